From an optimization exercise on the open Yosys and OpenROAD flow, aimed at small area; shortcuts taken in it are not production practice.
In this exercise RTL edits were held to simulation tests only and were not proved equivalent to the original.
The runs stand in the order in which they began. Some may have run side by side, so a run need not build on the results above it, and the first need not be the original design.
Some runs may be left out. An edit can pass the tests and still lose a function that they never use.
Power figures rest on the tool's default switching activity, not on a simulated workload.

==> design/flow/config.mk <==
export PLATFORM = sky130hd
export DESIGN_NAME = crc_link
export DESIGN_NICKNAME = crc_link
export VERILOG_FILES = /design/flow/design.v
export SDC_FILE = /design/flow/constraint.sdc
export NUM_CORES = 4
export LEC_CHECK = 0
export CAP_MARGIN = 20
export CORE_MARGIN = 2
export CORE_UTILIZATION = 40
export SLEW_MARGIN = 20
==> design/flow/constraint.sdc <==
create_clock -name core_clock -period 10.0 [get_ports {clk}]
set_input_delay 2.0000 -clock core_clock [delete_from_list [all_inputs] [get_ports {clk}]]
set_output_delay 2.0000 -clock core_clock [all_outputs]
set_load 0.01 [all_outputs]
==> design/flow/design.v <==
module crc16_step (
    input  wire [15:0] crc_in,
    input  wire [7:0]  data,
    output wire [15:0] crc_out
);
    wire [7:0] idx = crc_in[15:8] ^ data;
    reg  [15:0] crc16_tab;
    always @* begin
        case (idx)
      8'h00: crc16_tab = 16'h0000;
      8'h01: crc16_tab = 16'h1021;
      8'h02: crc16_tab = 16'h2042;
      8'h03: crc16_tab = 16'h3063;
      8'h04: crc16_tab = 16'h4084;
      8'h05: crc16_tab = 16'h50A5;
      8'h06: crc16_tab = 16'h60C6;
      8'h07: crc16_tab = 16'h70E7;
      8'h08: crc16_tab = 16'h8108;
      8'h09: crc16_tab = 16'h9129;
      8'h0A: crc16_tab = 16'hA14A;
      8'h0B: crc16_tab = 16'hB16B;
      8'h0C: crc16_tab = 16'hC18C;
      8'h0D: crc16_tab = 16'hD1AD;
      8'h0E: crc16_tab = 16'hE1CE;
      8'h0F: crc16_tab = 16'hF1EF;
      8'h10: crc16_tab = 16'h1231;
      8'h11: crc16_tab = 16'h0210;
      8'h12: crc16_tab = 16'h3273;
      8'h13: crc16_tab = 16'h2252;
      8'h14: crc16_tab = 16'h52B5;
      8'h15: crc16_tab = 16'h4294;
      8'h16: crc16_tab = 16'h72F7;
      8'h17: crc16_tab = 16'h62D6;
      8'h18: crc16_tab = 16'h9339;
      8'h19: crc16_tab = 16'h8318;
      8'h1A: crc16_tab = 16'hB37B;
      8'h1B: crc16_tab = 16'hA35A;
      8'h1C: crc16_tab = 16'hD3BD;
      8'h1D: crc16_tab = 16'hC39C;
      8'h1E: crc16_tab = 16'hF3FF;
      8'h1F: crc16_tab = 16'hE3DE;
      8'h20: crc16_tab = 16'h2462;
      8'h21: crc16_tab = 16'h3443;
      8'h22: crc16_tab = 16'h0420;
      8'h23: crc16_tab = 16'h1401;
      8'h24: crc16_tab = 16'h64E6;
      8'h25: crc16_tab = 16'h74C7;
      8'h26: crc16_tab = 16'h44A4;
      8'h27: crc16_tab = 16'h5485;
      8'h28: crc16_tab = 16'hA56A;
      8'h29: crc16_tab = 16'hB54B;
      8'h2A: crc16_tab = 16'h8528;
      8'h2B: crc16_tab = 16'h9509;
      8'h2C: crc16_tab = 16'hE5EE;
      8'h2D: crc16_tab = 16'hF5CF;
      8'h2E: crc16_tab = 16'hC5AC;
      8'h2F: crc16_tab = 16'hD58D;
      8'h30: crc16_tab = 16'h3653;
      8'h31: crc16_tab = 16'h2672;
      8'h32: crc16_tab = 16'h1611;
      8'h33: crc16_tab = 16'h0630;
      8'h34: crc16_tab = 16'h76D7;
      8'h35: crc16_tab = 16'h66F6;
      8'h36: crc16_tab = 16'h5695;
      8'h37: crc16_tab = 16'h46B4;
      8'h38: crc16_tab = 16'hB75B;
      8'h39: crc16_tab = 16'hA77A;
      8'h3A: crc16_tab = 16'h9719;
      8'h3B: crc16_tab = 16'h8738;
      8'h3C: crc16_tab = 16'hF7DF;
      8'h3D: crc16_tab = 16'hE7FE;
      8'h3E: crc16_tab = 16'hD79D;
      8'h3F: crc16_tab = 16'hC7BC;
      8'h40: crc16_tab = 16'h48C4;
      8'h41: crc16_tab = 16'h58E5;
      8'h42: crc16_tab = 16'h6886;
      8'h43: crc16_tab = 16'h78A7;
      8'h44: crc16_tab = 16'h0840;
      8'h45: crc16_tab = 16'h1861;
      8'h46: crc16_tab = 16'h2802;
      8'h47: crc16_tab = 16'h3823;
      8'h48: crc16_tab = 16'hC9CC;
      8'h49: crc16_tab = 16'hD9ED;
      8'h4A: crc16_tab = 16'hE98E;
      8'h4B: crc16_tab = 16'hF9AF;
      8'h4C: crc16_tab = 16'h8948;
      8'h4D: crc16_tab = 16'h9969;
      8'h4E: crc16_tab = 16'hA90A;
      8'h4F: crc16_tab = 16'hB92B;
      8'h50: crc16_tab = 16'h5AF5;
      8'h51: crc16_tab = 16'h4AD4;
      8'h52: crc16_tab = 16'h7AB7;
      8'h53: crc16_tab = 16'h6A96;
      8'h54: crc16_tab = 16'h1A71;
      8'h55: crc16_tab = 16'h0A50;
      8'h56: crc16_tab = 16'h3A33;
      8'h57: crc16_tab = 16'h2A12;
      8'h58: crc16_tab = 16'hDBFD;
      8'h59: crc16_tab = 16'hCBDC;
      8'h5A: crc16_tab = 16'hFBBF;
      8'h5B: crc16_tab = 16'hEB9E;
      8'h5C: crc16_tab = 16'h9B79;
      8'h5D: crc16_tab = 16'h8B58;
      8'h5E: crc16_tab = 16'hBB3B;
      8'h5F: crc16_tab = 16'hAB1A;
      8'h60: crc16_tab = 16'h6CA6;
      8'h61: crc16_tab = 16'h7C87;
      8'h62: crc16_tab = 16'h4CE4;
      8'h63: crc16_tab = 16'h5CC5;
      8'h64: crc16_tab = 16'h2C22;
      8'h65: crc16_tab = 16'h3C03;
      8'h66: crc16_tab = 16'h0C60;
      8'h67: crc16_tab = 16'h1C41;
      8'h68: crc16_tab = 16'hEDAE;
      8'h69: crc16_tab = 16'hFD8F;
      8'h6A: crc16_tab = 16'hCDEC;
      8'h6B: crc16_tab = 16'hDDCD;
      8'h6C: crc16_tab = 16'hAD2A;
      8'h6D: crc16_tab = 16'hBD0B;
      8'h6E: crc16_tab = 16'h8D68;
      8'h6F: crc16_tab = 16'h9D49;
      8'h70: crc16_tab = 16'h7E97;
      8'h71: crc16_tab = 16'h6EB6;
      8'h72: crc16_tab = 16'h5ED5;
      8'h73: crc16_tab = 16'h4EF4;
      8'h74: crc16_tab = 16'h3E13;
      8'h75: crc16_tab = 16'h2E32;
      8'h76: crc16_tab = 16'h1E51;
      8'h77: crc16_tab = 16'h0E70;
      8'h78: crc16_tab = 16'hFF9F;
      8'h79: crc16_tab = 16'hEFBE;
      8'h7A: crc16_tab = 16'hDFDD;
      8'h7B: crc16_tab = 16'hCFFC;
      8'h7C: crc16_tab = 16'hBF1B;
      8'h7D: crc16_tab = 16'hAF3A;
      8'h7E: crc16_tab = 16'h9F59;
      8'h7F: crc16_tab = 16'h8F78;
      8'h80: crc16_tab = 16'h9188;
      8'h81: crc16_tab = 16'h81A9;
      8'h82: crc16_tab = 16'hB1CA;
      8'h83: crc16_tab = 16'hA1EB;
      8'h84: crc16_tab = 16'hD10C;
      8'h85: crc16_tab = 16'hC12D;
      8'h86: crc16_tab = 16'hF14E;
      8'h87: crc16_tab = 16'hE16F;
      8'h88: crc16_tab = 16'h1080;
      8'h89: crc16_tab = 16'h00A1;
      8'h8A: crc16_tab = 16'h30C2;
      8'h8B: crc16_tab = 16'h20E3;
      8'h8C: crc16_tab = 16'h5004;
      8'h8D: crc16_tab = 16'h4025;
      8'h8E: crc16_tab = 16'h7046;
      8'h8F: crc16_tab = 16'h6067;
      8'h90: crc16_tab = 16'h83B9;
      8'h91: crc16_tab = 16'h9398;
      8'h92: crc16_tab = 16'hA3FB;
      8'h93: crc16_tab = 16'hB3DA;
      8'h94: crc16_tab = 16'hC33D;
      8'h95: crc16_tab = 16'hD31C;
      8'h96: crc16_tab = 16'hE37F;
      8'h97: crc16_tab = 16'hF35E;
      8'h98: crc16_tab = 16'h02B1;
      8'h99: crc16_tab = 16'h1290;
      8'h9A: crc16_tab = 16'h22F3;
      8'h9B: crc16_tab = 16'h32D2;
      8'h9C: crc16_tab = 16'h4235;
      8'h9D: crc16_tab = 16'h5214;
      8'h9E: crc16_tab = 16'h6277;
      8'h9F: crc16_tab = 16'h7256;
      8'hA0: crc16_tab = 16'hB5EA;
      8'hA1: crc16_tab = 16'hA5CB;
      8'hA2: crc16_tab = 16'h95A8;
      8'hA3: crc16_tab = 16'h8589;
      8'hA4: crc16_tab = 16'hF56E;
      8'hA5: crc16_tab = 16'hE54F;
      8'hA6: crc16_tab = 16'hD52C;
      8'hA7: crc16_tab = 16'hC50D;
      8'hA8: crc16_tab = 16'h34E2;
      8'hA9: crc16_tab = 16'h24C3;
      8'hAA: crc16_tab = 16'h14A0;
      8'hAB: crc16_tab = 16'h0481;
      8'hAC: crc16_tab = 16'h7466;
      8'hAD: crc16_tab = 16'h6447;
      8'hAE: crc16_tab = 16'h5424;
      8'hAF: crc16_tab = 16'h4405;
      8'hB0: crc16_tab = 16'hA7DB;
      8'hB1: crc16_tab = 16'hB7FA;
      8'hB2: crc16_tab = 16'h8799;
      8'hB3: crc16_tab = 16'h97B8;
      8'hB4: crc16_tab = 16'hE75F;
      8'hB5: crc16_tab = 16'hF77E;
      8'hB6: crc16_tab = 16'hC71D;
      8'hB7: crc16_tab = 16'hD73C;
      8'hB8: crc16_tab = 16'h26D3;
      8'hB9: crc16_tab = 16'h36F2;
      8'hBA: crc16_tab = 16'h0691;
      8'hBB: crc16_tab = 16'h16B0;
      8'hBC: crc16_tab = 16'h6657;
      8'hBD: crc16_tab = 16'h7676;
      8'hBE: crc16_tab = 16'h4615;
      8'hBF: crc16_tab = 16'h5634;
      8'hC0: crc16_tab = 16'hD94C;
      8'hC1: crc16_tab = 16'hC96D;
      8'hC2: crc16_tab = 16'hF90E;
      8'hC3: crc16_tab = 16'hE92F;
      8'hC4: crc16_tab = 16'h99C8;
      8'hC5: crc16_tab = 16'h89E9;
      8'hC6: crc16_tab = 16'hB98A;
      8'hC7: crc16_tab = 16'hA9AB;
      8'hC8: crc16_tab = 16'h5844;
      8'hC9: crc16_tab = 16'h4865;
      8'hCA: crc16_tab = 16'h7806;
      8'hCB: crc16_tab = 16'h6827;
      8'hCC: crc16_tab = 16'h18C0;
      8'hCD: crc16_tab = 16'h08E1;
      8'hCE: crc16_tab = 16'h3882;
      8'hCF: crc16_tab = 16'h28A3;
      8'hD0: crc16_tab = 16'hCB7D;
      8'hD1: crc16_tab = 16'hDB5C;
      8'hD2: crc16_tab = 16'hEB3F;
      8'hD3: crc16_tab = 16'hFB1E;
      8'hD4: crc16_tab = 16'h8BF9;
      8'hD5: crc16_tab = 16'h9BD8;
      8'hD6: crc16_tab = 16'hABBB;
      8'hD7: crc16_tab = 16'hBB9A;
      8'hD8: crc16_tab = 16'h4A75;
      8'hD9: crc16_tab = 16'h5A54;
      8'hDA: crc16_tab = 16'h6A37;
      8'hDB: crc16_tab = 16'h7A16;
      8'hDC: crc16_tab = 16'h0AF1;
      8'hDD: crc16_tab = 16'h1AD0;
      8'hDE: crc16_tab = 16'h2AB3;
      8'hDF: crc16_tab = 16'h3A92;
      8'hE0: crc16_tab = 16'hFD2E;
      8'hE1: crc16_tab = 16'hED0F;
      8'hE2: crc16_tab = 16'hDD6C;
      8'hE3: crc16_tab = 16'hCD4D;
      8'hE4: crc16_tab = 16'hBDAA;
      8'hE5: crc16_tab = 16'hAD8B;
      8'hE6: crc16_tab = 16'h9DE8;
      8'hE7: crc16_tab = 16'h8DC9;
      8'hE8: crc16_tab = 16'h7C26;
      8'hE9: crc16_tab = 16'h6C07;
      8'hEA: crc16_tab = 16'h5C64;
      8'hEB: crc16_tab = 16'h4C45;
      8'hEC: crc16_tab = 16'h3CA2;
      8'hED: crc16_tab = 16'h2C83;
      8'hEE: crc16_tab = 16'h1CE0;
      8'hEF: crc16_tab = 16'h0CC1;
      8'hF0: crc16_tab = 16'hEF1F;
      8'hF1: crc16_tab = 16'hFF3E;
      8'hF2: crc16_tab = 16'hCF5D;
      8'hF3: crc16_tab = 16'hDF7C;
      8'hF4: crc16_tab = 16'hAF9B;
      8'hF5: crc16_tab = 16'hBFBA;
      8'hF6: crc16_tab = 16'h8FD9;
      8'hF7: crc16_tab = 16'h9FF8;
      8'hF8: crc16_tab = 16'h6E17;
      8'hF9: crc16_tab = 16'h7E36;
      8'hFA: crc16_tab = 16'h4E55;
      8'hFB: crc16_tab = 16'h5E74;
      8'hFC: crc16_tab = 16'h2E93;
      8'hFD: crc16_tab = 16'h3EB2;
      8'hFE: crc16_tab = 16'h0ED1;
      8'hFF: crc16_tab = 16'h1EF0;
      default: crc16_tab = 16'h0000;
        endcase
    end
    assign crc_out = crc16_tab ^ {crc_in[7:0], 8'h00};
endmodule
module uart_tx #(
    parameter CPB = 8
) (
    input  wire       clk,
    input  wire       rst,
    input  wire       load,
    input  wire [7:0] data,
    output wire       idle,
    output reg        txd
);
    localparam BW = $clog2(CPB);
    localparam [BW-1:0] BIT_LAST = CPB - 1;
    reg [8:0]    sr;      
    reg [3:0]    n;       
    reg [BW-1:0] bcnt;    
    assign idle = (n == 4'd0);
    always @(posedge clk) begin
        if (rst) begin
            sr   <= 9'h1FF;
            n    <= 4'd0;
            bcnt <= {BW{1'b0}};
            txd  <= 1'b1;
        end else if (n == 4'd0) begin
            if (load) begin
                txd  <= 1'b0;
                sr   <= {1'b1, data};
                n    <= 4'd10;
                bcnt <= BIT_LAST;
            end
        end else if (bcnt != {BW{1'b0}}) begin
            bcnt <= bcnt - 1'b1;
        end else begin
            n <= n - 4'd1;
            if (n != 4'd1) begin
                txd  <= sr[0];
                sr   <= {1'b1, sr[8:1]};
                bcnt <= BIT_LAST;
            end
        end
    end
endmodule
module uart_rx #(
    parameter CPB = 8
) (
    input  wire       clk,
    input  wire       rst,
    input  wire       rxd,
    output reg        push,
    output reg  [7:0] data,
    output reg        ferr
);
    localparam BW = $clog2(CPB + CPB / 2);
    localparam [BW-1:0] BIT_LAST   = CPB - 1;
    localparam [BW-1:0] FIRST_LAST = CPB + CPB / 2 - 1;
    reg          rxd_m, rxd_s;
    reg [3:0]    n;       
    reg [BW-1:0] bcnt;
    always @(posedge clk) begin
        if (rst) begin
            rxd_m <= 1'b1;
            rxd_s <= 1'b1;
            n     <= 4'd0;
            bcnt  <= {BW{1'b0}};
            data  <= 8'h00;
            push  <= 1'b0;
            ferr  <= 1'b0;
        end else begin
            rxd_m <= rxd;
            rxd_s <= rxd_m;
            push  <= 1'b0;
            ferr  <= 1'b0;
            if (n == 4'd0) begin
                if (!rxd_s) begin
                    n    <= 4'd1;
                    bcnt <= FIRST_LAST;
                end
            end else if (bcnt != {BW{1'b0}}) begin
                bcnt <= bcnt - 1'b1;
            end else if (n != 4'd9) begin
                data <= {rxd_s, data[7:1]};
                n    <= n + 4'd1;
                bcnt <= BIT_LAST;
            end else begin
                if (rxd_s)
                    push <= 1'b1;
                else
                    ferr <= 1'b1;
                n <= 4'd0;
            end
        end
    end
endmodule
module rx_fifo #(
    parameter DEPTH = 8
) (
    input  wire       clk,
    input  wire       rst,
    input  wire       push,
    input  wire [7:0] din,
    input  wire       pop,
    output wire [7:0] dout,
    output wire       not_empty,
    output wire       overrun
);
    localparam AW = $clog2(DEPTH);
    reg [7:0]  mem [0:DEPTH-1];
    reg [AW-1:0] wp, rp;
    reg [AW:0]   count;
    wire full   = (count == DEPTH);
    wire do_push = push && !full;
    wire do_pop  = pop && not_empty;
    assign not_empty = (count != 0);
    assign dout      = mem[rp];
    assign overrun   = push && full;
    always @(posedge clk) begin
        if (do_push)
            mem[wp] <= din;
    end
    always @(posedge clk) begin
        if (rst) begin
            wp    <= {AW{1'b0}};
            rp    <= {AW{1'b0}};
            count <= {(AW+1){1'b0}};
        end else begin
            if (do_push)
                wp <= wp + 1'b1;
            if (do_pop)
                rp <= rp + 1'b1;
            count <= count + do_push - do_pop;
        end
    end
endmodule
module framer (
    input  wire       clk,
    input  wire       rst,
    input  wire       start,       
    input  wire [7:0] len,
    output reg        busy,        
    output wire       txm_re,
    output wire [7:0] txm_addr,
    input  wire [7:0] txm_rdata,
    input  wire       utx_idle,
    output wire       utx_load,
    output reg  [7:0] utx_data
);
    reg [7:0]  txlen;
    reg [8:0]  txpos;       
    reg        fetch;       
    reg [15:0] tcrc;
    wire [8:0] txtotal   = {1'b0, txlen} + 9'd5;
    wire       is_payload = (txpos >= 9'd2) && (txpos < {1'b0, txlen} + 9'd2);
    wire [15:0] tcrc_next;
    crc16_step u_crc (
        .crc_in (tcrc),
        .data   (txm_rdata),
        .crc_out(tcrc_next)
    );
    assign txm_re   = busy && !fetch && utx_idle && is_payload;
    assign txm_addr = txpos[7:0] - 8'd2;
    assign utx_load = busy && fetch;
    always @* begin
        if (txpos == 9'd0)
            utx_data = 8'h02;
        else if (txpos == 9'd1)
            utx_data = txlen;
        else if (is_payload)
            utx_data = txm_rdata;
        else if (txpos == txtotal - 9'd3)
            utx_data = tcrc[15:8];
        else if (txpos == txtotal - 9'd2)
            utx_data = tcrc[7:0];
        else
            utx_data = 8'h03;
    end
    always @(posedge clk) begin
        if (rst) begin
            busy  <= 1'b0;
            txlen <= 8'h00;
            txpos <= 9'd0;
            fetch <= 1'b0;
            tcrc  <= 16'h0000;
        end else if (!busy) begin
            if (start) begin
                busy  <= 1'b1;
                txlen <= len;
                txpos <= 9'd0;
                fetch <= 1'b0;
                tcrc  <= 16'h0000;
            end
        end else if (fetch) begin
            if (is_payload)
                tcrc <= tcrc_next;
            txpos <= txpos + 9'd1;
            fetch <= 1'b0;
        end else if (utx_idle) begin
            if (txpos == txtotal)
                busy <= 1'b0;
            else
                fetch <= 1'b1;
        end
    end
endmodule
module deframer (
    input  wire        clk,
    input  wire        rst,
    input  wire        start,       
    input  wire        tick,
    input  wire        link_err,    
    input  wire        fifo_ne,
    input  wire [7:0]  fifo_dout,
    output wire        fifo_pop,
    output wire        receiving,
    output wire        done,
    output reg  [2:0]  rxerr,
    output reg  [7:0]  rxlen,
    output reg  [15:0] crccalc,
    output reg  [15:0] crcrecv,
    output wire        rxm_we,
    output wire [8:0]  rxm_addr,
    output wire [7:0]  rxm_wdata
);
    localparam RX_IDLE = 2'd0, RX_RECEIVING = 2'd1, RX_DONE = 2'd2;
    localparam ST_OK = 3'd0, ST_TRANSPORT = 3'd1, ST_TIMEOUT = 3'd2,
               ST_UNSUPPORTED = 3'd3, ST_MISMATCH = 3'd4, ST_MALFORMED = 3'd5;
    localparam RX_TIMEOUT = 7'd100;
    reg [1:0]  rxstate;
    reg [8:0]  rxcnt;
    reg [8:0]  rxtotal;
    reg [6:0]  rxtimer;
    reg [15:0] rcrc;        
    reg [7:0]  first;       
    reg [7:0]  prev1;       
    reg [7:0]  prev2;       
    wire [8:0] cnt_next = rxcnt + 9'd1;
    wire       in_payload = (rxcnt >= 9'd2) && (rxcnt < {1'b0, rxlen} + 9'd2);
    wire [15:0] rcrc_next;
    crc16_step u_crc (
        .crc_in (rcrc),
        .data   (fifo_dout),
        .crc_out(rcrc_next)
    );
    assign receiving = (rxstate == RX_RECEIVING);
    assign done      = (rxstate == RX_DONE);
    assign fifo_pop  = receiving && !link_err && fifo_ne;
    assign rxm_we    = fifo_pop;
    assign rxm_addr  = rxcnt;
    assign rxm_wdata = fifo_dout;
    always @(posedge clk) begin
        if (rst) begin
            rxstate <= RX_IDLE;
            rxcnt   <= 9'd0;
            rxlen   <= 8'h00;
            rxtotal <= 9'd0;
            rxtimer <= 7'd0;
            rxerr   <= ST_OK;
            crccalc <= 16'h0000;
            crcrecv <= 16'h0000;
            rcrc    <= 16'h0000;
            first   <= 8'h00;
            prev1   <= 8'h00;
            prev2   <= 8'h00;
        end else if (!receiving) begin
            if (start) begin
                rxstate <= RX_RECEIVING;
                rxcnt   <= 9'd0;
                rxlen   <= 8'h00;
                rxtotal <= 9'd0;
                rxtimer <= 7'd0;
                rxerr   <= ST_OK;
                crccalc <= 16'h0000;
                crcrecv <= 16'h0000;
                rcrc    <= 16'h0000;
            end
        end else if (link_err) begin
            rxstate <= RX_DONE;
            rxerr   <= ST_TRANSPORT;
        end else begin : take
            reg finished;
            finished = 1'b0;
            if (fifo_ne) begin
                rxcnt <= cnt_next;
                prev1 <= fifo_dout;
                prev2 <= prev1;
                if (cnt_next == 9'd1) begin
                    first <= fifo_dout;
                end else if (cnt_next == 9'd2) begin
                    if (first == 8'h02) begin
                        rxlen   <= fifo_dout;
                        rxtotal <= {1'b0, fifo_dout} + 9'd5;
                    end else begin
                        finished = 1'b1;
                        rxerr    <= ST_UNSUPPORTED;
                    end
                end else if (cnt_next == rxtotal) begin
                    finished = 1'b1;
                    if (fifo_dout != 8'h03) begin
                        rxerr <= ST_MALFORMED;
                    end else begin
                        crccalc <= rcrc;
                        crcrecv <= {prev2, prev1};
                        rxerr   <= (rcrc == {prev2, prev1}) ? ST_OK : ST_MISMATCH;
                    end
                end else if (in_payload) begin
                    rcrc <= rcrc_next;
                end
            end
            if (!finished && tick) begin
                rxtimer <= rxtimer + 7'd1;
                if (rxtimer + 7'd1 == RX_TIMEOUT) begin
                    finished = 1'b1;
                    rxerr    <= ST_TIMEOUT;
                end
            end
            if (finished)
                rxstate <= RX_DONE;
        end
    end
endmodule
module crc_link (
    input  wire        clk,
    input  wire        rst,
    input  wire        op_valid,
    input  wire [3:0]  op_code,
    input  wire [7:0]  op_arg,
    input  wire        tick,
    output wire [5:0]  stat,          
    output reg  [2:0]  op_status,
    output reg  [15:0] crc,
    output wire [2:0]  rx_err,
    output wire [7:0]  rx_len,
    output wire [15:0] rx_crc_calc,
    output wire [15:0] rx_crc_recv,
    output wire        txm_re,
    output wire [7:0]  txm_addr,
    input  wire [7:0]  txm_rdata,
    output wire        rxm_we,
    output wire [8:0]  rxm_addr,
    output wire [7:0]  rxm_wdata,
    output wire        txd,
    input  wire        rxd
);
    localparam CPB = 8;             
    localparam RX_FIFO_DEPTH = 8;
    localparam OP_CRC_INIT = 4'h1, OP_CRC_BYTE = 4'h2,
               OP_TX_FRAME = 4'h4, OP_RX_START = 4'h5;
    localparam ST_OK = 3'd0, ST_TRANSPORT = 3'd1;
    wire op_crc_init = op_valid && (op_code == OP_CRC_INIT);
    wire op_crc_byte = op_valid && (op_code == OP_CRC_BYTE);
    wire op_tx_frame = op_valid && (op_code == OP_TX_FRAME);
    wire op_rx_start = op_valid && (op_code == OP_RX_START);
    wire [15:0] crc_next;
    crc16_step u_crc (
        .crc_in (crc),
        .data   (op_arg),
        .crc_out(crc_next)
    );
    always @(posedge clk) begin
        if (rst)
            crc <= 16'h0000;
        else if (op_crc_init)
            crc <= 16'h0000;
        else if (op_crc_byte)
            crc <= crc_next;
    end
    wire       tx_busy;
    wire       utx_idle;
    wire       utx_load;
    wire [7:0] utx_data;
    framer u_framer (
        .clk      (clk),
        .rst      (rst),
        .start    (op_tx_frame),
        .len      (op_arg),
        .busy     (tx_busy),
        .txm_re   (txm_re),
        .txm_addr (txm_addr),
        .txm_rdata(txm_rdata),
        .utx_idle (utx_idle),
        .utx_load (utx_load),
        .utx_data (utx_data)
    );
    uart_tx #(.CPB(CPB)) u_utx (
        .clk (clk),
        .rst (rst),
        .load(utx_load),
        .data(utx_data),
        .idle(utx_idle),
        .txd (txd)
    );
    wire       urx_push;
    wire [7:0] urx_data;
    wire       urx_ferr;
    wire       fifo_ne;
    wire       fifo_pop;
    wire [7:0] fifo_dout;
    wire       fifo_ovr;
    wire       rx_busy;
    wire       rx_done;
    reg        ferr_flag;
    reg        ovr_flag;
    uart_rx #(.CPB(CPB)) u_urx (
        .clk (clk),
        .rst (rst),
        .rxd (rxd),
        .push(urx_push),
        .data(urx_data),
        .ferr(urx_ferr)
    );
    rx_fifo #(.DEPTH(RX_FIFO_DEPTH)) u_fifo (
        .clk      (clk),
        .rst      (rst),
        .push     (urx_push),
        .din      (urx_data),
        .pop      (fifo_pop),
        .dout     (fifo_dout),
        .not_empty(fifo_ne),
        .overrun  (fifo_ovr)
    );
    deframer u_deframer (
        .clk        (clk),
        .rst        (rst),
        .start      (op_rx_start && !rx_busy),
        .tick       (tick),
        .link_err   (ferr_flag || ovr_flag),
        .fifo_ne    (fifo_ne),
        .fifo_dout  (fifo_dout),
        .fifo_pop   (fifo_pop),
        .receiving  (rx_busy),
        .done       (rx_done),
        .rxerr      (rx_err),
        .rxlen      (rx_len),
        .crccalc    (rx_crc_calc),
        .crcrecv    (rx_crc_recv),
        .rxm_we     (rxm_we),
        .rxm_addr   (rxm_addr),
        .rxm_wdata  (rxm_wdata)
    );
    always @(posedge clk) begin
        if (rst) begin
            ferr_flag <= 1'b0;
            ovr_flag  <= 1'b0;
        end else begin
            if (urx_ferr)
                ferr_flag <= 1'b1;
            else if (op_rx_start && !rx_busy)
                ferr_flag <= 1'b0;
            if (fifo_ovr)
                ovr_flag <= 1'b1;
            else if (op_rx_start && !rx_busy)
                ovr_flag <= 1'b0;
        end
    end
    always @(posedge clk) begin
        if (rst)
            op_status <= ST_OK;
        else if (op_tx_frame)
            op_status <= tx_busy ? ST_TRANSPORT : ST_OK;
        else if (op_rx_start)
            op_status <= rx_busy ? ST_TRANSPORT : ST_OK;
    end
    assign stat = {ovr_flag, ferr_flag, fifo_ne, rx_done, rx_busy, tx_busy};
endmodule
==> design/flow/run.sh <==
#!/bin/bash
# synth_recipe.tcl (not shown) runs the flow's synth.tcl, then flattens the netlist and writes it again
# the make line also repeats each setting of config.mk as NAME=value (left out here)
make -C /OpenROAD-flow-scripts/flow DESIGN_CONFIG=/design/flow/config.mk WORK_HOME=/design/flow/orfs CLKGATE_MAP_FILE= SYNTH_SCRIPT=/design/flow/synth_recipe.tcl finish
==> impl_metrics.toml, run 1 <==
[die]
fp.dieH_microns = 197
coreArea_sq_um = 36600
die_area_sq_um = 38700
die_w_microns = 197
ioPinCount = 121
fp-row-count = 70
initial_core_util_pct = 40.6

[logic_synthesis]
yosysWarnings = 7
synth_edf_count = 64
synth.most_common_cell = "dfxtp_1"
synth_cell_type_count = 95
ys_top_cells_by_area = "dfxtp_1 29%, edfxtp_1 13%, xnor2_1 5.1%"
synth_seq_cells = 277
postSynthAreaPerCell_sq_um = 9.21
yosysTopAreaCellShare_pct = 28.7
ys_top_cells_by_count = "213 x dfxtp_1, 167 x nand2_1, 142 x a21oi_1, 126 x nor2_1, 86 x xnor2_1"
ys_dominant_reg_cell = "dfxtp_1"
postSynthCellCount = 1614
yosysSeqAreaShare_pct = 41.6
synth_area_sq_um = 14900
async_flop_share_pct = 0
yosys.area.top_type = "dfxtp_1"

[hold_path]
hp-start = "u_urx.rxd_m"
min_path_type = "reg -> reg"
worstHoldPathCells = 1
min_to = "u_urx.rxd_s"

[sta]
post-route-min-period_ns = 5.80
finalSetupTns_ns = 0
setup_viol = 0
hold_viol_final = 0
rsz0062_at_grt = "no"
hold_ws_ns = 0.413
tightest_slew_ns = 1.07
fmax_mhz = 172
drv_slew = 0
fin_crit_sh_pct = 58.0
fin_ws_ns = 4.20
finClkSkew_ns = 0.0176
timing.slew.headroom_pct = 28.9

[clocking]
htree_levels = 1
cts-root-buf = "clkbuf_16"
clk_latency_ns = 0.58
clk_path_buf_depth = 3
post_cts_buffers = 0
numCtsBuffers = 31
cts_hold_buf = 0
cts.sinks = 277
cts.repair.resized = 0
path_clk_slew_ns = 0.07
cts_tree = "built"

[grt]
grt_overflow_total = 0
grtUsageTotal_pct = 19.6
antenna_found_initial = 0
grt_max_degree = 110
grt_pass1_wl_microns = 61900
grt_pass1_vias = 11500

[job]
maxCapViolCount = 0

[place]
portBuffers = 118
hpwlAfterDp_microns = 26200
dpl-instance-area_sq_um = 16200
gp_congestion = 0.853
place_ws_ns = 4.86
dp.cells = 2099

[pwr]
power_mw = 2.71
leakagePower_nw = 5.99
cellPowerDensity_nw_per_um2 = 157
vdd_drop_max_uv = 125

[routing]
wl_per_cell_microns = 17.8
dr.pass1.iters = 5
drtIter0Drc = 916
vias_per_cell = 5.59
drc = 0
ant_nets = 0
vias = 12100
routed_wirelength_microns = 38300

[worst_setup_path]
crit-reg2reg-launch = "u_framer.txlen[2]"
regToRegSetupSlack_ns = 5.94
crit_fanout = 22
start_kind = "register"
end_kind = "output pin"
timing.rr.end = "u_utx.sr[6]"
critPathKind = "reg -> out"
r2r_cells = 9
required_ns = 8.00
crit_arrival_ns = 3.80

[final_layout]
n_fill_cell = 3507
syn_to_final_growth_pct = 16.2
final_cells = 2157
final_util_pct = 47.2
antenna_cells = 0
drive_gt1_share_pct = 6.99
final_area_sq_um = 17300
nNetsFinal = 1742

[status]
run_status = "complete, no violations"
[registers in the layout (all words and copies together), names as in the netlist, 4 cells and up, named ones only]
register and count:
u_deframer.prev1 8, u_deframer.crcrecv 16, u_deframer.rxlen 8, u_utx.sr 8, u_deframer.rcrc 16, u_framer.txpos 9, u_deframer.prev2 8, u_deframer.rxtotal 9
u_deframer.rxtimer 7, u_urx.n 4, u_deframer.crccalc 16, u_framer.txlen 8, u_utx.n 4, u_urx.bcnt 4, u_fifo.count 4, u_framer.tcrc 16
u_deframer.rxcnt 9, crc 16, u_urx.data 8, u_fifo.mem 64, u_deframer.first 8
[worst max-delay path: stages, from the launching register on]
cell,delay (ns)
dfxtp_1,0.79
ha_1,0.34
nand3_1,0.11
xor2_1,0.18
ha_1,0.20
a21o_1,0.16
a21oi_1,0.14
o21ai_0,0.13
a21o_1,0.32
nor3_1,0.23
clkdlybuf4s50_1,0.61
[power by group]
part	leakage [nW]	total, mW	internal, mW	switching (mW)
clock network	0.530	1.22	0.741	0.476
logic	3.14	0.289	0.115	0.173
registers	2.31	1.20	1.17	0.0276
[layout by cell type (no fill, tap or decap), types with 34 or more instances in the layout]
cell type / n
dfxtp_1: 213
nand2_1: 167
a21oi_1: 141
nor2_1: 125
clkdlybuf4s50_1: 117
xnor2_1: 86
nand4_1: 82
o21ai_0: 64
edfxtp_1: 64
xor2_1: 58
ha_1: 52
inv_1: 51
nor3_1: 40
nand3_1: 34
[how the worst max path moves through the flow]
stage	startpoint	to
2_1_floorplan	u_framer.txlen[6]	txm_re
3_3_place_gp	u_framer.txlen[4]	txm_re
3_5_place_dp	u_framer.txlen[3]	txm_re
4_1_cts	u_framer.txlen[3]	txm_re
5_1_grt	u_framer.txlen[2]	txm_re
6_report	u_framer.txlen[2]	txm_re
[cell type report]
cell class / instances / area (sq um) / share of cell area [%]
multi-input combinational: 1167 / 7910 / 45.8
timing repair buffer: 133 / 1300 / 7.52
clock inverter: 18 / 260 / 1.51
sequential: 277 / 6190 / 35.8
tap: 468 / 586 / 3.39
clock buffer: 40 / 830 / 4.80
inverter: 54 / 203 / 1.17
[layer usage]
| layer | GRT usage [%] | part of all wire [%] |
|---|---|---|
| met5 | 0 | 0 |
| met4 | 4.79 | 1.8 |
| met3 | 3.27 | 5.0 |
| met2 | 32.9 | 47 |
| met1 | 26.5 | 47 |
[logic make-up after synthesis]
family,count (synthesis),synth area share [%]
xor+xnor,145,8.64
buf+inv,171,5.48
other cells,1,0.0252
compound gates,367,16.4
simple gates,559,18.7
mux,41,4.59
fa+ha+maj,53,4.51
flops,277,41.6
==> inputs of run 2 (changes only) <==
==> design/flow/design.v (replaced) <==
module crc_link (
    input  wire        clk,
    input  wire        rst,
    input  wire        op_valid,
    input  wire [3:0]  op_code,
    input  wire [7:0]  op_arg,
    input  wire        tick,
    output wire [5:0]  stat,          
    output wire [2:0]  op_status,
    output reg  [15:0] crc,
    output reg  [2:0]  rx_err,
    output reg  [7:0]  rx_len,
    output wire [15:0] rx_crc_calc,
    output wire [15:0] rx_crc_recv,
    output wire        txm_re,
    output wire [7:0]  txm_addr,
    input  wire [7:0]  txm_rdata,
    output wire        rxm_we,
    output wire [8:0]  rxm_addr,
    output wire [7:0]  rxm_wdata,
    output wire        txd,
    input  wire        rxd
);
    function [15:0] crc_step;
        input [15:0] c;
        input [7:0]  d;
        reg   [7:0]  x;
        begin
            x = c[15:8] ^ d;
            x = x ^ {4'h0, x[7:4]};
            crc_step = {c[7:0], 8'h00} ^ {x[3:0], 12'h000} ^ {3'b000, x, 5'b00000}
                     ^ {8'h00, x};
        end
    endfunction
    wire op_crc_init = op_valid && (op_code == 4'h1);
    wire op_crc_byte = op_valid && (op_code == 4'h2);
    wire op_tx_frame = op_valid && (op_code == 4'h4);
    wire op_rx_start = op_valid && (op_code == 4'h5);
    always @(posedge clk) begin
        if (rst || op_crc_init)
            crc <= 16'h0000;
        else if (op_crc_byte)
            crc <= crc_step(crc, op_arg);
    end
    localparam [2:0] T_IDLE = 3'd0, T_S = 3'd1, T_H0 = 3'd2, T_H1 = 3'd3,
                     T_PY = 3'd4, T_CH = 3'd5, T_CL = 3'd6, T_E = 3'd7;
    reg  [2:0]  tp;       
    reg  [7:0]  ta;       
    reg  [7:0]  tlen;
    reg  [15:0] tcrc;     
    reg  [10:0] tsr;
    reg  [2:0]  tbc;      
    wire tx_busy  = |tp;
    wire t_idle   = ~|tsr[10:1];
    wire t_fetch  = tsr[10] & tsr[0];
    wire t_start  = tsr[10] & ~tsr[0];    
    wire t_adv    = tx_busy & t_idle;
    wire t_more   = (ta != tlen);
    wire t_crc    = tp[2] & ~(tp[1] & tp[0]);  
    reg  [2:0]  tp_next;
    always @* begin
        case (tp)
            T_S:     tp_next = T_H0;
            T_H0:    tp_next = T_H1;
            T_H1,
            T_PY:    tp_next = t_more ? T_PY : T_CH;
            T_CH:    tp_next = T_CL;
            T_CL:    tp_next = T_E;
            default: tp_next = T_IDLE;
        endcase
    end
    reg  [7:0]  t_byte;
    always @* begin
        case (tp)
            T_H0:    t_byte = 8'h02;
            T_H1:    t_byte = tlen;
            T_PY:    t_byte = txm_rdata;
            T_CH,
            T_CL:    t_byte = tcrc[15:8];
            default: t_byte = 8'h03;
        endcase
    end
    assign txm_re   = t_adv && (tp == T_H1 || tp == T_PY) && t_more;
    assign txm_addr = ta;
    assign txd      = tsr[0];
    wire t_bit = tsr[tbc + 4'd1];
    wire t_fb  = tcrc[15] ^ t_bit;
    always @(posedge clk) begin
        if (rst) begin
            tp   <= T_IDLE;
            tsr  <= 11'd1;
            tcrc <= 16'h0000;
        end else begin
            if (!tx_busy) begin
                if (op_tx_frame) begin
                    tp   <= T_S;
                    tlen <= op_arg;
                    ta   <= 8'h00;
                end
            end else if (t_adv) begin
                tp <= tp_next;
                if (tp != T_E)
                    tsr[10] <= 1'b1;
            end
            if (t_fetch) begin
                tsr <= {2'b11, t_byte, 1'b0};
                if (tp == T_PY)
                    ta <= ta + 8'd1;
            end else if (!t_idle && tbc == 3'd0) begin
                tsr <= {1'b0, tsr[10:1]};
            end
            if (t_start && t_crc)
                tcrc <= {tcrc[14:0], 1'b0} ^ (t_fb ? 16'h1021 : 16'h0000);
        end
        tbc <= t_fetch ? 3'd7 : tbc - 3'd1;
    end
    reg         rxd_m, rxd_s;
    reg  [10:0] rsr;
    reg  [2:0]  rbc;
    wire r_done  = rsr[0];
    wire r_ready = r_done | ~|rsr[10:1];
    wire urx_push = r_done & rsr[10];
    wire urx_ferr = r_done & ~rsr[10];
    wire [7:0] urx_data = rsr[9:2];
    always @(posedge clk) begin
        if (rst) begin
            rxd_m <= 1'b1;
            rxd_s <= 1'b1;
            rsr   <= 11'd0;
        end else begin
            rxd_m <= rxd;
            rxd_s <= rxd_m;
            if (r_ready)
                rsr <= rxd_s ? 11'd0 : 11'h400;
            else if (rbc == 3'd0)
                rsr <= {rxd_s, rsr[10:1]};
        end
        rbc <= r_ready ? 3'd3 : rbc - 3'd1;
    end
    reg  [63:0] fmem;
    reg  [3:0]  fcnt;
    wire       f_ne    = ~fcnt[3];
    wire       f_full  = (fcnt == 4'd7);
    wire       f_push  = urx_push & ~f_full;
    wire       f_ovr   = urx_push & f_full;
    wire [7:0] f_dout  = fmem[{fcnt[2:0], 3'b000} +: 8];
    wire       f_pop;
    always @(posedge clk) begin
        if (f_push)
            fmem <= {fmem[55:0], urx_data};
        if (rst)
            fcnt <= 4'hF;
        else if (f_push != f_pop)
            fcnt <= f_push ? fcnt + 4'd1 : fcnt - 4'd1;
    end
    reg  ferr_flag, ovr_flag;
    reg  d_rcv, d_done;
    wire rx_go = op_rx_start && !d_rcv;
    always @(posedge clk) begin
        if (rst) begin
            ferr_flag <= 1'b0;
            ovr_flag  <= 1'b0;
        end else begin
            if (urx_ferr)
                ferr_flag <= 1'b1;
            else if (rx_go)
                ferr_flag <= 1'b0;
            if (f_ovr)
                ovr_flag <= 1'b1;
            else if (rx_go)
                ovr_flag <= 1'b0;
        end
    end
    localparam [6:0] TIM_LAST = 7'b1001011;   
    reg  [8:0]  dcnt;
    reg  [6:0]  dtim;     
    reg  [15:0] rcrc;
    reg  [7:0]  p1, p2;   
    wire link_err = ferr_flag | ovr_flag;
    assign f_pop  = d_rcv & ~link_err & f_ne;
    wire d_at1    = (dcnt == 9'd1);
    wire d_end    = (dcnt == {1'b0, rx_len} + 9'd4);
    wire d_badhdr = d_at1 & (p1 != 8'h02);
    wire d_crcen  = (|dcnt[8:2]) & ~d_end;
    wire d_fin    = f_pop & (d_badhdr | d_end);
    wire d_tmo    = tick & (dtim == TIM_LAST) & ~d_fin;
    wire [6:0] dtim_next = {dtim[5:0], ~(dtim[6] ^ dtim[5])};
    wire [2:0] d_verdict = d_badhdr            ? 3'd3 :
                           (f_dout != 8'h03)   ? 3'd5 :
                           (rcrc == {p2, p1})  ? 3'd0 : 3'd4;
    always @(posedge clk) begin
        if (rst) begin
            d_rcv  <= 1'b0;
            d_done <= 1'b0;
            rx_len <= 8'h00;
            rx_err <= 3'd0;
        end else if (!d_rcv) begin
            if (rx_go) begin
                d_rcv  <= 1'b1;
                d_done <= 1'b0;
                rx_len <= 8'h00;
                rx_err <= 3'd0;
            end
        end else if (link_err) begin
            d_rcv  <= 1'b0;
            d_done <= 1'b1;
            rx_err <= 3'd1;
        end else begin
            if (f_pop && d_at1 && !d_badhdr)
                rx_len <= f_dout;
            if (d_fin) begin
                d_rcv  <= 1'b0;
                d_done <= 1'b1;
                rx_err <= d_verdict;
            end else if (d_tmo) begin
                d_rcv  <= 1'b0;
                d_done <= 1'b1;
                rx_err <= 3'd2;
            end
        end
    end
    always @(posedge clk) begin
        if (rx_go) begin
            dcnt <= 9'd0;
            dtim <= 7'd0;
            rcrc <= 16'h0000;
        end else begin
            if (f_pop) begin
                dcnt <= dcnt + 9'd1;
                if (!d_end)
                    {p2, p1} <= {p1, f_dout};
                if (d_crcen)
                    rcrc <= crc_step(rcrc, p2);
            end
            if (d_rcv && !link_err && tick)
                dtim <= dtim_next;
        end
    end
    wire crc_vis = d_done & ~rx_err[1] & ~rx_err[0];    
    assign rx_crc_calc = crc_vis ? rcrc : 16'h0000;
    assign rx_crc_recv = crc_vis ? {p2, p1} : 16'h0000;
    assign rxm_we      = f_pop;
    assign rxm_addr    = dcnt;
    assign rxm_wdata   = f_dout;
    reg ost;
    always @(posedge clk) begin
        if (rst)
            ost <= 1'b0;
        else if (op_tx_frame)
            ost <= tx_busy;
        else if (op_rx_start)
            ost <= d_rcv;
    end
    assign op_status = {2'b00, ost};
    assign stat = {ovr_flag, ferr_flag, f_ne, d_done, d_rcv, tx_busy};
endmodule
==> impl_metrics.toml, run 2 <==
[pwr]
sw_frac_of_total_pct = 25.2
intPower_mw = 1.65
p_sw_uw = 556
leakagePower_nw = 4.21
pwr-share-comb_pct = 13.3
seq_power_share_pct = 46.0
cellPowerDensity_nw_per_um2 = 184
vdd_drop_max_uv = 113
clkPwrFrac_pct = 40.7
power_mw = 2.21

[worst_setup_path]
crit_fanout = 12
end_kind = "output pin"
crit-reg2reg-launch = "ferr_flag"
required_ns = 8.00
crit_arrival_ns = 2.79
critPathKind = "reg -> out"
start_kind = "register"
startpoint = "ferr_flag"

[clocking]
clk_latency_ns = 0.51
cts-root-buf = "clkbuf_16"
cts_hold_buf = 0
clk_path_buf_depth = 3
htree_levels = 1
cts.sinks = 213
cts.repair.resized = 0
post_cts_buffers = 0
path_clk_slew_ns = 0.06
cts_tree = "built"
numCtsBuffers = 24

[final_layout]
syn_to_final_growth_pct = 22.3
drive_gt1_share_pct = 8.55
antenna_cells = 0
largest_reg_flops = 64
layout_common_cells = "117 x dfxtp_1, 117 x clkdlybuf4s50_1, 105 x nor2_1"
final_area_sq_um = 12000
regMostFlops = "fmem"
final_cells = 1353
nNetsFinal = 1048
final_util_pct = 49.7
n_fill_cell = 2155

[die]
fp.dieH_microns = 161
ioPinCount = 121
die_area_sq_um = 25800
initial_core_util_pct = 40.6
fp-row-count = 57
die_w_microns = 161
coreArea_sq_um = 24200

[sta]
hold_ws_ns = 0.380
rsz0062_at_grt = "no"
fmax_mhz = 209
finClkSkew_ns = 0.0220
post-route-min-period_ns = 4.79
hold_viol_final = 0
setup_viol = 0
tightest_slew_ns = 1.00
fin_crit_sh_pct = 47.9
fin_ws_ns = 5.21
timing.slew.headroom_pct = 33.2
drv_slew = 0
finalSetupTns_ns = 0

[routing]
drt-met1-wl_microns = 10700
vias = 6832
wl_met3_microns = 1240
dr_wl_met2_microns = 9610
dr.pass1.iters = 5
drc = 0
ant_nets = 0
routed_wirelength_microns = 21900
vias_per_cell = 5.05
drtIter0Drc = 532
wl_per_cell_microns = 16.2
dr.max_layer_used = "met4"

[logic_synthesis]
synth_compound_area_share_pct = 7.35
synth_area_sq_um = 9820
ys_top_cells_by_count = "117 x dfxtp_1, 107 x nor2_1, 96 x edfxtp_1, 92 x nand2_1, 60 x xnor2_1"
synthSimpleGateAreaFrac_pct = 16.6
synth_seq_cells = 213
synth-xor-area-share_pct = 8.21
async_flop_share_pct = 0
synth.most_common_cell = "dfxtp_1"
yosysWarnings = 1
ys_top_cells_by_area = "edfxtp_1 29%, dfxtp_1 24%, xnor2_1 5.4%"
synth_edf_count = 96
postSynthCellCount = 913
ys_dominant_reg_cell = "dfxtp_1"
yosys-mux-area-fraction_pct = 9.57
yosys.area.top_type = "edfxtp_1"
postSynthAreaPerCell_sq_um = 10.8
synth_fa_ha_area_share_pct = 1.48
yosysTopAreaCellShare_pct = 29.4
synth_comb_area_leader = "simple AND/OR/NAND/NOR gates"
yosysSeqAreaShare_pct = 53.2
synth_cell_type_count = 63

[place]
dpl-instance-area_sq_um = 11200
portBuffers = 118
hpwlAfterDp_microns = 15200
gp_congestion = 0.805
place_ws_ns = 5.57
dp.cells = 1310

[grt]
grt_max_degree = 65
grt_overflow_total = 0
grt_pass1_vias = 6609
grtUsageTotal_pct = 17.0
grt_pass1_wl_microns = 35500
antenna_found_initial = 0

[status]
run_status = "complete, no violations"

[job]
maxCapViolCount = 0

[hold_path]
hp-start = "rbc[0]"
min_path_type = "reg -> reg"
[run 2: cell type report]
class / count / area, sq um / share of cell area [%]
repair buffers: 124 / 1220 / 10.2
flip-flops and latches: 213 / 5230 / 43.5
inverters: 20 / 75.1 / 0.625
well taps: 324 / 405 / 3.38
clock buffers: 36 / 697 / 5.80
multi-input cells: 629 / 4270 / 35.6
clock inverters: 7 / 111 / 0.927
[run 2: critical path: stages, from the launching register on]
cell and delay [ns]:
dfxtp_1 0.33, nor2_1 0.27, nand2_1 0.23, nor2_1 0.76, clkdlybuf4s50_1 0.69
[run 2: metal layers]
layer  track usage, %  up-vias
met4             3.69        0
li1                 -     3404
met2             26.0      151
met5                0        -
met3             3.59       25
met1             24.8     3252
[run 2: path summary, 6_finish.rpt]
check	end	slack, ns	cells after the start
worst max-delay path	rxm_we	5.21	4
worst min-delay path	rbc[0]	0.38	1
worst max register to register	p2[6]	7.27	4
worst min register to register	rbc[0]	0.38	1
[run 2: cell families after synthesis]
kind of cell,Yosys count
and+or+nand+nor,333
muxes,75
adders and majority gates,11
buffers and inverters,72
other,1
xor gates and xnor gates,92
DFF,213
AOI/OAI and AO/OA,116
[run 2: power groups by stage]
stage | sequential (mW) | clock (mW) | combinational (mW)
floorplan | 1.01 | 0 | 0.221
global placement | 1.03 | 0 | 0.291
detailed placement | 1.04 | 0 | 0.293
CTS | 1.02 | 0.921 | 0.295
global route | 1.03 | 0.958 | 0.326
finish | 1.02 | 0.899 | 0.293
==> inputs of run 3 (changes only) <==
--- a/design/flow/config.mk
+++ b/design/flow/config.mk
@@ -5,6 +5,7 @@
 export SDC_FILE = /design/flow/constraint.sdc
 export NUM_CORES = 4
 export LEC_CHECK = 0
+export ABC_AREA = 1
 export CAP_MARGIN = 20
 export CORE_MARGIN = 2
 export CORE_UTILIZATION = 40
==> impl_metrics.toml, run 3 <==
[final_layout]
antenna_cells = 0
final_cells = 1674
syn_to_final_growth_pct = 22.3
final_area_sq_um = 12300
nNetsFinal = 1362
layout_commonest_cell = "nand2_1"
drive_gt1_share_pct = 5.21
regMostFlops = "fmem"
layout_common_cells = "285 x nand2_1, 180 x inv_1, 118 x clkdlybuf4s50_1"
final_util_pct = 49.3
largest_reg_flops = 64

[logic_synthesis]
yosysSeqAreaShare_pct = 51.9
ys_top_cells_by_count = "286 x nand2_1, 180 x inv_1, 117 x dfxtp_1, 102 x nor2_1, 96 x edfxtp_1"
yosys.area.top_type = "edfxtp_1"
synth.most_common_cell = "nand2_1"
synthSimpleGateAreaFrac_pct = 22.0
synth_edf_count = 96
synth-xor-area-share_pct = 5.29
synth_comb_area_leader = "simple AND/OR/NAND/NOR gates"
yosysTopAreaCellShare_pct = 28.6
ys_dominant_reg_cell = "dfxtp_1"
postSynthAreaPerCell_sq_um = 8.28
async_flop_share_pct = 0
synth_area_sq_um = 10100
synth_cell_type_count = 50
yosys-mux-area-fraction_pct = 0.199
ys_top_cells_by_area = "edfxtp_1 29%, dfxtp_1 23%, nand2_1 11%"
postSynthCellCount = 1216
synth_seq_cells = 213
yosysWarnings = 1
synth_compound_area_share_pct = 9.89
synth_fa_ha_area_share_pct = 1.44

[sta]
rsz0062_at_grt = "no"
drv_slew = 0
fmax_mhz = 193
hold_viol_final = 0
setup_viol = 0
finClkSkew_ns = 0.0111
hold_ws_ns = 0.388
tightest_slew_ns = 0.986
fin_crit_sh_pct = 51.9
timing.slew.headroom_pct = 34.1
post-route-min-period_ns = 5.19
fin_ws_ns = 4.81
finalSetupTns_ns = 0

[worst_setup_path]
cp_num_buf_inv = 3
crit_chain = "clkinv_1, nand3_1, nand3_1, nand2_1, inv_1, clkdlybuf4s50_1"
crit-reg2reg-launch = "fcnt[1]"
crit_fanout = 20
required_ns = 8.00
slowest_delay_ns = 0.89
cpMaxStageDelayCell = "dfxtp_1"
crit_arrival_ns = 3.19
startpoint = "fcnt[1]"
start_kind = "register"
cp_top_family = "buffers and inverters"
end_kind = "output pin"
critPathKind = "reg -> out"
path_common_cell = "nand3_1"

[pwr]
sw_frac_of_total_pct = 24.9
pwr-share-comb_pct = 11.4
p_sw_uw = 529
seq_power_share_pct = 46.2
vdd_drop_max_uv = 120
leakagePower_nw = 5.16
clkPwrFrac_pct = 42.4
power_mw = 2.13
intPower_mw = 1.60
cellPowerDensity_nw_per_um2 = 173

[place]
gp_congestion = 0.861
place_ws_ns = 5.40
dpl-instance-area_sq_um = 11500
dp.cells = 1630
hpwlAfterDp_microns = 17000
portBuffers = 118

[clocking]
path_clk_slew_ns = 0.06
numCtsBuffers = 24
post_cts_buffers = 0
cts-root-buf = "clkbuf_16"
clk_path_buf_depth = 3
cts_hold_buf = 0
clk_latency_ns = 0.51
cts.sinks = 213
htree_levels = 1
cts.repair.resized = 0
cts_tree = "built"

[grt]
grt_pass1_vias = 7599
grt_overflow_total = 0
grt_max_degree = 67
antenna_found_initial = 0
grt_pass1_wl_microns = 38900
grtUsageTotal_pct = 18.1

[job]
maxCapViolCount = 0

[die]
fp-row-count = 58
fp.dieH_microns = 163
initial_core_util_pct = 40.3
die_area_sq_um = 26500
die_w_microns = 163
ioPinCount = 121
coreArea_sq_um = 25000

[routing]
vias = 8193
dr.pass1.iters = 5
vias_per_cell = 4.89
wl_per_cell_microns = 14.4
drtIter0Drc = 529
drc = 0
routed_wirelength_microns = 24100
ant_nets = 0

[hold_path]
min_path_type = "reg -> reg"
hp-start = "rbc[0]"

[status]
run_status = "complete, no violations"
[run 3: cell types whose count changed after synthesis, sizes merged, moves of 11 or more]
cell,previous run,this run
a21oi,52,72
mux2i,50,2
nand2,92,291
inv,19,185
mux2,11,0
xnor2,60,31
nand3,16,74
mux4,14,0
and2,34,0
o21ai,20,72
[run 3: cells by family after synthesis]
| family | after synthesis |
|---|---|
| simple gates | 519 |
| fa+ha+maj | 11 |
| mux | 2 |
| xor+xnor | 60 |
| compound gates | 180 |
| other cells | 1 |
| buf+inv | 230 |
| flops | 213 |
[run 3: worst register-to-register path, cell delays in order, from the launching register on]
cell      delay [ns]
dfxtp_1         0.59
nand4_1         0.26
inv_1           0.10
nor3_4          0.10
buf_4           0.67
inv_1           0.31
ha_1            0.40
nand2_1         0.08
nor2_1          0.04
a211oi_1        0.35
o31ai_1         0.12
o21ai_0         0.17
nand2_1         0.06
[run 3: layout make-up]
class,instances,area [sq um]
Clock buffer,31,678
Clock inverter,13,139
Timing Repair Buffer,124,1230
Tap cell,330,413
Fill cell,2404,12700
Inverter,189,709
Multi-Input combinational cell,774,3920
Sequential cell,213,5230
[run 3: power groups by stage]
stage / Combinational (mW) / Sequential [mW] / Clock (mW)
2_1_floorplan: 0.168 / 0.992 / 0
3_3_place_gp: 0.240 / 0.999 / 0
3_5_place_dp: 0.244 / 0.998 / 0
4_1_cts: 0.245 / 0.980 / 0.926
5_1_grt: 0.279 / 0.986 / 0.960
6_report: 0.243 / 0.981 / 0.901
[run 3: layer usage]
metal / vias to the layer above / global-route usage, % / share of wire [%]
li1: 4156 / - / -
met1: 3748 / 25.0 / 47
met2: 244 / 28.0 / 44
met3: 45 / 4.35 / 7.2
met4: 0 / 5.95 / 2.3
met5: - / 0 / 0
[run 3: final timing paths]
| check | slack, ns | depth (start not counted) | to |
|---|---|---|---|
| max | 4.81 | 6 | rxm_wdata[6] |
| min | 0.39 | 1 | rbc[0] |
| max reg2reg | 6.63 | 12 | fcnt[3] |
| min reg2reg | 0.39 | 1 | rbc[0] |
==> inputs of run 4 (changes only) <==
--- a/design/flow/config.mk
+++ b/design/flow/config.mk
@@ -5,8 +5,10 @@
 export SDC_FILE = /design/flow/constraint.sdc
 export NUM_CORES = 4
 export LEC_CHECK = 0
-export ABC_AREA = 1
 export CAP_MARGIN = 20
 export CORE_MARGIN = 2
 export CORE_UTILIZATION = 40
+export CTS_BUF_LIST = sky130_fd_sc_hd__clkbuf_8
+export CTS_CLUSTER_DIAMETER = 60
+export CTS_CLUSTER_SIZE = 25
 export SLEW_MARGIN = 20
==> impl_metrics.toml, run 4 <==
[routing]
ant_nets = 0
dr.pass1.iters = 5
drtIter0Drc = 530
routed_wirelength_microns = 21900
vias = 6813
drc = 0
dr_wl_met2_microns = 9630
dr.max_layer_used = "met4"
wl_per_cell_microns = 16.3
wl_met3_microns = 1270
vias_per_cell = 5.07
drt-met1-wl_microns = 10700

[clocking]
path_clk_slew_ns = 0.10
clk_path_buf_depth = 3
cts.repair.resized = 0
cts.sinks = 213
clk_latency_ns = 0.55
cts_tree = "built"
post_cts_buffers = 0
htree_levels = 1
cts_hold_buf = 0
cts-root-buf = "clkbuf_8"
numCtsBuffers = 19

[worst_setup_path]
crit_fanout = 12
required_ns = 8.00
start_kind = "register"
timing.rr.end = "p1[6]"
crit_path_end = "rxm_we"
critPathKind = "reg -> out"
startpoint = "ferr_flag"
end_kind = "output pin"
r2r_cells = 4
crit_arrival_ns = 2.88
regToRegSetupSlack_ns = 7.19
crit-reg2reg-launch = "ferr_flag"

[logic_synthesis]
async_flop_share_pct = 0
synth_area_sq_um = 9820
ys_dominant_reg_cell = "dfxtp_1"
synth.most_common_cell = "dfxtp_1"
synth_seq_cells = 213
yosys.area.top_type = "edfxtp_1"
ys_top_cells_by_area = "edfxtp_1 29%, dfxtp_1 24%, xnor2_1 5.4%"
postSynthCellCount = 913
synth_edf_count = 96
yosysSeqAreaShare_pct = 53.2
ys_top_cells_by_count = "117 x dfxtp_1, 107 x nor2_1, 96 x edfxtp_1, 92 x nand2_1, 60 x xnor2_1"
yosysTopAreaCellShare_pct = 29.4
yosysWarnings = 1
synth_cell_type_count = 63
postSynthAreaPerCell_sq_um = 10.8

[grt]
grt_pass1_wl_microns = 35200
grt_pass1_vias = 6528
grtUsageTotal_pct = 16.9
antenna_found_initial = 0
grt_overflow_total = 0
grt_max_degree = 65

[final_layout]
n_fill_cell = 2209
regMostFlops = "fmem"
layout_common_cells = "117 x dfxtp_1, 117 x clkdlybuf4s50_1, 105 x nor2_1"
nNetsFinal = 1043
syn_to_final_growth_pct = 18.3
antenna_cells = 0
largest_reg_flops = 64
seqCellArea_sq_um = 5230
multi_input_area_sq_um = 4270
drive_gt1_share_pct = 8.53

[place]
place_ws_ns = 5.57
gp_congestion = 0.805
portBuffers = 118
hpwlAfterDp_microns = 15200

[sta]
finalSetupTns_ns = 0
fin_ws_ns = 5.12
drv_slew = 0
hold_ws_ns = 0.389
finClkSkew_ns = 0.0324
fin_crit_sh_pct = 48.8
rsz0062_at_grt = "no"
hold_viol_final = 0
fmax_mhz = 205
timing.slew.headroom_pct = 30.8
post-route-min-period_ns = 4.88
setup_viol = 0
tightest_slew_ns = 1.04

[die]
initial_core_util_pct = 40.6
fp.dieH_microns = 161
fp-row-count = 57
die_w_microns = 161
coreArea_sq_um = 24200
ioPinCount = 121
die_area_sq_um = 25800

[status]
run_status = "complete, no violations"

[pwr]
leakagePower_nw = 4.03
cellPowerDensity_nw_per_um2 = 160
vdd_drop_max_uv = 67.8

[hold_path]
min_path_type = "reg -> reg"

[job]
maxCapViolCount = 0
[run 4: critical path, cell delays in order (launching register included)]
cell and delay, ns:
dfxtp_1 0.35, nor2_1 0.28, nand2_1 0.24, nor2_1 0.78, clkdlybuf4s50_1 0.69
[run 4: cell families (layout without fill, tap and decap cells)]
| group | Yosys count | count (layout) | share of synthesized area (%) |
|---|---|---|---|
| muxes | 75 | 75 | 9.57 |
| DFF | 213 | 213 | 53.2 |
| buffers and inverters | 72 | 178 | 3.52 |
| xor gates and xnor gates | 92 | 92 | 8.21 |
| and+or+nand+nor | 333 | 333 | 16.6 |
| AOI/OAI and AO/OA | 116 | 116 | 7.35 |
| adders and majority gates | 11 | 11 | 1.48 |
| other | 1 | 2 | 0.0382 |
[run 4: worst min-delay path by stage]
stage / from / end / slack [ns] / cells after the start
after global placement: rbc[0] / rbc[0] / 0.37 / 1
after floorplan: rbc[0] / rbc[0] / 0.36 / 1
after CTS: rbc[0] / rbc[0] / 0.39 / 1
after global routing: rbc[0] / rbc[0] / 0.42 / 1
after detailed placement: rbc[0] / rbc[0] / 0.37 / 1
final: rbc[0] / rbc[0] / 0.39 / 1
[run 4: report_power, final]
group | internal [mW] | switching, mW
clock network | 0.237 | 0.315
logic | 0.148 | 0.146
registers | 0.947 | 0.0686
total | 1.33 | 0.529
[run 4: final cells by class]
cell class,instances,share of cell area [%]
flip-flops and latches,213,45.0
multi-input cells,629,36.8
repair buffers,124,10.5
well taps,324,3.49
clock buffers,22,2.61
clock inverters,12,0.948
inverters,20,0.646
[run 4: routing by layer]
| metal | up-vias | global-route usage (%) |
|---|---|---|
| met5 | - | 0 |
| met4 | 0 | 4.01 |
| met3 | 23 | 3.38 |
| met2 | 170 | 25.8 |
| met1 | 3235 | 24.7 |
| li1 | 3385 | - |
[run 4: metrics by stage]
stage | instances | instance area (sq um) | utilization, % | total power [mW]
after floorplan | 914 | 9820 | - | 1.23
after global routing | 1344 | 11600 | 48.0 | 1.96
final | 1344 | 11600 | 48.0 | 1.86
after detailed placement | 1310 | 11200 | 46.3 | 1.33
after global placement | 1310 | 11200 | 46.3 | 1.33
after CTS | 1344 | 11600 | 48.0 | 1.89
==> inputs of run 5 (changes only) <==
==> design/flow/flow/run.sh (new file) <==
#!/bin/bash
set -euo pipefail
cd "$(dirname "$0")/.."
export BUFFER_PORTS_ARGS="-buffer_cell sky130_fd_sc_hd__buf_1"
bash standard.sh > standard.log 2>&1
==> design/flow/standard.sh (new file) <==
#!/bin/bash
# synth_recipe.tcl (not shown) runs the flow's synth.tcl, then flattens the netlist and writes it again
# the make line also repeats each setting of config.mk as NAME=value (left out here)
make -C /OpenROAD-flow-scripts/flow DESIGN_CONFIG=/design/flow/config.mk WORK_HOME=/design/flow/orfs CLKGATE_MAP_FILE= SYNTH_SCRIPT=/design/flow/synth_recipe.tcl "${@:-finish}"
--- a/design/flow/config.mk
+++ b/design/flow/config.mk
@@ -8,7 +8,4 @@
 export CAP_MARGIN = 20
 export CORE_MARGIN = 2
 export CORE_UTILIZATION = 40
-export CTS_BUF_LIST = sky130_fd_sc_hd__clkbuf_8
-export CTS_CLUSTER_DIAMETER = 60
-export CTS_CLUSTER_SIZE = 25
 export SLEW_MARGIN = 20
removed: design/flow/run.sh
==> impl_metrics.toml, run 5 <==
[worst_setup_path]
cp_num_buf_inv = 3
cp_top_family = "multiplexers"
critPathKind = "reg -> out"
cpMaxStageDelayCell = "mux4_2"
start_kind = "register"
crit_chain = "buf_4, mux4_2, mux2i_1, inv_1, buf_1"
crit_fanout = 28
end_kind = "output pin"
required_ns = 8.00
slowest_delay_ns = 0.56
crit_arrival_ns = 2.37

[logic_synthesis]
ys_dominant_reg_cell = "dfxtp_1"
postSynthCellCount = 913
async_flop_share_pct = 0
yosysTopAreaCellShare_pct = 29.4
yosys.area.top_type = "edfxtp_1"
ys_top_cells_by_area = "edfxtp_1 29%, dfxtp_1 24%, xnor2_1 5.4%"
yosysSeqAreaShare_pct = 53.2
synth_edf_count = 96
synth_seq_cells = 213
synth_cell_type_count = 63
postSynthAreaPerCell_sq_um = 10.8
synth.most_common_cell = "dfxtp_1"
synth_area_sq_um = 9820
yosysWarnings = 1
ys_top_cells_by_count = "117 x dfxtp_1, 107 x nor2_1, 96 x edfxtp_1, 92 x nand2_1, 60 x xnor2_1"

[sta]
hold_ws_ns = 0.384
hold_viol_final = 0
fin_ws_ns = 5.63
post-route-min-period_ns = 4.37
timing.slew.headroom_pct = 29.0
fin_crit_sh_pct = 43.7
setup_viol = 0
fmax_mhz = 229
finClkSkew_ns = 0.0130
drv_slew = 0
tightest_slew_ns = 1.06
finalSetupTns_ns = 0
rsz0062_at_grt = "no"

[final_layout]
n_fill_cell = 2250
final_area_sq_um = 11300
seqCellArea_sq_um = 5230
largest_reg_flops = 64
antenna_cells = 0
syn_to_final_growth_pct = 15.1
nNetsFinal = 1051
drive_gt1_share_pct = 9.01
layout_common_cells = "117 x dfxtp_1, 117 x buf_1, 106 x nor2_1"
multi_input_area_sq_um = 4270
final_cells = 1356
final_util_pct = 46.8
regMostFlops = "fmem"

[place]
dpl-instance-area_sq_um = 10500
portBuffers = 118
gp_congestion = 0.787
place_ws_ns = 5.97
hpwlAfterDp_microns = 14900
dp.cells = 1312

[pwr]
power_mw = 2.18
cellPowerDensity_nw_per_um2 = 193
leakagePower_nw = 3.95
p_sw_uw = 561
clkPwrFrac_pct = 41.3
seq_power_share_pct = 46.5
sw_frac_of_total_pct = 25.7
intPower_mw = 1.62
pwr-share-comb_pct = 12.2
vdd_drop_max_uv = 119

[routing]
drtIter0Drc = 428
wl_per_cell_microns = 15.6
vias = 6772
routed_wirelength_microns = 21200
dr.pass1.iters = 5
vias_per_cell = 4.99
ant_nets = 0
drc = 0

[clocking]
clk_path_buf_depth = 3
cts.sinks = 213
cts-root-buf = "clkbuf_16"
post_cts_buffers = 0
htree_levels = 1
cts.repair.resized = 0
cts_tree = "built"
cts_hold_buf = 0
numCtsBuffers = 25
clk_latency_ns = 0.52
path_clk_slew_ns = 0.06

[grt]
grtUsageTotal_pct = 16.3
grt_overflow_total = 0
antenna_found_initial = 0
grt_pass1_vias = 6406
grt_pass1_wl_microns = 34500
grt_max_degree = 65

[die]
coreArea_sq_um = 24200
initial_core_util_pct = 40.6
ioPinCount = 121
die_w_microns = 161
fp.dieH_microns = 161
fp-row-count = 57
die_area_sq_um = 25800

[status]
run_status = "complete, no violations"

[job]
maxCapViolCount = 0

[hold_path]
min_path_type = "reg -> reg"
run 5: cell counts after synthesis:
Identical to the previous run, type by type.
run 5: cell families after synthesis:
logic type | after synthesis | synth area share (%)
xor+xnor | 92 | 8.21
buf+inv | 72 | 3.52
compound gates | 116 | 7.35
simple gates | 333 | 16.6
flops | 213 | 53.2
other cells | 1 | 0.0382
mux | 75 | 9.57
fa+ha+maj | 11 | 1.48
run 5: layout make-up:
type / instances / area share (%)
inverter: 20 / 0.664
clock inverter: 11 / 1.31
clock buffer: 33 / 5.98
tap: 324 / 3.59
multi-input combinational: 629 / 37.8
timing repair buffer: 126 / 4.46
sequential: 213 / 46.2
run 5: power groups by stage:
stage	clock network, mW	registers (mW)	logic (mW)
finish	0.902	1.02	0.267
global route	0.960	1.02	0.302
CTS	0.927	1.02	0.269
floorplan	0	1.01	0.221
detailed placement	0	1.03	0.267
global placement	0	1.03	0.264
run 5: final timing paths:
path	start	end	slack [ns]	cells past startpoint
setup reg to reg	rx_len[2]	rcrc[6]	6.71	8
setup / recovery	fcnt[1]	rxm_wdata[7]	5.63	5
hold / removal	rbc[0]	rbc[0]	0.38	1
hold reg to reg	rbc[0]	rbc[0]	0.38	1
run 5: metal layers:
metal  wire length (microns)  vias up  GRT usage [%]
met4                     400        0           3.85
met3                    1230       29           3.18
li1                        -     3406              -
met2                    9270      137           25.4
met5                       0        -              0
met1                   10300     3200           23.6
==> inputs of run 6 (changes only) <==
--- a/design/flow/config.mk
+++ b/design/flow/config.mk
@@ -8,4 +8,7 @@
 export CAP_MARGIN = 20
 export CORE_MARGIN = 2
 export CORE_UTILIZATION = 40
+export CTS_BUF_LIST = sky130_fd_sc_hd__clkbuf_8
+export CTS_CLUSTER_DIAMETER = 60
+export CTS_CLUSTER_SIZE = 25
 export SLEW_MARGIN = 20
==> impl_metrics.toml, run 6 <==
[worst_setup_path]
crit_chain = "buf_4, mux4_2, mux2i_1, inv_1, buf_1"
cpMaxStageDelayCell = "mux4_2"
slowest_delay_ns = 0.56
crit_arrival_ns = 2.40
required_ns = 8.00
crit_cells = 5
regToRegSetupSlack_ns = 6.69
r2r_cells = 8
cp_top_family = "multiplexers"
end_kind = "output pin"
crit_fanout = 28
start_kind = "register"
critPathKind = "reg -> out"
cp_num_buf_inv = 3

[grt]
grt_pass1_wl_microns = 34200
antenna_found_initial = 0
grtUsageTotal_pct = 16.2
grt_max_degree = 65
grt_pass1_vias = 6325
grt_overflow_total = 0

[routing]
dr.pass1.iters = 4
ant_nets = 0
vias_per_cell = 5.01
drc = 0
vias = 6739
routed_wirelength_microns = 21000
wl_per_cell_microns = 15.6
drtIter0Drc = 500

[die]
initial_core_util_pct = 40.6
die_w_microns = 161
fp-row-count = 57
ioPinCount = 121
coreArea_sq_um = 24200
die_area_sq_um = 25800
fp.dieH_microns = 161

[logic_synthesis]
synth.most_common_cell = "dfxtp_1"
ys_top_cells_by_area = "edfxtp_1 29%, dfxtp_1 24%, xnor2_1 5.4%"
synth_seq_cells = 213
ys_dominant_reg_cell = "dfxtp_1"
yosysTopAreaCellShare_pct = 29.4
yosysWarnings = 1
postSynthAreaPerCell_sq_um = 10.8
yosysSeqAreaShare_pct = 53.2
postSynthCellCount = 913
yosys.area.top_type = "edfxtp_1"
synth_cell_type_count = 63
async_flop_share_pct = 0
ys_top_cells_by_count = "117 x dfxtp_1, 107 x nor2_1, 96 x edfxtp_1, 92 x nand2_1, 60 x xnor2_1"
synth_area_sq_um = 9820
synth_edf_count = 96

[sta]
finClkSkew_ns = 0.0263
fmax_mhz = 227
finalSetupTns_ns = 0
drv_slew = 0
post-route-min-period_ns = 4.40
hold_viol_final = 0
rsz0062_at_grt = "no"
timing.slew.headroom_pct = 28.1
setup_viol = 0
tightest_slew_ns = 1.08
fin_crit_sh_pct = 44.0
hold_ws_ns = 0.396

[place]
portBuffers = 118
hpwlAfterDp_microns = 14900
gp_congestion = 0.787

[clocking]
cts-root-buf = "clkbuf_8"
path_clk_slew_ns = 0.10
clk_latency_ns = 0.54
htree_levels = 1
cts_hold_buf = 0
numCtsBuffers = 19
cts.repair.resized = 0
cts.sinks = 213
post_cts_buffers = 0
clk_path_buf_depth = 3
cts_tree = "built"

[hold_path]
worstHoldPathCells = 1
min_path_type = "reg -> reg"

[final_layout]
antenna_cells = 0
syn_to_final_growth_pct = 11.2
drive_gt1_share_pct = 8.71
largest_reg_flops = 64
nNetsFinal = 1045
layout_common_cells = "117 x dfxtp_1, 117 x buf_1, 106 x nor2_1"
regMostFlops = "fmem"
n_fill_cell = 2287

[pwr]
cellPowerDensity_nw_per_um2 = 170
power_mw = 1.85
leakagePower_nw = 3.77
vdd_drop_max_uv = 84.5

[status]
run_status = "complete, no violations"

[job]
maxCapViolCount = 0
-- run 6: cell counts after synthesis --
No cell type changed its count.
-- run 6: routing by layer --
layer	global-route usage, %	vias up	wire length [microns]
met2	25.3	139	9260
met3	3.56	20	1300
li1	-	3391	-
met1	23.3	3189	10200
met5	0	-	0
met4	3.32	0	289
-- run 6: cell type report --
cell class	count	area (sq um)	area share, %
Timing Repair Buffer	126	504	4.62
Sequential cell	213	5230	47.8
Tap cell	324	405	3.71
Clock buffer	19	262	2.39
Inverter	20	75.1	0.687
Multi-Input combinational cell	629	4270	39.1
Clock inverter	15	180	1.65
-- run 6: final timing paths --
path | startpoint | endpoint
setup / recovery | fcnt[1] | rxm_wdata[7]
hold / removal | rbc[0] | rbc[0]
setup reg to reg | rx_len[2] | rcrc[6]
hold reg to reg | rbc[0] | rbc[0]
-- run 6: where the power goes --
group          switching (mW)  internal (mW)
combinational           0.146          0.122
clock                   0.340          0.234
sequential             0.0661          0.947
-- run 6: per-stage QoR --
step	instances	cell area (sq um)	setup slack (ns)	util [%]
2_1_floorplan	914	9820	6.41	-
3_3_place_gp	1312	10500	5.99	43.3
3_5_place_dp	1312	10500	5.97	43.3
4_1_cts	1346	10900	5.52	45.2
5_1_grt	1346	10900	5.41	45.2
6_report	1346	10900	5.60	45.2
-- run 6: cells by family (layout without fill, tap and decap cells) --
family	after synthesis	count (layout)	share of synthesized area [%]
and+or+nand+nor	333	333	16.6
DFF	213	213	53.2
AOI/OAI and AO/OA	116	116	7.35
xor gates and xnor gates	92	92	8.21
muxes	75	75	9.57
buffers and inverters	72	180	3.52
adders and majority gates	11	11	1.48
other	1	2	0.0382
==> inputs of run 7 (changes only) <==
==> design/flow/flow/run.sh (replaced) <==
#!/bin/bash
set -euo pipefail
cd "$(dirname "$0")/.."
export BUFFER_PORTS_ARGS="-buffer_cell sky130_fd_sc_hd__buf_1"
export CTS_ARGS="-sink_clustering_enable -repair_clock_nets -dont_use_dummy_load -sink_clustering_size 35 -sink_clustering_max_diameter 60 -buf_list sky130_fd_sc_hd__clkbuf_16"
bash standard.sh > standard.log 2>&1
==> impl_metrics.toml, run 7 <==
[clocking]
cts-root-buf = "clkbuf_16"
htree_levels = 1
cts_hold_buf = 0
post_cts_buffers = 0
numCtsBuffers = 19
cts.repair.resized = 0
cts.sinks = 213
clk_latency_ns = 0.51
cts_tree = "built"
path_clk_slew_ns = 0.06
clk_path_buf_depth = 3

[sta]
fmax_mhz = 231
setup_viol = 0
post-route-min-period_ns = 4.32
timing.slew.headroom_pct = 29.0
hold_viol_final = 0
rsz0062_at_grt = "no"
fin_crit_sh_pct = 43.2
drv_slew = 0
finClkSkew_ns = 0.0429
finalSetupTns_ns = 0
tightest_slew_ns = 1.06

[routing]
ant_nets = 0
wl_met3_microns = 1140
drt-met1-wl_microns = 10300
vias_per_cell = 5.04
vias = 6704
drc = 0
dr.max_layer_used = "met4"
dr.pass1.iters = 4
dr_wl_met2_microns = 9380
drtIter0Drc = 450
wl_per_cell_microns = 15.9
routed_wirelength_microns = 21200

[die]
fp-row-count = 57
die_area_sq_um = 25800
die_w_microns = 161
coreArea_sq_um = 24200
fp.dieH_microns = 161
initial_core_util_pct = 40.6
ioPinCount = 121

[worst_setup_path]
end_kind = "output pin"
startpoint = "fcnt[1]"
crit_arrival_ns = 2.32
required_ns = 8.00
start_kind = "register"
crit-reg2reg-launch = "rx_len[2]"
crit_fanout = 28
critPathKind = "reg -> out"

[grt]
grt_pass1_wl_microns = 34200
antenna_found_initial = 0
grtUsageTotal_pct = 16.2
grt_max_degree = 65
grt_overflow_total = 0
grt_pass1_vias = 6357

[logic_synthesis]
async_flop_share_pct = 0
synth_cell_type_count = 63
yosysWarnings = 1
postSynthCellCount = 913
synth_edf_count = 96
synth_area_sq_um = 9820
synth.most_common_cell = "dfxtp_1"
yosysTopAreaCellShare_pct = 29.4
ys_top_cells_by_area = "edfxtp_1 29%, dfxtp_1 24%, xnor2_1 5.4%"
synth_seq_cells = 213
ys_dominant_reg_cell = "dfxtp_1"
postSynthAreaPerCell_sq_um = 10.8
yosysSeqAreaShare_pct = 53.2
ys_top_cells_by_count = "117 x dfxtp_1, 107 x nor2_1, 96 x edfxtp_1, 92 x nand2_1, 60 x xnor2_1"
yosys.area.top_type = "edfxtp_1"

[final_layout]
antenna_cells = 0
multi_input_area_sq_um = 4270
seqCellArea_sq_um = 5230
largest_reg_flops = 64
nNetsFinal = 1045
n_fill_cell = 2292
syn_to_final_growth_pct = 11.6
drive_gt1_share_pct = 7.45
layout_common_cells = "117 x dfxtp_1, 117 x buf_1, 106 x nor2_1"
final_util_pct = 45.3
regMostFlops = "fmem"

[job]
maxCapViolCount = 0

[pwr]
vdd_drop_max_uv = 84.4
power_mw = 1.91
leakagePower_nw = 3.78
cellPowerDensity_nw_per_um2 = 174

[place]
gp_congestion = 0.787
portBuffers = 118
hpwlAfterDp_microns = 14900

[hold_path]
hp-start = "rbc[0]"
min_path_type = "reg -> reg"

[status]
run_status = "complete, no violations"
==> run 7: cell counts after synthesis <==
No cell type changed its count.
==> run 7: worst paths after layout <==
check	end	slack [ns]	cells after the start
worst min register to register	rbc[0]	0.39	1
worst max-delay path	rxm_wdata[7]	5.68	5
worst max register to register	rcrc[6]	6.70	8
worst min-delay path	rbc[0]	0.39	1
==> run 7: layout make-up <==
type,instances,area share [%]
Clock buffer,19,4.34
Inverter,20,0.685
Multi-Input combinational cell,629,39.0
Sequential cell,213,47.7
Tap cell,324,3.70
Timing Repair Buffer,126,4.60
==> run 7: critical path, cell delays in order (launching register included) <==
cell,delay [ns]
dfxtp_1,0.30
buf_4,0.39
mux4_2,0.56
mux2i_1,0.27
inv_1,0.16
buf_1,0.16
==> run 7: cells by family after synthesis <==
group	share of synthesized area, %
AO/OA/AOI/OAI	7.35
XOR/XNOR	8.21
adder cells (fa/ha/maj)	1.48
buffers and inverters	3.52
flip-flops	53.2
multiplexers	9.57
other	0.0382
AND/OR/NAND/NOR	16.6
==> run 7: routing by layer <==
layer	vias up	GRT usage, %
met5	-	0
met4	0	4.01
met3	26	2.89
met2	134	25.4
met1	3170	23.5
li1	3374	-
==> run 7: metrics by stage <==
stage,hold WS [ns],std cells,cell area (sq um),worst slack (ns)
finish,0.388,1331,11000,5.68
global placement,0.366,1312,10500,5.99
global route,0.421,1331,11000,5.50
detailed placement,0.376,1312,10500,5.97
floorplan,0.358,914,9820,6.41
CTS,0.392,1331,11000,5.60
==> run 7: power breakdown <==
group	switching [mW]	leakage, nW	total [mW]	internal (mW)
sequential	0.0663	1.69	1.01	0.948
clock	0.290	0.234	0.624	0.334
combinational	0.146	1.86	0.268	0.122
total	0.503	3.78	1.91	1.40
==> inputs of run 8 (changes only) <==
==> design/flow/flow/run.sh (replaced) <==
#!/bin/bash
set -euo pipefail
cd "$(dirname "$0")/.."
export BUFFER_PORTS_ARGS="-buffer_cell sky130_fd_sc_hd__buf_1"
export CTS_ARGS="-sink_clustering_enable -repair_clock_nets -dont_use_dummy_load -sink_clustering_size 25 -sink_clustering_max_diameter 60 -buf_list sky130_fd_sc_hd__clkbuf_8"
bash standard.sh > standard.log 2>&1
==> impl_metrics.toml, run 8 <==
[pwr]
clkPwrFrac_pct = 25.5
p_sw_uw = 480
intPower_mw = 1.24
cellPowerDensity_nw_per_um2 = 160
leakagePower_nw = 3.68
seq_power_share_pct = 59.0
pwr-share-comb_pct = 15.5
sw_frac_of_total_pct = 27.9
vdd_drop_max_uv = 75.0
power_mw = 1.72

[worst_setup_path]
cpMaxStageDelayCell = "mux4_2"
crit_fanout = 28
slowest_delay_ns = 0.56
crit_chain = "buf_4, mux4_2, mux2i_1, inv_1, buf_1"
critPathKind = "reg -> out"
end_kind = "output pin"
required_ns = 8.00
start_kind = "register"
crit_arrival_ns = 2.37

[clocking]
cts.repair.resized = 0
clk_latency_ns = 0.54
numCtsBuffers = 19
cts_tree = "built"
cts_hold_buf = 0
htree_levels = 1
post_cts_buffers = 0
cts.sinks = 213
clk_path_buf_depth = 3
path_clk_slew_ns = 0.12
cts-root-buf = "clkbuf_8"

[sta]
drv_slew = 0
finClkSkew_ns = 0.0681
fin_ws_ns = 5.63
hold_ws_ns = 0.379
timing.slew.headroom_pct = 28.7
fin_crit_sh_pct = 43.7
rsz0062_at_grt = "no"
post-route-min-period_ns = 4.37
fmax_mhz = 229
finalSetupTns_ns = 0
setup_viol = 0
hold_viol_final = 0
tightest_slew_ns = 1.07

[grt]
grt_pass1_vias = 6281
grt_max_degree = 65
grt_overflow_total = 0
antenna_found_initial = 0
grtUsageTotal_pct = 16.2
grt_pass1_wl_microns = 34100

[job]
maxCapViolCount = 0

[logic_synthesis]
synth_edf_count = 96
yosys.area.top_type = "edfxtp_1"
synth_area_sq_um = 9820
postSynthCellCount = 913
async_flop_share_pct = 0
synth_cell_type_count = 63
yosysWarnings = 1
yosysTopAreaCellShare_pct = 29.4
yosysSeqAreaShare_pct = 53.2
synth_seq_cells = 213
ys_top_cells_by_area = "edfxtp_1 29%, dfxtp_1 24%, xnor2_1 5.4%"
postSynthAreaPerCell_sq_um = 10.8
ys_top_cells_by_count = "117 x dfxtp_1, 107 x nor2_1, 96 x edfxtp_1, 92 x nand2_1, 60 x xnor2_1"
synth.most_common_cell = "dfxtp_1"
ys_dominant_reg_cell = "dfxtp_1"

[routing]
wl_per_cell_microns = 15.8
vias = 6711
dr.pass1.iters = 5
routed_wirelength_microns = 21000
ant_nets = 0
vias_per_cell = 5.04
drtIter0Drc = 501
drc = 0

[place]
gp_congestion = 0.787
dp.cells = 1312
place_ws_ns = 5.97
portBuffers = 118
hpwlAfterDp_microns = 14900

[die]
coreArea_sq_um = 24200
fp-row-count = 57
initial_core_util_pct = 40.6
die_area_sq_um = 25800
die_w_microns = 161
fp.dieH_microns = 161
ioPinCount = 121

[final_layout]
drive_gt1_share_pct = 7.45
seqCellArea_sq_um = 5230
regMostFlops = "fmem"
nNetsFinal = 1045
final_cells = 1331
antenna_cells = 0
multi_input_area_sq_um = 4270
layout_common_cells = "117 x dfxtp_1, 117 x buf_1, 106 x nor2_1"
largest_reg_flops = 64
n_fill_cell = 2306
syn_to_final_growth_pct = 9.40

[hold_path]
min_path_type = "reg -> reg"

[status]
run_status = "complete, no violations"
## run 8: cell types whose count changed in the layout (fill, tap and decap cells not counted)
cell       delta
clkbuf_16    -19
clkbuf_8     +19
## run 8: logic make-up after synthesis
| logic type | count (synthesis) | share of synthesized area, % |
|---|---|---|
| AOI/OAI and AO/OA | 116 | 7.35 |
| xor gates and xnor gates | 92 | 8.21 |
| adders and majority gates | 11 | 1.48 |
| buffers and inverters | 72 | 3.52 |
| DFF | 213 | 53.2 |
| muxes | 75 | 9.57 |
| other | 1 | 0.0382 |
| and+or+nand+nor | 333 | 16.6 |
## run 8: final timing paths
check             startpoint           end  slack (ns)  depth (start not counted)
setup / recovery     fcnt[1]  rxm_wdata[7]        5.63                          5
setup reg to reg   rx_len[2]       rcrc[6]        6.70                          8
hold reg to reg      fmem[1]       fmem[9]        0.38                          0
hold / removal       fmem[1]       fmem[9]        0.38                          0
## run 8: through the flow
stage	util, %	area [sq um]
after floorplan	-	9820
after global placement	43.3	10500
after detailed placement	43.3	10500
after CTS	44.4	10700
after global routing	44.4	10700
final	44.4	10700
## run 8: critical path, delay by kind of cell (launching register included)
| kind | cells | cell delay [ns] |
|---|---|---|
| muxes | 2 | 0.84 |
| DFF | 1 | 0.31 |
| buffers and inverters | 3 | 0.71 |
## run 8: power by group through the flow
stage | clock network, mW | logic, mW | registers [mW]
global route | 0.490 | 0.302 | 1.02
floorplan | 0 | 0.221 | 1.01
global placement | 0 | 0.264 | 1.03
detailed placement | 0 | 0.267 | 1.03
finish | 0.438 | 0.267 | 1.01
CTS | 0.457 | 0.269 | 1.01
## run 8: final cells by class
type | instances | share of cell area [%]
Clock buffer | 19 | 2.43
Inverter | 20 | 0.699
Multi-Input combinational cell | 629 | 39.8
Sequential cell | 213 | 48.6
Tap cell | 324 | 3.77
Timing Repair Buffer | 126 | 4.69
## run 8: routing by layer
layer  GRT usage, %  vias up  routed length (microns)
li1               -     3372                        -
met1           23.6     3186                    10400
met2           25.1      130                     9190
met3           3.20       23                     1180
met4           3.15        0                      287
met5              0        -                        0
==> inputs of run 9 (changes only) <==
==> design/flow/flow/run.sh (replaced) <==
#!/bin/bash
# The standard layout (standard.sh) with three changes to how the layout is
# made: an area-oriented ABC script for the combinational logic (flow/area.abc,
# everything else in synthesis as synth_recipe.tcl does it), the smallest buffer
# cell for the port buffers, and clock-tree settings for a small clock tree.
set -euo pipefail
cd "$(dirname "$0")/.."
W=$PWD
export BUFFER_PORTS_ARGS="-buffer_cell sky130_fd_sc_hd__buf_1"
export CTS_ARGS="-sink_clustering_enable -repair_clock_nets -dont_use_dummy_load -sink_clustering_size 14 -sink_clustering_max_diameter 40 -buf_list sky130_fd_sc_hd__clkbuf_4"
{
  printf 'proc abc {args} {\n'
  printf '  set i [lsearch -exact $args -script]\n'
  printf '  if {$i >= 0} { lset args [expr {$i + 1}] %s }\n' "$W/flow/area.abc"
  printf '  yosys abc {*}$args\n}\n'
  cat synth_recipe.tcl
} > own_synth.tcl
sed "s|SYNTH_SCRIPT=[^ ]*|SYNTH_SCRIPT=$W/own_synth.tcl|" standard.sh > own_standard.sh
grep -q "SYNTH_SCRIPT=$W/own_synth.tcl" own_standard.sh
bash own_standard.sh > standard.log 2>&1
==> design/flow/flow/area.abc (new file) <==
&get -n
&st
&dch
&nf -a -F 4 -A 8
&st
&dch
&nf -a -F 4 -A 8
&st
&dch
&nf -a -F 4 -A 8
&put
--- a/design/flow/config.mk
+++ b/design/flow/config.mk
@@ -8,7 +8,4 @@
 export CAP_MARGIN = 20
 export CORE_MARGIN = 2
 export CORE_UTILIZATION = 40
-export CTS_BUF_LIST = sky130_fd_sc_hd__clkbuf_8
-export CTS_CLUSTER_DIAMETER = 60
-export CTS_CLUSTER_SIZE = 25
 export SLEW_MARGIN = 20
==> impl_metrics.toml, run 9 <==
[status]
run_status = "complete, no violations"

[routing]
ant_nets = 0
routed_wirelength_microns = 20800
drc = 0
vias = 6790
dr.pass1.iters = 8
wl_per_cell_microns = 16.3
vias_per_cell = 5.31
drtIter0Drc = 483

[clocking]
cts.sinks = 213
cts_tree = "built"
path_clk_slew_ns = 0.12
numCtsBuffers = 35
htree_levels = 2
post_cts_buffers = 0
clk_latency_ns = 0.64
cts-root-buf = "clkbuf_4"
clk_path_buf_depth = 3
cts_hold_buf = 0
cts.repair.resized = 0

[die]
fp.dieH_microns = 156
coreArea_sq_um = 22600
fp-row-count = 55
die_area_sq_um = 24300
initial_core_util_pct = 40.8
ioPinCount = 121
die_w_microns = 156

[worst_setup_path]
crit_fanout = 28
cp_top_family = "flip-flops"
cp_num_buf_inv = 1
crit_arrival_ns = 2.55
required_ns = 8.00
cpMaxStageDelayCell = "dfxtp_1"
slowest_delay_ns = 0.98
critPathKind = "reg -> out"
start_kind = "register"
crit_chain = "o21ai_0, o221a_1, nor2_1, buf_1"
end_kind = "output pin"

[logic_synthesis]
ys_dominant_reg_cell = "dfxtp_1"
postSynthAreaPerCell_sq_um = 11.0
yosysWarnings = 1
synth_edf_count = 96
yosys.area.top_type = "edfxtp_1"
synth_cell_type_count = 51
yosysTopAreaCellShare_pct = 31.2
ys_top_cells_by_count = "117 x dfxtp_1, 114 x nor2_1, 96 x edfxtp_1, 50 x a21oi_1, 48 x xnor2_1"
ys_top_cells_by_area = "edfxtp_1 31%, dfxtp_1 25%, nor2_1 4.6%"
postSynthCellCount = 839
synth.most_common_cell = "dfxtp_1"
synth_area_sq_um = 9240
yosysSeqAreaShare_pct = 56.6
synth_seq_cells = 213
async_flop_share_pct = 0

[pwr]
cellPowerDensity_nw_per_um2 = 158
vdd_drop_max_uv = 68.7
leakagePower_nw = 3.45
power_mw = 1.64

[sta]
finClkSkew_ns = 0.100
setup_viol = 0
timing.slew.headroom_pct = 27.9
finalSetupTns_ns = 0
tightest_slew_ns = 1.07
fin_crit_sh_pct = 45.5
hold_viol_final = 0
post-route-min-period_ns = 4.55
rsz0062_at_grt = "no"
fmax_mhz = 220
drv_slew = 0

[grt]
grt_pass1_wl_microns = 33500
grtUsageTotal_pct = 17.2
grt_overflow_total = 0
grt_pass1_vias = 6256
antenna_found_initial = 1
grt_max_degree = 69

[final_layout]
nNetsFinal = 1030
largest_reg_flops = 64
drive_gt1_share_pct = 6.05
final_util_pct = 45.6
final_area_sq_um = 10300
layout_common_cells = "117 x dfxtp_1, 117 x buf_1, 111 x nor2_1"
final_cells = 1278
regMostFlops = "fmem"
n_fill_cell = 2175
syn_to_final_growth_pct = 11.9

[place]
dpl-instance-area_sq_um = 10100
dp.cells = 1242
portBuffers = 118
gp_congestion = 0.822
hpwlAfterDp_microns = 14700

[job]
maxCapViolCount = 0

[hold_path]
min_path_type = "reg -> reg"
## run 9: final timing paths
path                            startpoint            to  slack [ns]  cells after the start
worst max register to register     fcnt[1]       fcnt[3]        6.67                     10
worst min-delay path              fmem[41]      fmem[49]        0.38                      0
worst max-delay path               fcnt[1]  rxm_wdata[3]        5.45                      4
worst min register to register    fmem[41]      fmem[49]        0.38                      0
## run 9: power breakdown
| group | internal [mW] | switching (mW) |
|---|---|---|
| clock | 0.161 | 0.278 |
| combinational | 0.0832 | 0.115 |
| sequential | 0.944 | 0.0538 |
| total | 1.19 | 0.447 |
## run 9: routing by layer
| metal | GRT usage (%) | up-vias | wire length (microns) |
|---|---|---|---|
| li1 | - | 3387 | - |
| met1 | 24.8 | 3206 | 10200 |
| met2 | 25.7 | 158 | 9190 |
| met3 | 3.81 | 39 | 1020 |
| met4 | 5.37 | 0 | 438 |
| met5 | 0 | - | 0 |
## run 9: cells by family (layout without fill, tap and decap cells)
kind of cell | Yosys count | count (layout) | share of synthesized area, %
AOI/OAI and AO/OA | 169 | 169 | 11.8
DFF | 213 | 213 | 56.6
xor gates and xnor gates | 78 | 78 | 7.40
adders and majority gates | 11 | 11 | 1.57
and+or+nand+nor | 310 | 310 | 16.5
other | 1 | 3 | 0.0406
buffers and inverters | 26 | 178 | 1.42
muxes | 31 | 31 | 4.73
## run 9: layout make-up
class	instances	area (sq um)	area share [%]
diodes	1	2.50	0.0242
clock buffers	35	263	2.54
inverters	17	63.8	0.618
multi-input cells	601	3920	37.9
flip-flops and latches	213	5230	50.6
well taps	285	357	3.45
repair buffers	126	504	4.88
## run 9: per-stage QoR
step,hold slack (ns),setup WS [ns]
2_1_floorplan,0.362,3.99
4_1_cts,0.386,5.36
6_report,0.384,5.45
3_5_place_dp,0.383,6.05
3_3_place_gp,0.372,6.11
5_1_grt,0.387,5.23
==> inputs of run 10 (changes only) <==
--- a/design/flow/flow/run.sh
+++ b/design/flow/flow/run.sh
@@ -7,7 +7,7 @@
 cd "$(dirname "$0")/.."
 W=$PWD
 export BUFFER_PORTS_ARGS="-buffer_cell sky130_fd_sc_hd__buf_1"
-export CTS_ARGS="-sink_clustering_enable -repair_clock_nets -dont_use_dummy_load -sink_clustering_size 14 -sink_clustering_max_diameter 40 -buf_list sky130_fd_sc_hd__clkbuf_4"
+export CTS_ARGS="-sink_clustering_enable -repair_clock_nets -dont_use_dummy_load -sink_clustering_size 25 -sink_clustering_max_diameter 60 -buf_list sky130_fd_sc_hd__clkbuf_8"
 {
   printf 'proc abc {args} {\n'
   printf '  set i [lsearch -exact $args -script]\n'
==> impl_metrics.toml, run 10 <==
[routing]
dr.max_layer_used = "met4"
ant_nets = 0
wl_per_cell_microns = 16.3
dr_wl_met2_microns = 9080
wl_met3_microns = 802
drc = 0
vias_per_cell = 5.29
vias = 6650
routed_wirelength_microns = 20500
dr.pass1.iters = 7
drtIter0Drc = 428
drt-met1-wl_microns = 10300

[worst_setup_path]
required_ns = 8.00
critPathKind = "reg -> out"
crit_chain = "o21ai_0, o221a_1, nor2_1, buf_1"
startpoint = "fcnt[1]"
cpMaxStageDelayCell = "dfxtp_1"
cp_num_buf_inv = 1
crit-reg2reg-launch = "fcnt[1]"
timing.rr.end = "fcnt[3]"
crit_arrival_ns = 2.51
r2r_cells = 10
start_kind = "register"
slowest_delay_ns = 1.00
end_kind = "output pin"
cp_top_family = "flip-flops"
crit_fanout = 28
regToRegSetupSlack_ns = 6.61

[logic_synthesis]
synth.most_common_cell = "dfxtp_1"
synth_area_sq_um = 9240
yosysTopAreaCellShare_pct = 31.2
postSynthAreaPerCell_sq_um = 11.0
async_flop_share_pct = 0
ys_dominant_reg_cell = "dfxtp_1"
ys_top_cells_by_count = "117 x dfxtp_1, 114 x nor2_1, 96 x edfxtp_1, 50 x a21oi_1, 48 x xnor2_1"
yosys.area.top_type = "edfxtp_1"
postSynthCellCount = 839
synth_seq_cells = 213
ys_top_cells_by_area = "edfxtp_1 31%, dfxtp_1 25%, nor2_1 4.6%"
yosysSeqAreaShare_pct = 56.6
synth_cell_type_count = 51
yosysWarnings = 1
synth_edf_count = 96

[pwr]
vdd_drop_max_uv = 63.1
p_sw_uw = 422
clkPwrFrac_pct = 25.0
leakagePower_nw = 3.40
sw_frac_of_total_pct = 26.5
seq_power_share_pct = 62.6
pwr-share-comb_pct = 12.4
intPower_mw = 1.17
cellPowerDensity_nw_per_um2 = 155

[sta]
finalSetupTns_ns = 0
hold_ws_ns = 0.398
timing.slew.headroom_pct = 25.2
finClkSkew_ns = 0.0523
post-route-min-period_ns = 4.51
tightest_slew_ns = 1.11
fin_crit_sh_pct = 45.1
setup_viol = 0
rsz0062_at_grt = "no"
drv_slew = 0
fmax_mhz = 222
hold_viol_final = 0

[grt]
grtUsageTotal_pct = 16.7
antenna_found_initial = 0
grt_overflow_total = 0
grt_pass1_vias = 6102
grt_max_degree = 69
grt_pass1_wl_microns = 32900

[hold_path]
min_path_type = "reg -> reg"
hp-start = "rbc[0]"
min_to = "rbc[0]"
worstHoldPathCells = 1

[die]
initial_core_util_pct = 40.8
die_w_microns = 156
fp-row-count = 55
die_area_sq_um = 24300
ioPinCount = 121
coreArea_sq_um = 22600
fp.dieH_microns = 156

[status]
run_status = "complete, no violations"

[clocking]
post_cts_buffers = 0
cts-root-buf = "clkbuf_8"
path_clk_slew_ns = 0.12
clk_path_buf_depth = 3
cts.repair.resized = 0
cts.sinks = 213
htree_levels = 1
cts_tree = "built"
cts_hold_buf = 0
numCtsBuffers = 16
clk_latency_ns = 0.51

[final_layout]
multi_input_area_sq_um = 3920
seqCellArea_sq_um = 5230
regMostFlops = "fmem"
nNetsFinal = 1011
largest_reg_flops = 64
antenna_cells = 0
syn_to_final_growth_pct = 11.4
final_cells = 1258
drive_gt1_share_pct = 4.21
n_fill_cell = 2153
layout_common_cells = "117 x dfxtp_1, 117 x buf_1, 111 x nor2_1"

[job]
maxCapViolCount = 0

[place]
hpwlAfterDp_microns = 14700
portBuffers = 118
gp_congestion = 0.822
dp.cells = 1242
==> run 10: cell counts after synthesis <==
Identical to the previous run, type by type.
==> run 10: power by group through the flow <==
stage | sequential [mW] | combinational [mW] | clock [mW]
4_1_cts | 0.997 | 0.198 | 0.419
5_1_grt | 1.01 | 0.224 | 0.449
2_1_floorplan | 1.01 | 0.141 | 0
3_3_place_gp | 1.02 | 0.196 | 0
3_5_place_dp | 1.02 | 0.197 | 0
6_report | 0.998 | 0.197 | 0.399
==> run 10: logic make-up (layout without fill, tap and decap cells) <==
group / Yosys count / count (layout) / synth area share, %
xor+xnor: 78 / 78 / 7.40
simple gates: 310 / 310 / 16.5
fa+ha+maj: 11 / 11 / 1.57
flops: 213 / 213 / 56.6
mux: 31 / 31 / 4.73
other cells: 1 / 2 / 0.0406
buf+inv: 26 / 159 / 1.42
compound gates: 169 / 169 / 11.8
==> run 10: per-stage QoR <==
stage | area, sq um | total power [mW] | setup WS (ns) | utilization [%]
after detailed placement | 10100 | 1.21 | 6.05 | 44.4
after global placement | 10100 | 1.21 | 6.11 | 44.4
after global routing | 10300 | 1.68 | 5.24 | 45.4
after CTS | 10300 | 1.61 | 5.41 | 45.4
after floorplan | 9240 | 1.15 | 3.99 | -
final | 10300 | 1.59 | 5.49 | 45.4
==> run 10: worst max-delay path by stage <==
stage              endpoint  depth (start not counted)
2_1_floorplan       fcnt[3]                          9
3_3_place_gp         rsr[7]                          5
5_1_grt        rxm_wdata[3]                          4
6_report       rxm_wdata[3]                          4
3_5_place_dp   rxm_wdata[3]                          4
4_1_cts        rxm_wdata[3]                          4
==> run 10: worst reg2reg max path, stage by stage, from the launching register on <==
cell	delay, ns
dfxtp_1	0.66
and4_1	0.42
nor2_4	0.08
buf_4	0.63
clkinv_1	0.31
ha_1	0.35
a21o_1	0.18
a21o_1	0.18
nand2_1	0.08
o21ai_0	0.09
a221o_1	0.29
==> run 10: per-layer routing <==
metal / GRT usage (%) / vias up
li1: - / 3332
met3: 2.17 / 19
met5: 0 / -
met4: 4.63 / 0
met2: 25.4 / 127
met1: 25.0 / 3172
==> run 10: cell type report <==
cell class / count / area share (%)
inverters: 17 / 0.620
multi-input cells: 601 / 38.1
well taps: 285 / 3.47
repair buffers: 126 / 4.90
flip-flops and latches: 213 / 50.8
clock buffers: 16 / 2.14
==> inputs of run 11 (changes only) <==
--- a/design/flow/design.v
+++ b/design/flow/design.v
@@ -179,7 +179,10 @@
     wire link_err = ferr_flag | ovr_flag;
     assign f_pop  = d_rcv & ~link_err & f_ne;
     wire d_at1    = (dcnt == 9'd1);
-    wire d_end    = (dcnt == {1'b0, rx_len} + 9'd4);
+    wire [6:0] de_a   = dcnt[8:2];
+    wire [6:0] de_b   = ~{1'b0, rx_len[7:2]};
+    wire       d_end  = (dcnt[1:0] == rx_len[1:0]) &&
+                        ((de_a ^ de_b) == {de_a[5:0] | de_b[5:0], 1'b0});
     wire d_badhdr = d_at1 & (p1 != 8'h02);
     wire d_crcen  = (|dcnt[8:2]) & ~d_end;
     wire d_fin    = f_pop & (d_badhdr | d_end);
==> impl_metrics.toml, run 11 <==
[status]
run_status = "complete, no violations"

[worst_setup_path]
required_ns = 8.00
critPathKind = "reg -> out"
end_kind = "output pin"
crit_arrival_ns = 2.40
crit_fanout = 7
slowest_delay_ns = 0.75
cpMaxStageDelayCell = "nor3b_1"
crit_chain = "nor3b_1, nand2_1, clkinv_1, buf_1"
start_kind = "register"

[final_layout]
layout_common_cells = "119 x nor2_1, 117 x buf_1, 116 x dfxtp_1"
syn_to_final_growth_pct = 11.5
antenna_cells = 0
regMostFlops = "fmem"
drive_gt1_share_pct = 4.10
layout_commonest_cell = "nor2_1"
nNetsFinal = 1018
largest_reg_flops = 64
final_cells = 1260

[sta]
tightest_slew_ns = 0.882
finClkSkew_ns = 0.0364
timing.slew.headroom_pct = 40.7
rsz0062_at_grt = "no"
hold_viol_final = 0
drv_slew = 0
finalSetupTns_ns = 0
post-route-min-period_ns = 4.40
fin_crit_sh_pct = 44.0
setup_viol = 0
fmax_mhz = 227
fin_ws_ns = 5.60

[logic_synthesis]
synth_cell_type_count = 54
async_flop_share_pct = 0
postSynthCellCount = 840
yosysSeqAreaShare_pct = 56.7
synth_edf_count = 96
ys_top_cells_by_count = "119 x nor2_1, 117 x dfxtp_1, 96 x edfxtp_1, 51 x o21ai_0, 45 x a21oi_1"
synth_area_sq_um = 9210
yosysTopAreaCellShare_pct = 31.3
yosys.area.top_type = "edfxtp_1"
ys_top_cells_by_area = "edfxtp_1 31%, dfxtp_1 25%, nor2_1 4.8%"
synth_seq_cells = 213
yosysWarnings = 1
postSynthAreaPerCell_sq_um = 11.0
synth.most_common_cell = "nor2_1"
ys_dominant_reg_cell = "dfxtp_1"

[die]
coreArea_sq_um = 22600
initial_core_util_pct = 40.7
die_area_sq_um = 24300
fp-row-count = 55
die_w_microns = 156
fp.dieH_microns = 156
ioPinCount = 121

[clocking]
htree_levels = 1
cts_hold_buf = 0
clk_path_buf_depth = 3
numCtsBuffers = 18
post_cts_buffers = 0
cts.sinks = 213
cts-root-buf = "clkbuf_8"
cts.repair.resized = 0
path_clk_slew_ns = 0.10
clk_latency_ns = 0.51
cts_tree = "built"

[grt]
antenna_found_initial = 0
grtUsageTotal_pct = 16.9
grt_max_degree = 65
grt_pass1_vias = 6213
grt_overflow_total = 0
grt_pass1_wl_microns = 33400

[pwr]
vdd_drop_max_uv = 75.9
cellPowerDensity_nw_per_um2 = 160
power_mw = 1.65
leakagePower_nw = 3.44

[place]
portBuffers = 118
hpwlAfterDp_microns = 14700
place_ws_ns = 5.96
dp.cells = 1242
gp_congestion = 0.846

[job]
maxCapViolCount = 0

[routing]
drtIter0Drc = 556
vias_per_cell = 5.40
routed_wirelength_microns = 20600
wl_per_cell_microns = 16.4
dr.pass1.iters = 5
drc = 0
ant_nets = 0
vias = 6798

[hold_path]
min_path_type = "reg -> reg"
## run 11: changes by cell type in the layout (fill, tap and decap cells not counted), sizes merged, moves of 6 or more
cell and change:
o21a +6, xnor2 -9, nor3 -9, nand2b -6
clkinv +15, o21ai +9, a211oi +7
## run 11: worst paths after layout
path         cells past startpoint  startpoint  slack [ns]  endpoint
min reg2reg                      1      rbc[0]        0.39    rbc[0]
max                              4       d_rcv        5.60    rxm_we
min                              1      rbc[0]        0.39    rbc[0]
max reg2reg                      8       d_rcv        6.64   rcrc[5]
## run 11: area by class of cell
class | instances | area [sq um]
clock buffers | 18 | 248
fillers | 2151 | 12400
inverters | 33 | 124
multi-input cells | 586 | 3820
flip-flops and latches | 213 | 5230
well taps | 285 | 357
repair buffers | 125 | 497
## run 11: power by group
| part | switching (mW) | internal (mW) | total, mW |
|---|---|---|---|
| registers | 0.0529 | 0.945 | 0.998 |
| clock network | 0.264 | 0.162 | 0.427 |
| logic | 0.131 | 0.0901 | 0.222 |
| total | 0.449 | 1.20 | 1.65 |
## run 11: cells by family (layout without fill, tap and decap cells)
logic type,count (synthesis),count (layout),synth area share [%]
AO/OA/AOI/OAI,188,188,13.2
XOR/XNOR,64,64,6.08
multiplexers,30,30,4.50
adder cells (fa/ha/maj),16,16,2.25
other,1,2,0.0407
AND/OR/NAND/NOR,286,286,15.1
flip-flops,213,213,56.7
buffers and inverters,42,176,2.08
## run 11: routing by layer
| metal | wire length, microns | GRT usage (%) | vias up | part of all wire [%] |
|---|---|---|---|---|
| met3 | 1180 | 3.25 | 23 | 5.7 |
| met4 | 296 | 2.84 | 0 | 1.4 |
| li1 | - | - | 3355 | - |
| met1 | 10100 | 25.6 | 3240 | 49 |
| met2 | 8990 | 25.5 | 180 | 44 |
| met5 | 0 | 0 | - | 0 |
## run 11: worst max-delay path: cells and delay by family, from the launching register on
kind / cells / cell delay (ns)
flip-flops: 1 / 0.44
buffers and inverters: 2 / 0.38
AND/OR/NAND/NOR: 2 / 1.07
## run 11: per-stage QoR
stage               utilization (%)  cell area (sq um)  hold slack (ns)
floorplan                         -               9220            0.362
global placement               44.2              10000            0.371
detailed placement             44.2              10000            0.373
CTS                            45.3              10300            0.394
global route                   45.4              10300            0.401
finish                         45.4              10300            0.393
==> inputs of run 12 (changes only) <==
==> design/flow/flow/run.sh (replaced) <==
#!/bin/bash
# The standard layout (standard.sh) with three changes to how the layout is
# made: an area-oriented ABC script for the combinational logic (flow/area.abc;
# the rest of synthesis is synth_recipe.tcl unchanged), the smallest buffer cell
# for the port buffers, and clock-tree settings for a small clock tree.
# standard.sh's own output goes to standard.log; ORFS keeps each step's log
# under orfs/logs/.
set -euo pipefail
cd "$(dirname "$0")/.."
W=$PWD
export BUFFER_PORTS_ARGS="-buffer_cell sky130_fd_sc_hd__buf_1"
export CTS_ARGS="-sink_clustering_enable -repair_clock_nets -dont_use_dummy_load -sink_clustering_size 20 -sink_clustering_max_diameter 60 -buf_list {sky130_fd_sc_hd__clkbuf_4 sky130_fd_sc_hd__clkbuf_8}"
{
  printf 'proc abc {args} {\n'
  printf '  set i [lsearch -exact $args -script]\n'
  printf '  if {$i >= 0} { lset args [expr {$i + 1}] %s }\n' "$W/flow/area.abc"
  printf '  yosys abc {*}$args\n}\n'
  cat synth_recipe.tcl
} > own_synth.tcl
sed "s|SYNTH_SCRIPT=[^ ]*|SYNTH_SCRIPT=$W/own_synth.tcl|" standard.sh > own_standard.sh
grep -q "SYNTH_SCRIPT=$W/own_synth.tcl" own_standard.sh
bash own_standard.sh > standard.log 2>&1
==> design/flow/flow/area.abc (replaced) <==
&get -n
&st
&deepsyn -J 100 -T 600
&dch -f
&nf -a -F 8 -A 16
&st
&dch -f
&nf -a -F 8 -A 16
&st
&dch -f
&nf -a -F 8 -A 16
&put
==> impl_metrics.toml, run 12 <==
[status]
run_status = "complete, no violations"

[sta]
post-route-min-period_ns = 4.61
tightest_slew_ns = 1.09
hold_viol_final = 0
finalSetupTns_ns = 0
fin_crit_sh_pct = 46.1
drv_slew = 0
rsz0062_at_grt = "no"
fmax_mhz = 217
fin_ws_ns = 5.39
finClkSkew_ns = 0.0658
setup_viol = 0
timing.slew.headroom_pct = 27.3

[logic_synthesis]
ys_top_cells_by_count = "117 x dfxtp_1, 96 x edfxtp_1, 60 x nand2_1, 43 x nor2_1, 39 x and2_0"
yosysSeqAreaShare_pct = 58.8
yosysTopAreaCellShare_pct = 32.4
synth.most_common_cell = "dfxtp_1"
postSynthCellCount = 773
yosys.area.top_type = "edfxtp_1"
ys_dominant_reg_cell = "dfxtp_1"
synth_seq_cells = 213
postSynthAreaPerCell_sq_um = 11.5
synth_cell_type_count = 57
synth_area_sq_um = 8890
yosysWarnings = 1
ys_top_cells_by_area = "edfxtp_1 32%, dfxtp_1 26%, a22o_1 3.7%"
async_flop_share_pct = 0
synth_edf_count = 96

[clocking]
cts_tree = "built"
numCtsBuffers = 19
cts-root-buf = "clkbuf_8"
cts.repair.resized = 0
cts.sinks = 213
clk_latency_ns = 0.53
path_clk_slew_ns = 0.11
cts_hold_buf = 0
post_cts_buffers = 0
clk_path_buf_depth = 3
htree_levels = 1

[hold_path]
min_path_type = "reg -> reg"
worstHoldPathCells = 1
min_to = "rbc[0]"
hp-start = "rbc[0]"

[place]
gp_congestion = 0.816
place_ws_ns = 5.54
portBuffers = 118
dp.cells = 1168
hpwlAfterDp_microns = 14600

[die]
initial_core_util_pct = 40.7
ioPinCount = 121
fp.dieH_microns = 153
die_w_microns = 153
die_area_sq_um = 23400
coreArea_sq_um = 21800
fp-row-count = 54

[worst_setup_path]
required_ns = 8.00
r2r_cells = 9
timing.rr.end = "rcrc[7]"
regToRegSetupSlack_ns = 6.38
critPathKind = "reg -> out"
start_kind = "register"
end_kind = "output pin"
crit_arrival_ns = 2.61
crit_fanout = 17
crit-reg2reg-launch = "dcnt[7]"

[final_layout]
antenna_cells = 0
layout_common_cells = "118 x buf_1, 117 x dfxtp_1, 96 x edfxtp_1"
nNetsFinal = 950
layout_commonest_cell = "buf_1"
drive_gt1_share_pct = 3.31
final_cells = 1187
largest_reg_flops = 64
regMostFlops = "fmem"
syn_to_final_growth_pct = 11.8

[grt]
grt_pass1_vias = 6054
busiest_layer = "met2"
use_met1_pct = 25.1
grt_use_met2_pct = 26.2
antenna_found_initial = 0
grt_pass1_wl_microns = 33000
grt_use_met3_pct = 2.95
grt_max_degree = 65
grt_overflow_total = 0
grtUsageTotal_pct = 17.1

[pwr]
power_mw = 1.64
cellPowerDensity_nw_per_um2 = 165
leakagePower_nw = 3.54
vdd_drop_max_uv = 74.8

[routing]
drc = 0
wl_per_cell_microns = 17.3
drtIter0Drc = 466
routed_wirelength_microns = 20600
vias = 6490
ant_nets = 0
vias_per_cell = 5.47
dr.pass1.iters = 5

[job]
maxCapViolCount = 0
## run 12: final cells by class
type / count / area (sq um)
timing repair buffer: 123 / 480
sequential: 213 / 5230
multi-input combinational: 522 / 3500
clock buffer: 19 / 262
inverter: 30 / 113
fill: 2116 / 11900
tap: 280 / 350
## run 12: metal layers
| layer | wire length, microns | vias to the layer above |
|---|---|---|
| li1 | - | 3168 |
| met1 | 9890 | 3121 |
| met2 | 9100 | 173 |
| met3 | 1170 | 28 |
| met4 | 405 | 0 |
| met5 | 0 | - |
## run 12: logic make-up (layout without fill, tap and decap cells)
group	count (synthesis)	in the layout	synth area share, %
simple gates	251	251	14.5
flops	213	213	58.8
compound gates	192	192	15.9
xor+xnor	54	54	5.32
buf+inv	39	172	2.03
fa+ha+maj	16	16	2.34
mux	7	7	1.10
other cells	1	2	0.0422
## run 12: worst max-delay path, cell delays in order (launching register included)
cell and delay [ns]:
dfxtp_1 0.67, and2_0 0.49, a22oi_1 0.17, a22oi_1 0.55, buf_1 0.21
## run 12: worst max-delay path by stage
stage / from / to / slack, ns
floorplan: rst / tcrc[10] / 5.98
global placement: rst / tcrc[1] / 5.60
detailed placement: rst / tcrc[9] / 5.54
CTS: fcnt[0] / rxm_wdata[1] / 5.37
global route: fcnt[1] / rxm_wdata[7] / 5.15
finish: fcnt[0] / rxm_wdata[1] / 5.39
## run 12: power by group
part           total, mW  switching [mW]  internal (mW)  leakage [nW]
clock network      0.441           0.270          0.171         0.137
logic              0.200           0.117         0.0834          1.50
registers          0.996          0.0521          0.943          1.89
## run 12: metrics by stage
step / cell area [sq um] / util, % / hold slack, ns
after floorplan: 8890 / - / 0.362
after global placement: 9660 / 44.3 / 0.371
after detailed placement: 9670 / 44.3 / 0.375
after CTS: 9930 / 45.5 / 0.399
after global routing: 9930 / 45.5 / 0.425
final: 9930 / 45.5 / 0.398
==> inputs of run 13 (changes only) <==
--- a/design/flow/flow/run.sh
+++ b/design/flow/flow/run.sh
@@ -9,7 +9,7 @@
 cd "$(dirname "$0")/.."
 W=$PWD
 export BUFFER_PORTS_ARGS="-buffer_cell sky130_fd_sc_hd__buf_1"
-export CTS_ARGS="-sink_clustering_enable -repair_clock_nets -dont_use_dummy_load -sink_clustering_size 20 -sink_clustering_max_diameter 60 -buf_list {sky130_fd_sc_hd__clkbuf_4 sky130_fd_sc_hd__clkbuf_8}"
+export CTS_ARGS="-sink_clustering_enable -repair_clock_nets -dont_use_dummy_load -sink_clustering_size 30 -sink_clustering_max_diameter 120 -buf_list sky130_fd_sc_hd__clkbuf_16"
 {
   printf 'proc abc {args} {\n'
   printf '  set i [lsearch -exact $args -script]\n'
--- a/design/flow/config.mk
+++ b/design/flow/config.mk
@@ -7,5 +7,5 @@
 export LEC_CHECK = 0
 export CAP_MARGIN = 20
 export CORE_MARGIN = 2
-export CORE_UTILIZATION = 40
+export CORE_UTILIZATION = 60
 export SLEW_MARGIN = 20
==> impl_metrics.toml, run 13 <==
[grt]
antenna_found_initial = 0
grt_max_degree = 65
grt_pass1_vias = 6326
grtUsageTotal_pct = 24.5
grt_overflow_total = 0
grt_pass1_wl_microns = 32000

[logic_synthesis]
async_flop_share_pct = 0
postSynthAreaPerCell_sq_um = 11.5
ys_top_cells_by_area = "edfxtp_1 32%, dfxtp_1 26%, a22o_1 3.7%"
yosysSeqAreaShare_pct = 58.8
yosysWarnings = 1
yosys.area.top_type = "edfxtp_1"
synth_compound_area_share_pct = 15.9
synth_area_sq_um = 8890
yosys-mux-area-fraction_pct = 1.10
synth_edf_count = 96
ys_dominant_reg_cell = "dfxtp_1"
synth_comb_area_leader = "compound AO/OA/AOI/OAI gates"
synthSimpleGateAreaFrac_pct = 14.5
synth-xor-area-share_pct = 5.32
synth_fa_ha_area_share_pct = 2.34
synth.most_common_cell = "dfxtp_1"
synth_seq_cells = 213
synth_cell_type_count = 57
ys_top_cells_by_count = "117 x dfxtp_1, 96 x edfxtp_1, 60 x nand2_1, 43 x nor2_1, 39 x and2_0"
yosysTopAreaCellShare_pct = 32.4
postSynthCellCount = 773

[pwr]
pwr-share-comb_pct = 12.2
vdd_drop_max_uv = 113
cellPowerDensity_nw_per_um2 = 168
leakagePower_nw = 3.53
intPower_mw = 1.23
p_sw_uw = 423
sw_frac_of_total_pct = 25.6
seq_power_share_pct = 60.4
clkPwrFrac_pct = 27.4

[place]
portBuffers = 118
hpwlAfterDp_microns = 14500
dpl-instance-area_sq_um = 9530
gp_congestion = 0.906

[routing]
vias_per_cell = 6.21
dr.pass1.iters = 6
drc = 0
drtIter0Drc = 589
wl_per_cell_microns = 18.4
routed_wirelength_microns = 20000
ant_nets = 0
vias = 6724

[clocking]
numCtsBuffers = 11
htree_levels = 1
clk_path_buf_depth = 3
clk_latency_ns = 0.46
post_cts_buffers = 0
path_clk_slew_ns = 0.11
cts.sinks = 213
cts.repair.resized = 0
cts_hold_buf = 0
cts_tree = "built"
cts-root-buf = "clkbuf_16"

[worst_setup_path]
required_ns = 8.00
start_kind = "register"
crit_arrival_ns = 2.79
crit_fanout = 17
critPathKind = "reg -> out"
end_kind = "output pin"

[die]
ioPinCount = 121
coreArea_sq_um = 14500
die_area_sq_um = 15800
initial_core_util_pct = 61.4
die_w_microns = 126
fp.dieH_microns = 126
fp-row-count = 44

[sta]
timing.slew.headroom_pct = 25.7
drv_slew = 0
fin_crit_sh_pct = 47.9
hold_viol_final = 0
tightest_slew_ns = 1.11
finalSetupTns_ns = 0
fmax_mhz = 209
post-route-min-period_ns = 4.79
setup_viol = 0
finClkSkew_ns = 0.0703
rsz0062_at_grt = "no"

[status]
run_status = "complete, no violations"

[final_layout]
final_area_sq_um = 9820
largest_reg_flops = 64
drive_gt1_share_pct = 2.34
regMostFlops = "fmem"
layout_common_cells = "118 x buf_1, 117 x dfxtp_1, 96 x edfxtp_1"
syn_to_final_growth_pct = 10.5
n_fill_cell = 1105
antenna_cells = 0
nNetsFinal = 941
layout_commonest_cell = "buf_1"

[job]
maxCapViolCount = 0

[hold_path]
min_path_type = "reg -> reg"
[run 13: worst paths after layout]
kind / from / end / slack (ns) / cells past startpoint
hold / removal: rbc[0] / rbc[0] / 0.40 / 1
hold reg to reg: rbc[0] / rbc[0] / 0.40 / 1
setup / recovery: fcnt[0] / rxm_wdata[2] / 5.21 / 5
setup reg to reg: dcnt[7] / rcrc[5] / 6.31 / 10
[run 13: critical path, cell delays in order, from the launching register on]
cell and delay (ns):
dfxtp_1 0.70, and2_0 0.64, a222oi_1 0.16, and3_1 0.25, nor2_1 0.39, buf_1 0.20
[run 13: per-layer routing]
| metal | share of wire, % | vias up | GRT usage [%] | wire length [microns] |
|---|---|---|---|---|
| met5 | 0 | - | 0 | 0 |
| met4 | 2.5 | 0 | 7.12 | 497 |
| met3 | 6.0 | 38 | 3.23 | 1190 |
| met2 | 49 | 257 | 41.8 | 9830 |
| met1 | 42 | 3269 | 33.0 | 8430 |
| li1 | - | 3160 | - | - |
[run 13: kinds of logic (layout without fill, tap and decap cells)]
group / after synthesis / count (layout)
and+or+nand+nor: 251 / 251
DFF: 213 / 213
AOI/OAI and AO/OA: 192 / 192
xor gates and xnor gates: 54 / 54
buffers and inverters: 39 / 163
adders and majority gates: 16 / 16
muxes: 7 / 7
other: 1 / 2
[run 13: final cells by class]
cell class              instances  area (sq um)  share of cell area, %
repair buffers                122           473                   4.82
inverters                      30           113                   1.15
well taps                     184           230                   2.34
multi-input cells             522          3500                   35.7
flip-flops and latches        213          5230                   53.2
clock buffers                  11           275                   2.80
[run 13: per-stage QoR]
stage	worst slack (ns)	total power, mW	util, %	instances	hold WS, ns
6_report	5.21	1.65	67.8	1082	0.404
5_1_grt	5.10	1.72	67.8	1082	0.425
4_1_cts	5.26	1.65	67.7	1082	0.408
3_5_place_dp	5.24	1.21	65.8	1071	0.382
3_3_place_gp	5.37	1.20	65.8	1071	0.370
2_1_floorplan	5.98	1.15	-	774	0.362
[run 13: power by group through the flow]
| stage | Combinational [mW] | Sequential [mW] | Clock [mW] |
|---|---|---|---|
| detailed placement | 0.197 | 1.01 | 0 |
| finish | 0.201 | 0.995 | 0.452 |
| global placement | 0.190 | 1.01 | 0 |
| global route | 0.225 | 1.00 | 0.490 |
| CTS | 0.199 | 0.993 | 0.462 |
| floorplan | 0.146 | 1.00 | 0 |
==> inputs of run 14 (changes only) <==
==> design/flow/flow/run.sh (replaced) <==
#!/bin/bash
# The standard layout (standard.sh) with these changes to how the layout
# is made:
#  - an area-oriented ABC script (flow/area.abc) maps the combinational logic;
#    the rest of synthesis is synth_recipe.tcl unchanged, so the registers are
#    the standard synthesis's;
#  - yosys's pass-through buffers (insbuf) and the port buffers use the
#    smallest buffer cell, sky130_fd_sc_hd__buf_1;
#  - clock-tree settings for a small clock tree without dummy loads.
# standard.sh's output goes to standard.log here; ORFS keeps each step's log
# under orfs/logs/.
set -euo pipefail
cd "$(dirname "$0")/.."
W=$PWD
export BUFFER_PORTS_ARGS="-buffer_cell sky130_fd_sc_hd__buf_1"
export CTS_ARGS="-sink_clustering_enable -repair_clock_nets -dont_use_dummy_load -sink_clustering_size 25 -sink_clustering_max_diameter 60 -buf_list sky130_fd_sc_hd__clkbuf_8"
{
  printf 'proc abc {args} {\n'
  printf '  set i [lsearch -exact $args -script]\n'
  printf '  if {$i >= 0} { lset args [expr {$i + 1}] %s }\n' "$W/flow/area.abc"
  printf '  yosys abc {*}$args\n}\n'
  cat synth_recipe.tcl
} > own_synth.tcl
sed -e "s|SYNTH_SCRIPT=[^ ]*|SYNTH_SCRIPT=$W/own_synth.tcl MIN_BUF_CELL_AND_PORTS='sky130_fd_sc_hd__buf_1 A X'|" \
  standard.sh > own_standard.sh
grep -q "SYNTH_SCRIPT=$W/own_synth.tcl MIN_BUF" own_standard.sh
bash own_standard.sh > standard.log 2>&1
==> design/flow/flow/area.abc (replaced) <==
&get -n
&st
&deepsyn -J 2000 -T 3000
&dch -f
&nf -a -F 8 -A 16
&st
&dch -f
&nf -a -F 8 -A 16
&st
&dch -f
&nf -a -F 8 -A 16
&put
--- a/design/flow/config.mk
+++ b/design/flow/config.mk
@@ -7,5 +7,5 @@
 export LEC_CHECK = 0
 export CAP_MARGIN = 20
 export CORE_MARGIN = 2
-export CORE_UTILIZATION = 60
+export CORE_UTILIZATION = 40
 export SLEW_MARGIN = 20
==> impl_metrics.toml, run 14 <==
[final_layout]
antenna_cells = 0
layout_common_cells = "118 x buf_1, 117 x dfxtp_1, 96 x edfxtp_1"
n_fill_cell = 2039
multi_input_area_sq_um = 3470
nNetsFinal = 938
final_cells = 1175
seqCellArea_sq_um = 5230
regMostFlops = "fmem"
largest_reg_flops = 64
final_area_sq_um = 9900
syn_to_final_growth_pct = 12.5
drive_gt1_share_pct = 3.69
layout_commonest_cell = "buf_1"

[status]
run_status = "complete, no violations"

[pwr]
leakagePower_nw = 3.49
power_mw = 1.65
cellPowerDensity_nw_per_um2 = 167
vdd_drop_max_uv = 86.4

[logic_synthesis]
synth_cell_type_count = 55
synth_edf_count = 96
synth_area_sq_um = 8800
ys_top_cells_by_area = "edfxtp_1 33%, dfxtp_1 27%, a22o_1 4.1%"
yosysTopAreaCellShare_pct = 32.7
ys_dominant_reg_cell = "dfxtp_1"
ys_top_cells_by_count = "117 x dfxtp_1, 96 x edfxtp_1, 56 x nand2_1, 41 x a22o_1"
synth_seq_cells = 213
postSynthAreaPerCell_sq_um = 11.6
yosys.area.top_type = "edfxtp_1"
postSynthCellCount = 759
synth.most_common_cell = "dfxtp_1"
async_flop_share_pct = 0
yosysSeqAreaShare_pct = 59.4
yosysWarnings = 1

[routing]
routed_wirelength_microns = 20100
vias_per_cell = 5.42
dr.pass1.iters = 5
wl_per_cell_microns = 17.1
drtIter0Drc = 466
ant_nets = 0
vias = 6366
drc = 0

[job]
maxCapViolCount = 0

[worst_setup_path]
cp_top_family = "compound AO/OA/AOI/OAI gates"
critPathKind = "reg -> out"
end_kind = "output pin"
crit_fanout = 15
slowest_delay_ns = 0.62
start_kind = "register"
required_ns = 8.00
path_common_cell = "a22oi_1"
cp_num_buf_inv = 1
crit_chain = "nor2b_1, a22oi_1, a22oi_1, buf_1"
cpMaxStageDelayCell = "dfxtp_1"
crit_arrival_ns = 2.66

[grt]
grt_pass1_wl_microns = 32300
grt_pass1_vias = 5943
grt_max_degree = 65
grt_overflow_total = 0
grtUsageTotal_pct = 16.8
antenna_found_initial = 0

[sta]
finalSetupTns_ns = 0
timing.slew.headroom_pct = 26.9
finClkSkew_ns = 0.0469
hold_ws_ns = 0.396
fmax_mhz = 215
setup_viol = 0
post-route-min-period_ns = 4.66
fin_crit_sh_pct = 46.6
rsz0062_at_grt = "no"
tightest_slew_ns = 1.09
hold_viol_final = 0
drv_slew = 0

[place]
gp_congestion = 0.833
portBuffers = 118
dpl-instance-area_sq_um = 9640
hpwlAfterDp_microns = 14600
dp.cells = 1156

[clocking]
cts_hold_buf = 0
clk_path_buf_depth = 3
numCtsBuffers = 19
cts.sinks = 213
post_cts_buffers = 0
htree_levels = 1
path_clk_slew_ns = 0.10
cts-root-buf = "clkbuf_8"
cts.repair.resized = 0
cts_tree = "built"
clk_latency_ns = 0.52

[die]
die_area_sq_um = 23200
initial_core_util_pct = 40.6
fp.dieH_microns = 152
ioPinCount = 121
fp-row-count = 54
coreArea_sq_um = 21700
die_w_microns = 152

[hold_path]
min_path_type = "reg -> reg"
## run 14: cell types whose count changed in the layout (fill, tap and decap cells not counted), sizes merged, moves of 3 or more
cell    delta
o21ai      -7
nor2       -5
a222oi     -4
clkinv     -3
xnor2      +7
buf        +3
a221o      -4
clkbuf     +8
nand2      -4
xor2       -7
a22o       +3
a22oi     +10
## run 14: worst register-to-register path: stages, from the launching register on
cell and delay, ns:
dfxtp_1 0.45, clkinv_1 0.10, ha_1 0.30, a22o_1 0.21, or4_1 0.45, nor4_1 0.61
nor3_2 0.25, nor2_1 0.89, a22oi_1 0.20, o21ai_0 0.10
## run 14: cell families after synthesis
logic type	count (synthesis)	share of synthesized area, %
other cells	1	0.0426
buf+inv	36	1.53
fa+ha+maj	16	2.36
mux	6	0.995
xor+xnor	54	5.37
simple gates	239	14.0
compound gates	194	16.3
flops	213	59.4
## run 14: worst paths after layout
path	from	end	slack, ns	depth (start not counted)
max	fcnt[0]	rxm_wdata[1]	5.34	4
min	rbc[0]	rbc[0]	0.40	1
max reg2reg	dcnt[3]	rcrc[6]	6.36	9
min reg2reg	rbc[0]	rbc[0]	0.40	1
## run 14: through the flow
| stage | util, % | worst slack (ns) |
|---|---|---|
| floorplan | - | 5.92 |
| global placement | 44.4 | 5.51 |
| finish | 45.7 | 5.34 |
| detailed placement | 44.4 | 5.46 |
| global route | 45.7 | 5.15 |
| CTS | 45.6 | 5.29 |
## run 14: metal layers
metal | wire length, microns | GRT usage [%]
met1 | 9790 | 24.2
met4 | 234 | 3.25
met3 | 1150 | 3.64
met5 | 0 | 0
met2 | 8970 | 26.3
## run 14: where the power goes
part / switching (mW) / internal (mW)
Clock: 0.262 / 0.171
Sequential: 0.0545 / 0.946
Combinational: 0.130 / 0.0866
Total: 0.446 / 1.20
## run 14: final cells by class
| cell class | instances | area share (%) |
|---|---|---|
| Sequential cell | 213 | 52.8 |
| Multi-Input combinational cell | 511 | 35.0 |
| Timing Repair Buffer | 125 | 5.00 |
| Tap cell | 280 | 3.54 |
| Clock buffer | 19 | 2.64 |
| Inverter | 27 | 1.02 |
==> inputs of run 15 (changes only) <==
--- a/design/flow/flow/run.sh
+++ b/design/flow/flow/run.sh
@@ -13,7 +13,7 @@
 cd "$(dirname "$0")/.."
 W=$PWD
 export BUFFER_PORTS_ARGS="-buffer_cell sky130_fd_sc_hd__buf_1"
-export CTS_ARGS="-sink_clustering_enable -repair_clock_nets -dont_use_dummy_load -sink_clustering_size 25 -sink_clustering_max_diameter 60 -buf_list sky130_fd_sc_hd__clkbuf_8"
+export CTS_ARGS="-sink_clustering_enable -repair_clock_nets -dont_use_dummy_load -sink_clustering_size 20 -sink_clustering_max_diameter 50 -buf_list sky130_fd_sc_hd__clkbuf_8"
 {
   printf 'proc abc {args} {\n'
   printf '  set i [lsearch -exact $args -script]\n'
==> design/flow/flow/area.abc (replaced) <==
&get -n
&st
&deepsyn -J 100 -T 600
&dch -f
&nf -a -F 8 -A 16
&st
&dch -f
&nf -a -F 8 -A 16
&st
&dch -f
&nf -a -F 8 -A 16
&put
==> impl_metrics.toml, run 15 <==
[status]
run_status = "complete, no violations"

[grt]
grt_pass1_wl_microns = 32600
grt_pass1_vias = 6011
grtUsageTotal_pct = 17.0
grt_overflow_total = 0
grt_max_degree = 65
antenna_found_initial = 0

[logic_synthesis]
yosysWarnings = 1
synth_fa_ha_area_share_pct = 2.35
synth.most_common_cell = "dfxtp_1"
ys_top_cells_by_area = "edfxtp_1 33%, dfxtp_1 26%, a22o_1 3.8%"
synthSimpleGateAreaFrac_pct = 14.6
synth_seq_cells = 213
synth_area_sq_um = 8850
synth_cell_type_count = 57
yosysSeqAreaShare_pct = 59.0
yosysTopAreaCellShare_pct = 32.6
async_flop_share_pct = 0
postSynthCellCount = 773
ys_dominant_reg_cell = "dfxtp_1"
synth_compound_area_share_pct = 15.9
synth_comb_area_leader = "compound AO/OA/AOI/OAI gates"
synth_edf_count = 96
synth-xor-area-share_pct = 5.34
postSynthAreaPerCell_sq_um = 11.5
yosys-mux-area-fraction_pct = 1.10
yosys.area.top_type = "edfxtp_1"
ys_top_cells_by_count = "117 x dfxtp_1, 96 x edfxtp_1, 60 x nand2_1, 43 x nor2_1, 39 x and2_0"

[routing]
drtIter0Drc = 416
wl_per_cell_microns = 17.1
drc = 0
ant_nets = 0
vias = 6448
dr.pass1.iters = 7
vias_per_cell = 5.40
routed_wirelength_microns = 20400

[worst_setup_path]
cpMaxStageDelayCell = "dfxtp_1"
crit_arrival_ns = 2.57
r2r_cells = 10
cp_num_buf_inv = 1
slowest_delay_ns = 0.63
crit_cells = 4
regToRegSetupSlack_ns = 6.69
critPathKind = "reg -> out"
start_kind = "register"
end_kind = "output pin"
required_ns = 8.00
cp_top_family = "compound AO/OA/AOI/OAI gates"
crit_chain = "nor2b_1, a221oi_1, a22oi_1, buf_1"
crit_fanout = 16

[sta]
finalSetupTns_ns = 0
drv_slew = 0
fin_ws_ns = 5.43
rsz0062_at_grt = "no"
finClkSkew_ns = 0.0348
tightest_slew_ns = 1.04
hold_viol_final = 0
setup_viol = 0
timing.slew.headroom_pct = 30.1
fin_crit_sh_pct = 45.7
fmax_mhz = 219
post-route-min-period_ns = 4.57

[clocking]
cts.sinks = 213
cts.repair.resized = 0
cts_hold_buf = 0
clk_path_buf_depth = 3
path_clk_slew_ns = 0.06
cts-root-buf = "clkbuf_8"
numCtsBuffers = 24
cts_tree = "built"
clk_latency_ns = 0.53
htree_levels = 1
post_cts_buffers = 0

[hold_path]
worstHoldPathCells = 1
min_path_type = "reg -> reg"

[final_layout]
layout_common_cells = "118 x buf_1, 117 x dfxtp_1, 96 x edfxtp_1"
drive_gt1_share_pct = 4.16
regMostFlops = "fmem"
nNetsFinal = 956
layout_commonest_cell = "buf_1"
syn_to_final_growth_pct = 13.1
antenna_cells = 0
final_area_sq_um = 10000
largest_reg_flops = 64

[pwr]
cellPowerDensity_nw_per_um2 = 168
leakagePower_nw = 3.58
vdd_drop_max_uv = 74.1

[place]
gp_congestion = 0.829
place_ws_ns = 5.50
dpl-instance-area_sq_um = 9670
portBuffers = 118
hpwlAfterDp_microns = 14700

[die]
ioPinCount = 121
die_w_microns = 153
die_area_sq_um = 23300
fp-row-count = 54
coreArea_sq_um = 21800
fp.dieH_microns = 153
initial_core_util_pct = 40.7

[job]
maxCapViolCount = 0
run 15: logic make-up after synthesis:
group                    count (synthesis)
other                                    1
XOR/XNOR                                54
flip-flops                             213
AO/OA/AOI/OAI                          192
multiplexers                             7
AND/OR/NAND/NOR                        251
buffers and inverters                   39
adder cells (fa/ha/maj)                 16
run 15: routing by layer:
layer / vias up / wire [microns] / part of all wire (%) / GRT usage (%)
met5: - / 0 / 0 / 0
met4: 0 / 377 / 1.8 / 4.63
met3: 28 / 1310 / 6.4 / 3.64
met2: 166 / 9050 / 44 / 26.2
met1: 3051 / 9690 / 47 / 24.4
li1: 3203 / - / - / -
run 15: power breakdown:
part | leakage (nW) | internal, mW | switching (mW)
clock | 0.173 | 0.213 | 0.279
sequential | 1.89 | 0.944 | 0.0518
combinational | 1.51 | 0.0835 | 0.115
total | 3.58 | 1.24 | 0.447
run 15: worst paths after layout:
kind                 from            to
setup / recovery  fcnt[1]  rxm_wdata[7]
hold / removal     rbc[0]        rbc[0]
setup reg to reg  dcnt[7]       rcrc[5]
hold reg to reg    rbc[0]        rbc[0]
run 15: final cells by class:
cell class | count | area (sq um)
Clock buffer | 24 | 330
Fill cell | 2089 | 11700
Inverter | 30 | 113
Multi-Input combinational cell | 522 | 3510
Sequential cell | 213 | 5230
Tap cell | 280 | 350
Timing Repair Buffer | 124 | 488
run 15: metrics by stage:
step / hold slack [ns] / total power, mW / util [%] / std cells
2_1_floorplan: 0.362 / 1.15 / - / 774
3_3_place_gp: 0.370 / 1.21 / 44.4 / 1169
3_5_place_dp: 0.375 / 1.21 / 44.5 / 1169
4_1_cts: 0.388 / 1.71 / 46.0 / 1193
5_1_grt: 0.398 / 1.77 / 46.0 / 1193
6_report: 0.383 / 1.69 / 46.0 / 1193
==> inputs of run 16 (changes only) <==
--- a/design/flow/flow/run.sh
+++ b/design/flow/flow/run.sh
@@ -13,7 +13,7 @@
 cd "$(dirname "$0")/.."
 W=$PWD
 export BUFFER_PORTS_ARGS="-buffer_cell sky130_fd_sc_hd__buf_1"
-export CTS_ARGS="-sink_clustering_enable -repair_clock_nets -dont_use_dummy_load -sink_clustering_size 20 -sink_clustering_max_diameter 50 -buf_list sky130_fd_sc_hd__clkbuf_8"
+export CTS_ARGS="-sink_clustering_enable -repair_clock_nets -dont_use_dummy_load -sink_clustering_size 30 -sink_clustering_max_diameter 120 -buf_list sky130_fd_sc_hd__clkbuf_16"
 {
   printf 'proc abc {args} {\n'
   printf '  set i [lsearch -exact $args -script]\n'
==> impl_metrics.toml, run 16 <==
[status]
run_status = "complete, no violations"

[final_layout]
final_cells = 1180
largest_reg_flops = 64
regMostFlops = "fmem"
layout_common_cells = "118 x buf_1, 117 x dfxtp_1, 96 x edfxtp_1"
antenna_cells = 0
drive_gt1_share_pct = 2.78
syn_to_final_growth_pct = 12.5
nNetsFinal = 943
layout_commonest_cell = "buf_1"

[logic_synthesis]
yosys.area.top_type = "edfxtp_1"
yosysWarnings = 1
yosysSeqAreaShare_pct = 59.0
synth_seq_cells = 213
postSynthCellCount = 773
ys_dominant_reg_cell = "dfxtp_1"
ys_top_cells_by_area = "edfxtp_1 33%, dfxtp_1 26%, a22o_1 3.8%"
async_flop_share_pct = 0
postSynthAreaPerCell_sq_um = 11.5
synth_area_sq_um = 8850
synth_edf_count = 96
yosysTopAreaCellShare_pct = 32.6
synth_cell_type_count = 57
synth.most_common_cell = "dfxtp_1"
ys_top_cells_by_count = "117 x dfxtp_1, 96 x edfxtp_1, 60 x nand2_1, 43 x nor2_1, 39 x and2_0"

[clocking]
cts.sinks = 213
path_clk_slew_ns = 0.12
cts.repair.resized = 0
numCtsBuffers = 11
clk_path_buf_depth = 3
htree_levels = 1
cts_hold_buf = 0
post_cts_buffers = 0
clk_latency_ns = 0.47
cts_tree = "built"
cts-root-buf = "clkbuf_16"

[pwr]
vdd_drop_max_uv = 92.0
cellPowerDensity_nw_per_um2 = 166
leakagePower_nw = 3.54

[place]
gp_congestion = 0.829
place_ws_ns = 5.50
dp.cells = 1169
portBuffers = 118
hpwlAfterDp_microns = 14700

[sta]
drv_slew = 0
fin_crit_sh_pct = 45.3
tightest_slew_ns = 1.05
fmax_mhz = 221
finClkSkew_ns = 0.0708
hold_viol_final = 0
fin_ws_ns = 5.47
setup_viol = 0
timing.slew.headroom_pct = 29.7
finalSetupTns_ns = 0
post-route-min-period_ns = 4.53
rsz0062_at_grt = "no"

[worst_setup_path]
crit_fanout = 16
crit_arrival_ns = 2.53
end_kind = "output pin"
critPathKind = "reg -> out"
required_ns = 8.00
start_kind = "register"

[routing]
ant_nets = 0
dr.pass1.iters = 5
routed_wirelength_microns = 20200
vias = 6391
drc = 0
vias_per_cell = 5.42
wl_per_cell_microns = 17.1
drtIter0Drc = 448

[grt]
grt_overflow_total = 0
grt_pass1_vias = 5891
grtUsageTotal_pct = 16.7
antenna_found_initial = 0
grt_pass1_wl_microns = 32200
grt_max_degree = 65

[die]
ioPinCount = 121
coreArea_sq_um = 21800
fp.dieH_microns = 153
die_area_sq_um = 23300
initial_core_util_pct = 40.7
die_w_microns = 153
fp-row-count = 54

[job]
maxCapViolCount = 0

[hold_path]
min_path_type = "reg -> reg"
## run 16: changes by cell type in the layout (fill, tap and decap cells not counted), sizes merged
cell | before | now
clkbuf | 24 | 11
## run 16: report_power, final
part	switching (mW)	internal, mW	leakage (nW)	total (mW)
Clock	0.264	0.199	0.136	0.463
Combinational	0.115	0.0835	1.51	0.199
Sequential	0.0515	0.943	1.89	0.995
Total	0.431	1.23	3.54	1.66
## run 16: logic make-up (layout without fill, tap and decap cells)
group	Yosys count	in the layout	share of synthesized area [%]
AOI/OAI and AO/OA	192	192	15.9
xor gates and xnor gates	54	54	5.34
adders and majority gates	16	16	2.35
buffers and inverters	39	165	1.65
DFF	213	213	59.0
muxes	7	7	1.10
other	1	2	0.0424
and+or+nand+nor	251	251	14.6
## run 16: final timing paths
check | from | to | slack, ns | depth (start not counted)
setup / recovery | fcnt[1] | rxm_wdata[7] | 5.47 | 4
setup reg to reg | dcnt[7] | rcrc[5] | 6.67 | 10
hold / removal | rbc[0] | rbc[0] | 0.40 | 1
hold reg to reg | rbc[0] | rbc[0] | 0.40 | 1
## run 16: per-layer routing
metal	up-vias	GRT usage, %	part of all wire [%]	wire length (microns)
li1	3170	-	-	-
met1	3036	24.4	48	9790
met2	160	25.9	44	8960
met3	25	3.13	5.7	1160
met4	0	3.70	1.5	301
met5	-	0	0	0
## run 16: stage by stage
step                      util [%]  power [mW]  cell area, sq um  hold slack [ns]
after floorplan                  -        1.15              8860            0.362
after global placement        44.4        1.21              9670            0.370
after detailed placement      44.5        1.21              9670            0.375
after CTS                     45.7        1.67              9950            0.403
after global routing          45.8        1.74              9960            0.414
final                         45.8        1.66              9960            0.400
## run 16: final cells by class
class	count	area [sq um]
fillers	2080	11800
repair buffers	124	488
well taps	280	350
flip-flops and latches	213	5230
multi-input cells	522	3510
inverters	30	113
clock buffers	11	275
## run 16: critical path: stages (launching register included)
cell      delay, ns
dfxtp_1        0.64
nor2b_1        0.51
a221oi_1       0.16
a22oi_1        0.56
buf_1          0.21
==> inputs of run 17 (changes only) <==
--- a/design/flow/flow/run.sh
+++ b/design/flow/flow/run.sh
@@ -13,7 +13,7 @@
 cd "$(dirname "$0")/.."
 W=$PWD
 export BUFFER_PORTS_ARGS="-buffer_cell sky130_fd_sc_hd__buf_1"
-export CTS_ARGS="-sink_clustering_enable -repair_clock_nets -dont_use_dummy_load -sink_clustering_size 30 -sink_clustering_max_diameter 120 -buf_list sky130_fd_sc_hd__clkbuf_16"
+export CTS_ARGS="-sink_clustering_enable -repair_clock_nets -dont_use_dummy_load -sink_clustering_size 22 -sink_clustering_max_diameter 55 -buf_list sky130_fd_sc_hd__clkbuf_8"
 {
   printf 'proc abc {args} {\n'
   printf '  set i [lsearch -exact $args -script]\n'
==> impl_metrics.toml, run 17 <==
[worst_setup_path]
crit_fanout = 16
path_common_cell = "a22oi_1"
end_kind = "output pin"
slowest_delay_ns = 0.65
startpoint = "fcnt[1]"
crit_chain = "nor2b_1, a22oi_1, a22oi_1, buf_1"
cpMaxStageDelayCell = "dfxtp_1"
required_ns = 8.00
crit_path_end = "rxm_wdata[1]"
start_kind = "register"
cp_num_buf_inv = 1
timing.rr.end = "rcrc[5]"
cp_top_family = "compound AO/OA/AOI/OAI gates"
critPathKind = "reg -> out"
crit_cells = 4
r2r_cells = 10
regToRegSetupSlack_ns = 6.71
crit-reg2reg-launch = "dcnt[7]"
crit_arrival_ns = 2.60

[logic_synthesis]
synth.most_common_cell = "dfxtp_1"
ys_top_cells_by_count = "117 x dfxtp_1, 96 x edfxtp_1, 60 x nand2_1, 43 x nor2_1, 39 x and2_0"
ys_top_cells_by_area = "edfxtp_1 33%, dfxtp_1 26%, a22o_1 3.8%"
synth_seq_cells = 213
postSynthAreaPerCell_sq_um = 11.5
synth_area_sq_um = 8850
yosys.area.top_type = "edfxtp_1"
synth_cell_type_count = 57
postSynthCellCount = 773
yosysSeqAreaShare_pct = 59.0
yosysTopAreaCellShare_pct = 32.6
synth_edf_count = 96
yosysWarnings = 1
ys_dominant_reg_cell = "dfxtp_1"
async_flop_share_pct = 0

[clocking]
numCtsBuffers = 21
cts.repair.resized = 0
htree_levels = 1
cts_hold_buf = 0
cts.sinks = 213
post_cts_buffers = 0
clk_path_buf_depth = 3
clk_latency_ns = 0.54
cts_tree = "built"
cts-root-buf = "clkbuf_8"
path_clk_slew_ns = 0.12

[place]
place_ws_ns = 5.50
dp.cells = 1169
gp_congestion = 0.829
portBuffers = 118
hpwlAfterDp_microns = 14700
dpl-instance-area_sq_um = 9670

[sta]
finalSetupTns_ns = 0
post-route-min-period_ns = 4.60
fin_crit_sh_pct = 46.0
drv_slew = 0
rsz0062_at_grt = "no"
setup_viol = 0
timing.slew.headroom_pct = 29.1
finClkSkew_ns = 0.0585
hold_viol_final = 0
hold_ws_ns = 0.382
fin_ws_ns = 5.40
fmax_mhz = 217
tightest_slew_ns = 1.06

[final_layout]
nNetsFinal = 953
final_area_sq_um = 9980
layout_common_cells = "118 x buf_1, 117 x dfxtp_1, 96 x edfxtp_1"
layout_commonest_cell = "buf_1"
n_fill_cell = 2077
final_util_pct = 45.9
drive_gt1_share_pct = 3.85
regMostFlops = "fmem"
largest_reg_flops = 64
final_cells = 1190
syn_to_final_growth_pct = 12.7
antenna_cells = 0

[status]
run_status = "complete, no violations"

[die]
initial_core_util_pct = 40.7
fp.dieH_microns = 153
die_area_sq_um = 23300
coreArea_sq_um = 21800
ioPinCount = 121
die_w_microns = 153
fp-row-count = 54

[hold_path]
min_path_type = "reg -> reg"
worstHoldPathCells = 0

[job]
maxCapViolCount = 0

[pwr]
leakagePower_nw = 3.56
cellPowerDensity_nw_per_um2 = 166
vdd_drop_max_uv = 78.5
power_mw = 1.65

[grt]
grt_pass1_vias = 5969
grt_overflow_total = 0
grtUsageTotal_pct = 16.9
antenna_found_initial = 0
grt_max_degree = 65
grt_pass1_wl_microns = 32500

[routing]
routed_wirelength_microns = 20400
drc = 0
drtIter0Drc = 386
vias_per_cell = 5.42
dr.pass1.iters = 7
vias = 6455
wl_per_cell_microns = 17.1
ant_nets = 0
-- run 17: layout make-up --
cell class	count	area (sq um)	share of cell area [%]
multi-input cells	522	3510	35.2
flip-flops and latches	213	5230	52.4
inverters	30	113	1.13
well taps	280	350	3.51
repair buffers	124	488	4.89
clock buffers	21	289	2.90
-- run 17: logic make-up after synthesis --
| kind of cell | count (synthesis) | share of synthesized area [%] |
|---|---|---|
| AOI/OAI and AO/OA | 192 | 15.9 |
| xor gates and xnor gates | 54 | 5.34 |
| adders and majority gates | 16 | 2.35 |
| buffers and inverters | 39 | 1.65 |
| DFF | 213 | 59.0 |
| muxes | 7 | 1.10 |
| other | 1 | 0.0424 |
| and+or+nand+nor | 251 | 14.6 |
-- run 17: worst min-delay path by stage --
stage | start | to | slack [ns]
6_report | fmem[29] | fmem[37] | 0.38
5_1_grt | fmem[49] | fmem[57] | 0.39
4_1_cts | fmem[29] | fmem[37] | 0.39
3_5_place_dp | rbc[0] | rbc[0] | 0.37
3_3_place_gp | rbc[0] | rbc[0] | 0.37
2_1_floorplan | rbc[0] | rbc[0] | 0.36
-- run 17: where the power goes --
part	internal [mW]	total (mW)	leakage (nW)	switching, mW
combinational	0.0835	0.199	1.51	0.115
clock	0.188	0.460	0.151	0.272
sequential	0.943	0.995	1.89	0.0517
total	1.21	1.65	3.56	0.440
-- run 17: routing by layer --
| metal | share of wire [%] | vias to the layer above | global-route usage, % |
|---|---|---|---|
| met5 | 0 | - | 0 |
| met4 | 1.2 | 0 | 4.10 |
| met3 | 6.7 | 18 | 3.87 |
| met2 | 44 | 169 | 25.9 |
| met1 | 48 | 3076 | 24.5 |
| li1 | - | 3192 | - |
==> inputs of run 18 (changes only) <==
--- a/design/flow/flow/run.sh
+++ b/design/flow/flow/run.sh
@@ -13,7 +13,7 @@
 cd "$(dirname "$0")/.."
 W=$PWD
 export BUFFER_PORTS_ARGS="-buffer_cell sky130_fd_sc_hd__buf_1"
-export CTS_ARGS="-sink_clustering_enable -repair_clock_nets -dont_use_dummy_load -sink_clustering_size 22 -sink_clustering_max_diameter 55 -buf_list sky130_fd_sc_hd__clkbuf_8"
+export CTS_ARGS="-sink_clustering_enable -repair_clock_nets -dont_use_dummy_load -sink_clustering_size 24 -sink_clustering_max_diameter 100 -buf_list sky130_fd_sc_hd__clkbuf_16"
 {
   printf 'proc abc {args} {\n'
   printf '  set i [lsearch -exact $args -script]\n'
==> impl_metrics.toml, run 18 <==
[status]
run_status = "complete, no violations"

[worst_setup_path]
regToRegSetupSlack_ns = 6.68
crit_fanout = 16
r2r_cells = 10
crit-reg2reg-launch = "dcnt[7]"
end_kind = "output pin"
crit_arrival_ns = 2.54
start_kind = "register"
required_ns = 8.00
timing.rr.end = "rcrc[5]"
critPathKind = "reg -> out"

[logic_synthesis]
synth_area_sq_um = 8850
yosysSeqAreaShare_pct = 59.0
ys_dominant_reg_cell = "dfxtp_1"
synth_seq_cells = 213
ys_top_cells_by_count = "117 x dfxtp_1, 96 x edfxtp_1, 60 x nand2_1, 43 x nor2_1, 39 x and2_0"
async_flop_share_pct = 0
ys_top_cells_by_area = "edfxtp_1 33%, dfxtp_1 26%, a22o_1 3.8%"
yosys.area.top_type = "edfxtp_1"
yosysTopAreaCellShare_pct = 32.6
synth_edf_count = 96
synth.most_common_cell = "dfxtp_1"
yosysWarnings = 1
synth_cell_type_count = 57
postSynthCellCount = 773
postSynthAreaPerCell_sq_um = 11.5

[clocking]
numCtsBuffers = 12
cts-root-buf = "clkbuf_16"
clk_latency_ns = 0.48
cts.repair.resized = 0
post_cts_buffers = 0
path_clk_slew_ns = 0.09
htree_levels = 1
cts_tree = "built"
cts_hold_buf = 0
clk_path_buf_depth = 3
cts.sinks = 213

[final_layout]
layout_commonest_cell = "buf_1"
regMostFlops = "fmem"
layout_common_cells = "118 x buf_1, 117 x dfxtp_1, 96 x edfxtp_1"
nNetsFinal = 944
syn_to_final_growth_pct = 12.8
antenna_cells = 0
drive_gt1_share_pct = 2.89
largest_reg_flops = 64

[routing]
routed_wirelength_microns = 20200
drtIter0Drc = 416
vias = 6411
dr.pass1.iters = 5
vias_per_cell = 5.43
wl_per_cell_microns = 17.1
drc = 0
ant_nets = 0

[sta]
hold_viol_final = 0
timing.slew.headroom_pct = 30.7
fmax_mhz = 220
finClkSkew_ns = 0.0479
rsz0062_at_grt = "no"
setup_viol = 0
post-route-min-period_ns = 4.54
tightest_slew_ns = 1.04
finalSetupTns_ns = 0
fin_ws_ns = 5.46
fin_crit_sh_pct = 45.4
drv_slew = 0

[die]
coreArea_sq_um = 21800
fp.dieH_microns = 153
fp-row-count = 54
die_area_sq_um = 23300
die_w_microns = 153
initial_core_util_pct = 40.7
ioPinCount = 121

[grt]
grt_overflow_total = 0
grtUsageTotal_pct = 16.8
grt_pass1_wl_microns = 32300
grt_pass1_vias = 5864
antenna_found_initial = 0
grt_max_degree = 65

[place]
hpwlAfterDp_microns = 14700
place_ws_ns = 5.50
portBuffers = 118
gp_congestion = 0.829

[pwr]
vdd_drop_max_uv = 81.3
cellPowerDensity_nw_per_um2 = 168
leakagePower_nw = 3.56

[job]
maxCapViolCount = 0

[hold_path]
min_path_type = "reg -> reg"
hp-start = "rbc[0]"
min_to = "rbc[0]"
worstHoldPathCells = 1
[run 18: layout make-up]
class                   instances  area (sq um)
clock buffers                  12           300
multi-input cells             522          3510
flip-flops and latches        213          5230
fillers                      2078         11800
well taps                     280           350
repair buffers                124           488
inverters                      30           113
[run 18: kinds of logic after synthesis]
logic type	after synthesis	share of synthesized area [%]
adder cells (fa/ha/maj)	16	2.35
other	1	0.0424
AND/OR/NAND/NOR	251	14.6
multiplexers	7	1.10
buffers and inverters	39	1.65
XOR/XNOR	54	5.34
AO/OA/AOI/OAI	192	15.9
flip-flops	213	59.0
[run 18: per-layer routing]
layer	GRT usage (%)	routed length, microns	share of wire [%]
met5	0	0	0
met4	3.88	320	1.6
met3	3.07	1150	5.7
met2	26.0	9000	44
met1	24.5	9780	48
[run 18: metrics by stage]
| step | area [sq um] | instances | util, % | hold WS, ns | total power [mW] |
|---|---|---|---|---|---|
| floorplan | 8860 | 774 | - | 0.362 | 1.15 |
| global placement | 9670 | 1169 | 44.4 | 0.370 | 1.21 |
| detailed placement | 9670 | 1169 | 44.5 | 0.375 | 1.21 |
| CTS | 9970 | 1181 | 45.8 | 0.398 | 1.69 |
| global route | 9990 | 1181 | 45.9 | 0.410 | 1.76 |
| finish | 9990 | 1181 | 45.9 | 0.393 | 1.67 |
[run 18: worst max path at each step]
stage               cells after the start           end     from  slack [ns]
CTS                                     4  rxm_wdata[7]  fcnt[1]        5.42
global placement                        8      tcrc[13]      rst        5.61
detailed placement                      8       tcrc[3]      rst        5.50
global route                            4  rxm_wdata[7]  fcnt[1]        5.23
floorplan                               5      tcrc[10]      rst        5.98
finish                                  4  rxm_wdata[7]  fcnt[1]        5.46
[run 18: worst max-delay path: stages (launching register included)]
cell      delay (ns)
dfxtp_1         0.64
nor2b_1         0.50
a221oi_1        0.16
a22oi_1         0.55
buf_1           0.21
[run 18: where the power goes]
group          leakage (nW)  total (mW)  internal (mW)  switching (mW)
Combinational          1.51       0.199         0.0836           0.115
Clock                 0.148       0.480          0.216           0.264
Sequential             1.89       0.995          0.943          0.0520
Total                  3.56        1.67           1.24           0.431
==> inputs of run 19 (changes only) <==
==> design/flow/flow/area.abc (replaced) <==
&get -n
&st
&deepsyn -J 2000 -T 3000
&dch -f
&nf -a -F 8 -A 16
&st
&dch -f
&nf -a -F 8 -A 16
&st
&dch -f
&nf -a -F 8 -A 16
&put
==> impl_metrics.toml, run 19 <==
[sta]
hold_ws_ns = 0.392
setup_viol = 0
tightest_slew_ns = 1.09
post-route-min-period_ns = 4.64
finClkSkew_ns = 0.0117
fin_crit_sh_pct = 46.4
timing.slew.headroom_pct = 27.0
fmax_mhz = 216
fin_ws_ns = 5.36
drv_slew = 0
hold_viol_final = 0
finalSetupTns_ns = 0
rsz0062_at_grt = "no"

[worst_setup_path]
start_kind = "register"
r2r_cells = 9
end_kind = "output pin"
crit_fanout = 15
crit-reg2reg-launch = "dcnt[3]"
path_common_cell = "a22oi_1"
required_ns = 8.00
crit_arrival_ns = 2.64
cpMaxStageDelayCell = "dfxtp_1"
crit_chain = "nor2b_1, a22oi_1, a22oi_1, buf_1"
critPathKind = "reg -> out"
startpoint = "fcnt[0]"
slowest_delay_ns = 0.62

[logic_synthesis]
async_flop_share_pct = 0
synth_cell_type_count = 55
yosysSeqAreaShare_pct = 59.4
synth.most_common_cell = "dfxtp_1"
yosys.area.top_type = "edfxtp_1"
ys_dominant_reg_cell = "dfxtp_1"
synth_seq_cells = 213
synth_edf_count = 96
postSynthCellCount = 759
ys_top_cells_by_area = "edfxtp_1 33%, dfxtp_1 27%, a22o_1 4.1%"
yosysTopAreaCellShare_pct = 32.7
yosysWarnings = 1
postSynthAreaPerCell_sq_um = 11.6
synth_area_sq_um = 8800
ys_top_cells_by_count = "117 x dfxtp_1, 96 x edfxtp_1, 56 x nand2_1, 41 x a22o_1"

[grt]
grt_pass1_vias = 5923
grt_max_degree = 65
grtUsageTotal_pct = 16.8
grt_overflow_total = 0
grt_pass1_wl_microns = 32300
antenna_found_initial = 0

[die]
initial_core_util_pct = 40.6
fp.dieH_microns = 152
ioPinCount = 121
fp-row-count = 54
die_w_microns = 152
die_area_sq_um = 23200
coreArea_sq_um = 21700

[final_layout]
largest_reg_flops = 64
final_area_sq_um = 9940
antenna_cells = 0
drive_gt1_share_pct = 2.93
nNetsFinal = 931
regMostFlops = "fmem"
syn_to_final_growth_pct = 12.9
layout_common_cells = "118 x buf_1, 117 x dfxtp_1, 96 x edfxtp_1"
final_cells = 1168
final_util_pct = 45.8
layout_commonest_cell = "buf_1"

[job]
maxCapViolCount = 0

[pwr]
vdd_drop_max_uv = 119
cellPowerDensity_nw_per_um2 = 171
power_mw = 1.70
leakagePower_nw = 3.50

[hold_path]
min_path_type = "reg -> reg"
worstHoldPathCells = 1
hp-start = "rbc[0]"

[place]
portBuffers = 118
gp_congestion = 0.833
hpwlAfterDp_microns = 14600
dpl-instance-area_sq_um = 9640
place_ws_ns = 5.46
dp.cells = 1156

[clocking]
cts_tree = "built"
cts_hold_buf = 0
htree_levels = 1
numCtsBuffers = 12
post_cts_buffers = 0
path_clk_slew_ns = 0.10
cts-root-buf = "clkbuf_16"
clk_latency_ns = 0.46
cts.repair.resized = 0
cts.sinks = 213
clk_path_buf_depth = 3

[routing]
dr.pass1.iters = 5
vias_per_cell = 5.42
ant_nets = 0
drtIter0Drc = 485
drc = 0
wl_per_cell_microns = 17.2
vias = 6325
routed_wirelength_microns = 20100

[status]
run_status = "complete, no violations"
run 19: cell types whose count changed in the layout (fill, tap and decap cells not counted), moves of 5 or more:
cell     previous run  this run
nor2_1             43        38
xor2_1             23        16
a22oi_1            21        31
xnor2_1            31        38
o21ai_0            32        25
run 19: per-layer routing:
layer	track usage [%]	wire, microns	share of wire [%]	vias to the layer above
met4	3.96	320	1.6	0
met3	2.67	1040	5.2	21
met1	24.3	9680	48	3018
li1	-	-	-	3134
met2	26.6	9030	45	152
met5	0	0	0	-
run 19: logic make-up (layout without fill, tap and decap cells):
| logic type | count (synthesis) | count (layout) | synth area share, % |
|---|---|---|---|
| xor+xnor | 54 | 54 | 5.37 |
| other cells | 1 | 2 | 0.0426 |
| fa+ha+maj | 16 | 16 | 2.36 |
| compound gates | 194 | 194 | 16.3 |
| flops | 213 | 213 | 59.4 |
| buf+inv | 36 | 164 | 1.53 |
| mux | 6 | 6 | 0.995 |
| simple gates | 239 | 239 | 14.0 |
run 19: critical path, delay by kind of cell, from the launching register on:
| family | cells | cell delay, ns |
|---|---|---|
| DFF | 1 | 0.62 |
| AOI/OAI and AO/OA | 2 | 0.76 |
| buffers and inverters | 1 | 0.21 |
| and+or+nand+nor | 1 | 0.57 |
run 19: final cells by class:
cell class / count / area (sq um)
clock buffer: 12 / 300
tap: 280 / 350
inverter: 27 / 101
fill: 2034 / 11700
sequential: 213 / 5230
timing repair buffer: 125 / 495
multi-input combinational: 511 / 3470
run 19: power by group:
group	total, mW	internal, mW	switching, mW	leakage [nW]
Combinational	0.215	0.0866	0.128	1.46
Clock	0.482	0.216	0.265	0.148
Sequential	1.00	0.946	0.0541	1.90
run 19: worst paths after layout:
check,end,slack [ns]
worst min register to register,rbc[0],0.39
worst min-delay path,rbc[0],0.39
worst max register to register,rcrc[6],6.39
worst max-delay path,rxm_wdata[1],5.36
==> inputs of run 20 (changes only) <==
==> design/flow/flow/area.abc (replaced) <==
&get -n
&st
&deepsyn -J 100 -T 600
&dch -f
&nf -a -F 8 -A 16
&st
&dch -f
&nf -a -F 8 -A 16
&st
&dch -f
&nf -a -F 8 -A 16
&put
--- a/design/flow/config.mk
+++ b/design/flow/config.mk
@@ -5,7 +5,7 @@
 export SDC_FILE = /design/flow/constraint.sdc
 export NUM_CORES = 4
 export LEC_CHECK = 0
-export CAP_MARGIN = 20
+export CAP_MARGIN = 0
 export CORE_MARGIN = 2
 export CORE_UTILIZATION = 40
-export SLEW_MARGIN = 20
+export SLEW_MARGIN = 0
==> impl_metrics.toml, run 20 <==
[place]
portBuffers = 118
gp_congestion = 0.829
dpl-instance-area_sq_um = 9670
hpwlAfterDp_microns = 14700
place_ws_ns = 5.49

[sta]
finClkSkew_ns = 0.0172
finalSetupTns_ns = 0
tightest_slew_ns = 1.35
drv_slew = 0
setup_viol = 0
fmax_mhz = 223
rsz0062_at_grt = "no"
fin_ws_ns = 5.51
hold_viol_final = 0
fin_crit_sh_pct = 44.9
timing.slew.headroom_pct = 9.24
post-route-min-period_ns = 4.49

[worst_setup_path]
cpMaxStageDelayCell = "dfxtp_1"
slowest_delay_ns = 0.63
critPathKind = "reg -> out"
cp_top_family = "compound AO/OA/AOI/OAI gates"
end_kind = "output pin"
crit_arrival_ns = 2.49
crit_fanout = 16
cp_num_buf_inv = 1
crit_chain = "nor2b_1, a221oi_1, a22oi_1, buf_1"
required_ns = 8.00
start_kind = "register"

[final_layout]
regMostFlops = "fmem"
drive_gt1_share_pct = 2.44
largest_reg_flops = 64
layout_commonest_cell = "buf_1"
nNetsFinal = 944
n_fill_cell = 2077
final_area_sq_um = 9970
syn_to_final_growth_pct = 12.6
layout_common_cells = "118 x buf_1, 117 x dfxtp_1, 96 x edfxtp_1"
antenna_cells = 0

[logic_synthesis]
yosys.area.top_type = "edfxtp_1"
async_flop_share_pct = 0
yosysTopAreaCellShare_pct = 32.6
postSynthAreaPerCell_sq_um = 11.5
yosysWarnings = 1
ys_top_cells_by_count = "117 x dfxtp_1, 96 x edfxtp_1, 60 x nand2_1, 43 x nor2_1, 39 x and2_0"
synth_cell_type_count = 57
yosysSeqAreaShare_pct = 59.0
ys_dominant_reg_cell = "dfxtp_1"
synth.most_common_cell = "dfxtp_1"
synth_edf_count = 96
synth_area_sq_um = 8850
synth_seq_cells = 213
postSynthCellCount = 773
ys_top_cells_by_area = "edfxtp_1 33%, dfxtp_1 26%, a22o_1 3.8%"

[clocking]
post_cts_buffers = 0
cts-root-buf = "clkbuf_16"
cts_tree = "built"
clk_latency_ns = 0.47
cts.repair.resized = 0
path_clk_slew_ns = 0.10
cts.sinks = 213
numCtsBuffers = 12
cts_hold_buf = 0
clk_path_buf_depth = 3
htree_levels = 1

[pwr]
cellPowerDensity_nw_per_um2 = 168
vdd_drop_max_uv = 83.8
leakagePower_nw = 3.55
power_mw = 1.67

[die]
die_area_sq_um = 23300
fp.dieH_microns = 153
initial_core_util_pct = 40.7
die_w_microns = 153
coreArea_sq_um = 21800
ioPinCount = 121
fp-row-count = 54

[grt]
grt_max_degree = 65
grt_pass1_vias = 5855
grt_pass1_wl_microns = 32300
grt_overflow_total = 0
antenna_found_initial = 0
grtUsageTotal_pct = 16.8

[routing]
routed_wirelength_microns = 20200
drc = 0
wl_per_cell_microns = 17.1
dr.pass1.iters = 5
vias = 6389
ant_nets = 0
vias_per_cell = 5.41
drtIter0Drc = 428

[status]
run_status = "complete, no violations"

[hold_path]
min_path_type = "reg -> reg"

[job]
maxCapViolCount = 0
run 20: report_power, final:
group          total, mW  leakage, nW  internal (mW)  switching [mW]
combinational      0.198         1.51         0.0828           0.115
sequential         0.994         1.89          0.943          0.0512
clock              0.482        0.148          0.216           0.266
total               1.67         3.55           1.24           0.432
run 20: per-stage QoR:
step                utilization [%]  cells  hold slack (ns)
finish                         45.8   1181            0.396
global route                   45.8   1181            0.411
CTS                            45.8   1181            0.399
detailed placement             44.4   1169            0.375
global placement               44.4   1169            0.370
floorplan                         -    774            0.362
run 20: cells by family (layout without fill, tap and decap cells):
| kind of cell | count (synthesis) | after routing | synth area share (%) |
|---|---|---|---|
| AO/OA/AOI/OAI | 192 | 192 | 15.9 |
| XOR/XNOR | 54 | 54 | 5.34 |
| adder cells (fa/ha/maj) | 16 | 16 | 2.35 |
| buffers and inverters | 39 | 166 | 1.65 |
| flip-flops | 213 | 213 | 59.0 |
| multiplexers | 7 | 7 | 1.10 |
| other | 1 | 2 | 0.0424 |
| AND/OR/NAND/NOR | 251 | 251 | 14.6 |
run 20: path summary, 6_finish.rpt:
path           start           end  slack (ns)  depth (start not counted)
max          fcnt[1]  rxm_wdata[7]        5.51                          4
min           rbc[0]        rbc[0]        0.40                          1
max reg2reg  dcnt[7]       rcrc[5]        6.38                         10
min reg2reg   rbc[0]        rbc[0]        0.40                          1
run 20: layer usage:
metal	share of wire, %	up-vias	GRT usage [%]
met5	0	-	0
met4	1.3	0	3.31
met3	6.1	21	3.30
met1	48	3036	24.5
met2	44	152	26.1
li1	-	3180	-
run 20: cell type report:
class | instances | area [sq um] | share of cell area [%]
sequential | 213 | 5230 | 52.4
multi-input combinational | 522 | 3490 | 35.0
timing repair buffer | 124 | 488 | 4.90
tap | 280 | 350 | 3.51
clock buffer | 12 | 300 | 3.01
inverter | 30 | 113 | 1.13
run 20: worst register-to-register path: stages, from the launching register on:
cell      delay, ns
dfxtp_1        0.45
clkinv_1       0.10
ha_1           0.29
xor2_1         0.16
o221ai_1       0.12
a211o_1        0.28
nor4_1         0.41
or3_1          0.51
nor2b_1        0.92
a22oi_1        0.21
o21ai_0        0.11
==> inputs of run 21 (changes only) <==
--- a/design/flow/flow/run.sh
+++ b/design/flow/flow/run.sh
@@ -13,7 +13,7 @@
 cd "$(dirname "$0")/.."
 W=$PWD
 export BUFFER_PORTS_ARGS="-buffer_cell sky130_fd_sc_hd__buf_1"
-export CTS_ARGS="-sink_clustering_enable -repair_clock_nets -dont_use_dummy_load -sink_clustering_size 24 -sink_clustering_max_diameter 100 -buf_list sky130_fd_sc_hd__clkbuf_16"
+export CTS_ARGS="-sink_clustering_enable -repair_clock_nets -dont_use_dummy_load -sink_clustering_size 30 -sink_clustering_max_diameter 40 -buf_list sky130_fd_sc_hd__clkbuf_16"
 {
   printf 'proc abc {args} {\n'
   printf '  set i [lsearch -exact $args -script]\n'
==> design/flow/config.mk (replaced) <==
export PLATFORM = sky130hd
export DESIGN_NAME = crc_link
export DESIGN_NICKNAME = crc_link
export VERILOG_FILES = /design/flow/design.v
export SDC_FILE = /design/flow/constraint.sdc
export NUM_CORES = 4
export LEC_CHECK = 0
export CAP_MARGIN = 20
export CORE_MARGIN = 2
export CORE_UTILIZATION = 70
export SLEW_MARGIN = 20
==> impl_metrics.toml, run 21 <==
[pwr]
cellPowerDensity_nw_per_um2 = 193
leakagePower_nw = 3.72
clkPwrFrac_pct = 38.7
pwr-share-comb_pct = 10.4
vdd_drop_max_uv = 178
p_sw_uw = 482
sw_frac_of_total_pct = 24.5
power_mw = 1.96
seq_power_share_pct = 50.9
intPower_mw = 1.48

[worst_setup_path]
slowest_delay_ns = 0.75
required_ns = 8.00
critPathKind = "reg -> out"
start_kind = "register"
cp_top_family = "compound AO/OA/AOI/OAI gates"
end_kind = "output pin"
crit_chain = "nor2b_1, a2111oi_0, o2bb2ai_1, buf_1"
cp_num_buf_inv = 1
crit_arrival_ns = 2.79
cpMaxStageDelayCell = "a2111oi_0"
crit_fanout = 17

[final_layout]
antenna_cells = 0
drive_gt1_share_pct = 3.94
syn_to_final_growth_pct = 14.9
largest_reg_flops = 64
final_area_sq_um = 10200
layout_common_cells = "118 x buf_1, 117 x dfxtp_1, 96 x edfxtp_1"
layout_commonest_cell = "buf_1"
nNetsFinal = 956
regMostFlops = "fmem"
final_util_pct = 81.6
final_cells = 1085

[logic_synthesis]
yosysWarnings = 1
synth_cell_type_count = 57
ys_top_cells_by_area = "edfxtp_1 33%, dfxtp_1 26%, a22o_1 3.8%"
synth.most_common_cell = "dfxtp_1"
async_flop_share_pct = 0
yosysTopAreaCellShare_pct = 32.6
yosysSeqAreaShare_pct = 59.0
ys_top_cells_by_count = "117 x dfxtp_1, 96 x edfxtp_1, 60 x nand2_1, 43 x nor2_1, 39 x and2_0"
synth_edf_count = 96
synth_seq_cells = 213
synth_area_sq_um = 8850
postSynthCellCount = 773
postSynthAreaPerCell_sq_um = 11.5
yosys.area.top_type = "edfxtp_1"
ys_dominant_reg_cell = "dfxtp_1"

[routing]
drc = 0
vias_per_cell = 6.34
routed_wirelength_microns = 20900
wl_per_cell_microns = 19.2
vias = 6877
drtIter0Drc = 563
ant_nets = 0
dr.pass1.iters = 7

[clocking]
post_cts_buffers = 0
numCtsBuffers = 26
cts-root-buf = "clkbuf_16"
cts.repair.resized = 0
cts_tree = "built"
clk_path_buf_depth = 3
cts_hold_buf = 0
clk_latency_ns = 0.52
cts.sinks = 213
path_clk_slew_ns = 0.07
htree_levels = 1

[sta]
finalSetupTns_ns = 0
hold_viol_final = 0
drv_slew = 0
tightest_slew_ns = 1.05
fmax_mhz = 209
fin_ws_ns = 5.21
finClkSkew_ns = 0.0277
fin_crit_sh_pct = 47.9
hold_ws_ns = 0.391
timing.slew.headroom_pct = 29.3
post-route-min-period_ns = 4.79
rsz0062_at_grt = "no"
setup_viol = 0

[die]
ioPinCount = 121
fp-row-count = 41
initial_core_util_pct = 71.0
die_w_microns = 116
coreArea_sq_um = 12500
fp.dieH_microns = 116
die_area_sq_um = 13600

[grt]
grt_pass1_vias = 6720
antenna_found_initial = 0
grt_use_met3_pct = 5.24
grt_overflow_total = 0
grt_max_degree = 65
busiest_layer = "met2"
grt_pass1_wl_microns = 33100
grt_use_met2_pct = 52.9
grtUsageTotal_pct = 30.8
use_met1_pct = 39.3

[place]
dpl-instance-area_sq_um = 9520
portBuffers = 118
hpwlAfterDp_microns = 14100
dp.cells = 1059
gp_congestion = 0.889
place_ws_ns = 5.24

[job]
maxCapViolCount = 0

[hold_path]
min_path_type = "reg -> reg"

[status]
run_status = "complete, no violations"
-- run 21: power groups by stage --
stage / Clock, mW / Sequential (mW) / Combinational (mW)
global placement: 0 / 1.01 / 0.189
global route: 0.804 / 1.00 / 0.225
finish: 0.759 / 0.998 / 0.204
CTS: 0.766 / 0.996 / 0.202
detailed placement: 0 / 1.01 / 0.198
floorplan: 0 / 1.00 / 0.143
-- run 21: worst register-to-register path: cells and delay by family, from the launching register on --
family	cells	cell delay (ns)
AND/OR/NAND/NOR	3	1.39
AO/OA/AOI/OAI	5	1.26
flip-flops	1	0.72
-- run 21: worst paths after layout --
| check | from | endpoint | slack [ns] | cells past startpoint |
|---|---|---|---|---|
| setup / recovery | fcnt[0] | rxm_wdata[5] | 5.21 | 4 |
| hold / removal | rbc[0] | rbc[0] | 0.39 | 1 |
| setup reg to reg | fcnt[1] | rx_err[0] | 6.51 | 8 |
| hold reg to reg | rbc[0] | rbc[0] | 0.39 | 1 |
-- run 21: routing by layer --
metal | share of wire (%) | vias to the layer above
met4 | 3.4 | 0
met2 | 50 | 322
met3 | 6.8 | 60
li1 | - | 3193
met1 | 40 | 3302
met5 | 0 | -
-- run 21: layout make-up --
type                            instances  area [sq um]
Multi-Input combinational cell        522          3500
Timing Repair Buffer                  122           473
Sequential cell                       213          5230
Tap cell                              172           215
Inverter                               30           113
Clock buffer                           26           651
Fill cell                             769          2290
-- run 21: cells by family after synthesis --
logic type,Yosys count,share of synthesized area (%)
AOI/OAI and AO/OA,192,15.9
xor gates and xnor gates,54,5.34
adders and majority gates,16,2.35
buffers and inverters,39,1.65
DFF,213,59.0
muxes,7,1.10
other,1,0.0424
and+or+nand+nor,251,14.6
==> inputs of run 22 (changes only) <==
--- a/design/flow/flow/run.sh
+++ b/design/flow/flow/run.sh
@@ -13,7 +13,7 @@
 cd "$(dirname "$0")/.."
 W=$PWD
 export BUFFER_PORTS_ARGS="-buffer_cell sky130_fd_sc_hd__buf_1"
-export CTS_ARGS="-sink_clustering_enable -repair_clock_nets -dont_use_dummy_load -sink_clustering_size 30 -sink_clustering_max_diameter 40 -buf_list sky130_fd_sc_hd__clkbuf_16"
+export CTS_ARGS="-sink_clustering_enable -repair_clock_nets -dont_use_dummy_load -sink_clustering_size 36 -sink_clustering_max_diameter 50 -buf_list sky130_fd_sc_hd__clkbuf_16"
 {
   printf 'proc abc {args} {\n'
   printf '  set i [lsearch -exact $args -script]\n'
==> impl_metrics.toml, run 22 <==
[status]
run_status = "complete, no violations"

[logic_synthesis]
synth_area_sq_um = 8850
yosysSeqAreaShare_pct = 59.0
ys_dominant_reg_cell = "dfxtp_1"
synth.most_common_cell = "dfxtp_1"
yosysTopAreaCellShare_pct = 32.6
yosysWarnings = 1
ys_top_cells_by_area = "edfxtp_1 33%, dfxtp_1 26%, a22o_1 3.8%"
async_flop_share_pct = 0
yosys.area.top_type = "edfxtp_1"
postSynthAreaPerCell_sq_um = 11.5
postSynthCellCount = 773
synth_cell_type_count = 57
synth_seq_cells = 213
ys_top_cells_by_count = "117 x dfxtp_1, 96 x edfxtp_1, 60 x nand2_1, 43 x nor2_1, 39 x and2_0"
synth_edf_count = 96

[routing]
ant_nets = 0
vias = 6793
routed_wirelength_microns = 19900
wl_per_cell_microns = 18.5
drc = 0
dr.pass1.iters = 5
vias_per_cell = 6.31
drtIter0Drc = 536

[die]
fp.dieH_microns = 116
coreArea_sq_um = 12500
initial_core_util_pct = 71.0
die_w_microns = 116
ioPinCount = 121
fp-row-count = 41
die_area_sq_um = 13600

[pwr]
leakagePower_nw = 3.60
cellPowerDensity_nw_per_um2 = 178
seq_power_share_pct = 56.1
p_sw_uw = 447
vdd_drop_max_uv = 152
pwr-share-comb_pct = 11.4
intPower_mw = 1.33
clkPwrFrac_pct = 32.5
sw_frac_of_total_pct = 25.2

[clocking]
cts_tree = "built"
path_clk_slew_ns = 0.08
post_cts_buffers = 0
cts_hold_buf = 0
numCtsBuffers = 17
cts.repair.resized = 0
cts.sinks = 213
cts-root-buf = "clkbuf_16"
clk_latency_ns = 0.48
htree_levels = 1
clk_path_buf_depth = 3

[final_layout]
largest_reg_flops = 64
regMostFlops = "fmem"
layout_commonest_cell = "buf_1"
seqCellArea_sq_um = 5230
final_util_pct = 79.8
drive_gt1_share_pct = 2.99
antenna_cells = 0
nNetsFinal = 947
layout_common_cells = "118 x buf_1, 117 x dfxtp_1, 96 x edfxtp_1"
multi_input_area_sq_um = 3500
n_fill_cell = 825
syn_to_final_growth_pct = 12.4

[hold_path]
min_path_type = "reg -> reg"
worstHoldPathCells = 1

[place]
portBuffers = 118
hpwlAfterDp_microns = 14100
gp_congestion = 0.889

[sta]
fmax_mhz = 213
timing.slew.headroom_pct = 27.7
fin_crit_sh_pct = 46.8
setup_viol = 0
rsz0062_at_grt = "no"
finClkSkew_ns = 0.0344
finalSetupTns_ns = 0
drv_slew = 0
tightest_slew_ns = 1.08
hold_viol_final = 0
post-route-min-period_ns = 4.69

[worst_setup_path]
crit_fanout = 16
critPathKind = "reg -> out"
crit_cells = 4
end_kind = "output pin"
start_kind = "register"
cp_num_buf_inv = 1
crit_arrival_ns = 2.68
r2r_cells = 7
path_common_cell = "a22oi_1"
cpMaxStageDelayCell = "dfxtp_1"
slowest_delay_ns = 0.73
required_ns = 8.00
crit_chain = "and2_0, a22oi_1, a22oi_1, buf_1"
cp_top_family = "compound AO/OA/AOI/OAI gates"

[grt]
grt_overflow_total = 0
grt_pass1_vias = 6484
antenna_found_initial = 0
grt_pass1_wl_microns = 31800
grt_max_degree = 65
grtUsageTotal_pct = 29.3

[job]
maxCapViolCount = 0
-- run 22: layout make-up --
cell class,instances,area share (%)
repair buffers,122,4.75
multi-input cells,522,35.2
well taps,172,2.16
flip-flops and latches,213,52.5
clock buffers,17,4.28
inverters,30,1.13
-- run 22: power by group through the flow --
stage               sequential, mW  clock, mW  combinational [mW]
floorplan                     1.00          0               0.143
global placement              1.01          0               0.189
detailed placement            1.01          0               0.198
CTS                          0.994      0.584               0.200
global route                  1.00      0.613               0.225
finish                       0.996      0.577               0.202
-- run 22: metal layers --
layer | GRT usage, % | vias up | wire [microns]
met4 | 10.7 | 0 | 623
met5 | 0 | - | 0
met2 | 49.9 | 312 | 9770
met1 | 38.7 | 3251 | 8280
li1 | - | 3171 | -
met3 | 4.15 | 59 | 1270
-- run 22: cells by family (layout without fill, tap and decap cells) --
| kind of cell | Yosys count | count (layout) | share of synthesized area [%] |
|---|---|---|---|
| and+or+nand+nor | 251 | 251 | 14.6 |
| AOI/OAI and AO/OA | 192 | 192 | 15.9 |
| muxes | 7 | 7 | 1.10 |
| xor gates and xnor gates | 54 | 54 | 5.34 |
| adders and majority gates | 16 | 16 | 2.35 |
| buffers and inverters | 39 | 169 | 1.65 |
| DFF | 213 | 213 | 59.0 |
| other | 1 | 2 | 0.0424 |
-- run 22: worst paths after layout --
kind,end,slack (ns),start
max,rxm_wdata[1],5.32,fcnt[1]
min,rbc[0],0.40,rbc[0]
max reg2reg,rcrc[12],6.59,d_rcv
min reg2reg,rbc[0],0.40,rbc[0]
-- run 22: per-stage QoR --
stage / instance area [sq um] / power, mW / std cells / hold WS, ns / setup slack [ns]
6_report: 9950 / 1.78 / 1076 / 0.396 / 5.32
5_1_grt: 9950 / 1.84 / 1076 / 0.425 / 5.13
3_3_place_gp: 9520 / 1.20 / 1059 / 0.368 / 5.32
3_5_place_dp: 9520 / 1.21 / 1059 / 0.377 / 5.24
4_1_cts: 9940 / 1.78 / 1076 / 0.396 / 5.33
2_1_floorplan: 8860 / 1.15 / 774 / 0.362 / 5.98
-- run 22: worst register-to-register path: cells and delay by family, from the launching register on --
family,cells,cell delay [ns]
AO/OA/AOI/OAI,2,0.39
buffers and inverters,1,0.31
flip-flops,1,0.42
AND/OR/NAND/NOR,4,2.12
==> inputs of run 23 (changes only) <==
--- a/design/flow/flow/run.sh
+++ b/design/flow/flow/run.sh
@@ -13,7 +13,7 @@
 cd "$(dirname "$0")/.."
 W=$PWD
 export BUFFER_PORTS_ARGS="-buffer_cell sky130_fd_sc_hd__buf_1"
-export CTS_ARGS="-sink_clustering_enable -repair_clock_nets -dont_use_dummy_load -sink_clustering_size 36 -sink_clustering_max_diameter 50 -buf_list sky130_fd_sc_hd__clkbuf_16"
+export CTS_ARGS="-sink_clustering_enable -repair_clock_nets -dont_use_dummy_load -sink_clustering_size 36 -sink_clustering_max_diameter 70 -buf_list sky130_fd_sc_hd__clkbuf_16"
 {
   printf 'proc abc {args} {\n'
   printf '  set i [lsearch -exact $args -script]\n'
--- a/design/flow/config.mk
+++ b/design/flow/config.mk
@@ -7,5 +7,5 @@
 export LEC_CHECK = 0
 export CAP_MARGIN = 20
 export CORE_MARGIN = 2
-export CORE_UTILIZATION = 70
+export CORE_UTILIZATION = 60
 export SLEW_MARGIN = 20
==> impl_metrics.toml, run 23 <==
[worst_setup_path]
cp_num_buf_inv = 1
crit_chain = "nor2b_1, a2111oi_0, o2bb2ai_1, buf_1"
crit-reg2reg-launch = "d_rcv"
critPathKind = "reg -> out"
required_ns = 8.00
start_kind = "register"
startpoint = "fcnt[0]"
cp_top_family = "compound AO/OA/AOI/OAI gates"
crit_arrival_ns = 2.70
slowest_delay_ns = 0.75
end_kind = "output pin"
cpMaxStageDelayCell = "a2111oi_0"
crit_fanout = 17

[place]
hpwlAfterDp_microns = 14200
portBuffers = 118
gp_congestion = 0.977

[clocking]
cts_hold_buf = 0
cts_tree = "built"
htree_levels = 1
clk_latency_ns = 0.47
post_cts_buffers = 0
path_clk_slew_ns = 0.12
clk_path_buf_depth = 3
cts.repair.resized = 0
cts.sinks = 213
numCtsBuffers = 12
cts-root-buf = "clkbuf_16"

[grt]
grt_pass1_vias = 6308
grt_max_degree = 65
antenna_found_initial = 0
grtUsageTotal_pct = 24.6
grt_overflow_total = 0
grt_pass1_wl_microns = 32300

[final_layout]
layout_commonest_cell = "buf_1"
antenna_cells = 0
syn_to_final_growth_pct = 11.2
drive_gt1_share_pct = 2.56
regMostFlops = "fmem"
layout_common_cells = "118 x buf_1, 117 x dfxtp_1, 96 x edfxtp_1"
nNetsFinal = 942
largest_reg_flops = 64

[sta]
hold_viol_final = 0
drv_slew = 0
timing.slew.headroom_pct = 32.4
setup_viol = 0
rsz0062_at_grt = "no"
finClkSkew_ns = 0.0311
tightest_slew_ns = 1.01
fin_crit_sh_pct = 47.0
fmax_mhz = 213
finalSetupTns_ns = 0
post-route-min-period_ns = 4.70

[routing]
ant_nets = 0
dr.max_layer_used = "met4"
dr.pass1.iters = 5
vias = 6634
drtIter0Drc = 608
dr_wl_met2_microns = 9430
routed_wirelength_microns = 19800
drc = 0
drt-met1-wl_microns = 8670
wl_met3_microns = 1140
vias_per_cell = 6.13
wl_per_cell_microns = 18.3

[logic_synthesis]
synth_seq_cells = 213
yosys.area.top_type = "edfxtp_1"
yosysSeqAreaShare_pct = 59.0
synth_cell_type_count = 57
yosysWarnings = 1
synth.most_common_cell = "dfxtp_1"
ys_top_cells_by_count = "117 x dfxtp_1, 96 x edfxtp_1, 60 x nand2_1, 43 x nor2_1, 39 x and2_0"
synth_area_sq_um = 8850
postSynthCellCount = 773
ys_dominant_reg_cell = "dfxtp_1"
yosysTopAreaCellShare_pct = 32.6
ys_top_cells_by_area = "edfxtp_1 33%, dfxtp_1 26%, a22o_1 3.8%"
synth_edf_count = 96
postSynthAreaPerCell_sq_um = 11.5
async_flop_share_pct = 0

[pwr]
cellPowerDensity_nw_per_um2 = 170
leakagePower_nw = 3.54
vdd_drop_max_uv = 113
power_mw = 1.67

[die]
die_w_microns = 125
fp.dieH_microns = 125
coreArea_sq_um = 14500
ioPinCount = 121
die_area_sq_um = 15700
initial_core_util_pct = 61.1
fp-row-count = 44

[status]
run_status = "complete, no violations"

[hold_path]
min_path_type = "reg -> reg"
hp-start = "rbc[0]"

[job]
maxCapViolCount = 0
-- run 23: cell counts after synthesis --
Identical to the previous run, type by type.
-- run 23: worst paths after layout --
path | slack (ns) | to | cells after the start
max reg2reg | 6.51 | rcrc[6] | 6
min reg2reg | 0.40 | rbc[0] | 1
min | 0.40 | rbc[0] | 1
max | 5.30 | rxm_wdata[5] | 4
-- run 23: kinds of logic after synthesis --
group                      Yosys count  synth area share [%]
DFF                                213                  59.0
and+or+nand+nor                    251                  14.6
buffers and inverters               39                  1.65
xor gates and xnor gates            54                  5.34
adders and majority gates           16                  2.35
muxes                                7                  1.10
other                                1                0.0424
AOI/OAI and AO/OA                  192                  15.9
-- run 23: layer usage --
layer / GRT usage (%) / vias to the layer above
li1: - / 3160
met1: 33.9 / 3202
met2: 40.8 / 226
met3: 3.47 / 46
met4: 7.71 / 0
met5: 0 / -
-- run 23: cell type report --
class	instances	area [sq um]
inverters	30	113
well taps	184	230
flip-flops and latches	213	5230
fillers	1116	4630
multi-input cells	522	3500
clock buffers	12	300
repair buffers	122	473
-- run 23: power breakdown --
| part | leakage [nW] | internal [mW] | total, mW | switching (mW) |
|---|---|---|---|---|
| Combinational | 1.50 | 0.0833 | 0.202 | 0.118 |
| Sequential | 1.89 | 0.943 | 0.996 | 0.0525 |
| Clock | 0.148 | 0.216 | 0.477 | 0.261 |
| Total | 3.54 | 1.24 | 1.67 | 0.432 |
-- run 23: stage by stage --
| step | cell area, sq um | utilization, % | setup WS (ns) | hold WS [ns] | instances |
|---|---|---|---|---|---|
| 2_1_floorplan | 8860 | - | 5.98 | 0.362 | 774 |
| 3_3_place_gp | 9530 | 65.8 | 5.32 | 0.369 | 1071 |
| 3_5_place_dp | 9530 | 65.8 | 5.30 | 0.374 | 1071 |
| 4_1_cts | 9830 | 67.9 | 5.28 | 0.403 | 1083 |
| 5_1_grt | 9850 | 68.0 | 5.13 | 0.422 | 1083 |
| 6_report | 9850 | 68.0 | 5.30 | 0.403 | 1083 |
-- run 23: worst reg2reg max path, delay by kind of cell, from the launching register on --
| kind | cells | cell delay, ns |
|---|---|---|
| compound gates | 1 | 0.42 |
| buf+inv | 1 | 0.32 |
| flops | 1 | 0.42 |
| simple gates | 4 | 2.22 |

[what the ideal ports hide]
No port has a modelled driver above. Below, the same layouts with a new extraction and two added sets of constraints. Step 1 (the two cells are an assumption about what drives the block):
set clk [get_ports {clk}]
set_driving_cell -lib_cell sky130_fd_sc_hd__clkbuf_16 $clk
set_driving_cell -lib_cell sky130_fd_sc_hd__buf_2 [delete_from_list [all_inputs] $clk]
Step 2 times the ports against the registers' clock, not the clock port: input delays grow and output delays shrink by t, the midpoint of the rising clock arrivals with the driver on. Three values: ideal, step 1, step 2; two values: the first two.
run	t, ns	setup WS [ns]	worst data-port slew with drivers (ns)
run 1	0.625	4.196 / 4.144 / 4.769	0.07
run 2	0.551	5.208 / 5.160 / 5.608	0.04
run 3	0.554	4.813 / 4.767 / 5.322	0.05
run 4	0.574	5.124 / 5.082 / 5.567	0.04
run 5	0.556	5.632 / 5.585 / 6.012	0.03
run 6	0.566	5.596 / 5.553 / 5.948	0.03
run 7	0.521	5.678 / 5.632 / 6.006	0.03
run 8	0.541	5.626 / 5.583 / 5.946	0.03
run 9	0.636	5.453 / 5.410 / 6.046	0.03
run 10	0.524	5.489 / 5.445 / 5.969	0.03
run 11	0.535	5.596 / 5.556 / 5.930	0.05
run 12	0.542	5.386 / 5.344 / 5.487	0.06
run 13	0.472	5.212 / 5.169 / 5.304	0.05
run 14	0.539	5.338 / 5.298 / 5.421	0.03
run 15	0.551	5.430 / 5.392 / 5.485	0.05
run 16	0.479	5.467 / 5.427 / 5.545	0.05
run 17	0.544	5.402 / 5.364 / 5.500	0.05
run 18	0.498	5.462 / 5.415 / 5.497	0.05
run 19	0.502	5.363 / 5.317 / 5.443	0.03
run 20	0.498	5.510 / 5.467 / 5.526	0.05
run 21	0.549	5.210 / 5.166 / 5.347	0.03
run 22	0.504	5.315 / 5.275 / 5.330	0.03
run 23	0.495	5.305 / 5.262 / 5.353	0.04
After both steps every run listed still meets setup and hold.
